This design comes from an exercise in tuning for small area, a short achievable clock period and few clock cycles on the open sky130 flow, not from production work. Where RTL was checked, it was by simulation tests only, not by an equivalence proof against the original. The runs stand in the order in which they began. Some may have run side by side, so a run need not build on the results above it, and the first need not be the original design. Some runs may be left out. An edit can pass the tests and still lose a function that they never use. For runs 4 and 5, only the layout was checked, not whether the RTL still works.

===== flow/run.sh =====
#!/bin/bash
# synth_recipe.tcl (not shown) runs the flow's synth.tcl, then flattens the netlist and writes it again
# the make line also repeats each setting of config.mk as NAME=value (left out here)
make -C /OpenROAD-flow-scripts/flow DESIGN_CONFIG=/design/flow/config.mk WORK_HOME=/design/flow/orfs CLKGATE_MAP_FILE= SYNTH_SCRIPT=/design/flow/synth_recipe.tcl finish

===== flow/design.v =====
module inv16_core (
    input  wire         clk,
    input  wire         rst,           
    input  wire         start,         
    input  wire [15:0]  nsteps,        
    output wire         busy,
    input  wire         hw_we,
    input  wire [4:0]   hw_sel,        
    input  wire [15:0]  hw_data,
    output wire [255:0] regs,          
    output wire [15:0]  pc_o,
    output wire         dir_o,         
    output wire [1:0]   err_o,
    output wire         halted_o,
    output wire         brk_o,         
    output reg          mem_req,
    output reg          mem_we,
    output reg  [15:0]  mem_addr,
    output reg  [15:0]  mem_wdata,     
    input  wire         mem_ack,
    input  wire [15:0]  mem_rdata      
);
    localparam S_IDLE   = 3'd0;
    localparam S_FETCH  = 3'd1;
    localparam S_EXEC   = 3'd2;
    localparam S_TWIN   = 3'd3;
    localparam S_SRM_RD = 3'd4;
    localparam S_SRM_WR = 3'd5;
    localparam S_DIV    = 3'd6;
    localparam OP_ADD = 4'h0, OP_SUB = 4'h1, OP_ROR = 4'h2, OP_ROL = 4'h3;
    localparam OP_SHR = 4'h4, OP_SHL = 4'h5, OP_AND = 4'h6, OP_ORA = 4'h7;
    localparam OP_MUL = 4'h8, OP_DIV = 4'h9, OP_CMP = 4'hA, OP_JEQ = 4'hB;
    localparam OP_XRI = 4'hC, OP_SRR = 4'hD, OP_SRM = 4'hE, OP_BRK = 4'hF;
    localparam ERR_NONE = 2'd0, ERR_MISALIGNED = 2'd1;
    localparam ERR_MISMATCHED = 2'd2, ERR_SRR = 2'd3;
    reg [15:0] x [0:15];
    reg [15:0] pc;
    reg        dir;
    reg [1:0]  err;
    reg        halted;
    reg        brk_hit;
    reg [2:0]  state;
    reg [15:0] ir;
    reg [15:0] steps_left;
    reg [15:0] mdata;
    reg [4:0]  div_cnt;
    reg [15:0] div_q;
    reg [15:0] div_r;
    genvar gi;
    generate
        for (gi = 0; gi < 16; gi = gi + 1) begin : g_regs
            assign regs[16*gi +: 16] = x[gi];
        end
    endgenerate
    assign busy     = (state != S_IDLE);
    assign pc_o     = pc;
    assign dir_o    = dir;
    assign err_o    = err;
    assign halted_o = halted;
    assign brk_o    = brk_hit;
    wire [7:0] byte0 = ir[7:0];
    wire [7:0] byte1 = ir[15:8];
    wire [3:0] op = byte0[7:4];
    wire [3:0] fa = byte0[3:0];
    wire [3:0] fb = byte1[7:4];
    wire [3:0] fc = byte1[3:0];
    wire [15:0] va = x[fa];
    wire [15:0] vb = x[fb];
    wire [15:0] vc = x[fc];
    wire [3:0]  sh = vc[3:0];
    wire [15:0] pc_next = dir ? (pc - 16'd2) : (pc + 16'd2);
    reg [15:0] alu_f;
    always @(*) begin
        case (op)
            OP_ADD:  alu_f = vb + vc;
            OP_SUB:  alu_f = vb - vc;
            OP_ROR:  alu_f = vb >> sh;
            OP_ROL:  alu_f = vb << sh;
            OP_SHR:  alu_f = vb >> sh;
            OP_SHL:  alu_f = vb << sh;
            OP_AND:  alu_f = vb & vc;
            OP_ORA:  alu_f = vb | vc;
            OP_MUL:  alu_f = vb * vc;
            OP_CMP:  alu_f = (vb == vc) ? 16'h0000 : ((vb > vc) ? 16'h0001 : 16'hFFFF);
            default: alu_f = 16'h0000;
        endcase
    end
    wire [7:0] sb [0:3];
    assign sb[0] = va[7:0];
    assign sb[1] = va[15:8];
    assign sb[2] = vb[7:0];
    assign sb[3] = vb[15:8];
    reg [7:0] p0, p1, p2, p3;    
    always @(*) begin
        case (fc[2:0])
            3'd0: {p0, p1, p2, p3} = {8'd0, 8'd1, 8'd2, 8'd3};  
            3'd1: {p0, p1, p2, p3} = {8'd1, 8'd0, 8'd2, 8'd3};  
            3'd2: {p0, p1, p2, p3} = {8'd0, 8'd1, 8'd3, 8'd2};  
            3'd3: {p0, p1, p2, p3} = {8'd1, 8'd0, 8'd3, 8'd2};  
            3'd4: {p0, p1, p2, p3} = {8'd2, 8'd3, 8'd0, 8'd1};  
            3'd5: {p0, p1, p2, p3} = {8'd3, 8'd2, 8'd1, 8'd0};  
            3'd6: {p0, p1, p2, p3} = {8'd0, 8'd2, 8'd1, 8'd3};  
            default: {p0, p1, p2, p3} = {8'd3, 8'd1, 8'd2, 8'd0};  
        endcase
    end
    wire [15:0] srr_a = {sb[p1[1:0]], sb[p0[1:0]]};
    wire [15:0] srr_b = {sb[p3[1:0]], sb[p2[1:0]]};
    wire [16:0] div_trial = {div_r[15:0], div_q[15]} - {1'b0, vc};
    task automatic end_step(input stop);
        begin
            steps_left <= steps_left - 16'd1;
            if (stop || steps_left == 16'd1)
                state <= S_IDLE;
            else
                state <= S_FETCH;
        end
    endtask
    integer i;
    always @(posedge clk) begin
        if (rst) begin
            for (i = 0; i < 16; i = i + 1)
                x[i] <= 16'h0000;
            pc         <= 16'h0000;
            dir        <= 1'b0;
            err        <= ERR_NONE;
            halted     <= 1'b0;
            brk_hit    <= 1'b0;
            state      <= S_IDLE;
            ir         <= 16'h0000;
            steps_left <= 16'h0000;
            mdata      <= 16'h0000;
            div_cnt    <= 5'd0;
            div_q      <= 16'h0000;
            div_r      <= 16'h0000;
        end else begin
            case (state)
                S_IDLE: begin
                    if (start) begin
                        brk_hit    <= 1'b0;
                        steps_left <= nsteps;
                        if (err == ERR_NONE && !halted && nsteps != 16'd0)
                            state <= S_FETCH;
                    end else if (hw_we) begin
                        case (hw_sel)
                            5'd16:   pc  <= hw_data;
                            5'd17:   dir <= hw_data[0];
                            5'd18:   err <= hw_data[1:0];
                            default: if (!hw_sel[4]) x[hw_sel[3:0]] <= hw_data;
                        endcase
                    end
                end
                S_FETCH: begin
                    if (mem_ack) begin
                        ir    <= mem_rdata;
                        state <= S_EXEC;
                    end
                end
                S_EXEC: begin
                    case (op)
                        OP_DIV: begin
                            if (vc == 16'h0000) begin
                                pc <= pc_next;
                                end_step(1'b0);
                            end else begin
                                div_q   <= vb;
                                div_r   <= 16'h0000;
                                div_cnt <= 5'd16;
                                state   <= S_DIV;
                            end
                        end
                        OP_JEQ: begin
                            if (vb != vc) begin
                                pc <= pc_next;
                                end_step(1'b0);
                            end else if (va[0]) begin
                                err <= ERR_MISALIGNED;
                                end_step(1'b1);
                            end else begin
                                state <= S_TWIN;
                            end
                        end
                        OP_XRI: begin
                            x[fa] <= va ^ {8'h00, byte1};
                            pc    <= pc_next;
                            end_step(1'b0);
                        end
                        OP_SRR: begin
                            if (fc[3]) begin
                                err <= ERR_SRR;
                                end_step(1'b1);
                            end else begin
                                x[fa] <= srr_a;
                                x[fb] <= srr_b;
                                pc    <= pc_next;
                                end_step(1'b0);
                            end
                        end
                        OP_SRM: begin
                            state <= S_SRM_RD;
                        end
                        OP_BRK: begin
                            brk_hit <= 1'b1;
                            if (fa == 4'hF && fb == 4'hF)
                                halted <= 1'b1;
                            else
                                pc <= pc_next;
                            end_step(1'b1);
                        end
                        default: begin
                            x[fa] <= va ^ alu_f;
                            pc    <= pc_next;
                            end_step(1'b0);
                        end
                    endcase
                end
                S_TWIN: begin
                    if (mem_ack) begin
                        if (mem_rdata == ir) begin
                            x[fa] <= pc;
                            pc    <= va;
                            end_step(1'b0);
                        end else begin
                            err <= ERR_MISMATCHED;
                            end_step(1'b1);
                        end
                    end
                end
                S_SRM_RD: begin
                    if (mem_ack) begin
                        mdata <= mem_rdata;
                        state <= S_SRM_WR;
                    end
                end
                S_SRM_WR: begin
                    if (mem_ack) begin
                        x[fa] <= mdata;
                        pc    <= pc_next;
                        end_step(1'b0);
                    end
                end
                S_DIV: begin
                    if (div_cnt == 5'd0) begin
                        x[fa] <= va ^ div_q;
                        pc    <= pc_next;
                        end_step(1'b0);
                    end else begin
                        div_cnt <= div_cnt - 5'd1;
                        if (!div_trial[16]) begin
                            div_r <= div_trial[15:0];
                            div_q <= {div_q[14:0], 1'b1};
                        end else begin
                            div_r <= {div_r[14:0], div_q[15]};
                            div_q <= {div_q[14:0], 1'b0};
                        end
                    end
                end
                default: state <= S_IDLE;
            endcase
        end
    end
    always @(*) begin
        mem_req   = 1'b0;
        mem_we    = 1'b0;
        mem_addr  = pc;
        mem_wdata = 16'h0000;
        case (state)
            S_FETCH:  begin mem_req = 1'b1; mem_addr = pc; end
            S_TWIN:   begin mem_req = 1'b1; mem_addr = va; end
            S_SRM_RD: begin mem_req = 1'b1; mem_addr = vb; end
            S_SRM_WR: begin mem_req = 1'b1; mem_we = 1'b1; mem_addr = vb; mem_wdata = va; end
            default: ;
        endcase
    end
endmodule

===== flow/constraint.sdc =====
create_clock -name core_clock -period 11.0 [get_ports {clk}]
set_input_delay 2.2000 -clock core_clock [delete_from_list [all_inputs] [get_ports {clk}]]
set_output_delay 2.2000 -clock core_clock [all_outputs]
set_load 0.01 [all_outputs]

===== flow/config.mk =====
export PLATFORM = sky130hd
export DESIGN_NAME = inv16_core
export DESIGN_NICKNAME = inv16_core
export VERILOG_FILES = /design/flow/design.v
export SDC_FILE = /design/flow/constraint.sdc
export NUM_CORES = 4
export LEC_CHECK = 0
export CAP_MARGIN = 20
export CORE_MARGIN = 2
export CORE_UTILIZATION = 40
export SLEW_MARGIN = 20

==> results.tsv, run 1 <==
metric	value	unit
status	no timing/DRC/antenna violations	
async_flop_share	0	%
holdPathEnd	div_q[15]$_SDFFE_PP0P_	
worstRegToRegCells	25	
cts-root-buf	clkbuf_16	
cp_common_cell	fa_1	
slew_headroom	19.6	%
insertion_delay	0.66	ns
clock_sink_count	377	
grt_max_degree	70	
crit_buf_inv	5	
start_kind	flip-flop	
grt_first_pass_wirelength	225000	µm
rsz0062_at_grt	false	
tightest_slew	1.21	ns
post-cts-setup-buffers	0	
syn-num-nets	3841	
ant_nets	0	
ios	370	
post-route-drc-count	0	
fin_cells	4927	
drt_iter0_markers	5274	
synth.most_common_cell	nand2_1	
io_buffer_count	369	
timing.rr.end	x[2][15]$_DFFE_PP_	
hold_viol	0	
fmax	105	MHz
row_count	106	
critPathTopFamily	adder cells	
core-area	83300	µm²
synth_area_leader_cell	edfxtp_1	
gp_congestion	1.02	
synth-main-ff-cell	edfxtp_1	
syn_to_final_growth	18.6	%
dieWidth	293	µm
netlist_top_cells_count	nand2_1 (399), nor2_1 (330), o21ai_0 (257)	
syn_avg_cell_area	9.38	µm²
cts-resized-gates	0	
yosysWarnings	1	
synth_area	33500	µm²
required	11.50	ns
cts_tree	built	
drv_slew	0	
worst_slack	1.45	ns
vias	33009	
path_class	flip-flop to flip-flop	
worst_path_largest_cell_delay	0.80	ns
grt_use_total	35.7	%
htree_levels	2	
wl	157000	µm
cpMaxStageDelayCell	a21oi_2	
nFillCells	7895	
utilization	47.7	%
synthTopCellsByArea	edfxtp_1 (23%), mux4_2 (15%), dfxtp_1 (7.2%)	
r2r_slack	1.45	ns
min-delay-start	div_q[15]$_SDFFE_PP0P_	
vias_per_cell	6.70	
syn_inst	3569	
path_max_fanout	26	
antenna_found_initial	5	
fin_nets	4083	
die_height	293	µm
min_period	9.55	ns
ys_seq_area_share	30.2	%
setup_viol	0	
dp_hpwl	117000	µm
clk_pin_slew	0.07	ns
maxCapViolCount	0	
dp_slack	1.71	ns
holdBufCountCts	0	
drtPass1Iterations	8	
cts_buffers	45	
cp-end-kind	flip-flop	
holdPathStages	2	
synth_cell_type_count	98	
cp.arrival	10.04	ns
grt_pass1_vias	31384	
finalCritPeriodShare	86.8	%
drive_above_1_share	13.2	%
start_util	40.2	%
overflow	0	
hold_class	flip-flop to flip-flop	
skew	0.0401	ns
synth_top_area_share	23.0	%
synth_edf_count	256	
synth_seq_cells	377	
die-area	86000	µm²
cts_buffer_depth	3	
dp.cells	4843	
wl_per_cell	31.9	µm
setup_tns	0	ns
n_antenna_cell	0	
==> worst max path at each step <==
stage | from | end | slack, ns | cells past startpoint
floorplan | flip-flop | x[10][11]$_DFFE_PP_ | 3.06 | 33
global placement | flip-flop | x[6][15]$_DFFE_PP_ | 1.87 | 25
detailed placement | flip-flop | x[4][15]$_DFFE_PP_ | 1.71 | 25
CTS | flip-flop | x[7][11]$_DFFE_PP_ | 1.69 | 27
global route | flip-flop | x[7][11]$_DFFE_PP_ | 1.06 | 28
finish | flip-flop | x[2][15]$_DFFE_PP_ | 1.45 | 25
==> stage by stage <==
stage,hold WS [ns],instance area [µm²]
6_report,0.456,39700
3_3_place_gp,0.443,38200
2_1_floorplan,0.436,33500
4_1_cts,0.456,39700
3_5_place_dp,0.449,38200
5_1_grt,0.488,39700
==> kinds of logic after synthesis <==
group	synth area share [%]
multiplexers	16.7
XOR/XNOR	3.26
AO/OA/AOI/OAI	19.3
flip-flops	30.2
AND/OR/NAND/NOR	14.3
buffers and inverters	6.31
adder cells (fa/ha/maj)	9.88
==> cells in the final DEF (no fill, tap or decap), drive strengths merged, types with 121 or more instances in the layout <==
cell type      instances
o21ai                268
a21oi                211
nand2                399
clkdlybuf4s50        368
dfxtp                121
inv                  210
ha                   130
nand3                144
edfxtp               256
mux4                 220
nor2                 331
==> worst min-delay path: stages, from the launching register on <==
cell	delay, ns
dfxtp_1	0.30
nand2_1	0.05
a21oi_1	0.05
==> registers in the layout (all words and copies together) (netlist names), 2 cells and up, named ones only <==
signal	count
div_cnt	5
err	2
mdata	16
div_q	16
pc	16
ir	16
state	3
x	256
steps_left	16
div_r	16
==> cell type report <==
class | count | area (µm²) | area share, %
Clock inverter | 23 | 284 | 0.715
Inverter | 219 | 822 | 2.07
Tap cell | 1080 | 1350 | 3.40
Clock buffer | 60 | 1190 | 3.00
Sequential cell | 377 | 10100 | 25.5
Timing Repair Buffer | 482 | 4560 | 11.5
Multi-Input combinational cell | 2686 | 21400 | 53.8
==> per-layer routing <==
metal / wire, µm / GRT usage, % / vias to the layer above
met5: 60 / 0 / -
met4: 11300 / 21.7 / 8
met3: 20400 / 8.32 / 601
met2: 68100 / 53.3 / 2733
met1: 57400 / 47.0 / 15914
li1: - / - / 13753
Testbench counts, summed over its fixed seeds: cycles 267,658.
Power of run 1 is not shown: the default activity estimate is doubtful for this run.
==> inputs of run 2 (changes only) <==
==> flow/design.v (replaced) <==
module inv16_core (
    input  wire         clk,
    input  wire         rst,           
    input  wire         start,         
    input  wire [15:0]  nsteps,        
    output wire         busy,
    input  wire         hw_we,
    input  wire [4:0]   hw_sel,        
    input  wire [15:0]  hw_data,
    output wire [255:0] regs,          
    output wire [15:0]  pc_o,
    output wire         dir_o,         
    output wire [1:0]   err_o,
    output wire         halted_o,
    output wire         brk_o,         
    output reg          mem_req,
    output reg          mem_we,
    output reg  [15:0]  mem_addr,
    output wire [15:0]  mem_wdata,     
    input  wire         mem_ack,
    input  wire [15:0]  mem_rdata      
);
    localparam S_IDLE  = 3'd0;
    localparam S_FETCH = 3'd1;    
    localparam S_EXEC  = 3'd2;    
    localparam S_SRMW  = 3'd3;    
    localparam S_DIV   = 3'd4;    
    localparam OP_ADD = 4'h0, OP_SUB = 4'h1, OP_ROR = 4'h2, OP_ROL = 4'h3;
    localparam OP_SHR = 4'h4, OP_SHL = 4'h5, OP_AND = 4'h6, OP_ORA = 4'h7;
    localparam OP_MUL = 4'h8, OP_DIV = 4'h9, OP_CMP = 4'hA, OP_JEQ = 4'hB;
    localparam OP_XRI = 4'hC, OP_SRR = 4'hD, OP_SRM = 4'hE, OP_BRK = 4'hF;
    localparam ERR_NONE = 2'd0, ERR_MISALIGNED = 2'd1;
    localparam ERR_MISMATCHED = 2'd2, ERR_SRR = 2'd3;
    reg [15:0] x [0:15];
    reg [15:0] pc;
    reg        dir;
    reg [1:0]  err;
    reg        halted;
    reg        brk_hit;
    reg [2:0]  state;
    reg [15:0] ir;
    reg [15:0] steps_left;
    reg        last;           
    reg [15:0] dr;
    reg [15:0] dq;
    reg [3:0]  dcnt;           
    genvar gi;
    generate
        for (gi = 0; gi < 16; gi = gi + 1) begin : g_regs
            assign regs[16*gi +: 16] = x[gi];
        end
    endgenerate
    assign busy     = (state != S_IDLE);
    assign pc_o     = pc;
    assign dir_o    = dir;
    assign err_o    = err;
    assign halted_o = halted;
    assign brk_o    = brk_hit;
    wire [7:0] byte1 = ir[15:8];
    wire [3:0] op = ir[7:4];
    wire [3:0] fa = ir[3:0];
    wire [3:0] fb = ir[15:12];
    wire [3:0] fc = ir[11:8];
    wire [15:0] va = x[fa];
    wire [15:0] vb = x[fb];
    wire [15:0] vc = x[fc];
    wire [3:0]  sh = vc[3:0];
    wire [15:0] pc_next = dir ? (pc - 16'd2) : (pc + 16'd2);
    wire        is_sub = (op != OP_ADD);
    wire [16:0] sum    = {1'b0, vb} + {1'b0, vc ^ {16{is_sub}}} + {16'd0, is_sub};
    wire        eq     = (vb == vc);
    wire        lt     = ~sum[16];       
    function [4:0] bitlen(input [15:0] v);
        integer k;
        begin
            bitlen = 5'd0;
            for (k = 0; k < 16; k = k + 1)
                if (v[k]) bitlen = k + 1;
        end
    endfunction
    wire [4:0] lb = bitlen(vb);
    wire [4:0] lc = bitlen(vc);
    wire [4:0] dn = lb - lc;             
    wire       div_zero = (lc == 5'd0) || (lb < lc);    
    reg  [16:0] sh_in;
    reg  [3:0]  sh_amt;
    always @(*) begin
        if (op == OP_DIV) begin
            sh_in  = {1'b0, vb};
            sh_amt = ~dn[3:0];
        end else if (op[0]) begin       
            sh_in  = {1'b0, vb};
            sh_amt = sh;
        end else begin                  
            sh_in  = {vb, 1'b0};
            sh_amt = ~sh;
        end
    end
    wire [31:0] sh_out = {15'd0, sh_in} << sh_amt;
    reg [15:0] alu_f;
    always @(*) begin
        case (op)
            OP_ADD, OP_SUB: alu_f = sum[15:0];
            OP_ROR, OP_SHR: alu_f = sh_out[31:16];
            OP_ROL, OP_SHL: alu_f = sh_out[15:0];
            OP_AND:  alu_f = vb & vc;
            OP_ORA:  alu_f = vb | vc;
            OP_MUL:  alu_f = vb * vc;
            OP_CMP:  alu_f = eq ? 16'h0000 : (lt ? 16'hFFFF : 16'h0001);
            OP_XRI:  alu_f = {8'h00, byte1};
            default: alu_f = 16'h0000;
        endcase
    end
    reg [15:0] srr_a, srr_b;
    always @(*) begin
        case (fc[2:0])
            3'd0: begin srr_a = va;                     srr_b = vb;                     end
            3'd1: begin srr_a = {va[7:0], va[15:8]};    srr_b = vb;                     end
            3'd2: begin srr_a = va;                     srr_b = {vb[7:0], vb[15:8]};    end
            3'd3: begin srr_a = {va[7:0], va[15:8]};    srr_b = {vb[7:0], vb[15:8]};    end
            3'd4: begin srr_a = vb;                     srr_b = va;                     end
            3'd5: begin srr_a = {vb[7:0], vb[15:8]};    srr_b = {va[7:0], va[15:8]};    end
            3'd6: begin srr_a = {vb[7:0], va[7:0]};     srr_b = {vb[15:8], va[15:8]};   end
            default: begin srr_a = {va[15:8], vb[15:8]}; srr_b = {va[7:0], vb[7:0]};    end
        endcase
    end
    wire [16:0] div_trial = {dr, dq[15]} - {1'b0, vc};
    wire        div_bit   = ~div_trial[16];
    wire [15:0] div_q     = {dq[14:0], div_bit};
    wire jeq_twin = (op == OP_JEQ) && eq && !va[0];
    assign mem_wdata = va;
    always @(*) begin
        mem_req  = 1'b0;
        mem_we   = 1'b0;
        mem_addr = pc_next;
        case (state)
            S_IDLE:  begin
                mem_req  = start && err == ERR_NONE && !halted && nsteps != 16'd0;
                mem_addr = pc;
            end
            S_FETCH: begin mem_req = 1'b1; mem_addr = pc; end
            S_EXEC:  begin
                mem_req = 1'b1;
                if (op == OP_SRM)  mem_addr = vb;
                else if (jeq_twin) mem_addr = va;
            end
            S_SRMW:  begin mem_req = 1'b1; mem_we = 1'b1; mem_addr = vb; end
            S_DIV:   begin mem_req = (dcnt == 4'd0); end
            default: ;
        endcase
    end
    task automatic next_step;
        begin
            steps_left <= steps_left - 16'd1;
            last       <= (steps_left == 16'd2);
            if (last)
                state <= S_IDLE;
            else begin
                ir    <= mem_rdata;
                state <= S_EXEC;
            end
        end
    endtask
    always @(posedge clk) begin
        if (rst) begin
            pc         <= 16'h0000;
            dir        <= 1'b0;
            err        <= ERR_NONE;
            halted     <= 1'b0;
            brk_hit    <= 1'b0;
            state      <= S_IDLE;
        end else begin
            case (state)
                S_IDLE: begin
                    if (start) begin
                        brk_hit    <= 1'b0;
                        steps_left <= nsteps;
                        last       <= (nsteps == 16'd1);
                        if (err == ERR_NONE && !halted && nsteps != 16'd0) begin
                            ir    <= mem_rdata;
                            state <= mem_ack ? S_EXEC : S_FETCH;
                        end
                    end else if (hw_we) begin
                        case (hw_sel)
                            5'd16:   pc  <= hw_data;
                            5'd17:   dir <= hw_data[0];
                            5'd18:   err <= hw_data[1:0];
                            default: ;
                        endcase
                    end
                end
                S_FETCH: begin
                    if (mem_ack) begin
                        ir    <= mem_rdata;
                        state <= S_EXEC;
                    end
                end
                S_EXEC: if (mem_ack) begin
                    case (op)
                        OP_BRK: begin
                            brk_hit <= 1'b1;
                            if (fa == 4'hF && fb == 4'hF)
                                halted <= 1'b1;
                            else
                                pc <= pc_next;
                            state <= S_IDLE;
                        end
                        OP_SRR: begin
                            if (fc[3]) begin
                                err   <= ERR_SRR;
                                state <= S_IDLE;
                            end else begin
                                pc <= pc_next;
                                next_step;
                            end
                        end
                        OP_JEQ: begin
                            if (!eq) begin
                                pc <= pc_next;
                                next_step;
                            end else if (va[0]) begin
                                err   <= ERR_MISALIGNED;
                                state <= S_IDLE;
                            end else if (mem_rdata != ir) begin
                                err   <= ERR_MISMATCHED;
                                state <= S_IDLE;
                            end else begin
                                pc         <= va;
                                steps_left <= steps_left - 16'd1;
                                last       <= (steps_left == 16'd2);
                                if (last) state <= S_IDLE;
                            end
                        end
                        OP_SRM: begin
                            dr    <= mem_rdata;
                            state <= S_SRMW;
                        end
                        OP_DIV: begin
                            if (div_zero) begin
                                pc <= pc_next;
                                next_step;
                            end else begin
                                {dr, dq} <= sh_out[31:0];
                                dcnt     <= dn[3:0];
                                state    <= S_DIV;
                            end
                        end
                        default: begin
                            pc <= pc_next;
                            next_step;
                        end
                    endcase
                end
                S_SRMW: begin
                    if (mem_ack) begin
                        pc         <= pc_next;
                        steps_left <= steps_left - 16'd1;
                        last       <= (steps_left == 16'd2);
                        state      <= last ? S_IDLE : S_FETCH;
                    end
                end
                S_DIV: begin
                    if (dcnt != 4'd0) begin
                        dcnt <= dcnt - 4'd1;
                        dr   <= div_bit ? div_trial[15:0] : {dr[14:0], dq[15]};
                        dq   <= div_q;
                    end else if (mem_ack) begin
                        pc <= pc_next;
                        next_step;
                    end
                end
                default: state <= S_IDLE;
            endcase
        end
    end
    reg        we_a, we_b;
    reg [3:0]  wa;
    reg [15:0] wd_a;
    always @(*) begin
        we_a = 1'b0;
        we_b = 1'b0;
        wa   = fa;
        wd_a = va ^ alu_f;
        case (state)
            S_IDLE: begin
                we_a = hw_we && !start && !hw_sel[4];
                wa   = hw_sel[3:0];
                wd_a = hw_data;
            end
            S_EXEC: if (mem_ack) begin
                case (op)
                    OP_DIV, OP_BRK, OP_SRM: ;
                    OP_SRR: begin
                        we_a = !fc[3];
                        we_b = !fc[3];
                        wd_a = srr_a;
                    end
                    OP_JEQ: begin
                        we_a = eq && !va[0] && mem_rdata == ir;
                        wd_a = pc;
                    end
                    default: we_a = 1'b1;
                endcase
            end
            S_SRMW: begin
                we_a = mem_ack;
                wd_a = dr;
            end
            S_DIV: begin
                we_a = (dcnt == 4'd0) && mem_ack;
                wd_a = va ^ div_q;
            end
            default: ;
        endcase
    end
    integer i;
    always @(posedge clk) begin
        for (i = 0; i < 16; i = i + 1) begin
            if (rst)
                x[i] <= 16'h0000;
            else if (we_b && fb == i)
                x[i] <= srr_b;
            else if (we_a && wa == i)
                x[i] <= wd_a;
        end
    end
endmodule
==> run 2 against run 1 <==
Worst setup slack got worse by 0.59 ns. Wire length increased by 57%. Critical path type is now flip-flop to output port. Flip-flop and latch count decreased by 28. Design area increased by 6.4%. Synthesized area increased by 5.2%. Synthesized cell count increased by 25%. Cell count increased by 20%. Register-to-register slack got worse by 0.59 ns. Sequential share of layout area decreased by 7.3 points. Maximum frequency decreased by 5.8%. Largest cell class unchanged. Critical path depth decreased by 8. Highest routed layer unchanged.
==> results.tsv, run 2 <==
metric	value	unit	change
status	no timing/DRC/antenna violations		
grt_max_degree	96		+37%
netlist_top_cells_count	nand2_1 (407), nor2_1 (405), a21oi_1 (298)		
syn_inst	4447		+25%
final-seq-area	7680	µm²	-24%
r2r_start	ir[13]$_DFFE_PP_		
finalCritPeriodShare	92.1	%	+5.3 points
grt_first_pass_wirelength	337000	µm	+49%
grtUsageMet3	21.3	%	+13 points
overflow	0		unchanged
grt_pass1_vias	41129		+31%
synth_cell_type_count	116		+18%
timing.rr.end	x[5][14]$_SDFFE_PP0P_		
die_height	301	µm	+2.5%
nFillCells	8629		+9.3%
fin_nets	4969		+22%
clock_sink_count	349		-7.4%
path_max_fanout	24		-7.7%
setup_viol	0		unchanged
crit_chain	buf_4, and2_1, a32oi_1, o211ai_1, o32a_1, buf_4, ha_1, nor4_1, nand4_1, buf_4, inv_1, nand2_1, or2_2, nor2_1, a222oi_1, o22ai_1, clkdlybuf4s50_1		
ant_nets	0		unchanged
cp.arrival	7.93	ns	-2.11 ns
post-cts-setup-buffers	0		unchanged
cpMaxStageDelayCell	edfxtp_1		
cts_tree	built		
synthTopCellsByArea	dfxtp_1 (16%), edfxtp_1 (5.9%), fa_1 (4.8%)		
synth.most_common_cell	nand2_1		
drt_iter0_markers	8329		+58%
synth_area_leader_cell	dfxtp_1		
required	8.80	ns	-2.70 ns
syn_avg_cell_area	7.92	µm²	-16%
rsz0062_at_grt	false		
die-area	90500	µm²	+5.1%
min-delay-start	brk_hit$_SDFFE_PP0P_		
vias	43900		+33%
cts-resized-gates	0		unchanged
htree_levels	2		unchanged
dieWidth	301	µm	+2.5%
hold_class	flip-flop to flip-flop		
drtPass1Iterations	13		+5
clk_pin_slew	0.06	ns	about the same
path_class	flip-flop to output port		
holdPathEnd	brk_hit$_SDFFE_PP0P_		
tightest_slew	1.24	ns	+0.0311 ns
fmax	98.7	MHz	-5.8%
r2r_slack	0.87	ns	-0.59 ns
cts_buffer_depth	3		unchanged
synth_edf_count	69		-73%
syn_to_final_growth	20.0	%	
wl_per_cell	42.0	µm	+32%
io_buffer_count	369		unchanged
worst_path_largest_cell_delay	1.03	ns	+0.23 ns
cts_buffers	44		-2.2%
core-area	87000	µm²	+4.5%
synth_seq_cells	349		-7.4%
ys_seq_area_share	21.8	%	-8.4 points
multiInputGateArea	25300	µm²	+18%
hold_viol	0		unchanged
cp_common_cell	buf_4		
maxCapViolCount	0		unchanged
post-route-drc-count	0		unchanged
wl	248000	µm	+57%
cts-root-buf	clkbuf_16		
min_period	10.13	ns	+0.586 ns
synth_top_area_share	15.9	%	-7.0 points
final_common_cell	nand2_1		
synth-main-ff-cell	dfxtp_1		
worstRegToRegCells	33		+32%
gp_congestion	1.17		+15%
drive_above_1_share	10.6	%	-2.6 points
largest_register_ffs	256		unchanged
largest_register	x		
antenna_found_initial	27		+22
yosysWarnings	2		+1
slew_headroom	17.4	%	-2.2 points
drv_slew	0		unchanged
synth_area	35200	µm²	+5.2%
insertion_delay	0.65	ns	about the same
holdPathStages	2		unchanged
grt_use_total	52.9	%	+17 points
syn-num-nets	4722		+23%
async_flop_share	0	%	unchanged
start_kind	flip-flop		
vias_per_cell	7.44		+11%
cp-end-kind	output port		
ios	370		unchanged
row_count	108		+1.9%
top_usage_layer	met2		
start_util	40.5	%	+0.28 points
holdBufCountCts	0		unchanged
skew	0.0378	ns	-0.00221 ns
dp_hpwl	182000	µm	+56%
setup_tns	0	ns	unchanged
met2_usage	74.7	%	+21 points
mostFrequentLayoutCells	nand2_1 (406), nor2_1 (385), clkdlybuf4s50_1 (368), a21oi_1 (296), dfxtp_1 (279)		
use_met1	63.0	%	+16 points
## run 2: cell types whose count changed after synthesis, sizes merged, moves of 53 or more
cell / previous run / this run
a21oi: 211 / 302
clkbuf: 193 / 247
mux4: 220 / 9
mux2i: 44 / 100
o21ai: 268 / 215
edfxtp: 256 / 69
nand3: 144 / 82
nor4b: 1 / 174
a22oi: 71 / 145
nor2: 331 / 409
dfxtp: 121 / 280
nor3: 44 / 115
a221o: 7 / 155
## run 2: per-stage QoR
step / setup WS [ns] / instances / hold slack, ns / utilization (%) / area [µm²]
detailed placement: 1.55 / 5799 / 0.515 / 46.7 / 40600
global route: 0.697 / 5889 / 0.564 / 48.6 / 42300
CTS: 1.29 / 5878 / 0.535 / 48.4 / 42100
finish: 0.867 / 5900 / 0.526 / 48.6 / 42300
floorplan: 2.78 / 4447 / 0.519 / - / 35200
global placement: 1.72 / 5798 / 0.510 / 46.6 / 40600
## run 2: critical path, delay by kind of cell, from the launching register on
kind | cells | cell delay, ns
AO/OA/AOI/OAI | 5 | 1.76
adder cells (fa/ha/maj) | 1 | 0.28
AND/OR/NAND/NOR | 6 | 2.50
flip-flops | 1 | 1.03
buffers and inverters | 5 | 1.68
## run 2: cell families after synthesis
group	share of synthesized area, %
flops	21.8
mux	4.89
xor+xnor	3.86
compound gates	31.4
buf+inv	7.47
fa+ha+maj	9.50
simple gates	21.1
## run 2: cell type report
type	count	share of cell area [%]
multi-input combinational	3475	59.8
clock inverter	14	0.414
clock buffer	65	3.16
timing repair buffer	583	12.8
tap	1155	3.42
antenna	18	0.107
sequential	349	18.2
inverter	241	2.14
## run 2: per-layer routing
layer	wire, µm	vias to the layer above
met2	99400	4071
met1	88000	21151
li1	-	17384
met5	135	-
met4	24700	18
met3	35500	1276
## run 2: worst max path at each step
stage,cells past startpoint,slack (ns),start,to
2_1_floorplan,33,2.78,ir[11]$_DFFE_PP_,x[8][13]$_SDFFE_PP0P_
6_report,17,0.87,ir[13]$_DFFE_PP_,mem_addr[6]
4_1_cts,17,1.29,ir[13]$_DFFE_PP_,mem_addr[3]
3_5_place_dp,29,1.55,ir[13]$_DFFE_PP_,x[3][15]$_SDFFE_PP0P_
5_1_grt,33,0.70,ir[13]$_DFFE_PP_,x[7][14]$_SDFFE_PP0P_
3_3_place_gp,29,1.72,ir[13]$_DFFE_PP_,x[1][15]$_SDFFE_PP0P_
Testbench counts for the RTL of run 2, summed over its fixed seeds: cycles 110,237.
Power of run 2 is not shown: the default activity estimate is doubtful for this run.
==> inputs of run 3 (changes only) <==
--- a/flow/design.v
+++ b/flow/design.v
@@ -25,6 +25,8 @@
     localparam S_EXEC  = 3'd2;    
     localparam S_SRMW  = 3'd3;    
     localparam S_DIV   = 3'd4;    
+    localparam S_MUL   = 3'd5;    
+    localparam S_SRR   = 3'd6;    
     localparam OP_ADD = 4'h0, OP_SUB = 4'h1, OP_ROR = 4'h2, OP_ROL = 4'h3;
     localparam OP_SHR = 4'h4, OP_SHL = 4'h5, OP_AND = 4'h6, OP_ORA = 4'h7;
     localparam OP_MUL = 4'h8, OP_DIV = 4'h9, OP_CMP = 4'hA, OP_JEQ = 4'hB;
@@ -105,7 +107,6 @@
             OP_ROL, OP_SHL: alu_f = sh_out[15:0];
             OP_AND:  alu_f = vb & vc;
             OP_ORA:  alu_f = vb | vc;
-            OP_MUL:  alu_f = vb * vc;
             OP_CMP:  alu_f = eq ? 16'h0000 : (lt ? 16'hFFFF : 16'h0001);
             OP_XRI:  alu_f = {8'h00, byte1};
             default: alu_f = 16'h0000;
@@ -127,6 +128,9 @@
     wire [16:0] div_trial = {dr, dq[15]} - {1'b0, vc};
     wire        div_bit   = ~div_trial[16];
     wire [15:0] div_q     = {dq[14:0], div_bit};
+    wire [15:0] mul_lo = vb * {8'd0, vc[7:0]};
+    wire [7:0]  mul_hi = vb[7:0] * vc[15:8];
+    wire [15:0] mul_q  = {dr[15:8] + mul_hi, dr[7:0]};
     wire jeq_twin = (op == OP_JEQ) && eq && !va[0];
     assign mem_wdata = va;
     always @(*) begin
@@ -146,6 +150,7 @@
             end
             S_SRMW:  begin mem_req = 1'b1; mem_we = 1'b1; mem_addr = vb; end
             S_DIV:   begin mem_req = (dcnt == 4'd0); end
+            S_MUL, S_SRR: begin mem_req = 1'b1; end
             default: ;
         endcase
     end
@@ -210,8 +215,8 @@
                                 err   <= ERR_SRR;
                                 state <= S_IDLE;
                             end else begin
-                                pc <= pc_next;
-                                next_step;
+                                dr    <= srr_b;
+                                state <= S_SRR;
                             end
                         end
                         OP_JEQ: begin
@@ -235,6 +240,10 @@
                             dr    <= mem_rdata;
                             state <= S_SRMW;
                         end
+                        OP_MUL: begin
+                            dr    <= mul_lo;
+                            state <= S_MUL;
+                        end
                         OP_DIV: begin
                             if (div_zero) begin
                                 pc <= pc_next;
@@ -259,6 +268,12 @@
                         state      <= last ? S_IDLE : S_FETCH;
                     end
                 end
+                S_MUL, S_SRR: begin
+                    if (mem_ack) begin
+                        pc <= pc_next;
+                        next_step;
+                    end
+                end
                 S_DIV: begin
                     if (dcnt != 4'd0) begin
                         dcnt <= dcnt - 4'd1;
@@ -273,12 +288,11 @@
             endcase
         end
     end
-    reg        we_a, we_b;
+    reg        we_a;
     reg [3:0]  wa;
     reg [15:0] wd_a;
     always @(*) begin
         we_a = 1'b0;
-        we_b = 1'b0;
         wa   = fa;
         wd_a = va ^ alu_f;
         case (state)
@@ -289,10 +303,9 @@
             end
             S_EXEC: if (mem_ack) begin
                 case (op)
-                    OP_DIV, OP_BRK, OP_SRM: ;
+                    OP_DIV, OP_BRK, OP_SRM, OP_MUL: ;
                     OP_SRR: begin
                         we_a = !fc[3];
-                        we_b = !fc[3];
                         wd_a = srr_a;
                     end
                     OP_JEQ: begin
@@ -310,18 +323,23 @@
                 we_a = (dcnt == 4'd0) && mem_ack;
                 wd_a = va ^ div_q;
             end
+            S_MUL: begin
+                we_a = mem_ack;
+                wd_a = va ^ mul_q;
+            end
+            S_SRR: begin
+                we_a = mem_ack;
+                wa   = fb;
+                wd_a = dr;
+            end
             default: ;
         endcase
     end
+    wire [15:0] wd = rst ? 16'h0000 : wd_a;
     integer i;
     always @(posedge clk) begin
-        for (i = 0; i < 16; i = i + 1) begin
-            if (rst)
-                x[i] <= 16'h0000;
-            else if (we_b && fb == i)
-                x[i] <= srr_b;
-            else if (we_a && wa == i)
-                x[i] <= wd_a;
-        end
+        for (i = 0; i < 16; i = i + 1)
+            if (rst || (we_a && wa == i))
+                x[i] <= wd;
     end
 endmodule
==> run 3 against run 2 <==
Design area fell by 6.3%. Register-to-register slack improved by 0.30 ns. Non-clock buffer count fell by 29. Critical endpoint is now mem_addr[4]. Hold slack improved by 0.020 ns. Flip-flop and latch count did not move. Global-route usage fell by 5.9 points. Still clean. Wire length fell by 17%. Utilization fell by 0.12 points. Synthesized cell count fell by 17%.
==> results.tsv, run 3 <==
metric	value	unit	change
post-route-drc-count	0		unchanged
ios	370		unchanged
clk_pin_slew	0.06	ns	about the same
critPathTopFamily	simple AND/OR/NAND/NOR gates		
gp_congestion	1.12		-4.0%
start_util	40.3	%	-0.23 points
synth_top_area_share	29.7	%	+14 points
core-area	81700	µm²	-6.1%
drtPass1Iterations	9		-4
worst_path_largest_cell_delay	1.04	ns	about the same
required	8.80	ns	about the same
drt_iter0_markers	7710		-7.4%
grt_pass1_vias	33816		-18%
synth_seq_cells	349		unchanged
min-delay-start	dq[10]$_DFFE_PP_		
startpoint	ir[11]$_DFFE_PP_		
cpMaxStageDelayCell	nor4_1		
drive_above_1_share	10.7	%	+0.17 points
hold_viol	0		unchanged
dieWidth	291	µm	-3.3%
wl	207000	µm	-17%
io_buffer_count	369		unchanged
syn_inst	3683		-17%
crit_buf_inv	2		-3
slew_headroom	11.2	%	-6.2 points
drv_slew	0		unchanged
path_class	flip-flop to output port		
syn_avg_cell_area	8.93	µm²	+13%
holdPathEnd	dq[11]$_DFFE_PP_		
hold_class	flip-flop to flip-flop		
setup_tns	0	ns	unchanged
cts_buffers	41		-6.8%
netlist_top_cells_count	edfxtp_1 (325), nor2_1 (313), nand2_1 (306)		
cts-resized-gates	0		unchanged
crit_chain	clkinv_1, nor2_1, a221oi_1, o221ai_1, o32a_1, ha_1, nor4_1, nand4_1, nor2_1, nand2_1, nor2_1, a211oi_1, a211oi_1, a21oi_1, o21ai_0, clkdlybuf4s50_1		
syn-num-nets	3945		-16%
grt_max_degree	122		+27%
cp.arrival	8.43	ns	+0.50 ns
row_count	105		-2.8%
async_flop_share	0	%	unchanged
cts_buffer_depth	3		unchanged
cts-root-buf	clkbuf_16		
fin_nets	4251		-14%
synth.most_common_cell	edfxtp_1		
grt_use_total	47.0	%	-5.9 points
path_max_fanout	23		-4.2%
r2r_start	ir[11]$_DFFE_PP_		
cp_common_cell	nor2_1		
tightest_slew	1.33	ns	+0.0931 ns
synth_area_leader_cell	edfxtp_1		
grtUsageMet3	17.9	%	-3.4 points
overflow	0		unchanged
antenna_found_initial	19		-30%
ant_nets	0		unchanged
maxCapViolCount	0		unchanged
dp_hpwl	156000	µm	-14%
wl_per_cell	40.5	µm	-3.6%
use_met1	62.4	%	-0.62 points
post-cts-setup-buffers	0		unchanged
holdPathStages	2		unchanged
die_height	291	µm	-3.3%
largest_register_ffs	256		unchanged
htree_levels	2		unchanged
rsz0062_at_grt	false		
die-area	84500	µm²	-6.5%
grt_first_pass_wirelength	280000	µm	-17%
syn_to_final_growth	20.4	%	
insertion_delay	0.62	ns	-0.03 ns
top_usage_layer	met2		
synthTopCellsByArea	edfxtp_1 (30%), fa_1 (4.9%), ha_1 (4.7%)		
vias	37084		-16%
vias_per_cell	7.27		-2.3%
cp-end-kind	output port		
setup_viol	0		unchanged
holdBufCountCts	0		unchanged
worstRegToRegCells	23		-30%
status	no timing/DRC/antenna violations		
ys_seq_area_share	31.1	%	+9.3 points
clock_sink_count	349		unchanged
cts_tree	built		
synth_edf_count	325		+370%
yosysWarnings	2		unchanged
skew	0.0350	ns	-0.00280 ns
r2r_slack	1.17	ns	+0.30 ns
met2_usage	64.8	%	-9.9 points
timing.rr.end	x[1][6]$_DFFE_PP_		
synth-main-ff-cell	edfxtp_1		
largest_register	x		
fmax	94.0	MHz	-4.7%
finalCritPeriodShare	96.7	%	+4.5 points
final_common_cell	clkdlybuf4s50_1		
min_period	10.63	ns	+0.500 ns
start_kind	flip-flop		
mostFrequentLayoutCells	clkdlybuf4s50_1 (368), edfxtp_1 (325), nor2_1 (312), nand2_1 (306), a21oi_1 (219)		
synth_area	32900	µm²	-6.6%
synth_cell_type_count	126		+8.6%
run 3: per-layer routing:
layer,vias up,part of all wire [%]
met5,-,0.021
met4,8,7.5
met3,907,15
met2,3569,39
met1,17975,38
li1,14625,-
run 3: cell families (layout without fill, tap and decap cells):
family / count (synthesis) / after routing / synth area share [%]
simple gates: 1107 / 1107 / 16.8
fa+ha+maj: 210 / 210 / 9.79
mux: 145 / 145 / 4.91
compound gates: 1225 / 1225 / 26.7
other cells: 0 / 12 / 0
xor+xnor: 155 / 155 / 4.13
flops: 349 / 349 / 31.1
buf+inv: 492 / 829 / 6.61
run 3: worst min-delay path, delay by kind of cell, from the launching register on:
family	cells	cell delay (ns)
AND/OR/NAND/NOR	1	0.05
AO/OA/AOI/OAI	1	0.06
flip-flops	1	0.34
run 3: worst max path at each step:
| stage | depth (start not counted) | to |
|---|---|---|
| 5_1_grt | 16 | mem_addr[11] |
| 2_1_floorplan | 28 | x[0][13]$_DFFE_PP_ |
| 6_report | 16 | mem_addr[4] |
| 4_1_cts | 16 | mem_addr[4] |
| 3_5_place_dp | 16 | mem_addr[4] |
| 3_3_place_gp | 16 | mem_addr[6] |
run 3: cell type report:
cell class / instances / area, µm²
Antenna cell: 12 / 30.0
Clock buffer: 45 / 1040
Clock inverter: 29 / 343
Fill cell: 7809 / 42100
Inverter: 201 / 766
Multi-Input combinational cell: 2842 / 20800
Sequential cell: 349 / 10200
Tap cell: 1070 / 1340
Timing Repair Buffer: 554 / 5090
run 3: stage by stage:
stage / util (%) / instances / instance area [µm²] / hold WS, ns / setup WS [ns]
finish: 48.5 / 5102 / 39600 / 0.546 / 0.367
global route: 48.4 / 5091 / 39600 / 0.548 / 0.323
CTS: 48.4 / 5090 / 39600 / 0.534 / 0.897
detailed placement: 46.7 / 5016 / 38200 / 0.518 / 1.58
global placement: 46.7 / 5016 / 38200 / 0.465 / 1.53
floorplan: - / 3683 / 32900 / 0.514 / 3.40
Testbench counts for the RTL of run 3, summed over its fixed seeds: cycles 118,559.
Power of run 3 is not shown: the default activity estimate is doubtful for this run.
==> inputs of run 4 (changes only) <==
--- a/flow/design.v
+++ b/flow/design.v
@@ -27,6 +27,7 @@
     localparam S_DIV   = 3'd4;    
     localparam S_MUL   = 3'd5;    
     localparam S_SRR   = 3'd6;    
+    localparam S_DRAIN = 3'd7;    
     localparam OP_ADD = 4'h0, OP_SUB = 4'h1, OP_ROR = 4'h2, OP_ROL = 4'h3;
     localparam OP_SHR = 4'h4, OP_SHL = 4'h5, OP_AND = 4'h6, OP_ORA = 4'h7;
     localparam OP_MUL = 4'h8, OP_DIV = 4'h9, OP_CMP = 4'hA, OP_JEQ = 4'hB;
@@ -63,9 +64,17 @@
     wire [3:0] fa = ir[3:0];
     wire [3:0] fb = ir[15:12];
     wire [3:0] fc = ir[11:8];
-    wire [15:0] va = x[fa];
-    wire [15:0] vb = x[fb];
-    wire [15:0] vc = x[fc];
+    function [15:0] rdport(input [3:0] sel, input [255:0] r);
+        integer k;
+        begin
+            rdport = 16'h0000;
+            for (k = 0; k < 16; k = k + 1)
+                rdport = rdport | (r[16*k +: 16] & {16{sel == k}});
+        end
+    endfunction
+    wire [15:0] va = rdport(fa, regs);
+    wire [15:0] vb = rdport(fb, regs);
+    wire [15:0] vc = rdport(fc, regs);
     wire [3:0]  sh = vc[3:0];
     wire [15:0] pc_next = dir ? (pc - 16'd2) : (pc + 16'd2);
     wire        is_sub = (op != OP_ADD);
@@ -131,7 +140,6 @@
     wire [15:0] mul_lo = vb * {8'd0, vc[7:0]};
     wire [7:0]  mul_hi = vb[7:0] * vc[15:8];
     wire [15:0] mul_q  = {dr[15:8] + mul_hi, dr[7:0]};
-    wire jeq_twin = (op == OP_JEQ) && eq && !va[0];
     assign mem_wdata = va;
     always @(*) begin
         mem_req  = 1'b0;
@@ -139,14 +147,14 @@
         mem_addr = pc_next;
         case (state)
             S_IDLE:  begin
-                mem_req  = start && err == ERR_NONE && !halted && nsteps != 16'd0;
+                mem_req  = start && err == ERR_NONE && !halted;
                 mem_addr = pc;
             end
-            S_FETCH: begin mem_req = 1'b1; mem_addr = pc; end
+            S_FETCH, S_DRAIN: begin mem_req = 1'b1; mem_addr = pc; end
             S_EXEC:  begin
                 mem_req = 1'b1;
-                if (op == OP_SRM)  mem_addr = vb;
-                else if (jeq_twin) mem_addr = va;
+                if (op == OP_SRM)      mem_addr = vb;
+                else if (op == OP_JEQ) mem_addr = va;    
             end
             S_SRMW:  begin mem_req = 1'b1; mem_we = 1'b1; mem_addr = vb; end
             S_DIV:   begin mem_req = (dcnt == 4'd0); end
@@ -181,9 +189,12 @@
                         brk_hit    <= 1'b0;
                         steps_left <= nsteps;
                         last       <= (nsteps == 16'd1);
-                        if (err == ERR_NONE && !halted && nsteps != 16'd0) begin
-                            ir    <= mem_rdata;
-                            state <= mem_ack ? S_EXEC : S_FETCH;
+                        if (err == ERR_NONE && !halted) begin
+                            ir <= mem_rdata;
+                            if (nsteps == 16'd0)
+                                state <= mem_ack ? S_IDLE : S_DRAIN;
+                            else
+                                state <= mem_ack ? S_EXEC : S_FETCH;
                         end
                     end else if (hw_we) begin
                         case (hw_sel)
@@ -194,6 +205,9 @@
                         endcase
                     end
                 end
+                S_DRAIN: begin
+                    if (mem_ack) state <= S_IDLE;
+                end
                 S_FETCH: begin
                     if (mem_ack) begin
                         ir    <= mem_rdata;
@@ -221,8 +235,10 @@
                         end
                         OP_JEQ: begin
                             if (!eq) begin
-                                pc <= pc_next;
-                                next_step;
+                                pc         <= pc_next;
+                                steps_left <= steps_left - 16'd1;
+                                last       <= (steps_left == 16'd2);
+                                state      <= last ? S_IDLE : S_FETCH;
                             end else if (va[0]) begin
                                 err   <= ERR_MISALIGNED;
                                 state <= S_IDLE;
--- a/flow/config.mk
+++ b/flow/config.mk
@@ -8,4 +8,5 @@
 export CAP_MARGIN = 20
 export CORE_MARGIN = 2
 export CORE_UTILIZATION = 40
+export SETUP_SLACK_MARGIN = 5
 export SLEW_MARGIN = 20
==> run 4 against run 3 <==
Worst setup slack improved by 3.7 ns. Cell count up 6.8%. Clock-buffer cell count increased by 7. Non-clock buffer count is 368 higher. Design area rose by 18%. Critical path depth up 25.
==> results.tsv, run 4 <==
metric	value	unit	change
cts_buffer_depth	3		unchanged
synth_area_leader_cell	edfxtp_1		
r2r_start	ir[12]$_DFFE_PP_		
cts_tree	built		
grt_pass1_vias	37330		+10%
skew	0.0410	ns	+0.00591 ns
vias	40241		+8.5%
status	no timing/DRC/antenna violations		
clock_sink_count	349		unchanged
htree_levels	2		unchanged
dieWidth	289	µm	-0.51%
syn_inst	3653		-0.81%
drt_iter0_markers	7653		-0.74%
drtPass1Iterations	9		unchanged
grt_use_total	53.5	%	+6.6 points
worst_path_largest_cell_delay	0.42	ns	-0.62 ns
cts_buffers	42		+2.4%
async_flop_share	0	%	unchanged
hold_viol	0		unchanged
syn-num-nets	3918		-0.68%
final-seq-area	10300	µm²	+0.11%
required	11.46	ns	+2.66 ns
mostFrequentLayoutCells	buf_4 (361), clkdlybuf4s50_1 (354), edfxtp_1 (325), nand2_1 (312), nor2_1 (259)		
cpMaxStageDelayCell	edfxtp_1		
r2r_slack	4.07	ns	+2.90 ns
wl_per_cell	42.6	µm	+5.1%
post-route-drc-count	0		unchanged
fin_nets	4601		+8.2%
rsz0062_at_grt	true		
core-area	80500	µm²	-1.4%
vias_per_cell	7.39		+1.6%
largest_register_ffs	256		unchanged
synth-main-ff-cell	edfxtp_1		
fmax	144	MHz	+53%
synth_top_area_share	30.0	%	+0.31 points
drive_above_1_share	26.4	%	+16 points
maxCapViolCount	0		unchanged
die_height	289	µm	-0.51%
hold_class	flip-flop to flip-flop		
crit_buf_inv	30		+28
insertion_delay	0.64	ns	+0.02 ns
synth.most_common_cell	nand2_1		
holdBufCountCts	0		unchanged
cts-root-buf	clkbuf_16		
cp-endpoint	x[1][9]$_DFFE_PP_		
utilization	57.9	%	+9.5 points
overflow	0		unchanged
worstRegToRegCells	41		+78%
slew_headroom	18.4	%	+7.3 points
timing.rr.end	x[1][9]$_DFFE_PP_		
synth_edf_count	325		unchanged
start_util	40.4	%	+0.16 points
ys_seq_area_share	31.5	%	+0.33 points
yosysWarnings	2		unchanged
synthTopCellsByArea	edfxtp_1 (30%), fa_1 (5.0%), ha_1 (4.8%)		
dp_hpwl	156000	µm	about the same
drv_slew	0		unchanged
cp-end-kind	flip-flop		
ant_nets	0		unchanged
grt_max_degree	61		-50%
clk_pin_slew	0.07	ns	about the same
final_common_cell	buf_4		
path_class	flip-flop to flip-flop		
synth_seq_cells	349		unchanged
ios	370		unchanged
startpoint	ir[12]$_DFFE_PP_		
cp_common_cell	buf_4		
row_count	104		-0.95%
setup_tns	0	ns	unchanged
io_buffer_count	369		unchanged
hold_ws	0.486	ns	-0.0599 ns
tightest_slew	1.21	ns	-0.119 ns
multiInputGateArea	23000	µm²	+11%
setup_viol	0		unchanged
syn_avg_cell_area	8.91	µm²	-0.23%
finalCritPeriodShare	63.0	%	-34 points
cp.arrival	7.39	ns	-1.04 ns
die-area	83700	µm²	-1.0%
synth_area	32600	µm²	-1.0%
path_max_fanout	13		-43%
critPathTopFamily	buffers and inverters		
gp_congestion	1.13		+1.0%
largest_register	x		
start_kind	flip-flop		
netlist_top_cells_count	nand2_1 (334), edfxtp_1 (325), nor2_1 (293)		
min_period	6.93	ns	-3.70 ns
grt_first_pass_wirelength	309000	µm	+10%
antenna_found_initial	17		-2
wl	232000	µm	+12%
nFillCells	7045		-9.8%
synth_cell_type_count	107		-15%
worst-path-stages	41		+25
syn_to_final_growth	43.4	%	
run 4: what timing repair did:
action                     CTS  global route
setup buffers              270            82
pin swaps                  103            98
setup endpoints to repair  650           609
cloned                      30             3
gates resized for setup    568           217
run 4: per-layer routing:
| layer | global-route usage, % | part of all wire (%) | routed length (µm) | up-vias |
|---|---|---|---|---|
| met1 | 61.9 | 33 | 77500 | 19168 |
| met2 | 74.6 | 39 | 91500 | 4329 |
| met5 | 0 | 0.028 | 66 | - |
| met3 | 24.9 | 16 | 36400 | 1435 |
| li1 | - | - | - | 15299 |
| met4 | 45.2 | 11 | 26500 | 10 |
run 4: worst min path at each step:
stage | depth (start not counted) | slack (ns) | end | from
floorplan | 2 | 0.48 | brk_hit$_SDFFE_PP0P_ | brk_hit$_SDFFE_PP0P_
global placement | 2 | 0.47 | brk_hit$_SDFFE_PP0P_ | brk_hit$_SDFFE_PP0P_
detailed placement | 2 | 0.47 | brk_hit$_SDFFE_PP0P_ | brk_hit$_SDFFE_PP0P_
CTS | 2 | 0.49 | brk_hit$_SDFFE_PP0P_ | brk_hit$_SDFFE_PP0P_
global route | 2 | 0.52 | brk_hit$_SDFFE_PP0P_ | brk_hit$_SDFFE_PP0P_
finish | 2 | 0.49 | brk_hit$_SDFFE_PP0P_ | brk_hit$_SDFFE_PP0P_
run 4: final cells by class:
type	instances	share of cell area, %
Multi-Input combinational cell	2829	49.3
Timing Repair Buffer	922	21.1
Tap cell	1060	2.84
Inverter	192	1.79
Clock inverter	26	0.544
Sequential cell	349	22.0
Clock buffer	52	2.40
Antenna cell	18	0.0965
run 4: cells by family (layout without fill, tap and decap cells):
group / after synthesis / in the layout / share of synthesized area (%)
mux: 163 / 163 / 5.77
fa+ha+maj: 213 / 213 / 10.0
other cells: 0 / 18 / 0
compound gates: 1204 / 1205 / 25.7
simple gates: 1086 / 1087 / 16.5
flops: 349 / 349 / 31.5
buf+inv: 477 / 1192 / 6.13
xor+xnor: 161 / 161 / 4.37
run 4: worst reg2reg max path: cells and delay by family, from the launching register on:
family | cells | cell delay [ns]
AO/OA/AOI/OAI | 7 | 1.71
multiplexers | 2 | 0.33
XOR/XNOR | 1 | 0.13
AND/OR/NAND/NOR | 1 | 0.13
flip-flops | 1 | 0.42
buffers and inverters | 30 | 4.04
run 4: per-stage QoR:
stage	cells	area [µm²]	setup slack, ns
finish	5448	46700	4.07
global route	5433	46600	4.08
floorplan	3653	32800	4.92
detailed placement	4967	38100	2.47
CTS	5345	45000	4.39
global placement	4967	38100	2.52
Power of run 4 is not shown: default switching activity piles up to over one toggle a cycle in this logic, so the estimate is an artifact.
==> inputs of run 5 (changes only) <==
--- a/flow/design.v
+++ b/flow/design.v
@@ -137,9 +137,219 @@
     wire [16:0] div_trial = {dr, dq[15]} - {1'b0, vc};
     wire        div_bit   = ~div_trial[16];
     wire [15:0] div_q     = {dq[14:0], div_bit};
-    wire [15:0] mul_lo = vb * {8'd0, vc[7:0]};
-    wire [7:0]  mul_hi = vb[7:0] * vc[15:8];
-    wire [15:0] mul_q  = {dr[15:8] + mul_hi, dr[7:0]};
+    wire mcs_1 = (vb[13] & vc[0]) ^ (vb[12] & vc[1]);
+    wire mcs_2 = (vb[13] & vc[0]) & (vb[12] & vc[1]);
+    wire mcs_3 = (vb[14] & vc[0]) ^ (vb[13] & vc[1]) ^ (vb[12] & vc[2]);
+    wire mcs_4 = ((vb[14] & vc[0]) & (vb[13] & vc[1])) | ((vb[14] & vc[0]) & (vb[12] & vc[2])) | ((vb[13] & vc[1]) & (vb[12] & vc[2]));
+    wire mcs_5 = (vb[11] & vc[3]) ^ (vb[10] & vc[4]);
+    wire mcs_6 = (vb[11] & vc[3]) & (vb[10] & vc[4]);
+    wire mcs_7 = (vb[15] & vc[0]) ^ (vb[14] & vc[1]) ^ (vb[13] & vc[2]);
+    wire mcs_8 = ((vb[15] & vc[0]) & (vb[14] & vc[1])) | ((vb[15] & vc[0]) & (vb[13] & vc[2])) | ((vb[14] & vc[1]) & (vb[13] & vc[2]));
+    wire mcs_9 = (vb[12] & vc[3]) ^ (vb[11] & vc[4]) ^ (vb[10] & vc[5]);
+    wire mcs_10 = ((vb[12] & vc[3]) & (vb[11] & vc[4])) | ((vb[12] & vc[3]) & (vb[10] & vc[5])) | ((vb[11] & vc[4]) & (vb[10] & vc[5]));
+    wire mcs_11 = (vb[9] & vc[6]) ^ (vb[8] & vc[7]);
+    wire mcs_12 = (vb[9] & vc[6]) & (vb[8] & vc[7]);
+    wire mcs_13 = (vb[9] & vc[0]) ^ (vb[8] & vc[1]);
+    wire mcs_14 = (vb[9] & vc[0]) & (vb[8] & vc[1]);
+    wire mcs_15 = (vb[10] & vc[0]) ^ (vb[9] & vc[1]) ^ (vb[8] & vc[2]);
+    wire mcs_16 = ((vb[10] & vc[0]) & (vb[9] & vc[1])) | ((vb[10] & vc[0]) & (vb[8] & vc[2])) | ((vb[9] & vc[1]) & (vb[8] & vc[2]));
+    wire mcs_17 = (vb[7] & vc[3]) ^ (vb[6] & vc[4]);
+    wire mcs_18 = (vb[7] & vc[3]) & (vb[6] & vc[4]);
+    wire mcs_19 = (vb[11] & vc[0]) ^ (vb[10] & vc[1]) ^ (vb[9] & vc[2]);
+    wire mcs_20 = ((vb[11] & vc[0]) & (vb[10] & vc[1])) | ((vb[11] & vc[0]) & (vb[9] & vc[2])) | ((vb[10] & vc[1]) & (vb[9] & vc[2]));
+    wire mcs_21 = (vb[8] & vc[3]) ^ (vb[7] & vc[4]) ^ (vb[6] & vc[5]);
+    wire mcs_22 = ((vb[8] & vc[3]) & (vb[7] & vc[4])) | ((vb[8] & vc[3]) & (vb[6] & vc[5])) | ((vb[7] & vc[4]) & (vb[6] & vc[5]));
+    wire mcs_23 = (vb[5] & vc[6]) ^ (vb[4] & vc[7]);
+    wire mcs_24 = (vb[5] & vc[6]) & (vb[4] & vc[7]);
+    wire mcs_25 = (vb[12] & vc[0]) ^ (vb[11] & vc[1]) ^ (vb[10] & vc[2]);
+    wire mcs_26 = ((vb[12] & vc[0]) & (vb[11] & vc[1])) | ((vb[12] & vc[0]) & (vb[10] & vc[2])) | ((vb[11] & vc[1]) & (vb[10] & vc[2]));
+    wire mcs_27 = (vb[9] & vc[3]) ^ (vb[8] & vc[4]) ^ (vb[7] & vc[5]);
+    wire mcs_28 = ((vb[9] & vc[3]) & (vb[8] & vc[4])) | ((vb[9] & vc[3]) & (vb[7] & vc[5])) | ((vb[8] & vc[4]) & (vb[7] & vc[5]));
+    wire mcs_29 = (vb[6] & vc[6]) ^ (vb[5] & vc[7]) ^ (vb[4] & vc[8]);
+    wire mcs_30 = ((vb[6] & vc[6]) & (vb[5] & vc[7])) | ((vb[6] & vc[6]) & (vb[4] & vc[8])) | ((vb[5] & vc[7]) & (vb[4] & vc[8]));
+    wire mcs_31 = (vb[3] & vc[9]) ^ (vb[2] & vc[10]);
+    wire mcs_32 = (vb[3] & vc[9]) & (vb[2] & vc[10]);
+    wire mcs_33 = (vb[11] & vc[2]) ^ (vb[10] & vc[3]) ^ (vb[9] & vc[4]);
+    wire mcs_34 = ((vb[11] & vc[2]) & (vb[10] & vc[3])) | ((vb[11] & vc[2]) & (vb[9] & vc[4])) | ((vb[10] & vc[3]) & (vb[9] & vc[4]));
+    wire mcs_35 = (vb[8] & vc[5]) ^ (vb[7] & vc[6]) ^ (vb[6] & vc[7]);
+    wire mcs_36 = ((vb[8] & vc[5]) & (vb[7] & vc[6])) | ((vb[8] & vc[5]) & (vb[6] & vc[7])) | ((vb[7] & vc[6]) & (vb[6] & vc[7]));
+    wire mcs_37 = (vb[5] & vc[8]) ^ (vb[4] & vc[9]) ^ (vb[3] & vc[10]);
+    wire mcs_38 = ((vb[5] & vc[8]) & (vb[4] & vc[9])) | ((vb[5] & vc[8]) & (vb[3] & vc[10])) | ((vb[4] & vc[9]) & (vb[3] & vc[10]));
+    wire mcs_39 = (vb[2] & vc[11]) ^ (vb[1] & vc[12]) ^ (vb[0] & vc[13]);
+    wire mcs_40 = ((vb[2] & vc[11]) & (vb[1] & vc[12])) | ((vb[2] & vc[11]) & (vb[0] & vc[13])) | ((vb[1] & vc[12]) & (vb[0] & vc[13]));
+    wire mcs_41 = mcs_2 ^ (vb[9] & vc[5]) ^ (vb[8] & vc[6]);
+    wire mcs_42 = (mcs_2 & (vb[9] & vc[5])) | (mcs_2 & (vb[8] & vc[6])) | ((vb[9] & vc[5]) & (vb[8] & vc[6]));
+    wire mcs_43 = (vb[7] & vc[7]) ^ (vb[6] & vc[8]) ^ (vb[5] & vc[9]);
+    wire mcs_44 = ((vb[7] & vc[7]) & (vb[6] & vc[8])) | ((vb[7] & vc[7]) & (vb[5] & vc[9])) | ((vb[6] & vc[8]) & (vb[5] & vc[9]));
+    wire mcs_45 = (vb[4] & vc[10]) ^ (vb[3] & vc[11]) ^ (vb[2] & vc[12]);
+    wire mcs_46 = ((vb[4] & vc[10]) & (vb[3] & vc[11])) | ((vb[4] & vc[10]) & (vb[2] & vc[12])) | ((vb[3] & vc[11]) & (vb[2] & vc[12]));
+    wire mcs_47 = (vb[1] & vc[13]) ^ (vb[0] & vc[14]) ^ mcs_3;
+    wire mcs_48 = ((vb[1] & vc[13]) & (vb[0] & vc[14])) | ((vb[1] & vc[13]) & mcs_3) | ((vb[0] & vc[14]) & mcs_3);
+    wire mcs_49 = mcs_4 ^ mcs_6 ^ (vb[7] & vc[8]);
+    wire mcs_50 = (mcs_4 & mcs_6) | (mcs_4 & (vb[7] & vc[8])) | (mcs_6 & (vb[7] & vc[8]));
+    wire mcs_51 = (vb[6] & vc[9]) ^ (vb[5] & vc[10]) ^ (vb[4] & vc[11]);
+    wire mcs_52 = ((vb[6] & vc[9]) & (vb[5] & vc[10])) | ((vb[6] & vc[9]) & (vb[4] & vc[11])) | ((vb[5] & vc[10]) & (vb[4] & vc[11]));
+    wire mcs_53 = (vb[3] & vc[12]) ^ (vb[2] & vc[13]) ^ (vb[1] & vc[14]);
+    wire mcs_54 = ((vb[3] & vc[12]) & (vb[2] & vc[13])) | ((vb[3] & vc[12]) & (vb[1] & vc[14])) | ((vb[2] & vc[13]) & (vb[1] & vc[14]));
+    wire mcs_55 = (vb[0] & vc[15]) ^ mcs_7 ^ mcs_9;
+    wire mcs_56 = ((vb[0] & vc[15]) & mcs_7) | ((vb[0] & vc[15]) & mcs_9) | (mcs_7 & mcs_9);
+    wire mcs_57 = (vb[6] & vc[0]) ^ (vb[5] & vc[1]);
+    wire mcs_58 = (vb[6] & vc[0]) & (vb[5] & vc[1]);
+    wire mcs_59 = (vb[7] & vc[0]) ^ (vb[6] & vc[1]) ^ (vb[5] & vc[2]);
+    wire mcs_60 = ((vb[7] & vc[0]) & (vb[6] & vc[1])) | ((vb[7] & vc[0]) & (vb[5] & vc[2])) | ((vb[6] & vc[1]) & (vb[5] & vc[2]));
+    wire mcs_61 = (vb[4] & vc[3]) ^ (vb[3] & vc[4]);
+    wire mcs_62 = (vb[4] & vc[3]) & (vb[3] & vc[4]);
+    wire mcs_63 = (vb[8] & vc[0]) ^ (vb[7] & vc[1]) ^ (vb[6] & vc[2]);
+    wire mcs_64 = ((vb[8] & vc[0]) & (vb[7] & vc[1])) | ((vb[8] & vc[0]) & (vb[6] & vc[2])) | ((vb[7] & vc[1]) & (vb[6] & vc[2]));
+    wire mcs_65 = (vb[5] & vc[3]) ^ (vb[4] & vc[4]) ^ (vb[3] & vc[5]);
+    wire mcs_66 = ((vb[5] & vc[3]) & (vb[4] & vc[4])) | ((vb[5] & vc[3]) & (vb[3] & vc[5])) | ((vb[4] & vc[4]) & (vb[3] & vc[5]));
+    wire mcs_67 = (vb[2] & vc[6]) ^ (vb[1] & vc[7]);
+    wire mcs_68 = (vb[2] & vc[6]) & (vb[1] & vc[7]);
+    wire mcs_69 = (vb[7] & vc[2]) ^ (vb[6] & vc[3]) ^ (vb[5] & vc[4]);
+    wire mcs_70 = ((vb[7] & vc[2]) & (vb[6] & vc[3])) | ((vb[7] & vc[2]) & (vb[5] & vc[4])) | ((vb[6] & vc[3]) & (vb[5] & vc[4]));
+    wire mcs_71 = (vb[4] & vc[5]) ^ (vb[3] & vc[6]) ^ (vb[2] & vc[7]);
+    wire mcs_72 = ((vb[4] & vc[5]) & (vb[3] & vc[6])) | ((vb[4] & vc[5]) & (vb[2] & vc[7])) | ((vb[3] & vc[6]) & (vb[2] & vc[7]));
+    wire mcs_73 = (vb[1] & vc[8]) ^ (vb[0] & vc[9]) ^ mcs_13;
+    wire mcs_74 = ((vb[1] & vc[8]) & (vb[0] & vc[9])) | ((vb[1] & vc[8]) & mcs_13) | ((vb[0] & vc[9]) & mcs_13);
+    wire mcs_75 = mcs_14 ^ (vb[5] & vc[5]) ^ (vb[4] & vc[6]);
+    wire mcs_76 = (mcs_14 & (vb[5] & vc[5])) | (mcs_14 & (vb[4] & vc[6])) | ((vb[5] & vc[5]) & (vb[4] & vc[6]));
+    wire mcs_77 = (vb[3] & vc[7]) ^ (vb[2] & vc[8]) ^ (vb[1] & vc[9]);
+    wire mcs_78 = ((vb[3] & vc[7]) & (vb[2] & vc[8])) | ((vb[3] & vc[7]) & (vb[1] & vc[9])) | ((vb[2] & vc[8]) & (vb[1] & vc[9]));
+    wire mcs_79 = (vb[0] & vc[10]) ^ mcs_15 ^ mcs_17;
+    wire mcs_80 = ((vb[0] & vc[10]) & mcs_15) | ((vb[0] & vc[10]) & mcs_17) | (mcs_15 & mcs_17);
+    wire mcs_81 = mcs_16 ^ mcs_18 ^ (vb[3] & vc[8]);
+    wire mcs_82 = (mcs_16 & mcs_18) | (mcs_16 & (vb[3] & vc[8])) | (mcs_18 & (vb[3] & vc[8]));
+    wire mcs_83 = (vb[2] & vc[9]) ^ (vb[1] & vc[10]) ^ (vb[0] & vc[11]);
+    wire mcs_84 = ((vb[2] & vc[9]) & (vb[1] & vc[10])) | ((vb[2] & vc[9]) & (vb[0] & vc[11])) | ((vb[1] & vc[10]) & (vb[0] & vc[11]));
+    wire mcs_85 = mcs_19 ^ mcs_21 ^ mcs_23;
+    wire mcs_86 = (mcs_19 & mcs_21) | (mcs_19 & mcs_23) | (mcs_21 & mcs_23);
+    wire mcs_87 = mcs_20 ^ mcs_22 ^ mcs_24;
+    wire mcs_88 = (mcs_20 & mcs_22) | (mcs_20 & mcs_24) | (mcs_22 & mcs_24);
+    wire mcs_89 = (vb[1] & vc[11]) ^ (vb[0] & vc[12]) ^ mcs_25;
+    wire mcs_90 = ((vb[1] & vc[11]) & (vb[0] & vc[12])) | ((vb[1] & vc[11]) & mcs_25) | ((vb[0] & vc[12]) & mcs_25);
+    wire mcs_91 = mcs_27 ^ mcs_29 ^ mcs_31;
+    wire mcs_92 = (mcs_27 & mcs_29) | (mcs_27 & mcs_31) | (mcs_29 & mcs_31);
+    wire mcs_93 = mcs_26 ^ mcs_28 ^ mcs_30;
+    wire mcs_94 = (mcs_26 & mcs_28) | (mcs_26 & mcs_30) | (mcs_28 & mcs_30);
+    wire mcs_95 = mcs_32 ^ mcs_1 ^ mcs_33;
+    wire mcs_96 = (mcs_32 & mcs_1) | (mcs_32 & mcs_33) | (mcs_1 & mcs_33);
+    wire mcs_97 = mcs_35 ^ mcs_37 ^ mcs_39;
+    wire mcs_98 = (mcs_35 & mcs_37) | (mcs_35 & mcs_39) | (mcs_37 & mcs_39);
+    wire mcs_99 = mcs_34 ^ mcs_36 ^ mcs_38;
+    wire mcs_100 = (mcs_34 & mcs_36) | (mcs_34 & mcs_38) | (mcs_36 & mcs_38);
+    wire mcs_101 = mcs_40 ^ mcs_5 ^ mcs_41;
+    wire mcs_102 = (mcs_40 & mcs_5) | (mcs_40 & mcs_41) | (mcs_5 & mcs_41);
+    wire mcs_103 = mcs_43 ^ mcs_45 ^ mcs_47;
+    wire mcs_104 = (mcs_43 & mcs_45) | (mcs_43 & mcs_47) | (mcs_45 & mcs_47);
+    wire mcs_105 = mcs_42 ^ mcs_44 ^ mcs_46;
+    wire mcs_106 = (mcs_42 & mcs_44) | (mcs_42 & mcs_46) | (mcs_44 & mcs_46);
+    wire mcs_107 = mcs_48 ^ mcs_11 ^ mcs_49;
+    wire mcs_108 = (mcs_48 & mcs_11) | (mcs_48 & mcs_49) | (mcs_11 & mcs_49);
+    wire mcs_109 = mcs_51 ^ mcs_53 ^ mcs_55;
+    wire mcs_110 = (mcs_51 & mcs_53) | (mcs_51 & mcs_55) | (mcs_53 & mcs_55);
+    wire mcs_111 = (vb[4] & vc[0]) ^ (vb[3] & vc[1]);
+    wire mcs_112 = (vb[4] & vc[0]) & (vb[3] & vc[1]);
+    wire mcs_113 = (vb[5] & vc[0]) ^ (vb[4] & vc[1]) ^ (vb[3] & vc[2]);
+    wire mcs_114 = ((vb[5] & vc[0]) & (vb[4] & vc[1])) | ((vb[5] & vc[0]) & (vb[3] & vc[2])) | ((vb[4] & vc[1]) & (vb[3] & vc[2]));
+    wire mcs_115 = (vb[2] & vc[3]) ^ (vb[1] & vc[4]);
+    wire mcs_116 = (vb[2] & vc[3]) & (vb[1] & vc[4]);
+    wire mcs_117 = (vb[4] & vc[2]) ^ (vb[3] & vc[3]) ^ (vb[2] & vc[4]);
+    wire mcs_118 = ((vb[4] & vc[2]) & (vb[3] & vc[3])) | ((vb[4] & vc[2]) & (vb[2] & vc[4])) | ((vb[3] & vc[3]) & (vb[2] & vc[4]));
+    wire mcs_119 = (vb[1] & vc[5]) ^ (vb[0] & vc[6]) ^ mcs_57;
+    wire mcs_120 = ((vb[1] & vc[5]) & (vb[0] & vc[6])) | ((vb[1] & vc[5]) & mcs_57) | ((vb[0] & vc[6]) & mcs_57);
+    wire mcs_121 = mcs_58 ^ (vb[2] & vc[5]) ^ (vb[1] & vc[6]);
+    wire mcs_122 = (mcs_58 & (vb[2] & vc[5])) | (mcs_58 & (vb[1] & vc[6])) | ((vb[2] & vc[5]) & (vb[1] & vc[6]));
+    wire mcs_123 = (vb[0] & vc[7]) ^ mcs_59 ^ mcs_61;
+    wire mcs_124 = ((vb[0] & vc[7]) & mcs_59) | ((vb[0] & vc[7]) & mcs_61) | (mcs_59 & mcs_61);
+    wire mcs_125 = mcs_60 ^ mcs_62 ^ (vb[0] & vc[8]);
+    wire mcs_126 = (mcs_60 & mcs_62) | (mcs_60 & (vb[0] & vc[8])) | (mcs_62 & (vb[0] & vc[8]));
+    wire mcs_127 = mcs_63 ^ mcs_65 ^ mcs_67;
+    wire mcs_128 = (mcs_63 & mcs_65) | (mcs_63 & mcs_67) | (mcs_65 & mcs_67);
+    wire mcs_129 = mcs_64 ^ mcs_66 ^ mcs_68;
+    wire mcs_130 = (mcs_64 & mcs_66) | (mcs_64 & mcs_68) | (mcs_66 & mcs_68);
+    wire mcs_131 = mcs_69 ^ mcs_71 ^ mcs_73;
+    wire mcs_132 = (mcs_69 & mcs_71) | (mcs_69 & mcs_73) | (mcs_71 & mcs_73);
+    wire mcs_133 = mcs_70 ^ mcs_72 ^ mcs_74;
+    wire mcs_134 = (mcs_70 & mcs_72) | (mcs_70 & mcs_74) | (mcs_72 & mcs_74);
+    wire mcs_135 = mcs_75 ^ mcs_77 ^ mcs_79;
+    wire mcs_136 = (mcs_75 & mcs_77) | (mcs_75 & mcs_79) | (mcs_77 & mcs_79);
+    wire mcs_137 = mcs_76 ^ mcs_78 ^ mcs_80;
+    wire mcs_138 = (mcs_76 & mcs_78) | (mcs_76 & mcs_80) | (mcs_78 & mcs_80);
+    wire mcs_139 = mcs_81 ^ mcs_83 ^ mcs_85;
+    wire mcs_140 = (mcs_81 & mcs_83) | (mcs_81 & mcs_85) | (mcs_83 & mcs_85);
+    wire mcs_141 = mcs_82 ^ mcs_84 ^ mcs_86;
+    wire mcs_142 = (mcs_82 & mcs_84) | (mcs_82 & mcs_86) | (mcs_84 & mcs_86);
+    wire mcs_143 = mcs_87 ^ mcs_89 ^ mcs_91;
+    wire mcs_144 = (mcs_87 & mcs_89) | (mcs_87 & mcs_91) | (mcs_89 & mcs_91);
+    wire mcs_145 = mcs_88 ^ mcs_90 ^ mcs_92;
+    wire mcs_146 = (mcs_88 & mcs_90) | (mcs_88 & mcs_92) | (mcs_90 & mcs_92);
+    wire mcs_147 = mcs_93 ^ mcs_95 ^ mcs_97;
+    wire mcs_148 = (mcs_93 & mcs_95) | (mcs_93 & mcs_97) | (mcs_95 & mcs_97);
+    wire mcs_149 = mcs_94 ^ mcs_96 ^ mcs_98;
+    wire mcs_150 = (mcs_94 & mcs_96) | (mcs_94 & mcs_98) | (mcs_96 & mcs_98);
+    wire mcs_151 = mcs_99 ^ mcs_101 ^ mcs_103;
+    wire mcs_152 = (mcs_99 & mcs_101) | (mcs_99 & mcs_103) | (mcs_101 & mcs_103);
+    wire mcs_153 = mcs_100 ^ mcs_102 ^ mcs_104;
+    wire mcs_154 = (mcs_100 & mcs_102) | (mcs_100 & mcs_104) | (mcs_102 & mcs_104);
+    wire mcs_155 = mcs_105 ^ mcs_107 ^ mcs_109;
+    wire mcs_156 = (mcs_105 & mcs_107) | (mcs_105 & mcs_109) | (mcs_107 & mcs_109);
+    wire mcs_157 = (vb[3] & vc[0]) ^ (vb[2] & vc[1]);
+    wire mcs_158 = (vb[3] & vc[0]) & (vb[2] & vc[1]);
+    wire mcs_159 = (vb[2] & vc[2]) ^ (vb[1] & vc[3]) ^ (vb[0] & vc[4]);
+    wire mcs_160 = ((vb[2] & vc[2]) & (vb[1] & vc[3])) | ((vb[2] & vc[2]) & (vb[0] & vc[4])) | ((vb[1] & vc[3]) & (vb[0] & vc[4]));
+    wire mcs_161 = mcs_112 ^ (vb[0] & vc[5]) ^ mcs_113;
+    wire mcs_162 = (mcs_112 & (vb[0] & vc[5])) | (mcs_112 & mcs_113) | ((vb[0] & vc[5]) & mcs_113);
+    wire mcs_163 = mcs_114 ^ mcs_116 ^ mcs_117;
+    wire mcs_164 = (mcs_114 & mcs_116) | (mcs_114 & mcs_117) | (mcs_116 & mcs_117);
+    wire mcs_165 = mcs_118 ^ mcs_120 ^ mcs_121;
+    wire mcs_166 = (mcs_118 & mcs_120) | (mcs_118 & mcs_121) | (mcs_120 & mcs_121);
+    wire mcs_167 = mcs_122 ^ mcs_124 ^ mcs_125;
+    wire mcs_168 = (mcs_122 & mcs_124) | (mcs_122 & mcs_125) | (mcs_124 & mcs_125);
+    wire mcs_169 = mcs_126 ^ mcs_128 ^ mcs_129;
+    wire mcs_170 = (mcs_126 & mcs_128) | (mcs_126 & mcs_129) | (mcs_128 & mcs_129);
+    wire mcs_171 = mcs_130 ^ mcs_132 ^ mcs_133;
+    wire mcs_172 = (mcs_130 & mcs_132) | (mcs_130 & mcs_133) | (mcs_132 & mcs_133);
+    wire mcs_173 = mcs_134 ^ mcs_136 ^ mcs_137;
+    wire mcs_174 = (mcs_134 & mcs_136) | (mcs_134 & mcs_137) | (mcs_136 & mcs_137);
+    wire mcs_175 = mcs_138 ^ mcs_140 ^ mcs_141;
+    wire mcs_176 = (mcs_138 & mcs_140) | (mcs_138 & mcs_141) | (mcs_140 & mcs_141);
+    wire mcs_177 = mcs_142 ^ mcs_144 ^ mcs_145;
+    wire mcs_178 = (mcs_142 & mcs_144) | (mcs_142 & mcs_145) | (mcs_144 & mcs_145);
+    wire mcs_179 = mcs_146 ^ mcs_148 ^ mcs_149;
+    wire mcs_180 = (mcs_146 & mcs_148) | (mcs_146 & mcs_149) | (mcs_148 & mcs_149);
+    wire mcs_181 = mcs_150 ^ mcs_152 ^ mcs_153;
+    wire mcs_182 = (mcs_150 & mcs_152) | (mcs_150 & mcs_153) | (mcs_152 & mcs_153);
+    wire mcs_183 = (vb[2] & vc[0]) ^ (vb[1] & vc[1]);
+    wire mcs_184 = (vb[2] & vc[0]) & (vb[1] & vc[1]);
+    wire mcs_185 = (vb[1] & vc[2]) ^ (vb[0] & vc[3]) ^ mcs_157;
+    wire mcs_186 = ((vb[1] & vc[2]) & (vb[0] & vc[3])) | ((vb[1] & vc[2]) & mcs_157) | ((vb[0] & vc[3]) & mcs_157);
+    wire mcs_187 = mcs_158 ^ mcs_111 ^ mcs_159;
+    wire mcs_188 = (mcs_158 & mcs_111) | (mcs_158 & mcs_159) | (mcs_111 & mcs_159);
+    wire mcs_189 = mcs_160 ^ mcs_115 ^ mcs_161;
+    wire mcs_190 = (mcs_160 & mcs_115) | (mcs_160 & mcs_161) | (mcs_115 & mcs_161);
+    wire mcs_191 = mcs_162 ^ mcs_119 ^ mcs_163;
+    wire mcs_192 = (mcs_162 & mcs_119) | (mcs_162 & mcs_163) | (mcs_119 & mcs_163);
+    wire mcs_193 = mcs_164 ^ mcs_123 ^ mcs_165;
+    wire mcs_194 = (mcs_164 & mcs_123) | (mcs_164 & mcs_165) | (mcs_123 & mcs_165);
+    wire mcs_195 = mcs_166 ^ mcs_127 ^ mcs_167;
+    wire mcs_196 = (mcs_166 & mcs_127) | (mcs_166 & mcs_167) | (mcs_127 & mcs_167);
+    wire mcs_197 = mcs_168 ^ mcs_131 ^ mcs_169;
+    wire mcs_198 = (mcs_168 & mcs_131) | (mcs_168 & mcs_169) | (mcs_131 & mcs_169);
+    wire mcs_199 = mcs_170 ^ mcs_135 ^ mcs_171;
+    wire mcs_200 = (mcs_170 & mcs_135) | (mcs_170 & mcs_171) | (mcs_135 & mcs_171);
+    wire mcs_201 = mcs_172 ^ mcs_139 ^ mcs_173;
+    wire mcs_202 = (mcs_172 & mcs_139) | (mcs_172 & mcs_173) | (mcs_139 & mcs_173);
+    wire mcs_203 = mcs_174 ^ mcs_143 ^ mcs_175;
+    wire mcs_204 = (mcs_174 & mcs_143) | (mcs_174 & mcs_175) | (mcs_143 & mcs_175);
+    wire mcs_205 = mcs_176 ^ mcs_147 ^ mcs_177;
+    wire mcs_206 = (mcs_176 & mcs_147) | (mcs_176 & mcs_177) | (mcs_147 & mcs_177);
+    wire mcs_207 = mcs_178 ^ mcs_151 ^ mcs_179;
+    wire mcs_208 = (mcs_178 & mcs_151) | (mcs_178 & mcs_179) | (mcs_151 & mcs_179);
+    wire mcs_209 = mcs_180 ^ mcs_155 ^ mcs_181;
+    wire mcs_210 = (mcs_180 & mcs_155) | (mcs_180 & mcs_181) | (mcs_155 & mcs_181);
+    wire [15:0] mul_s = {mcs_208, mcs_206, mcs_204, mcs_202, mcs_200, mcs_198, mcs_196, mcs_194, mcs_192, mcs_190, mcs_188, mcs_186, mcs_184, (vb[0] & vc[2]), (vb[1] & vc[0]), (vb[0] & vc[0])};
+    wire [15:0] mul_c = {mcs_209, mcs_207, mcs_205, mcs_203, mcs_201, mcs_199, mcs_197, mcs_195, mcs_193, mcs_191, mcs_189, mcs_187, mcs_185, mcs_183, (vb[0] & vc[1]), 1'b0};
+    wire [15:0] mul_q = dr + dq;
     assign mem_wdata = va;
     always @(*) begin
         mem_req  = 1'b0;
@@ -257,7 +467,8 @@
                             state <= S_SRMW;
                         end
                         OP_MUL: begin
-                            dr    <= mul_lo;
+                            dr    <= mul_s;
+                            dq    <= mul_c;
                             state <= S_MUL;
                         end
                         OP_DIV: begin
==> run 5 against run 4 <==
The layout now fails its checks (max-capacitance violations, max-slew violations). Synthesized area increased by 2.7%. First-iteration DRC count about the same. Sequential share of layout area decreased by 0.18 points. Clock-buffer cell count increased by 1. Synthesized cell count increased by 3.8%.
==> results.tsv, run 5 <==
metric	value	unit	change
status	complete, but fails checks		
failed_checks	max-capacitance violations, max-slew violations		
syn_to_final_growth	40.7	%	
crit_buf_inv	6		-80%
die-area	85900	µm²	+2.7%
grt_max_degree	74		+21%
synth_top_area_share	29.2	%	-0.79 points
die_height	293	µm	+1.3%
ios	370		unchanged
mostFrequentLayoutCells	clkdlybuf4s50_1 (353), buf_4 (342), edfxtp_1 (325), nor2_1 (303), nand2_1 (269)		
grtUsageMet3	19.5	%	-5.4 points
setup_viol	0		unchanged
min-delay-start	brk_hit$_SDFFE_PP0P_		
cts_tree	built		
grt_first_pass_wirelength	308000	µm	-0.38%
synth.most_common_cell	nor2_1		
drtPass1Iterations	14		+5
dp_slack	2.03	ns	-0.439 ns
cp-end-kind	flip-flop		
worst-path-stages	25		-39%
synth_cell_type_count	110		+2.8%
nFillCells	7509		+6.6%
vias	40584		+0.85%
synth_area	33400	µm²	+2.7%
cts_buffers	41		-2.4%
hold_viol	0		unchanged
dieWidth	293	µm	+1.3%
synth_area_leader_cell	edfxtp_1		
clock_sink_count	349		unchanged
rsz0062_at_grt	true		
vias_per_cell	7.30		-1.1%
cp.arrival	6.93	ns	-0.46 ns
dp_hpwl	160000	µm	+2.4%
syn-num-nets	4046		+3.3%
async_flop_share	0	%	unchanged
hold_class	flip-flop to flip-flop		
skew	0.0561	ns	+0.0152 ns
cts-root-buf	clkbuf_16		
met2_usage	73.4	%	-1.2 points
start_util	40.2	%	-0.20 points
holdPathStages	2		unchanged
cts_buffer_depth	3		unchanged
insertion_delay	0.64	ns	about the same
r2r_start	ir[13]$_DFFE_PP_		
tightest_slew	1.58	ns	+0.374 ns
syn_inst	3790		+3.8%
setup_tns	0	ns	unchanged
top_usage_layer	met2		
start_kind	flip-flop		
cpMaxStageDelayCell	fa_1		
holdPathEnd	brk_hit$_SDFFE_PP0P_		
overflow	0		unchanged
worst_slack	4.52	ns	+0.453 ns
worst_path_largest_cell_delay	0.54	ns	+0.12 ns
antenna_found_initial	16		-1
synth_seq_cells	349		unchanged
clk_pin_slew	0.07	ns	about the same
critPathTopFamily	adder cells		
required	11.46	ns	about the same
final_common_cell	clkdlybuf4s50_1		
yosysWarnings	2		unchanged
grt_pass1_vias	37241		-0.24%
path_max_fanout	21		+8
holdBufCountCts	0		unchanged
path_class	flip-flop to flip-flop		
wl_per_cell	41.9	µm	-1.6%
fmax	154	MHz	+7.0%
finalCritPeriodShare	58.9	%	-4.1 points
timing.rr.end	dq[15]$_DFFE_PP_		
slew_headroom	-6.29	%	-25 points
r2r_slack	4.52	ns	+0.45 ns
worstRegToRegCells	25		-39%
ant_nets	0		unchanged
use_met1	61.8	%	-0.15 points
maxCapViolCount	1		+1
grt_use_total	51.4	%	-2.1 points
fin_nets	4692		+2.0%
ys_seq_area_share	30.6	%	-0.83 points
netlist_top_cells_count	nor2_1 (333), edfxtp_1 (325), nand2_1 (277)		
syn_avg_cell_area	8.82	µm²	-0.99%
core-area	83200	µm²	+3.2%
post-route-drc-count	0		unchanged
drv_slew	20		+20
synthTopCellsByArea	edfxtp_1 (29%), fa_1 (5.0%), ha_1 (4.3%)		
min_period	6.48	ns	-0.453 ns
synth-main-ff-cell	edfxtp_1		
largest_register	x		
largest_register_ffs	256		unchanged
htree_levels	2		unchanged
io_buffer_count	369		unchanged
gp_congestion	1.08		-4.6%
drt_iter0_markers	7649		-0.052%
drive_above_1_share	25.4	%	-1.1 points
row_count	106		+1.9%
synth_edf_count	325		unchanged
wl	233000	µm	+0.34%
[run 5: cell count changes after synthesis, moves of 26 or more]
cell / before / now
a21oi_1: 254 / 223
a31oi_1: 38 / 64
nand2_1: 334 / 277
nor2_1: 293 / 333
nor3_1: 65 / 97
o21ai_0: 180 / 245
[run 5: routing by layer]
layer	part of all wire (%)	vias up
met5	0.036	-
met4	11	10
met3	15	1321
met2	40	4090
met1	34	19340
li1	-	15823
[run 5: final cells by class]
| type | instances | area (µm²) | share of cell area, % |
|---|---|---|---|
| multi-input cells | 2947 | 23600 | 50.2 |
| flip-flops and latches | 349 | 10300 | 21.8 |
| repair buffers | 911 | 9610 | 20.4 |
| well taps | 1080 | 1350 | 2.87 |
| clock buffers | 53 | 1100 | 2.34 |
| inverters | 186 | 823 | 1.75 |
| clock inverters | 23 | 283 | 0.601 |
| diodes | 7 | 17.5 | 0.0372 |
[run 5: worst max-delay path by stage]
stage	startpoint	endpoint
floorplan	ir[14]$_DFFE_PP_	x[0][7]$_DFFE_PP_
detailed placement	ir[11]$_DFFE_PP_	x[6][13]$_DFFE_PP_
finish	ir[13]$_DFFE_PP_	dq[15]$_DFFE_PP_
CTS	ir[14]$_DFFE_PP_	x[5][13]$_DFFE_PP_
global route	ir[15]$_DFFE_PP_	x[3][13]$_DFFE_PP_
global placement	ir[11]$_DFFE_PP_	x[6][13]$_DFFE_PP_
[run 5: cell families after synthesis]
family / Yosys count / synth area share, %
AO/OA/AOI/OAI: 1270 / 26.5
AND/OR/NAND/NOR: 1169 / 17.6
flip-flops: 349 / 30.6
multiplexers: 176 / 5.97
adder cells (fa/ha/maj): 202 / 9.39
XOR/XNOR: 129 / 3.46
buffers and inverters: 495 / 6.41
[run 5: what timing repair did]
action / CTS / global route
resized for setup: 521 / 264
cloned: 23 / 11
setup buffers: 249 / 84
setup endpoints to repair: 656 / 559
pin swaps: 127 / 121
endpoints found under the hold margin: 0 / 0
[run 5: worst register-to-register path, delay by kind of cell, from the launching register on]
kind / cells / cell delay, ns
fa+ha+maj: 4 / 1.75
compound gates: 3 / 0.56
buf+inv: 6 / 1.16
flops: 1 / 0.48
xor+xnor: 8 / 1.64
simple gates: 4 / 0.67
[run 5: per-stage QoR]
| stage | std cells | instance area [µm²] | util, % | hold slack [ns] |
|---|---|---|---|---|
| 2_1_floorplan | 3790 | 33600 | - | 0.481 |
| 3_3_place_gp | 5106 | 38800 | 46.7 | 0.452 |
| 3_5_place_dp | 5106 | 38900 | 46.7 | 0.455 |
| 4_1_cts | 5454 | 45000 | 54.1 | 0.474 |
| 5_1_grt | 5551 | 47000 | 56.6 | 0.491 |
| 6_report | 5556 | 47000 | 56.6 | 0.471 |
Power of run 5 is left out for the same reason.
==> inputs of run 6 (changes only) <==
==> flow/design.v (replaced) <==
module inv16_core (
    input  wire         clk,
    input  wire         rst,           
    input  wire         start,         
    input  wire [15:0]  nsteps,        
    output wire         busy,
    input  wire         hw_we,
    input  wire [4:0]   hw_sel,        
    input  wire [15:0]  hw_data,
    output wire [255:0] regs,          
    output wire [15:0]  pc_o,
    output wire         dir_o,         
    output wire [1:0]   err_o,
    output wire         halted_o,
    output wire         brk_o,         
    output reg          mem_req,
    output reg          mem_we,
    output reg  [15:0]  mem_addr,
    output wire [15:0]  mem_wdata,     
    input  wire         mem_ack,
    input  wire [15:0]  mem_rdata      
);
    localparam S_IDLE  = 4'd0;
    localparam S_FETCH = 4'd1;    
    localparam S_EXEC  = 4'd2;    
    localparam S_SRMW  = 4'd3;    
    localparam S_DIV   = 4'd4;    
    localparam S_MUL   = 4'd5;    
    localparam S_SRR   = 4'd6;    
    localparam S_DIVA  = 4'd8;    
    localparam S_UNDO  = 4'd9;    
    localparam OP_ADD = 4'h0, OP_SUB = 4'h1, OP_ROR = 4'h2, OP_ROL = 4'h3;
    localparam OP_SHR = 4'h4, OP_SHL = 4'h5, OP_AND = 4'h6, OP_ORA = 4'h7;
    localparam OP_MUL = 4'h8, OP_DIV = 4'h9, OP_CMP = 4'hA, OP_JEQ = 4'hB;
    localparam OP_XRI = 4'hC, OP_SRR = 4'hD, OP_SRM = 4'hE, OP_BRK = 4'hF;
    localparam ERR_NONE = 2'd0, ERR_MISALIGNED = 2'd1;
    localparam ERR_MISMATCHED = 2'd2, ERR_SRR = 2'd3;
    reg [15:0] x [0:15];
    reg [15:0] pc;
    reg        dir;
    reg [1:0]  err;
    reg        halted;
    reg        brk_hit;
    reg [3:0]  state;
    reg [15:0] ir;
    reg [15:0] oa, ob, oc;     
    reg        sub_q;          
    reg        f_sum, f_shr, f_shl, f_and, f_or, f_cmp, f_xri, f_div;
    reg [15:0] ia;             
    reg [15:0] steps_left;
    reg        last;           
    reg [15:0] dr;
    reg [15:0] dq;
    reg [3:0]  dcnt;           
    reg [3:0]  ufa;            
    genvar gi;
    generate
        for (gi = 0; gi < 16; gi = gi + 1) begin : g_regs
            assign regs[16*gi +: 16] = x[gi];
        end
    endgenerate
    assign busy     = (state != S_IDLE);
    assign pc_o     = pc;
    assign dir_o    = dir;
    assign err_o    = err;
    assign halted_o = halted;
    assign brk_o    = brk_hit;
    wire [7:0] byte1 = ir[15:8];
    wire [3:0] op = ir[7:4];
    wire [3:0] fa = ir[3:0];
    wire [3:0] fb = ir[15:12];
    wire [3:0] fc = ir[11:8];
    wire [3:0] sh = oc[3:0];
    reg  [15:0] pc_next;       
    wire [15:0] sum    = ob + (oc ^ {16{sub_q}}) + {15'd0, sub_q};
    wire        eq     = ~|(ob ^ oc);
    wire        lt     = (ob < oc);      
    function [4:0] bitlen(input [15:0] v);
        integer k;
        begin
            bitlen = 5'd0;
            for (k = 0; k < 16; k = k + 1)
                if (v[k]) bitlen = k + 1;
        end
    endfunction
    wire [4:0] lb = bitlen(ob);
    wire [4:0] lc = bitlen(oc);
    wire [4:0] dn = lb - lc;                           
    wire       div_zero = lt || (oc == 16'd0);         
    reg  [16:0] sh_in;
    reg  [3:0]  sh_amt;
    always @(*) begin
        if (f_div) begin
            sh_in  = {1'b0, ob};
            sh_amt = ~dcnt;
        end else if (f_shl) begin       
            sh_in  = {1'b0, ob};
            sh_amt = sh;
        end else begin                  
            sh_in  = {ob, 1'b0};
            sh_amt = ~sh;
        end
    end
    wire [31:0] sh_out = {15'd0, sh_in} << sh_amt;
    wire [15:0] alu_f = ({16{f_sum}} & sum)
                      | ({16{f_shr}} & sh_out[31:16])
                      | ({16{f_shl}} & sh_out[15:0])
                      | ({16{f_and}} & (ob & oc))
                      | ({16{f_or}}  & (ob | oc))
                      | ({16{f_cmp}} & (eq ? 16'h0000 : (lt ? 16'hFFFF : 16'h0001)))
                      | ({16{f_xri}} & {8'h00, byte1});
    reg [15:0] srr_a, srr_b;
    always @(*) begin
        case (fc[2:0])
            3'd0: begin srr_a = oa;                     srr_b = ob;                     end
            3'd1: begin srr_a = {oa[7:0], oa[15:8]};    srr_b = ob;                     end
            3'd2: begin srr_a = oa;                     srr_b = {ob[7:0], ob[15:8]};    end
            3'd3: begin srr_a = {oa[7:0], oa[15:8]};    srr_b = {ob[7:0], ob[15:8]};    end
            3'd4: begin srr_a = ob;                     srr_b = oa;                     end
            3'd5: begin srr_a = {ob[7:0], ob[15:8]};    srr_b = {oa[7:0], oa[15:8]};    end
            3'd6: begin srr_a = {ob[7:0], oa[7:0]};     srr_b = {ob[15:8], oa[15:8]};   end
            default: begin srr_a = {oa[15:8], ob[15:8]}; srr_b = {oa[7:0], ob[7:0]};    end
        endcase
    end
    wire [16:0] div_trial = {dr, dq[15]} - {1'b0, oc};
    wire        div_bit   = ~div_trial[16];
    wire [15:0] div_q     = {dq[14:0], div_bit};
    wire mcs_1 = (ob[13] & oc[0]) ^ (ob[12] & oc[1]);
    wire mcs_2 = (ob[13] & oc[0]) & (ob[12] & oc[1]);
    wire mcs_3 = (ob[14] & oc[0]) ^ (ob[13] & oc[1]) ^ (ob[12] & oc[2]);
    wire mcs_4 = ((ob[14] & oc[0]) & (ob[13] & oc[1])) | ((ob[14] & oc[0]) & (ob[12] & oc[2])) | ((ob[13] & oc[1]) & (ob[12] & oc[2]));
    wire mcs_5 = (ob[11] & oc[3]) ^ (ob[10] & oc[4]);
    wire mcs_6 = (ob[11] & oc[3]) & (ob[10] & oc[4]);
    wire mcs_7 = (ob[15] & oc[0]) ^ (ob[14] & oc[1]) ^ (ob[13] & oc[2]);
    wire mcs_8 = ((ob[15] & oc[0]) & (ob[14] & oc[1])) | ((ob[15] & oc[0]) & (ob[13] & oc[2])) | ((ob[14] & oc[1]) & (ob[13] & oc[2]));
    wire mcs_9 = (ob[12] & oc[3]) ^ (ob[11] & oc[4]) ^ (ob[10] & oc[5]);
    wire mcs_10 = ((ob[12] & oc[3]) & (ob[11] & oc[4])) | ((ob[12] & oc[3]) & (ob[10] & oc[5])) | ((ob[11] & oc[4]) & (ob[10] & oc[5]));
    wire mcs_11 = (ob[9] & oc[6]) ^ (ob[8] & oc[7]);
    wire mcs_12 = (ob[9] & oc[6]) & (ob[8] & oc[7]);
    wire mcs_13 = (ob[9] & oc[0]) ^ (ob[8] & oc[1]);
    wire mcs_14 = (ob[9] & oc[0]) & (ob[8] & oc[1]);
    wire mcs_15 = (ob[10] & oc[0]) ^ (ob[9] & oc[1]) ^ (ob[8] & oc[2]);
    wire mcs_16 = ((ob[10] & oc[0]) & (ob[9] & oc[1])) | ((ob[10] & oc[0]) & (ob[8] & oc[2])) | ((ob[9] & oc[1]) & (ob[8] & oc[2]));
    wire mcs_17 = (ob[7] & oc[3]) ^ (ob[6] & oc[4]);
    wire mcs_18 = (ob[7] & oc[3]) & (ob[6] & oc[4]);
    wire mcs_19 = (ob[11] & oc[0]) ^ (ob[10] & oc[1]) ^ (ob[9] & oc[2]);
    wire mcs_20 = ((ob[11] & oc[0]) & (ob[10] & oc[1])) | ((ob[11] & oc[0]) & (ob[9] & oc[2])) | ((ob[10] & oc[1]) & (ob[9] & oc[2]));
    wire mcs_21 = (ob[8] & oc[3]) ^ (ob[7] & oc[4]) ^ (ob[6] & oc[5]);
    wire mcs_22 = ((ob[8] & oc[3]) & (ob[7] & oc[4])) | ((ob[8] & oc[3]) & (ob[6] & oc[5])) | ((ob[7] & oc[4]) & (ob[6] & oc[5]));
    wire mcs_23 = (ob[5] & oc[6]) ^ (ob[4] & oc[7]);
    wire mcs_24 = (ob[5] & oc[6]) & (ob[4] & oc[7]);
    wire mcs_25 = (ob[12] & oc[0]) ^ (ob[11] & oc[1]) ^ (ob[10] & oc[2]);
    wire mcs_26 = ((ob[12] & oc[0]) & (ob[11] & oc[1])) | ((ob[12] & oc[0]) & (ob[10] & oc[2])) | ((ob[11] & oc[1]) & (ob[10] & oc[2]));
    wire mcs_27 = (ob[9] & oc[3]) ^ (ob[8] & oc[4]) ^ (ob[7] & oc[5]);
    wire mcs_28 = ((ob[9] & oc[3]) & (ob[8] & oc[4])) | ((ob[9] & oc[3]) & (ob[7] & oc[5])) | ((ob[8] & oc[4]) & (ob[7] & oc[5]));
    wire mcs_29 = (ob[6] & oc[6]) ^ (ob[5] & oc[7]) ^ (ob[4] & oc[8]);
    wire mcs_30 = ((ob[6] & oc[6]) & (ob[5] & oc[7])) | ((ob[6] & oc[6]) & (ob[4] & oc[8])) | ((ob[5] & oc[7]) & (ob[4] & oc[8]));
    wire mcs_31 = (ob[3] & oc[9]) ^ (ob[2] & oc[10]);
    wire mcs_32 = (ob[3] & oc[9]) & (ob[2] & oc[10]);
    wire mcs_33 = (ob[11] & oc[2]) ^ (ob[10] & oc[3]) ^ (ob[9] & oc[4]);
    wire mcs_34 = ((ob[11] & oc[2]) & (ob[10] & oc[3])) | ((ob[11] & oc[2]) & (ob[9] & oc[4])) | ((ob[10] & oc[3]) & (ob[9] & oc[4]));
    wire mcs_35 = (ob[8] & oc[5]) ^ (ob[7] & oc[6]) ^ (ob[6] & oc[7]);
    wire mcs_36 = ((ob[8] & oc[5]) & (ob[7] & oc[6])) | ((ob[8] & oc[5]) & (ob[6] & oc[7])) | ((ob[7] & oc[6]) & (ob[6] & oc[7]));
    wire mcs_37 = (ob[5] & oc[8]) ^ (ob[4] & oc[9]) ^ (ob[3] & oc[10]);
    wire mcs_38 = ((ob[5] & oc[8]) & (ob[4] & oc[9])) | ((ob[5] & oc[8]) & (ob[3] & oc[10])) | ((ob[4] & oc[9]) & (ob[3] & oc[10]));
    wire mcs_39 = (ob[2] & oc[11]) ^ (ob[1] & oc[12]) ^ (ob[0] & oc[13]);
    wire mcs_40 = ((ob[2] & oc[11]) & (ob[1] & oc[12])) | ((ob[2] & oc[11]) & (ob[0] & oc[13])) | ((ob[1] & oc[12]) & (ob[0] & oc[13]));
    wire mcs_41 = mcs_2 ^ (ob[9] & oc[5]) ^ (ob[8] & oc[6]);
    wire mcs_42 = (mcs_2 & (ob[9] & oc[5])) | (mcs_2 & (ob[8] & oc[6])) | ((ob[9] & oc[5]) & (ob[8] & oc[6]));
    wire mcs_43 = (ob[7] & oc[7]) ^ (ob[6] & oc[8]) ^ (ob[5] & oc[9]);
    wire mcs_44 = ((ob[7] & oc[7]) & (ob[6] & oc[8])) | ((ob[7] & oc[7]) & (ob[5] & oc[9])) | ((ob[6] & oc[8]) & (ob[5] & oc[9]));
    wire mcs_45 = (ob[4] & oc[10]) ^ (ob[3] & oc[11]) ^ (ob[2] & oc[12]);
    wire mcs_46 = ((ob[4] & oc[10]) & (ob[3] & oc[11])) | ((ob[4] & oc[10]) & (ob[2] & oc[12])) | ((ob[3] & oc[11]) & (ob[2] & oc[12]));
    wire mcs_47 = (ob[1] & oc[13]) ^ (ob[0] & oc[14]) ^ mcs_3;
    wire mcs_48 = ((ob[1] & oc[13]) & (ob[0] & oc[14])) | ((ob[1] & oc[13]) & mcs_3) | ((ob[0] & oc[14]) & mcs_3);
    wire mcs_49 = mcs_4 ^ mcs_6 ^ (ob[7] & oc[8]);
    wire mcs_50 = (mcs_4 & mcs_6) | (mcs_4 & (ob[7] & oc[8])) | (mcs_6 & (ob[7] & oc[8]));
    wire mcs_51 = (ob[6] & oc[9]) ^ (ob[5] & oc[10]) ^ (ob[4] & oc[11]);
    wire mcs_52 = ((ob[6] & oc[9]) & (ob[5] & oc[10])) | ((ob[6] & oc[9]) & (ob[4] & oc[11])) | ((ob[5] & oc[10]) & (ob[4] & oc[11]));
    wire mcs_53 = (ob[3] & oc[12]) ^ (ob[2] & oc[13]) ^ (ob[1] & oc[14]);
    wire mcs_54 = ((ob[3] & oc[12]) & (ob[2] & oc[13])) | ((ob[3] & oc[12]) & (ob[1] & oc[14])) | ((ob[2] & oc[13]) & (ob[1] & oc[14]));
    wire mcs_55 = (ob[0] & oc[15]) ^ mcs_7 ^ mcs_9;
    wire mcs_56 = ((ob[0] & oc[15]) & mcs_7) | ((ob[0] & oc[15]) & mcs_9) | (mcs_7 & mcs_9);
    wire mcs_57 = (ob[6] & oc[0]) ^ (ob[5] & oc[1]);
    wire mcs_58 = (ob[6] & oc[0]) & (ob[5] & oc[1]);
    wire mcs_59 = (ob[7] & oc[0]) ^ (ob[6] & oc[1]) ^ (ob[5] & oc[2]);
    wire mcs_60 = ((ob[7] & oc[0]) & (ob[6] & oc[1])) | ((ob[7] & oc[0]) & (ob[5] & oc[2])) | ((ob[6] & oc[1]) & (ob[5] & oc[2]));
    wire mcs_61 = (ob[4] & oc[3]) ^ (ob[3] & oc[4]);
    wire mcs_62 = (ob[4] & oc[3]) & (ob[3] & oc[4]);
    wire mcs_63 = (ob[8] & oc[0]) ^ (ob[7] & oc[1]) ^ (ob[6] & oc[2]);
    wire mcs_64 = ((ob[8] & oc[0]) & (ob[7] & oc[1])) | ((ob[8] & oc[0]) & (ob[6] & oc[2])) | ((ob[7] & oc[1]) & (ob[6] & oc[2]));
    wire mcs_65 = (ob[5] & oc[3]) ^ (ob[4] & oc[4]) ^ (ob[3] & oc[5]);
    wire mcs_66 = ((ob[5] & oc[3]) & (ob[4] & oc[4])) | ((ob[5] & oc[3]) & (ob[3] & oc[5])) | ((ob[4] & oc[4]) & (ob[3] & oc[5]));
    wire mcs_67 = (ob[2] & oc[6]) ^ (ob[1] & oc[7]);
    wire mcs_68 = (ob[2] & oc[6]) & (ob[1] & oc[7]);
    wire mcs_69 = (ob[7] & oc[2]) ^ (ob[6] & oc[3]) ^ (ob[5] & oc[4]);
    wire mcs_70 = ((ob[7] & oc[2]) & (ob[6] & oc[3])) | ((ob[7] & oc[2]) & (ob[5] & oc[4])) | ((ob[6] & oc[3]) & (ob[5] & oc[4]));
    wire mcs_71 = (ob[4] & oc[5]) ^ (ob[3] & oc[6]) ^ (ob[2] & oc[7]);
    wire mcs_72 = ((ob[4] & oc[5]) & (ob[3] & oc[6])) | ((ob[4] & oc[5]) & (ob[2] & oc[7])) | ((ob[3] & oc[6]) & (ob[2] & oc[7]));
    wire mcs_73 = (ob[1] & oc[8]) ^ (ob[0] & oc[9]) ^ mcs_13;
    wire mcs_74 = ((ob[1] & oc[8]) & (ob[0] & oc[9])) | ((ob[1] & oc[8]) & mcs_13) | ((ob[0] & oc[9]) & mcs_13);
    wire mcs_75 = mcs_14 ^ (ob[5] & oc[5]) ^ (ob[4] & oc[6]);
    wire mcs_76 = (mcs_14 & (ob[5] & oc[5])) | (mcs_14 & (ob[4] & oc[6])) | ((ob[5] & oc[5]) & (ob[4] & oc[6]));
    wire mcs_77 = (ob[3] & oc[7]) ^ (ob[2] & oc[8]) ^ (ob[1] & oc[9]);
    wire mcs_78 = ((ob[3] & oc[7]) & (ob[2] & oc[8])) | ((ob[3] & oc[7]) & (ob[1] & oc[9])) | ((ob[2] & oc[8]) & (ob[1] & oc[9]));
    wire mcs_79 = (ob[0] & oc[10]) ^ mcs_15 ^ mcs_17;
    wire mcs_80 = ((ob[0] & oc[10]) & mcs_15) | ((ob[0] & oc[10]) & mcs_17) | (mcs_15 & mcs_17);
    wire mcs_81 = mcs_16 ^ mcs_18 ^ (ob[3] & oc[8]);
    wire mcs_82 = (mcs_16 & mcs_18) | (mcs_16 & (ob[3] & oc[8])) | (mcs_18 & (ob[3] & oc[8]));
    wire mcs_83 = (ob[2] & oc[9]) ^ (ob[1] & oc[10]) ^ (ob[0] & oc[11]);
    wire mcs_84 = ((ob[2] & oc[9]) & (ob[1] & oc[10])) | ((ob[2] & oc[9]) & (ob[0] & oc[11])) | ((ob[1] & oc[10]) & (ob[0] & oc[11]));
    wire mcs_85 = mcs_19 ^ mcs_21 ^ mcs_23;
    wire mcs_86 = (mcs_19 & mcs_21) | (mcs_19 & mcs_23) | (mcs_21 & mcs_23);
    wire mcs_87 = mcs_20 ^ mcs_22 ^ mcs_24;
    wire mcs_88 = (mcs_20 & mcs_22) | (mcs_20 & mcs_24) | (mcs_22 & mcs_24);
    wire mcs_89 = (ob[1] & oc[11]) ^ (ob[0] & oc[12]) ^ mcs_25;
    wire mcs_90 = ((ob[1] & oc[11]) & (ob[0] & oc[12])) | ((ob[1] & oc[11]) & mcs_25) | ((ob[0] & oc[12]) & mcs_25);
    wire mcs_91 = mcs_27 ^ mcs_29 ^ mcs_31;
    wire mcs_92 = (mcs_27 & mcs_29) | (mcs_27 & mcs_31) | (mcs_29 & mcs_31);
    wire mcs_93 = mcs_26 ^ mcs_28 ^ mcs_30;
    wire mcs_94 = (mcs_26 & mcs_28) | (mcs_26 & mcs_30) | (mcs_28 & mcs_30);
    wire mcs_95 = mcs_32 ^ mcs_1 ^ mcs_33;
    wire mcs_96 = (mcs_32 & mcs_1) | (mcs_32 & mcs_33) | (mcs_1 & mcs_33);
    wire mcs_97 = mcs_35 ^ mcs_37 ^ mcs_39;
    wire mcs_98 = (mcs_35 & mcs_37) | (mcs_35 & mcs_39) | (mcs_37 & mcs_39);
    wire mcs_99 = mcs_34 ^ mcs_36 ^ mcs_38;
    wire mcs_100 = (mcs_34 & mcs_36) | (mcs_34 & mcs_38) | (mcs_36 & mcs_38);
    wire mcs_101 = mcs_40 ^ mcs_5 ^ mcs_41;
    wire mcs_102 = (mcs_40 & mcs_5) | (mcs_40 & mcs_41) | (mcs_5 & mcs_41);
    wire mcs_103 = mcs_43 ^ mcs_45 ^ mcs_47;
    wire mcs_104 = (mcs_43 & mcs_45) | (mcs_43 & mcs_47) | (mcs_45 & mcs_47);
    wire mcs_105 = mcs_42 ^ mcs_44 ^ mcs_46;
    wire mcs_106 = (mcs_42 & mcs_44) | (mcs_42 & mcs_46) | (mcs_44 & mcs_46);
    wire mcs_107 = mcs_48 ^ mcs_11 ^ mcs_49;
    wire mcs_108 = (mcs_48 & mcs_11) | (mcs_48 & mcs_49) | (mcs_11 & mcs_49);
    wire mcs_109 = mcs_51 ^ mcs_53 ^ mcs_55;
    wire mcs_110 = (mcs_51 & mcs_53) | (mcs_51 & mcs_55) | (mcs_53 & mcs_55);
    wire mcs_111 = (ob[4] & oc[0]) ^ (ob[3] & oc[1]);
    wire mcs_112 = (ob[4] & oc[0]) & (ob[3] & oc[1]);
    wire mcs_113 = (ob[5] & oc[0]) ^ (ob[4] & oc[1]) ^ (ob[3] & oc[2]);
    wire mcs_114 = ((ob[5] & oc[0]) & (ob[4] & oc[1])) | ((ob[5] & oc[0]) & (ob[3] & oc[2])) | ((ob[4] & oc[1]) & (ob[3] & oc[2]));
    wire mcs_115 = (ob[2] & oc[3]) ^ (ob[1] & oc[4]);
    wire mcs_116 = (ob[2] & oc[3]) & (ob[1] & oc[4]);
    wire mcs_117 = (ob[4] & oc[2]) ^ (ob[3] & oc[3]) ^ (ob[2] & oc[4]);
    wire mcs_118 = ((ob[4] & oc[2]) & (ob[3] & oc[3])) | ((ob[4] & oc[2]) & (ob[2] & oc[4])) | ((ob[3] & oc[3]) & (ob[2] & oc[4]));
    wire mcs_119 = (ob[1] & oc[5]) ^ (ob[0] & oc[6]) ^ mcs_57;
    wire mcs_120 = ((ob[1] & oc[5]) & (ob[0] & oc[6])) | ((ob[1] & oc[5]) & mcs_57) | ((ob[0] & oc[6]) & mcs_57);
    wire mcs_121 = mcs_58 ^ (ob[2] & oc[5]) ^ (ob[1] & oc[6]);
    wire mcs_122 = (mcs_58 & (ob[2] & oc[5])) | (mcs_58 & (ob[1] & oc[6])) | ((ob[2] & oc[5]) & (ob[1] & oc[6]));
    wire mcs_123 = (ob[0] & oc[7]) ^ mcs_59 ^ mcs_61;
    wire mcs_124 = ((ob[0] & oc[7]) & mcs_59) | ((ob[0] & oc[7]) & mcs_61) | (mcs_59 & mcs_61);
    wire mcs_125 = mcs_60 ^ mcs_62 ^ (ob[0] & oc[8]);
    wire mcs_126 = (mcs_60 & mcs_62) | (mcs_60 & (ob[0] & oc[8])) | (mcs_62 & (ob[0] & oc[8]));
    wire mcs_127 = mcs_63 ^ mcs_65 ^ mcs_67;
    wire mcs_128 = (mcs_63 & mcs_65) | (mcs_63 & mcs_67) | (mcs_65 & mcs_67);
    wire mcs_129 = mcs_64 ^ mcs_66 ^ mcs_68;
    wire mcs_130 = (mcs_64 & mcs_66) | (mcs_64 & mcs_68) | (mcs_66 & mcs_68);
    wire mcs_131 = mcs_69 ^ mcs_71 ^ mcs_73;
    wire mcs_132 = (mcs_69 & mcs_71) | (mcs_69 & mcs_73) | (mcs_71 & mcs_73);
    wire mcs_133 = mcs_70 ^ mcs_72 ^ mcs_74;
    wire mcs_134 = (mcs_70 & mcs_72) | (mcs_70 & mcs_74) | (mcs_72 & mcs_74);
    wire mcs_135 = mcs_75 ^ mcs_77 ^ mcs_79;
    wire mcs_136 = (mcs_75 & mcs_77) | (mcs_75 & mcs_79) | (mcs_77 & mcs_79);
    wire mcs_137 = mcs_76 ^ mcs_78 ^ mcs_80;
    wire mcs_138 = (mcs_76 & mcs_78) | (mcs_76 & mcs_80) | (mcs_78 & mcs_80);
    wire mcs_139 = mcs_81 ^ mcs_83 ^ mcs_85;
    wire mcs_140 = (mcs_81 & mcs_83) | (mcs_81 & mcs_85) | (mcs_83 & mcs_85);
    wire mcs_141 = mcs_82 ^ mcs_84 ^ mcs_86;
    wire mcs_142 = (mcs_82 & mcs_84) | (mcs_82 & mcs_86) | (mcs_84 & mcs_86);
    wire mcs_143 = mcs_87 ^ mcs_89 ^ mcs_91;
    wire mcs_144 = (mcs_87 & mcs_89) | (mcs_87 & mcs_91) | (mcs_89 & mcs_91);
    wire mcs_145 = mcs_88 ^ mcs_90 ^ mcs_92;
    wire mcs_146 = (mcs_88 & mcs_90) | (mcs_88 & mcs_92) | (mcs_90 & mcs_92);
    wire mcs_147 = mcs_93 ^ mcs_95 ^ mcs_97;
    wire mcs_148 = (mcs_93 & mcs_95) | (mcs_93 & mcs_97) | (mcs_95 & mcs_97);
    wire mcs_149 = mcs_94 ^ mcs_96 ^ mcs_98;
    wire mcs_150 = (mcs_94 & mcs_96) | (mcs_94 & mcs_98) | (mcs_96 & mcs_98);
    wire mcs_151 = mcs_99 ^ mcs_101 ^ mcs_103;
    wire mcs_152 = (mcs_99 & mcs_101) | (mcs_99 & mcs_103) | (mcs_101 & mcs_103);
    wire mcs_153 = mcs_100 ^ mcs_102 ^ mcs_104;
    wire mcs_154 = (mcs_100 & mcs_102) | (mcs_100 & mcs_104) | (mcs_102 & mcs_104);
    wire mcs_155 = mcs_105 ^ mcs_107 ^ mcs_109;
    wire mcs_156 = (mcs_105 & mcs_107) | (mcs_105 & mcs_109) | (mcs_107 & mcs_109);
    wire mcs_157 = (ob[3] & oc[0]) ^ (ob[2] & oc[1]);
    wire mcs_158 = (ob[3] & oc[0]) & (ob[2] & oc[1]);
    wire mcs_159 = (ob[2] & oc[2]) ^ (ob[1] & oc[3]) ^ (ob[0] & oc[4]);
    wire mcs_160 = ((ob[2] & oc[2]) & (ob[1] & oc[3])) | ((ob[2] & oc[2]) & (ob[0] & oc[4])) | ((ob[1] & oc[3]) & (ob[0] & oc[4]));
    wire mcs_161 = mcs_112 ^ (ob[0] & oc[5]) ^ mcs_113;
    wire mcs_162 = (mcs_112 & (ob[0] & oc[5])) | (mcs_112 & mcs_113) | ((ob[0] & oc[5]) & mcs_113);
    wire mcs_163 = mcs_114 ^ mcs_116 ^ mcs_117;
    wire mcs_164 = (mcs_114 & mcs_116) | (mcs_114 & mcs_117) | (mcs_116 & mcs_117);
    wire mcs_165 = mcs_118 ^ mcs_120 ^ mcs_121;
    wire mcs_166 = (mcs_118 & mcs_120) | (mcs_118 & mcs_121) | (mcs_120 & mcs_121);
    wire mcs_167 = mcs_122 ^ mcs_124 ^ mcs_125;
    wire mcs_168 = (mcs_122 & mcs_124) | (mcs_122 & mcs_125) | (mcs_124 & mcs_125);
    wire mcs_169 = mcs_126 ^ mcs_128 ^ mcs_129;
    wire mcs_170 = (mcs_126 & mcs_128) | (mcs_126 & mcs_129) | (mcs_128 & mcs_129);
    wire mcs_171 = mcs_130 ^ mcs_132 ^ mcs_133;
    wire mcs_172 = (mcs_130 & mcs_132) | (mcs_130 & mcs_133) | (mcs_132 & mcs_133);
    wire mcs_173 = mcs_134 ^ mcs_136 ^ mcs_137;
    wire mcs_174 = (mcs_134 & mcs_136) | (mcs_134 & mcs_137) | (mcs_136 & mcs_137);
    wire mcs_175 = mcs_138 ^ mcs_140 ^ mcs_141;
    wire mcs_176 = (mcs_138 & mcs_140) | (mcs_138 & mcs_141) | (mcs_140 & mcs_141);
    wire mcs_177 = mcs_142 ^ mcs_144 ^ mcs_145;
    wire mcs_178 = (mcs_142 & mcs_144) | (mcs_142 & mcs_145) | (mcs_144 & mcs_145);
    wire mcs_179 = mcs_146 ^ mcs_148 ^ mcs_149;
    wire mcs_180 = (mcs_146 & mcs_148) | (mcs_146 & mcs_149) | (mcs_148 & mcs_149);
    wire mcs_181 = mcs_150 ^ mcs_152 ^ mcs_153;
    wire mcs_182 = (mcs_150 & mcs_152) | (mcs_150 & mcs_153) | (mcs_152 & mcs_153);
    wire mcs_183 = (ob[2] & oc[0]) ^ (ob[1] & oc[1]);
    wire mcs_184 = (ob[2] & oc[0]) & (ob[1] & oc[1]);
    wire mcs_185 = (ob[1] & oc[2]) ^ (ob[0] & oc[3]) ^ mcs_157;
    wire mcs_186 = ((ob[1] & oc[2]) & (ob[0] & oc[3])) | ((ob[1] & oc[2]) & mcs_157) | ((ob[0] & oc[3]) & mcs_157);
    wire mcs_187 = mcs_158 ^ mcs_111 ^ mcs_159;
    wire mcs_188 = (mcs_158 & mcs_111) | (mcs_158 & mcs_159) | (mcs_111 & mcs_159);
    wire mcs_189 = mcs_160 ^ mcs_115 ^ mcs_161;
    wire mcs_190 = (mcs_160 & mcs_115) | (mcs_160 & mcs_161) | (mcs_115 & mcs_161);
    wire mcs_191 = mcs_162 ^ mcs_119 ^ mcs_163;
    wire mcs_192 = (mcs_162 & mcs_119) | (mcs_162 & mcs_163) | (mcs_119 & mcs_163);
    wire mcs_193 = mcs_164 ^ mcs_123 ^ mcs_165;
    wire mcs_194 = (mcs_164 & mcs_123) | (mcs_164 & mcs_165) | (mcs_123 & mcs_165);
    wire mcs_195 = mcs_166 ^ mcs_127 ^ mcs_167;
    wire mcs_196 = (mcs_166 & mcs_127) | (mcs_166 & mcs_167) | (mcs_127 & mcs_167);
    wire mcs_197 = mcs_168 ^ mcs_131 ^ mcs_169;
    wire mcs_198 = (mcs_168 & mcs_131) | (mcs_168 & mcs_169) | (mcs_131 & mcs_169);
    wire mcs_199 = mcs_170 ^ mcs_135 ^ mcs_171;
    wire mcs_200 = (mcs_170 & mcs_135) | (mcs_170 & mcs_171) | (mcs_135 & mcs_171);
    wire mcs_201 = mcs_172 ^ mcs_139 ^ mcs_173;
    wire mcs_202 = (mcs_172 & mcs_139) | (mcs_172 & mcs_173) | (mcs_139 & mcs_173);
    wire mcs_203 = mcs_174 ^ mcs_143 ^ mcs_175;
    wire mcs_204 = (mcs_174 & mcs_143) | (mcs_174 & mcs_175) | (mcs_143 & mcs_175);
    wire mcs_205 = mcs_176 ^ mcs_147 ^ mcs_177;
    wire mcs_206 = (mcs_176 & mcs_147) | (mcs_176 & mcs_177) | (mcs_147 & mcs_177);
    wire mcs_207 = mcs_178 ^ mcs_151 ^ mcs_179;
    wire mcs_208 = (mcs_178 & mcs_151) | (mcs_178 & mcs_179) | (mcs_151 & mcs_179);
    wire mcs_209 = mcs_180 ^ mcs_155 ^ mcs_181;
    wire mcs_210 = (mcs_180 & mcs_155) | (mcs_180 & mcs_181) | (mcs_155 & mcs_181);
    wire [15:0] mul_s = {mcs_208, mcs_206, mcs_204, mcs_202, mcs_200, mcs_198, mcs_196, mcs_194, mcs_192, mcs_190, mcs_188, mcs_186, mcs_184, (ob[0] & oc[2]), (ob[1] & oc[0]), (ob[0] & oc[0])};
    wire [15:0] mul_c = {mcs_209, mcs_207, mcs_205, mcs_203, mcs_201, mcs_199, mcs_197, mcs_195, mcs_193, mcs_191, mcs_189, mcs_187, mcs_185, mcs_183, (ob[0] & oc[1]), 1'b0};
    wire [15:0] mul_q = dr + dq;
    wire twin_ok = (mem_rdata == ir);
    wire ia_ok = (ia == pc);
    reg [15:0] pc_d;
    reg [15:0] base_addr;
    always @(*) begin
        mem_req   = 1'b0;
        mem_we    = 1'b0;
        base_addr = pc_next;
        case (state)
            S_IDLE, S_FETCH: begin mem_req = 1'b1; base_addr = ia; end
            S_EXEC:  begin
                mem_req = 1'b1;
                if (op == OP_SRM) base_addr = ob;
            end
            S_SRMW:  begin mem_req = 1'b1; mem_we = 1'b1; base_addr = ob; end
            S_MUL, S_SRR: begin mem_req = 1'b1; end
            S_DIV:   begin mem_req = (dcnt == 4'd0); end
            default: ;
        endcase
    end
    wire jeq_even = (state == S_EXEC) && (op == OP_JEQ) && !oa[0];
    always @(*) mem_addr = (jeq_even && eq) ? oa : base_addr;
    assign mem_wdata = oa;
    reg done, ld;
    always @(*) begin
        done = 1'b0;
        ld   = 1'b0;
        case (state)
            S_IDLE:  ld = start && err == ERR_NONE && !halted && nsteps != 16'd0 && mem_ack && ia_ok;
            S_FETCH: ld = mem_ack && ia_ok;
            S_EXEC:  if (mem_ack) begin
                case (op)
                    OP_BRK, OP_SRM, OP_MUL, OP_SRR: ;
                    OP_JEQ:  done = !eq || !oa[0];    
                    OP_DIV:  done = div_zero;
                    default: done = 1'b1;
                endcase
            end
            S_MUL, S_SRR: done = mem_ack;
            S_DIV:   done = (dcnt == 4'd0) && mem_ack;
            default: ;
        endcase
        if (done && !last) ld = 1'b1;
    end
    reg        we;
    reg [3:0]  wa;
    reg [15:0] wd;
    always @(*) begin
        we = 1'b0;
        wa = fa;
        wd = oa ^ alu_f;
        case (state)
            S_IDLE: begin
                we = hw_we && !start && !hw_sel[4];
                wa = hw_sel[3:0];
                wd = hw_data;
            end
            S_EXEC: if (mem_ack) begin
                case (op)
                    OP_DIV, OP_BRK, OP_SRM, OP_MUL: ;
                    OP_SRR: begin
                        we = !fc[3];
                        wd = srr_a;
                    end
                    OP_JEQ: begin
                        we = eq && !oa[0];
                        wd = pc;
                    end
                    default: we = 1'b1;
                endcase
            end
            S_SRMW: begin
                we = mem_ack;
                wd = dr;
            end
            S_MUL: begin
                we = mem_ack;
                wd = oa ^ mul_q;
            end
            S_SRR: begin
                we = mem_ack;
                wa = fb;
                wd = dr;
            end
            S_DIV: begin
                we = (dcnt == 4'd0) && mem_ack;
                wd = oa ^ div_q;
            end
            S_UNDO: begin
                we = 1'b1;
                wa = ufa;
                wd = dq;
            end
            default: ;
        endcase
    end
    function [15:0] rdport(input [3:0] sel, input [255:0] r);
        integer k;
        begin
            rdport = 16'h0000;
            for (k = 0; k < 16; k = k + 1)
                rdport = rdport | (r[16*k +: 16] & {16{sel == k}});
        end
    endfunction
    wire [3:0]  na = mem_rdata[3:0];
    wire [3:0]  nb = mem_rdata[15:12];
    wire [3:0]  nc = mem_rdata[11:8];
    wire [15:0] ra = (we && wa == na) ? wd : rdport(na, regs);
    wire [15:0] rb = (we && wa == nb) ? wd : rdport(nb, regs);
    wire [15:0] rc = (we && wa == nc) ? wd : rdport(nc, regs);
    always @(posedge clk) begin
        if (ld) begin
            ir <= mem_rdata;
            oa <= ra;
            ob <= rb;
            oc <= rc;
            sub_q <= (mem_rdata[7:4] != OP_ADD);
            f_sum <= (mem_rdata[7:4] == OP_ADD) || (mem_rdata[7:4] == OP_SUB);
            f_shr <= (mem_rdata[7:4] == OP_ROR) || (mem_rdata[7:4] == OP_SHR);
            f_shl <= (mem_rdata[7:4] == OP_ROL) || (mem_rdata[7:4] == OP_SHL);
            f_and <= (mem_rdata[7:4] == OP_AND);
            f_or  <= (mem_rdata[7:4] == OP_ORA);
            f_cmp <= (mem_rdata[7:4] == OP_CMP);
            f_xri <= (mem_rdata[7:4] == OP_XRI);
            f_div <= (mem_rdata[7:4] == OP_DIV);
        end
    end
    always @(posedge clk) begin
        pc <= pc_d;
        if (rst) begin
            dir        <= 1'b0;
            err        <= ERR_NONE;
            halted     <= 1'b0;
            brk_hit    <= 1'b0;
            state      <= S_IDLE;
        end else begin
            if (done) begin
                steps_left <= steps_left - 16'd1;
                last       <= (steps_left == 16'd2);
                state      <= last ? S_IDLE : S_EXEC;
            end
            case (state)
                S_IDLE: begin
                    if (start) begin
                        brk_hit    <= 1'b0;
                        steps_left <= nsteps;
                        last       <= (nsteps == 16'd1);
                        if (err == ERR_NONE && !halted && nsteps != 16'd0)
                            state <= (mem_ack && ia_ok) ? S_EXEC : S_FETCH;
                    end else if (hw_we) begin
                        case (hw_sel)
                            5'd17:   dir <= hw_data[0];
                            5'd18:   err <= hw_data[1:0];
                            default: ;
                        endcase
                    end
                end
                S_FETCH: if (mem_ack && ia_ok) state <= S_EXEC;
                S_EXEC: if (mem_ack) begin
                    case (op)
                        OP_BRK: begin
                            brk_hit <= 1'b1;
                            if (fa == 4'hF && fb == 4'hF)
                                halted <= 1'b1;
                            state <= S_IDLE;
                        end
                        OP_SRR: begin
                            if (fc[3]) begin
                                err   <= ERR_SRR;
                                state <= S_IDLE;
                            end else begin
                                dr    <= srr_b;
                                state <= S_SRR;
                            end
                        end
                        OP_JEQ: begin
                            if (!eq) ;
                            else if (oa[0]) begin
                                err   <= ERR_MISALIGNED;
                                state <= S_IDLE;
                            end else begin
                                dr  <= pc;
                                dq  <= oa;
                                ufa <= fa;
                                if (!twin_ok) begin
                                    err   <= ERR_MISMATCHED;
                                    state <= S_UNDO;
                                end
                            end
                        end
                        OP_SRM: begin
                            dr    <= mem_rdata;
                            state <= S_SRMW;
                        end
                        OP_DIV: begin
                            if (!div_zero) begin
                                dcnt  <= dn[3:0];
                                state <= S_DIVA;
                            end
                        end
                        OP_MUL: begin
                            dr    <= mul_s;
                            dq    <= mul_c;
                            state <= S_MUL;
                        end
                        default: ;
                    endcase
                end
                S_SRMW: begin
                    if (mem_ack) begin
                        steps_left <= steps_left - 16'd1;
                        last       <= (steps_left == 16'd2);
                        state      <= last ? S_IDLE : S_FETCH;
                    end
                end
                S_MUL, S_SRR: ;
                S_UNDO: state <= S_IDLE;
                S_DIVA: begin
                    {dr, dq} <= sh_out[31:0];
                    state    <= S_DIV;
                end
                S_DIV: begin
                    if (dcnt != 4'd0) begin
                        dcnt <= dcnt - 4'd1;
                        dr   <= div_bit ? div_trial[15:0] : {dr[14:0], dq[15]};
                        dq   <= div_q;
                    end
                end
                default: state <= S_IDLE;
            endcase
        end
    end
    always @(*) begin
        pc_d = pc;
        if (rst)
            pc_d = 16'h0000;
        else case (state)
            S_IDLE:  if (!start && hw_we && hw_sel == 5'd16) pc_d = hw_data;
            S_EXEC:  if (mem_ack) begin
                case (op)
                    OP_BRK:  if (!(fa == 4'hF && fb == 4'hF)) pc_d = pc_next;
                    OP_SRR, OP_SRM, OP_MUL: ;
                    OP_JEQ:  if (!eq) pc_d = pc_next; else if (!oa[0]) pc_d = oa;
                    OP_DIV:  if (div_zero) pc_d = pc_next;
                    default: pc_d = pc_next;
                endcase
            end
            S_SRMW, S_MUL, S_SRR: if (mem_ack) pc_d = pc_next;
            S_DIV:   if (dcnt == 4'd0 && mem_ack) pc_d = pc_next;
            S_UNDO:  pc_d = dr;
            default: ;
        endcase
    end
    always @(posedge clk)
        if (rst || mem_ack || !mem_req)
            ia <= pc_d;
    wire dir_d = rst ? 1'b0 :
                 (state == S_IDLE && !start && hw_we && hw_sel == 5'd17) ? hw_data[0] : dir;
    always @(posedge clk)
        pc_next <= dir_d ? (pc_d - 16'd2) : (pc_d + 16'd2);
    wire [15:0] wd_r = rst ? 16'h0000 : wd;
    integer i;
    always @(posedge clk) begin
        for (i = 0; i < 16; i = i + 1)
            if (rst || (we && wa == i))
                x[i] <= wd_r;
    end
endmodule
==> flow/flow/run.sh (new file) <==
#!/bin/bash
set -euo pipefail
export BUFFER_PORTS_ARGS="-buffer_cell sky130_fd_sc_hd__buf_1"
export SETUP_SLACK_MARGIN=6
bash standard.sh > standard.log 2>&1
==> flow/standard.sh (new file) <==
#!/bin/bash
# synth_recipe.tcl (not shown) runs the flow's synth.tcl, then flattens the netlist and writes it again
# the make line also repeats each setting of config.mk as NAME=value (left out here)
make -C /OpenROAD-flow-scripts/flow DESIGN_CONFIG=/design/flow/config.mk WORK_HOME=/design/flow/orfs CLKGATE_MAP_FILE= SYNTH_SCRIPT=/design/flow/synth_recipe.tcl "${@:-finish}"
==> flow/config.mk (replaced) <==
export PLATFORM = sky130hd
export DESIGN_NAME = inv16_core
export DESIGN_NICKNAME = inv16_core
export VERILOG_FILES = /design/flow/design.v
export SDC_FILE = /design/flow/constraint.sdc
export NUM_CORES = 4
export LEC_CHECK = 0
export CAP_MARGIN = 30
export CORE_MARGIN = 2
export CORE_UTILIZATION = 45
export SLEW_MARGIN = 30
export TNS_END_PERCENT = 10
removed: flow/run.sh
==> run 6 against run 5 <==
The run now finishes clean. Utilization is 1.9 points lower. Critical path depth down 13. Die area is 5.3% lower. Design area is 8.7% lower. Sequential share of layout area up 8.2 points. Global-route usage down 4.1 points. Synthesized cell count rose by 1.3%. Wire length fell by 14%. Clock skew up 0.00051 ns. Cell count decreased by 3.5%. Hold slack improved by 0.052 ns. Maximum frequency up 22%.
==> results.tsv, run 6 <==
metric	value	unit	change
syn-num-nets	4105		+1.5%
cp.arrival	3.13	ns	-3.80 ns
setup_tns	0	ns	unchanged
hold_ws	0.522	ns	+0.0516 ns
row_count	103		-2.8%
syn_to_final_growth	20.7	%	
fin_nets	4532		-3.4%
cts_buffer_depth	3		unchanged
ant_nets	0		unchanged
clk_pin_slew	0.06	ns	about the same
largest_register_ffs	256		unchanged
ios	370		unchanged
final_common_cell	edfxtp_1		
start_kind	flip-flop		
rsz0062_at_grt	true		
cts-root-buf	clkbuf_16		
post-route-drc-count	0		unchanged
timing.rr.end	oc[15]$_DFFE_PP_		
syn_inst	3838		+1.3%
cts_buffers	51		+24%
fin_cells	5361		-3.5%
wl_per_cell	37.5	µm	-10%
min_period	5.33	ns	-1.15 ns
r2r_slack	5.74	ns	+1.22 ns
dp.cells	5124		+0.35%
r2r_start	f_shl$_DFFE_PP_		
yosysWarnings	2		unchanged
skew	0.0566	ns	+0.000507 ns
drv_slew	0		-100%
io_buffer_count	369		unchanged
slew_headroom	22.7	%	+29 points
wl	201000	µm	-14%
status	no timing/DRC/antenna violations		
vias	39077		-3.7%
overflow	0		unchanged
hold_viol	0		unchanged
synth_edf_count	402		+24%
hold_class	flip-flop to flip-flop		
synth.most_common_cell	edfxtp_1		
antenna_found_initial	13		-3
cp-endpoint	mem_addr[7]		
dp_hpwl	138000	µm	-14%
path_max_fanout	24		+14%
tightest_slew	1.15	ns	-0.437 ns
grt_first_pass_wirelength	277000	µm	-10%
maxCapViolCount	0		-1
synth-main-ff-cell	edfxtp_1		
fmax	188	MHz	+22%
worst_slack	5.67	ns	+1.15 ns
ys_seq_area_share	36.2	%	+5.5 points
die_height	285	µm	-2.7%
drive_above_1_share	15.4	%	-10 points
dp_slack	3.92	ns	+1.89 ns
setup_viol	0		unchanged
vias_per_cell	7.29		-0.21%
mostFrequentLayoutCells	edfxtp_1 (402), buf_1 (352), nor2_1 (296), a22oi_1 (265), nand2_1 (264)		
synthTopCellsByArea	edfxtp_1 (34%), a22oi_1 (5.6%), fa_1 (4.7%)		
synth_cell_type_count	112		+1.8%
async_flop_share	0	%	unchanged
die-area	81400	µm²	-5.3%
grt_use_total	47.3	%	-4.1 points
largest_register	x		
cp-end-kind	output port		
finalCritPeriodShare	48.4	%	-10 points
htree_levels	2		unchanged
drtPass1Iterations	14		unchanged
synth_top_area_share	33.9	%	+4.7 points
dieWidth	285	µm	-2.7%
start_util	45.3	%	+5.1 points
core-area	78600	µm²	-5.5%
syn_avg_cell_area	9.28	µm²	+5.1%
worstRegToRegCells	11		-56%
synth_seq_cells	442		+27%
cts_tree	built		
gp_congestion	1.03		-4.3%
clock_sink_count	442		+27%
synth_area_leader_cell	edfxtp_1		
startpoint	oc[0]$_DFFE_PP_		
drt_iter0_markers	6944		-9.2%
netlist_top_cells_count	edfxtp_1 (402), nor2_1 (334), nand2_1 (268)		
path_class	flip-flop to output port		
insertion_delay	0.68	ns	+0.04 ns
grt_pass1_vias	36240		-2.7%
synth_area	35600	µm²	+6.5%
required	8.80	ns	-2.66 ns
grt_max_degree	68		-8.1%
## run 6: cell count changes in the layout (fill, tap and decap cells not counted), sizes merged, moves of 38 or more
cell / change
xor2: +58
buf: +129
clkdlybuf4s50: -353
o21ai: -72
a22oi: +151
mux2: -40
edfxtp: +77
a22o: +38
## run 6: cells by family after synthesis
| family | count (synthesis) | share of synthesized area, % |
|---|---|---|
| xor gates and xnor gates | 165 | 4.10 |
| adders and majority gates | 209 | 9.10 |
| buffers and inverters | 462 | 5.09 |
| and+or+nand+nor | 1117 | 15.2 |
| DFF | 442 | 36.2 |
| muxes | 138 | 4.11 |
| AOI/OAI and AO/OA | 1305 | 26.3 |
## run 6: per-stage QoR
step           util, %  instance area (µm²)
6_report          54.7                43000
5_1_grt           54.7                43000
3_3_place_gp      49.1                38600
3_5_place_dp      49.5                38900
4_1_cts           54.1                42500
2_1_floorplan        -                35700
## run 6: metal layers
metal | vias to the layer above | part of all wire [%] | global-route usage [%]
li1 | 15658 | - | -
met1 | 18604 | 34 | 57.5
met2 | 3650 | 41 | 69.3
met3 | 1143 | 14 | 16.1
met4 | 22 | 10 | 35.9
met5 | - | 0.086 | 0.291
## run 6: worst max-delay path: stages, from the launching register on
cell,delay (ns)
edfxtp_1,0.37
buf_12,0.24
inv_8,0.10
ha_1,0.34
nor4_4,0.28
buf_4,0.19
nand2b_4,0.07
nor3_4,0.17
buf_12,0.19
nand2_8,0.10
nor2_4,0.14
a21oi_1,0.05
buf_2,0.17
## run 6: what timing repair did
item                       CTS  global route
gates cloned                 8             0
pin swaps                   29            27
setup endpoints to repair  578           125
hold buffers                 0             0
setup buffers              110            20
gates resized for setup    202            63
## run 6: final cells by class
type / count / area, µm²
Antenna cell: 3 / 7.51
Clock buffer: 59 / 1330
Clock inverter: 37 / 424
Fill cell: 7300 / 35600
Inverter: 167 / 768
Multi-Input combinational cell: 2937 / 22000
Sequential cell: 442 / 12900
Tap cell: 1050 / 1310
Timing Repair Buffer: 665 / 4250
Timing Repair inverter: 1 / 5.00
## run 6: how the worst min path moves through the flow
stage,startpoint,end,slack (ns),depth (start not counted)
2_1_floorplan,ir[3]$_DFFE_PP_,ufa[3]$_DFFE_PP_,0.49,0
3_3_place_gp,brk_hit$_SDFFE_PP0P_,brk_hit$_SDFFE_PP0P_,0.51,2
3_5_place_dp,err[0]$_SDFFE_PP0P_,err[0]$_SDFFE_PP0P_,0.52,2
4_1_cts,err[0]$_SDFFE_PP0P_,err[0]$_SDFFE_PP0P_,0.53,2
5_1_grt,err[0]$_SDFFE_PP0P_,err[0]$_SDFFE_PP0P_,0.54,2
6_report,err[0]$_SDFFE_PP0P_,err[0]$_SDFFE_PP0P_,0.52,2
Testbench counts for the RTL of run 6, summed over its fixed seeds: cycles 120,793.
Power of run 6 is not shown: the default activity estimate is doubtful for this run.
==> inputs of run 7 (changes only) <==
--- a/flow/design.v
+++ b/flow/design.v
@@ -27,7 +27,7 @@
     localparam S_DIV   = 4'd4;    
     localparam S_MUL   = 4'd5;    
     localparam S_SRR   = 4'd6;    
-    localparam S_DIVA  = 4'd8;    
+    localparam S_DRAIN = 4'd7;    
     localparam S_UNDO  = 4'd9;    
     localparam OP_ADD = 4'h0, OP_SUB = 4'h1, OP_ROR = 4'h2, OP_ROL = 4'h3;
     localparam OP_SHR = 4'h4, OP_SHL = 4'h5, OP_AND = 4'h6, OP_ORA = 4'h7;
@@ -46,7 +46,6 @@
     reg [15:0] oa, ob, oc;     
     reg        sub_q;          
     reg        f_sum, f_shr, f_shl, f_and, f_or, f_cmp, f_xri, f_div;
-    reg [15:0] ia;             
     reg [15:0] steps_left;
     reg        last;           
     reg [15:0] dr;
@@ -92,7 +91,7 @@
     always @(*) begin
         if (f_div) begin
             sh_in  = {1'b0, ob};
-            sh_amt = ~dcnt;
+            sh_amt = ~dn[3:0];
         end else if (f_shl) begin       
             sh_in  = {1'b0, ob};
             sh_amt = sh;
@@ -109,19 +108,24 @@
                       | ({16{f_or}}  & (ob | oc))
                       | ({16{f_cmp}} & (eq ? 16'h0000 : (lt ? 16'hFFFF : 16'h0001)))
                       | ({16{f_xri}} & {8'h00, byte1});
-    reg [15:0] srr_a, srr_b;
+    reg [1:0] p0, p1, p2, p3;
     always @(*) begin
         case (fc[2:0])
-            3'd0: begin srr_a = oa;                     srr_b = ob;                     end
-            3'd1: begin srr_a = {oa[7:0], oa[15:8]};    srr_b = ob;                     end
-            3'd2: begin srr_a = oa;                     srr_b = {ob[7:0], ob[15:8]};    end
-            3'd3: begin srr_a = {oa[7:0], oa[15:8]};    srr_b = {ob[7:0], ob[15:8]};    end
-            3'd4: begin srr_a = ob;                     srr_b = oa;                     end
-            3'd5: begin srr_a = {ob[7:0], ob[15:8]};    srr_b = {oa[7:0], oa[15:8]};    end
-            3'd6: begin srr_a = {ob[7:0], oa[7:0]};     srr_b = {ob[15:8], oa[15:8]};   end
-            default: begin srr_a = {oa[15:8], ob[15:8]}; srr_b = {oa[7:0], ob[7:0]};    end
+            3'd0: {p0, p1, p2, p3} = {2'd0, 2'd1, 2'd2, 2'd3};  
+            3'd1: {p0, p1, p2, p3} = {2'd1, 2'd0, 2'd2, 2'd3};  
+            3'd2: {p0, p1, p2, p3} = {2'd0, 2'd1, 2'd3, 2'd2};  
+            3'd3: {p0, p1, p2, p3} = {2'd1, 2'd0, 2'd3, 2'd2};  
+            3'd4: {p0, p1, p2, p3} = {2'd2, 2'd3, 2'd0, 2'd1};  
+            3'd5: {p0, p1, p2, p3} = {2'd3, 2'd2, 2'd1, 2'd0};  
+            3'd6: {p0, p1, p2, p3} = {2'd0, 2'd2, 2'd1, 2'd3};  
+            default: {p0, p1, p2, p3} = {2'd3, 2'd1, 2'd2, 2'd0};  
         endcase
     end
+    wire        srr_hi = (state == S_SRR);
+    wire [1:0]  q_lo   = srr_hi ? p2 : p0;
+    wire [1:0]  q_hi   = srr_hi ? p3 : p1;
+    wire [31:0] sbytes = {ob, oa};
+    wire [15:0] srr_out = {sbytes[8*q_hi +: 8], sbytes[8*q_lo +: 8]};
     wire [16:0] div_trial = {dr, dq[15]} - {1'b0, oc};
     wire        div_bit   = ~div_trial[16];
     wire [15:0] div_q     = {dq[14:0], div_bit};
@@ -339,7 +343,6 @@
     wire [15:0] mul_c = {mcs_209, mcs_207, mcs_205, mcs_203, mcs_201, mcs_199, mcs_197, mcs_195, mcs_193, mcs_191, mcs_189, mcs_187, mcs_185, mcs_183, (ob[0] & oc[1]), 1'b0};
     wire [15:0] mul_q = dr + dq;
     wire twin_ok = (mem_rdata == ir);
-    wire ia_ok = (ia == pc);
     reg [15:0] pc_d;
     reg [15:0] base_addr;
     always @(*) begin
@@ -347,7 +350,8 @@
         mem_we    = 1'b0;
         base_addr = pc_next;
         case (state)
-            S_IDLE, S_FETCH: begin mem_req = 1'b1; base_addr = ia; end
+            S_IDLE:  begin mem_req = start && err == ERR_NONE && !halted; base_addr = pc; end
+            S_FETCH, S_DRAIN: begin mem_req = 1'b1; base_addr = pc; end
             S_EXEC:  begin
                 mem_req = 1'b1;
                 if (op == OP_SRM) base_addr = ob;
@@ -366,8 +370,8 @@
         done = 1'b0;
         ld   = 1'b0;
         case (state)
-            S_IDLE:  ld = start && err == ERR_NONE && !halted && nsteps != 16'd0 && mem_ack && ia_ok;
-            S_FETCH: ld = mem_ack && ia_ok;
+            S_IDLE:  ld = start && err == ERR_NONE && !halted && nsteps != 16'd0 && mem_ack;
+            S_FETCH: ld = mem_ack;
             S_EXEC:  if (mem_ack) begin
                 case (op)
                     OP_BRK, OP_SRM, OP_MUL, OP_SRR: ;
@@ -400,7 +404,7 @@
                     OP_DIV, OP_BRK, OP_SRM, OP_MUL: ;
                     OP_SRR: begin
                         we = !fc[3];
-                        wd = srr_a;
+                        wd = srr_out;
                     end
                     OP_JEQ: begin
                         we = eq && !oa[0];
@@ -420,7 +424,7 @@
             S_SRR: begin
                 we = mem_ack;
                 wa = fb;
-                wd = dr;
+                wd = srr_out;
             end
             S_DIV: begin
                 we = (dcnt == 4'd0) && mem_ack;
@@ -485,8 +489,12 @@
                         brk_hit    <= 1'b0;
                         steps_left <= nsteps;
                         last       <= (nsteps == 16'd1);
-                        if (err == ERR_NONE && !halted && nsteps != 16'd0)
-                            state <= (mem_ack && ia_ok) ? S_EXEC : S_FETCH;
+                        if (err == ERR_NONE && !halted) begin
+                            if (nsteps == 16'd0)
+                                state <= mem_ack ? S_IDLE : S_DRAIN;
+                            else
+                                state <= mem_ack ? S_EXEC : S_FETCH;
+                        end
                     end else if (hw_we) begin
                         case (hw_sel)
                             5'd17:   dir <= hw_data[0];
@@ -495,7 +503,8 @@
                         endcase
                     end
                 end
-                S_FETCH: if (mem_ack && ia_ok) state <= S_EXEC;
+                S_DRAIN: if (mem_ack) state <= S_IDLE;
+                S_FETCH: if (mem_ack) state <= S_EXEC;
                 S_EXEC: if (mem_ack) begin
                     case (op)
                         OP_BRK: begin
@@ -509,7 +518,6 @@
                                 err   <= ERR_SRR;
                                 state <= S_IDLE;
                             end else begin
-                                dr    <= srr_b;
                                 state <= S_SRR;
                             end
                         end
@@ -534,8 +542,9 @@
                         end
                         OP_DIV: begin
                             if (!div_zero) begin
-                                dcnt  <= dn[3:0];
-                                state <= S_DIVA;
+                                {dr, dq} <= sh_out[31:0];
+                                dcnt     <= dn[3:0];
+                                state    <= S_DIV;
                             end
                         end
                         OP_MUL: begin
@@ -555,10 +564,6 @@
                 end
                 S_MUL, S_SRR: ;
                 S_UNDO: state <= S_IDLE;
-                S_DIVA: begin
-                    {dr, dq} <= sh_out[31:0];
-                    state    <= S_DIV;
-                end
                 S_DIV: begin
                     if (dcnt != 4'd0) begin
                         dcnt <= dcnt - 4'd1;
@@ -591,9 +596,6 @@
             default: ;
         endcase
     end
-    always @(posedge clk)
-        if (rst || mem_ack || !mem_req)
-            ia <= pc_d;
     wire dir_d = rst ? 1'b0 :
                  (state == S_IDLE && !start && hw_we && hw_sel == 5'd17) ? hw_data[0] : dir;
     always @(posedge clk)
==> flow/config.mk (replaced) <==
export PLATFORM = sky130hd
export DESIGN_NAME = inv16_core
export DESIGN_NICKNAME = inv16_core
export VERILOG_FILES = /design/flow/design.v
export SDC_FILE = /design/flow/constraint.sdc
export NUM_CORES = 4
export LEC_CHECK = 0
export CAP_MARGIN = 20
export CORE_MARGIN = 2
export CORE_UTILIZATION = 40
export SLEW_MARGIN = 20
export TNS_END_PERCENT = 5
==> run 7 against run 6 <==
Still clean. Die area is 5.9% higher. Register-to-register slack worse by 0.31 ns. Clock-buffer cell count is 7 lower.
==> results.tsv, run 7 <==
metric	value	unit	change
vias_per_cell	7.13		-2.2%
r2r_start	ob[6]$_DFFE_PP_		
wl_per_cell	35.7	µm	-4.7%
gp_congestion	1.08		+4.2%
netlist_top_cells_count	edfxtp_1 (386), nor2_1 (360), a22oi_1 (261)		
fin_nets	4299		-5.1%
cts-root-buf	clkbuf_16		
clock_sink_count	426		-3.6%
htree_levels	2		unchanged
final_common_cell	edfxtp_1		
synth_top_area_share	34.6	%	+0.64 points
syn-num-nets	3832		-6.7%
synth_edf_count	386		-4.0%
cts_tree	built		
worstRegToRegCells	19		+8
finalCritPeriodShare	52.8	%	+4.4 points
post-route-drc-count	0		unchanged
yosysWarnings	2		unchanged
syn_inst	3565		-7.1%
synth.most_common_cell	edfxtp_1		
dp_hpwl	126000	µm	-8.4%
wl	184000	µm	-8.5%
cts_buffer_depth	3		unchanged
async_flop_share	0	%	unchanged
synth_seq_cells	426		-3.6%
syn_to_final_growth	21.8	%	
timing.rr.end	x[1][1]$_DFFE_PP_		
die-area	86200	µm²	+5.9%
synth_area	33500	µm²	-5.8%
fmax	172	MHz	-8.3%
drv_slew	0		unchanged
path_max_fanout	8		-67%
clk_pin_slew	0.07	ns	about the same
die_height	294	µm	+2.9%
start_util	40.3	%	-5.0 points
cp.arrival	3.61	ns	+0.48 ns
setup_viol	0		unchanged
rsz0062_at_grt	true		
synth-main-ff-cell	edfxtp_1		
drive_above_1_share	16.2	%	+0.85 points
skew	0.0446	ns	-0.0120 ns
ys_seq_area_share	36.9	%	+0.78 points
cp-end-kind	output port		
largest_register	x		
startpoint	oc[12]$_DFFE_PP_		
drtPass1Iterations	12		-2
io_buffer_count	369		unchanged
largest_register_ffs	256		unchanged
dieWidth	294	µm	+2.9%
cpMaxStageDelayCell	edfxtp_1		
tightest_slew	1.30	ns	+0.153 ns
hold_viol	0		unchanged
insertion_delay	0.64	ns	-0.04 ns
worst_path_largest_cell_delay	0.55	ns	+0.18 ns
overflow	0		unchanged
path_class	flip-flop to output port		
drt_iter0_markers	7819		+13%
ant_nets	0		unchanged
antenna_found_initial	10		-3
grt_max_degree	71		+4.4%
slew_headroom	12.1	%	-11 points
row_count	106		+2.9%
status	no timing/DRC/antenna violations		
synth_cell_type_count	94		-16%
maxCapViolCount	0		unchanged
cts_buffers	48		-5.9%
n_antenna_cell	0		-3
ios	370		unchanged
holdBufCountCts	0		unchanged
grt_first_pass_wirelength	254000	µm	-8.2%
hold_class	flip-flop to flip-flop		
grt_pass1_vias	34001		-6.2%
syn_avg_cell_area	9.41	µm²	+1.4%
setup_tns	0	ns	unchanged
cp-endpoint	mem_addr[7]		
min_period	5.81	ns	+0.480 ns
grt_use_total	40.8	%	-6.5 points
mostFrequentLayoutCells	edfxtp_1 (386), buf_1 (350), nor2_1 (323), a22oi_1 (261), buf_4 (261)		
vias	36738		-6.0%
r2r_slack	5.43	ns	-0.31 ns
synthTopCellsByArea	edfxtp_1 (35%), a22oi_1 (5.8%), fa_1 (5.0%)		
synth_area_leader_cell	edfxtp_1		
crit_chain	inv_4, ha_1, or4_4, nor4_4, and3_4, buf_12, and3_4, buf_12, nand2_8, nor2_4, a21oi_2, buf_2		
core-area	83300	µm²	+5.9%
required	8.80	ns	about the same
start_kind	flip-flop		
==> run 7: cell types whose count changed in the layout (fill, tap and decap cells not counted), sizes merged, moves of 23 or more <==
cell	delta
a21oi	-49
a221oi	+23
nand2	-43
nor2	+26
nor3	-49
o21ai	+25
==> run 7: final cells by class <==
type / instances / area (µm²)
repair buffers: 670 / 4050
clock inverters: 37 / 450
well taps: 1080 / 1350
multi-input cells: 2701 / 20500
clock buffers: 52 / 1230
flip-flops and latches: 426 / 12400
fillers: 7899 / 42400
inverters: 185 / 826
==> run 7: per-layer routing <==
metal  global-route usage, %  wire length [µm]  vias up
li1                        -                 -    14626
met1                    50.2             63700    17373
met2                    58.6             73900     3607
met3                    17.5             29600     1116
met4                    26.0             16600       16
met5                       0               145        -
==> run 7: repair_timing <==
action,CTS,global route
setup buffers,60,102
endpoints found under the setup margin,695,660
resized for setup,146,132
gates cloned,3,3
pin swaps,10,50
==> run 7: through the flow <==
stage          cells  area, µm²  hold slack [ns]  setup WS [ns]  utilization (%)
5_1_grt         5151      40800            0.548           5.13             49.0
3_3_place_gp    4892      36700            0.492           4.27             44.0
4_1_cts         5044      39400            0.513           5.24             47.3
6_report        5151      40800            0.508           5.19             49.0
3_5_place_dp    4892      36700            0.498           4.19             44.1
2_1_floorplan   3565      33600            0.489           5.51                -
==> run 7: how the worst min path moves through the flow <==
stage                               startpoint                   end  slack, ns  cells past startpoint
final                     brk_hit$_SDFFE_PP0P_  brk_hit$_SDFFE_PP0P_       0.51                      2
after global routing      brk_hit$_SDFFE_PP0P_  brk_hit$_SDFFE_PP0P_       0.55                      2
after CTS                 brk_hit$_SDFFE_PP0P_  brk_hit$_SDFFE_PP0P_       0.51                      2
after detailed placement  brk_hit$_SDFFE_PP0P_  brk_hit$_SDFFE_PP0P_       0.50                      2
after global placement    brk_hit$_SDFFE_PP0P_  brk_hit$_SDFFE_PP0P_       0.49                      2
after floorplan             pc[0]$_SDFFE_PP0N_    pc[0]$_SDFFE_PP0N_       0.49                      2
==> run 7: cells by family after synthesis <==
family / count (synthesis) / share of synthesized area (%)
xor gates and xnor gates: 172 / 4.54
adders and majority gates: 209 / 9.65
and+or+nand+nor: 977 / 13.5
AOI/OAI and AO/OA: 1208 / 25.6
DFF: 426 / 36.9
muxes: 132 / 4.64
buffers and inverters: 441 / 5.12
==> run 7: worst max-delay path, delay by kind of cell, from the launching register on <==
| kind | cells | cell delay (ns) |
|---|---|---|
| AOI/OAI and AO/OA | 1 | 0.04 |
| adders and majority gates | 1 | 0.34 |
| buffers and inverters | 4 | 0.50 |
| DFF | 1 | 0.55 |
| and+or+nand+nor | 6 | 1.53 |
Testbench counts for the RTL of run 7, summed over its fixed seeds: cycles 118,883.
Power of run 7 is not shown: the default activity estimate is doubtful for this run.
==> inputs of run 8 (changes only) <==
==> flow/config.mk (replaced) <==
export PLATFORM = sky130hd
export DESIGN_NAME = inv16_core
export DESIGN_NICKNAME = inv16_core
export VERILOG_FILES = /design/flow/design.v
export SDC_FILE = /design/flow/constraint.sdc
export NUM_CORES = 4
export LEC_CHECK = 0
export CAP_MARGIN = 30
export CORE_MARGIN = 2
export CORE_UTILIZATION = 45
export SLEW_MARGIN = 30
export TNS_END_PERCENT = 10
==> run 8 against run 7 <==
Via count grew 0.46%. Clock-buffer cell count increased by 1. First-iteration DRC count is 4.6% lower. Synthesized cell count is the same. Hold slack gained 0.0017 ns. Cell count is 2.1% lower. Register-to-register slack worse by 0.12 ns. Worst setup slack worse by 0.076 ns. Global-route usage increased by 5.0 points. Critical path depth stayed put. Maximum frequency fell by 1.3%. Wire length grew 0.30%. Critical path type unchanged. Critical endpoint is now mem_addr[14].
==> results.tsv, run 8 <==
metric	value	unit	change
status	no timing/DRC/antenna violations		
path_class	flip-flop to output port		
drv_slew	0		unchanged
dr_wl_met2	75500	µm	+2.1%
vias	36906		+0.46%
drt_iter0_markers	7462		-4.6%
drtPass1Iterations	12		unchanged
rsz0062_at_grt	true		
syn_inst	3565		unchanged
maxCapViolCount	0		unchanged
crit_chain	buf_12, clkinvlp_4, ha_1, or4_4, nor4_4, and3_4, buf_12, and3_4, nand2_4, nor2_1, a21oi_1, buf_1		
tightest_slew	1.18	ns	-0.118 ns
overflow	0		unchanged
hold_ws	0.510	ns	+0.00172 ns
die_height	277	µm	-5.6%
drive_above_1_share	16.5	%	+0.34 points
cpMaxStageDelayCell	or4_4		
slew_headroom	20.4	%	+8.2 points
fmax	170	MHz	-1.3%
dpl-instance-area	36800	µm²	+0.27%
synth_top_area_share	34.6	%	unchanged
core-area	74100	µm²	-11%
setup_tns	0	ns	unchanged
design_area	41100	µm²	+0.53%
ys_seq_area_share	36.9	%	unchanged
holdBufCountCts	0		unchanged
crit_buf_inv	4		unchanged
mostFrequentLayoutCells	edfxtp_1 (386), buf_1 (353), nor2_1 (323), a22oi_1 (261), buf_4 (250)		
min_period	5.89	ns	+0.0761 ns
grt_use_total	45.8	%	+5.0 points
synth_cell_type_count	94		unchanged
cts_buffers	49		+2.1%
grt_pass1_vias	34305		+0.89%
wl	185000	µm	+0.30%
cp.arrival	3.69	ns	+0.08 ns
largest_register_ffs	256		unchanged
ios	370		unchanged
async_flop_share	0	%	unchanged
synth.most_common_cell	edfxtp_1		
synth_area	33500	µm²	unchanged
final_common_cell	edfxtp_1		
skew	0.0265	ns	-0.0181 ns
fin_nets	4300		+0.023%
worst_path_largest_cell_delay	0.52	ns	-0.03 ns
die-area	76700	µm²	-11%
syn-num-nets	3832		unchanged
insertion_delay	0.65	ns	about the same
gp_congestion	1.08		-0.10%
top_layer_used	met5		
cts-root-buf	clkbuf_16		
wl_met1	63300	µm	-0.51%
r2r_start	oc[6]$_DFFE_PP_		
ant_nets	0		unchanged
cp-end-kind	output port		
synth_edf_count	386		unchanged
setup_viol	0		unchanged
syn_avg_cell_area	9.41	µm²	unchanged
start_kind	flip-flop		
wl_per_cell	36.6	µm	+2.5%
row_count	100		-5.7%
grt_first_pass_wirelength	255000	µm	+0.19%
dieWidth	277	µm	-5.6%
required	8.80	ns	about the same
dp_hpwl	128000	µm	+1.4%
hold_viol	0		unchanged
largest_register	x		
met3_length	28500	µm	-3.9%
grt_max_degree	55		-23%
finalCritPeriodShare	53.5	%	+0.69 points
syn_to_final_growth	22.4	%	
critPathTopFamily	simple AND/OR/NAND/NOR gates		
antenna_found_initial	7		-3
cts_buffer_depth	3		unchanged
vias_per_cell	7.32		+2.6%
synth_seq_cells	426		unchanged
hold_class	flip-flop to flip-flop		
synthTopCellsByArea	edfxtp_1 (35%), a22oi_1 (5.8%), fa_1 (5.0%)		
synth-main-ff-cell	edfxtp_1		
post-route-drc-count	0		unchanged
cts_tree	built		
start_util	45.3	%	+5.0 points
startpoint	ob[8]$_DFFE_PP_		
htree_levels	2		unchanged
clock_sink_count	426		unchanged
io_buffer_count	369		unchanged
synth_area_leader_cell	edfxtp_1		
min-delay-start	brk_hit$_SDFFE_PP0P_		
netlist_top_cells_count	edfxtp_1 (386), nor2_1 (360), a22oi_1 (261)		
path_max_fanout	7		-1
clk_pin_slew	0.07	ns	about the same
yosysWarnings	2		unchanged
-- run 8: changes by cell type in the layout (fill, tap and decap cells not counted), sizes merged --
cell | previous run | this run
clkinv | 26 | 24
inv | 160 | 164
a21boi | 9 | 10
bufinv | 8 | 11
clkinvlp | 28 | 24
buf | 660 | 661
nor2 | 361 | 362
diode | 0 | 1
clkbuf | 61 | 59
-- run 8: area by class of cell --
class	count	area, µm²
Inverter	185	791
Clock inverter	38	573
Multi-Input combinational cell	2703	20700
Clock buffer	53	1260
Antenna cell	1	2.50
Sequential cell	426	12400
Tap cell	969	1210
Timing Repair Buffer	668	4170
Fill cell	6715	33000
-- run 8: worst register-to-register path, delay by kind of cell, from the launching register on --
kind,cells,cell delay (ns)
AO/OA/AOI/OAI,9,2.22
AND/OR/NAND/NOR,2,0.19
adder cells (fa/ha/maj),1,0.50
multiplexers,3,0.60
flip-flops,1,0.57
XOR/XNOR,1,0.13
buffers and inverters,8,1.19
-- run 8: through the flow --
step           setup WS (ns)  std cells  utilization, %
2_1_floorplan           5.51       3565               -
6_report                5.11       5043            55.4
3_3_place_gp            4.42       4795            49.4
4_1_cts                 5.20       4950            53.5
3_5_place_dp            4.37       4803            49.7
5_1_grt                 5.06       5042            55.4
-- run 8: timing repair --
item,in CTS,in global routing
setup buffers,53,84
resized for setup,153,135
cloned,3,7
endpoints found under the setup margin,650,430
hold endpoints to repair,0,0
pin swaps,11,28
-- run 8: routing by layer --
metal / track usage (%) / vias to the layer above
met2: 67.1 / 3628
met4: 30.1 / 12
met3: 16.9 / 1142
li1: - / 14646
met1: 56.5 / 17478
met5: 0.813 / -
-- run 8: cells by family (layout without fill, tap and decap cells) --
family,count (synthesis),in the layout,synth area share [%]
other cells,0,1,0
xor+xnor,172,172,4.54
flops,426,426,36.9
simple gates,977,981,13.5
fa+ha+maj,209,209,9.65
compound gates,1208,1209,25.6
buf+inv,441,944,5.12
mux,132,132,4.64
-- run 8: path summary, 6_finish.rpt --
kind                               end  slack (ns)  depth (start not counted)
setup / recovery          mem_addr[14]        5.11                         12
setup reg to reg       oc[4]$_DFFE_PP_        5.31                         24
hold reg to reg   brk_hit$_SDFFE_PP0P_        0.51                          2
hold / removal    brk_hit$_SDFFE_PP0P_        0.51                          2
Power of run 8 is not shown: the default activity estimate is doubtful for this run.
==> inputs of run 9 (changes only) <==
--- a/flow/design.v
+++ b/flow/design.v
@@ -29,6 +29,7 @@
     localparam S_SRR   = 4'd6;    
     localparam S_DRAIN = 4'd7;    
     localparam S_UNDO  = 4'd9;    
+    localparam S_TWIN  = 4'd10;   
     localparam OP_ADD = 4'h0, OP_SUB = 4'h1, OP_ROR = 4'h2, OP_ROL = 4'h3;
     localparam OP_SHR = 4'h4, OP_SHL = 4'h5, OP_AND = 4'h6, OP_ORA = 4'h7;
     localparam OP_MUL = 4'h8, OP_DIV = 4'h9, OP_CMP = 4'hA, OP_JEQ = 4'hB;
@@ -45,6 +46,7 @@
     reg [15:0] ir;
     reg [15:0] oa, ob, oc;     
     reg        sub_q;          
+    reg        eqk;            
     reg        f_sum, f_shr, f_shl, f_and, f_or, f_cmp, f_xri, f_div;
     reg [15:0] steps_left;
     reg        last;           
@@ -358,12 +360,13 @@
             end
             S_SRMW:  begin mem_req = 1'b1; mem_we = 1'b1; base_addr = ob; end
             S_MUL, S_SRR: begin mem_req = 1'b1; end
+            S_TWIN:  begin mem_req = 1'b1; base_addr = oa; end
             S_DIV:   begin mem_req = (dcnt == 4'd0); end
             default: ;
         endcase
     end
-    wire jeq_even = (state == S_EXEC) && (op == OP_JEQ) && !oa[0];
-    always @(*) mem_addr = (jeq_even && eq) ? oa : base_addr;
+    wire twin_now = (state == S_EXEC) && (op == OP_JEQ) && eqk && !oa[0];
+    always @(*) mem_addr = twin_now ? oa : base_addr;
     assign mem_wdata = oa;
     reg done, ld;
     always @(*) begin
@@ -375,12 +378,12 @@
             S_EXEC:  if (mem_ack) begin
                 case (op)
                     OP_BRK, OP_SRM, OP_MUL, OP_SRR: ;
-                    OP_JEQ:  done = !eq || !oa[0];    
+                    OP_JEQ:  done = !eq || (eqk && !oa[0]);    
                     OP_DIV:  done = div_zero;
                     default: done = 1'b1;
                 endcase
             end
-            S_MUL, S_SRR: done = mem_ack;
+            S_MUL, S_SRR, S_TWIN: done = mem_ack;
             S_DIV:   done = (dcnt == 4'd0) && mem_ack;
             default: ;
         endcase
@@ -407,12 +410,16 @@
                         wd = srr_out;
                     end
                     OP_JEQ: begin
-                        we = eq && !oa[0];
+                        we = eqk && !oa[0];
                         wd = pc;
                     end
                     default: we = 1'b1;
                 endcase
             end
+            S_TWIN: begin
+                we = mem_ack;
+                wd = pc;
+            end
             S_SRMW: begin
                 we = mem_ack;
                 wd = dr;
@@ -449,9 +456,14 @@
     wire [3:0]  na = mem_rdata[3:0];
     wire [3:0]  nb = mem_rdata[15:12];
     wire [3:0]  nc = mem_rdata[11:8];
+    wire [15:0] xb = rdport(nb, regs);
+    wire [15:0] xc = rdport(nc, regs);
+    wire        fb_hit = we && wa == nb;
+    wire        fc_hit = we && wa == nc;
     wire [15:0] ra = (we && wa == na) ? wd : rdport(na, regs);
-    wire [15:0] rb = (we && wa == nb) ? wd : rdport(nb, regs);
-    wire [15:0] rc = (we && wa == nc) ? wd : rdport(nc, regs);
+    wire [15:0] rb = fb_hit ? wd : xb;
+    wire [15:0] rc = fc_hit ? wd : xc;
+    wire        eqk_d = (nb == nc) || (!fb_hit && !fc_hit && xb == xc);
     always @(posedge clk) begin
         if (ld) begin
             ir <= mem_rdata;
@@ -459,6 +471,7 @@
             ob <= rb;
             oc <= rc;
             sub_q <= (mem_rdata[7:4] != OP_ADD);
+            eqk   <= eqk_d;
             f_sum <= (mem_rdata[7:4] == OP_ADD) || (mem_rdata[7:4] == OP_SUB);
             f_shr <= (mem_rdata[7:4] == OP_ROR) || (mem_rdata[7:4] == OP_SHR);
             f_shl <= (mem_rdata[7:4] == OP_ROL) || (mem_rdata[7:4] == OP_SHL);
@@ -526,6 +539,8 @@
                             else if (oa[0]) begin
                                 err   <= ERR_MISALIGNED;
                                 state <= S_IDLE;
+                            end else if (!eqk) begin
+                                state <= S_TWIN;
                             end else begin
                                 dr  <= pc;
                                 dq  <= oa;
@@ -564,6 +579,15 @@
                 end
                 S_MUL, S_SRR: ;
                 S_UNDO: state <= S_IDLE;
+                S_TWIN: if (mem_ack) begin
+                    dr  <= pc;
+                    dq  <= oa;
+                    ufa <= fa;
+                    if (!twin_ok) begin
+                        err   <= ERR_MISMATCHED;
+                        state <= S_UNDO;
+                    end
+                end
                 S_DIV: begin
                     if (dcnt != 4'd0) begin
                         dcnt <= dcnt - 4'd1;
@@ -585,7 +609,7 @@
                 case (op)
                     OP_BRK:  if (!(fa == 4'hF && fb == 4'hF)) pc_d = pc_next;
                     OP_SRR, OP_SRM, OP_MUL: ;
-                    OP_JEQ:  if (!eq) pc_d = pc_next; else if (!oa[0]) pc_d = oa;
+                    OP_JEQ:  if (!eq) pc_d = pc_next; else if (!oa[0] && eqk) pc_d = oa;
                     OP_DIV:  if (div_zero) pc_d = pc_next;
                     default: pc_d = pc_next;
                 endcase
@@ -593,6 +617,7 @@
             S_SRMW, S_MUL, S_SRR: if (mem_ack) pc_d = pc_next;
             S_DIV:   if (dcnt == 4'd0 && mem_ack) pc_d = pc_next;
             S_UNDO:  pc_d = dr;
+            S_TWIN:  if (mem_ack) pc_d = oa;
             default: ;
         endcase
     end
==> run 9 against run 8 <==
Still clean on timing, DRC and antenna. Clock skew is 0.027 ns higher. Global-route usage increased by 3.3 points. Non-clock buffer count rose by 74. Sequential share of layout area decreased by 2.1 points. Register-to-register slack gained 0.33 ns. Maximum frequency is 7.2% higher. Worst setup slack gained 0.40 ns. Synthesized cell count grew 8.9%. Wire length grew 15%. First-iteration DRC count rose by 2.1%. Critical endpoint is now mem_addr[1]. Highest routed layer unchanged.
==> results.tsv, run 9 <==
metric	value	unit	change
htree_levels	2		unchanged
syn_avg_cell_area	9.19	µm²	-2.3%
grt_first_pass_wirelength	286000	µm	+12%
row_count	103		+3.0%
ys_seq_area_share	34.8	%	-2.1 points
overflow	0		unchanged
required	8.80	ns	about the same
post-route-drc-count	0		unchanged
syn-num-nets	4152		+8.4%
min_period	5.49	ns	-0.396 ns
largest_register_ffs	256		unchanged
vias	40251		+9.1%
vias_per_cell	7.33		+0.15%
synth.most_common_cell	edfxtp_1		
die_height	286	µm	+3.1%
hold_viol	0		unchanged
finalCritPeriodShare	49.9	%	-3.6 points
wl_per_cell	38.6	µm	+5.5%
cts_tree	built		
die-area	81600	µm²	+6.3%
hold_ws	0.526	ns	+0.0159 ns
synth-main-ff-cell	edfxtp_1		
rsz0062_at_grt	true		
clock_sink_count	427		+0.23%
drive_above_1_share	19.1	%	+2.5 points
cp.arrival	3.29	ns	-0.40 ns
slew_headroom	29.8	%	+9.4 points
start_kind	flip-flop		
async_flop_share	0	%	unchanged
fmax	182	MHz	+7.2%
holdBufCountCts	0		unchanged
largest_register	x		
cts_buffer_depth	3		unchanged
netlist_top_cells_count	edfxtp_1 (387), nor2_1 (345), nand2_1 (336)		
grt_pass1_vias	37057		+8.0%
grt_max_degree	75		+36%
synth_top_area_share	32.6	%	-2.0 points
design_area	44300	µm²	+7.9%
insertion_delay	0.66	ns	about the same
dieWidth	286	µm	+3.1%
dp_hpwl	150000	µm	+17%
setup_viol	0		unchanged
synth_cell_type_count	109		+16%
grt_use_total	49.2	%	+3.3 points
antenna_found_initial	9		+2
yosysWarnings	2		unchanged
maxCapViolCount	0		unchanged
drt_iter0_markers	7622		+2.1%
skew	0.0537	ns	+0.0272 ns
path_class	flip-flop to output port		
io_buffer_count	369		unchanged
wl	212000	µm	+15%
synth_seq_cells	427		+0.23%
ant_nets	0		unchanged
clk_pin_slew	0.06	ns	about the same
cts-root-buf	clkbuf_16		
drv_slew	0		unchanged
gp_congestion	1.10		+2.1%
drtPass1Iterations	13		+1
ios	370		unchanged
syn_to_final_growth	24.2	%	
path_max_fanout	5		-2
synth_area_leader_cell	edfxtp_1		
dpl-instance-area	39000	µm²	+5.9%
fin_nets	4667		+8.5%
dp.cells	5178		+7.8%
hold_class	flip-flop to flip-flop		
start_util	45.3	%	about the same
cp-end-kind	output port		
synth_edf_count	387		+0.26%
cts_buffers	47		-4.1%
final_common_cell	edfxtp_1		
status	no timing/DRC/antenna violations		
fin_cells	5492		+8.9%
synthTopCellsByArea	edfxtp_1 (33%), fa_1 (4.7%), ha_1 (4.5%)		
mostFrequentLayoutCells	edfxtp_1 (387), buf_1 (344), nand2_1 (321), nor2_1 (314), buf_4 (287)		
setup_tns	0	ns	unchanged
tightest_slew	1.05	ns	-0.132 ns
core-area	78700	µm²	+6.3%
syn_inst	3884		+8.9%
synth_area	35700	µm²	+6.4%
[run 9: cell types whose count changed after synthesis, moves of 20 or more]
cell,before,now
a31oi_1,27,62
a32oi_1,4,32
a22oi_1,261,178
o21ai_0,199,244
nor2b_1,17,42
a221oi_1,115,80
a222oi_1,30,52
nand3_1,113,84
buf_1,14,39
nand2_1,226,336
mux2_2,8,54
and2_1,6,26
xnor2_1,92,120
[run 9: timing repair]
item	CTS	global route
pin swaps	31	95
gates cloned	3	14
resized for setup	149	288
setup buffers	53	151
endpoints found under the setup margin	693	593
[run 9: stage by stage]
step           utilization [%]  setup slack [ns]
6_report                  56.3              5.51
3_5_place_dp              49.5              3.95
5_1_grt                   56.3              5.45
4_1_cts                   52.8              5.52
2_1_floorplan                -              5.33
3_3_place_gp              49.3              4.04
[run 9: cell families (layout without fill, tap and decap cells)]
kind of cell | count (synthesis) | after routing | synth area share, %
adders and majority gates | 210 | 210 | 9.11
buffers and inverters | 471 | 1019 | 5.13
AOI/OAI and AO/OA | 1280 | 1282 | 25.4
and+or+nand+nor | 1116 | 1118 | 14.6
xor gates and xnor gates | 186 | 186 | 4.67
other | 0 | 6 | 0
muxes | 194 | 194 | 6.31
DFF | 427 | 427 | 34.8
[run 9: critical path: stages (launching register included)]
cell	delay, ns
edfxtp_1	0.40
buf_6	0.14
buf_6	0.11
buf_6	0.12
nand4b_1	0.20
o21ai_1	0.14
buf_6	0.14
buf_8	0.14
buf_6	0.13
a222oi_1	0.61
a31oi_1	0.30
buf_2	0.22
[run 9: per-layer routing]
| metal | wire length [µm] | GRT usage, % | vias to the layer above | share of wire, % |
|---|---|---|---|---|
| li1 | - | - | 15915 | - |
| met1 | 72400 | 59.7 | 19202 | 34 |
| met2 | 88500 | 72.4 | 3862 | 42 |
| met3 | 29400 | 16.1 | 1262 | 14 |
| met4 | 21800 | 37.4 | 10 | 10 |
| met5 | 66 | 0.291 | - | 0.031 |
[run 9: final cells by class]
cell class | instances | area, µm²
Fill cell | 7175 | 34400
Multi-Input combinational cell | 2990 | 23100
Sequential cell | 427 | 12400
Timing Repair Buffer | 742 | 5150
Tap cell | 1050 | 1310
Clock buffer | 56 | 1210
Inverter | 191 | 833
Clock inverter | 30 | 315
Antenna cell | 6 | 15.0
[run 9: final timing paths]
kind	start	endpoint	slack (ns)	cells past startpoint
max reg2reg	oc[8]$_DFFE_PP_	pc_next[15]$_DFF_P_	5.64	24
max	ir[6]$_DFFE_PP_	mem_addr[1]	5.51	11
min	err[0]$_SDFFE_PP0P_	err[0]$_SDFFE_PP0P_	0.53	2
min reg2reg	err[0]$_SDFFE_PP0P_	err[0]$_SDFFE_PP0P_	0.53	2
Testbench counts for the RTL of run 9, summed over its fixed seeds: cycles 119,468.
Power of run 9 is not shown: the default activity estimate is doubtful for this run.
==> inputs of run 10 (changes only) <==
--- a/flow/design.v
+++ b/flow/design.v
@@ -418,7 +418,7 @@
             end
             S_TWIN: begin
                 we = mem_ack;
-                wd = pc;
+                wd = dr;           
             end
             S_SRMW: begin
                 we = mem_ack;
@@ -535,20 +535,23 @@
                             end
                         end
                         OP_JEQ: begin
-                            if (!eq) ;
-                            else if (oa[0]) begin
-                                err   <= ERR_MISALIGNED;
-                                state <= S_IDLE;
-                            end else if (!eqk) begin
-                                state <= S_TWIN;
-                            end else begin
-                                dr  <= pc;
-                                dq  <= oa;
-                                ufa <= fa;
-                                if (!twin_ok) begin
+                            dr  <= pc;
+                            dq  <= oa;
+                            ufa <= fa;
+                            if (eqk) begin
+                                if (oa[0]) begin
+                                    err   <= ERR_MISALIGNED;
+                                    state <= S_IDLE;
+                                end else if (!twin_ok) begin
                                     err   <= ERR_MISMATCHED;
                                     state <= S_UNDO;
                                 end
+                            end else if (eq) begin
+                                if (oa[0]) begin
+                                    err   <= ERR_MISALIGNED;
+                                    state <= S_UNDO;
+                                end else
+                                    state <= S_TWIN;
                             end
                         end
                         OP_SRM: begin
@@ -580,9 +583,6 @@
                 S_MUL, S_SRR: ;
                 S_UNDO: state <= S_IDLE;
                 S_TWIN: if (mem_ack) begin
-                    dr  <= pc;
-                    dq  <= oa;
-                    ufa <= fa;
                     if (!twin_ok) begin
                         err   <= ERR_MISMATCHED;
                         state <= S_UNDO;
@@ -609,7 +609,7 @@
                 case (op)
                     OP_BRK:  if (!(fa == 4'hF && fb == 4'hF)) pc_d = pc_next;
                     OP_SRR, OP_SRM, OP_MUL: ;
-                    OP_JEQ:  if (!eq) pc_d = pc_next; else if (!oa[0] && eqk) pc_d = oa;
+                    OP_JEQ:  if (!eqk) pc_d = pc_next; else if (!oa[0]) pc_d = oa;
                     OP_DIV:  if (div_zero) pc_d = pc_next;
                     default: pc_d = pc_next;
                 endcase
==> run 10 against run 9 <==
Clock skew increased by 0.020 ns. Critical endpoint is now eqk$_DFFE_PP_. Sequential share of layout area rose by 2.2 points. First-iteration DRC count shrank 12%. Worst setup slack improved by 0.12 ns. Highest routed layer unchanged. Synthesized cell count down 5.8%. Die area down 2.8%. Synthesized area is 2.8% lower. Via count decreased by 8.4%.
==> results.tsv, run 10 <==
metric	value	unit	change
yosysWarnings	2		unchanged
fmax	186	MHz	+2.1%
status	no timing/DRC/antenna violations		
mostFrequentLayoutCells	edfxtp_1 (387), buf_1 (356), nor2_1 (308), nand2_1 (277), a22oi_1 (245)		
cts_buffers	48		+2.1%
vias_per_cell	7.18		-2.0%
crit_chain	clkbuf_2, buf_4, nand2_1, nor3_2, buf_4, a22oi_1, o2111ai_1, nor2_1, xnor2_1, nand2_1, nor4_1, nand4_1, o31ai_1		
die_height	282	µm	-1.4%
setup_viol	0		unchanged
tightest_slew	1.13	ns	+0.0802 ns
ios	370		unchanged
row_count	101		-1.9%
path_max_fanout	26		+21
synth.most_common_cell	edfxtp_1		
cp.arrival	5.80	ns	+2.51 ns
async_flop_share	0	%	unchanged
overflow	0		unchanged
synth-main-ff-cell	edfxtp_1		
path_class	input pin to flip-flop		
rsz0062_at_grt	true		
syn_avg_cell_area	9.48	µm²	+3.2%
drt_iter0_markers	6705		-12%
slew_headroom	24.4	%	-5.3 points
io_buffer_count	369		unchanged
r2r_slack	5.77	ns	+0.13 ns
holdBufCountCts	0		unchanged
final-seq-area	12400	µm²	about the same
finalCritPeriodShare	48.9	%	-1.0 points
synth_top_area_share	33.5	%	+0.95 points
grt_use_total	44.0	%	-5.1 points
core-area	76100	µm²	-3.4%
synthTopCellsByArea	edfxtp_1 (34%), a22oi_1 (5.3%), fa_1 (4.8%)		
skew	0.0738	ns	+0.0201 ns
cp-end-kind	flip-flop		
drtPass1Iterations	12		-1
synth_edf_count	387		unchanged
critPathTopFamily	simple AND/OR/NAND/NOR gates		
wl	180000	µm	-15%
grt_max_degree	71		-5.3%
vias	36857		-8.4%
ys_seq_area_share	35.8	%	+1.0 points
largest_register	x		
cpMaxStageDelayCell	nor3_2		
htree_levels	2		unchanged
ant_nets	0		unchanged
hold_class	flip-flop to flip-flop		
gp_congestion	1.05		-5.0%
multiInputGateArea	21300	µm²	-7.6%
crit_buf_inv	3		-4
worst_path_largest_cell_delay	0.82	ns	+0.21 ns
post-route-drc-count	0		unchanged
syn_inst	3658		-5.8%
required	11.42	ns	+2.62 ns
start_util	45.6	%	+0.26 points
fin_nets	4335		-7.1%
maxCapViolCount	0		unchanged
wl_per_cell	35.1	µm	-9.1%
synth_area	34700	µm²	-2.8%
dieWidth	282	µm	-1.4%
grt_pass1_vias	34788		-6.1%
min_period	5.37	ns	-0.115 ns
syn-num-nets	3925		-5.5%
drv_slew	0		unchanged
hold_viol	0		unchanged
grt_first_pass_wirelength	251000	µm	-12%
final_common_cell	edfxtp_1		
largest_register_ffs	256		unchanged
insertion_delay	0.66	ns	about the same
netlist_top_cells_count	edfxtp_1 (387), nor2_1 (326), nand2_1 (281)		
cts-root-buf	clkbuf_16		
start_kind	input pin		
die-area	79300	µm²	-2.8%
clk_pin_slew	0.07	ns	about the same
clock_sink_count	427		unchanged
synth_seq_cells	427		unchanged
antenna_found_initial	2		-7
synth_cell_type_count	112		+2.8%
drive_above_1_share	14.4	%	-4.7 points
nFillCells	7110		-0.91%
cts_buffer_depth	3		unchanged
synth_area_leader_cell	edfxtp_1		
cts_tree	built		
syn_to_final_growth	18.6	%	
setup_tns	0	ns	unchanged
dp_hpwl	125000	µm	-17%
==> run 10: changes by cell type after synthesis, sizes merged, moves of 16 or more <==
cell	change
nor2	-19
a221o	+17
nor3	+16
clkbuf	-23
mux2i	-37
xor2	+19
nand2	-56
mux2	-27
o21ai	-97
a22oi	+68
inv	-26
a31oi	-26
==> run 10: repair_timing <==
| item | 4_1_cts | 5_1_grt |
|---|---|---|
| setup endpoints to repair | 370 | 335 |
| setup buffers | 65 | 38 |
| gates resized for setup | 158 | 59 |
| cloned | 3 | 3 |
| pin swaps | 28 | 25 |
==> run 10: stage by stage <==
step / setup WS, ns / std cells / utilization, % / instance area [µm²] / hold slack (ns)
6_report: 5.63 / 5134 / 54.1 / 41100 / 0.532
5_1_grt: 5.54 / 5132 / 54.1 / 41100 / 0.557
4_1_cts: 5.83 / 5091 / 53.3 / 40500 / 0.524
3_5_place_dp: 4.53 / 4939 / 49.5 / 37600 / 0.510
3_3_place_gp: 4.59 / 4938 / 49.4 / 37600 / 0.499
2_1_floorplan: 5.46 / 3658 / - / 34700 / 0.478
==> run 10: cell families after synthesis <==
| kind of cell | count (synthesis) | share of synthesized area [%] |
|---|---|---|
| multiplexers | 127 | 4.40 |
| adder cells (fa/ha/maj) | 209 | 9.34 |
| buffers and inverters | 436 | 5.13 |
| XOR/XNOR | 195 | 5.02 |
| AND/OR/NAND/NOR | 1085 | 15.2 |
| AO/OA/AOI/OAI | 1179 | 25.1 |
| flip-flops | 427 | 35.8 |
==> run 10: final cells by class <==
cell class / instances / area share [%]
antenna: 2 / 0.0122
clock buffer: 53 / 2.97
clock inverter: 31 / 1.05
inverter: 170 / 1.77
multi-input combinational: 2796 / 51.8
sequential: 427 / 30.2
tap: 1030 / 3.13
timing repair buffer: 625 / 9.06
==> run 10: worst register-to-register path, stage by stage, from the launching register on <==
cell	delay [ns]
edfxtp_1	0.58
inv_1	0.45
nor2_1	0.14
fa_1	0.53
inv_1	0.06
fa_1	0.45
fa_1	0.51
fa_1	0.48
xnor2_1	0.18
xnor2_1	0.15
xnor2_1	0.17
xnor2_1	0.14
xnor2_2	0.34
nor2_1	0.08
a211oi_1	0.55
o31ai_1	0.11
==> run 10: worst paths after layout <==
check / start / end / cells after the start
setup / recovery: mem_rdata[13] / eqk$_DFFE_PP_ / 13
hold / removal: ir[0]$_DFFE_PP_ / ufa[0]$_DFFE_PP_ / 0
setup reg to reg: oc[12]$_DFFE_PP_ / dq[15]$_DFFE_PP_ / 15
hold reg to reg: ir[0]$_DFFE_PP_ / ufa[0]$_DFFE_PP_ / 0
==> run 10: per-layer routing <==
layer	global-route usage [%]	vias to the layer above	share of wire (%)
li1	-	14945	-
met1	54.2	17542	35
met2	65.6	3392	42
met3	14.7	974	14
met4	29.2	4	8.5
met5	0.611	-	0.042
Testbench counts for the RTL of run 10, summed over its fixed seeds: cycles 119,469.
Power of run 10 is not shown: the default activity estimate is doubtful for this run.
==> inputs of run 11 (changes only) <==
--- a/flow/design.v
+++ b/flow/design.v
@@ -27,7 +27,6 @@
     localparam S_DIV   = 4'd4;    
     localparam S_MUL   = 4'd5;    
     localparam S_SRR   = 4'd6;    
-    localparam S_DRAIN = 4'd7;    
     localparam S_UNDO  = 4'd9;    
     localparam S_TWIN  = 4'd10;   
     localparam OP_ADD = 4'h0, OP_SUB = 4'h1, OP_ROR = 4'h2, OP_ROL = 4'h3;
@@ -47,7 +46,8 @@
     reg [15:0] oa, ob, oc;     
     reg        sub_q;          
     reg        eqk;            
-    reg        f_sum, f_shr, f_shl, f_and, f_or, f_cmp, f_xri, f_div;
+    reg        f_sum, f_shr, f_shl, f_and, f_or, f_cmp, f_xri, f_div, f_jeq;
+    reg [15:0] ia;             
     reg [15:0] steps_left;
     reg        last;           
     reg [15:0] dr;
@@ -345,6 +345,7 @@
     wire [15:0] mul_c = {mcs_209, mcs_207, mcs_205, mcs_203, mcs_201, mcs_199, mcs_197, mcs_195, mcs_193, mcs_191, mcs_189, mcs_187, mcs_185, mcs_183, (ob[0] & oc[1]), 1'b0};
     wire [15:0] mul_q = dr + dq;
     wire twin_ok = (mem_rdata == ir);
+    wire ia_ok = (ia == pc);
     reg [15:0] pc_d;
     reg [15:0] base_addr;
     always @(*) begin
@@ -352,8 +353,7 @@
         mem_we    = 1'b0;
         base_addr = pc_next;
         case (state)
-            S_IDLE:  begin mem_req = start && err == ERR_NONE && !halted; base_addr = pc; end
-            S_FETCH, S_DRAIN: begin mem_req = 1'b1; base_addr = pc; end
+            S_IDLE, S_FETCH: begin mem_req = 1'b1; base_addr = ia; end
             S_EXEC:  begin
                 mem_req = 1'b1;
                 if (op == OP_SRM) base_addr = ob;
@@ -365,7 +365,7 @@
             default: ;
         endcase
     end
-    wire twin_now = (state == S_EXEC) && (op == OP_JEQ) && eqk && !oa[0];
+    wire twin_now = (state == S_EXEC) && f_jeq && eqk && !oa[0];
     always @(*) mem_addr = twin_now ? oa : base_addr;
     assign mem_wdata = oa;
     reg done, ld;
@@ -373,8 +373,8 @@
         done = 1'b0;
         ld   = 1'b0;
         case (state)
-            S_IDLE:  ld = start && err == ERR_NONE && !halted && nsteps != 16'd0 && mem_ack;
-            S_FETCH: ld = mem_ack;
+            S_IDLE:  ld = start && err == ERR_NONE && !halted && nsteps != 16'd0 && mem_ack && ia_ok;
+            S_FETCH: ld = mem_ack && ia_ok;
             S_EXEC:  if (mem_ack) begin
                 case (op)
                     OP_BRK, OP_SRM, OP_MUL, OP_SRR: ;
@@ -480,6 +480,7 @@
             f_cmp <= (mem_rdata[7:4] == OP_CMP);
             f_xri <= (mem_rdata[7:4] == OP_XRI);
             f_div <= (mem_rdata[7:4] == OP_DIV);
+            f_jeq <= (mem_rdata[7:4] == OP_JEQ);
         end
     end
     always @(posedge clk) begin
@@ -502,12 +503,8 @@
                         brk_hit    <= 1'b0;
                         steps_left <= nsteps;
                         last       <= (nsteps == 16'd1);
-                        if (err == ERR_NONE && !halted) begin
-                            if (nsteps == 16'd0)
-                                state <= mem_ack ? S_IDLE : S_DRAIN;
-                            else
-                                state <= mem_ack ? S_EXEC : S_FETCH;
-                        end
+                        if (err == ERR_NONE && !halted && nsteps != 16'd0)
+                            state <= (mem_ack && ia_ok) ? S_EXEC : S_FETCH;
                     end else if (hw_we) begin
                         case (hw_sel)
                             5'd17:   dir <= hw_data[0];
@@ -516,8 +513,7 @@
                         endcase
                     end
                 end
-                S_DRAIN: if (mem_ack) state <= S_IDLE;
-                S_FETCH: if (mem_ack) state <= S_EXEC;
+                S_FETCH: if (mem_ack && ia_ok) state <= S_EXEC;
                 S_EXEC: if (mem_ack) begin
                     case (op)
                         OP_BRK: begin
@@ -621,6 +617,9 @@
             default: ;
         endcase
     end
+    always @(posedge clk)
+        if (rst || mem_ack || !mem_req)
+            ia <= pc_d;
     wire dir_d = rst ? 1'b0 :
                  (state == S_IDLE && !start && hw_we && hw_sel == 5'd17) ? hw_data[0] : dir;
     always @(posedge clk)
==> run 11 against run 10 <==
Synthesized area rose by 2.4%. Non-clock buffer count is 60 higher. Clock skew shrank 0.0086 ns. First-iteration DRC count shrank 2.0%. Highest routed layer unchanged. Utilization rose by 0.98 points. Cell count grew 4.3%. Sequential share of layout area hardly changed. Design area is 4.0% higher. Synthesized cell count increased by 4.1%. Critical endpoint unchanged.
==> results.tsv, run 11 <==
metric	value	unit	change
mostFrequentLayoutCells	edfxtp_1 (404), buf_1 (359), nor2_1 (321), buf_4 (264), nand2_1 (259)		
hold_viol	0		unchanged
synth_seq_cells	444		+4.0%
skew	0.0652	ns	-0.00863 ns
syn-num-nets	4075		+3.8%
clk_pin_slew	0.06	ns	about the same
rsz0062_at_grt	true		
final_common_cell	edfxtp_1		
path_max_fanout	30		+15%
start_util	45.7	%	+0.087 points
startpoint	mem_rdata[15]		
worstRegToRegCells	22		+7
fin_nets	4534		+4.6%
cts-root-buf	clkbuf_16		
start_kind	input pin		
holdBufCountCts	0		unchanged
synthTopCellsByArea	edfxtp_1 (34%), a22oi_1 (5.0%), fa_1 (4.7%)		
required	11.53	ns	+0.11 ns
overflow	0		unchanged
synth_top_area_share	34.2	%	+0.67 points
post-route-drc-count	0		unchanged
maxCapViolCount	0		unchanged
setup_tns	0	ns	unchanged
io_buffer_count	369		unchanged
synth-compound-area-share	25.2	%	+0.13 points
cp-end-kind	flip-flop		
cp.arrival	5.95	ns	+0.15 ns
final-seq-area	12900	µm²	+4.1%
vias_per_cell	7.24		+0.92%
synth_area_leader_cell	edfxtp_1		
dieWidth	285	µm	+1.2%
ant_nets	0		unchanged
drtPass1Iterations	11		-1
cts_tree	built		
synth.most_common_cell	edfxtp_1		
grt_first_pass_wirelength	280000	µm	+12%
yosys.area_share.simple	14.6	%	-0.64 points
timing.rr.end	pc_next[14]$_DFF_P_		
path_class	input pin to flip-flop		
nFillCells	7077		-0.46%
synth_area	35500	µm²	+2.4%
die-area	81200	µm²	+2.3%
dp_hpwl	139000	µm	+11%
largest_register	x		
status	no timing/DRC/antenna violations		
r2r_start	oc[9]$_DFFE_PP_		
drv_slew	0		unchanged
insertion_delay	0.67	ns	about the same
synth_xor_area_share	4.97	%	-0.056 points
cts_buffer_depth	3		unchanged
async_flop_share	0	%	unchanged
largest_register_ffs	256		unchanged
clock_sink_count	444		+4.0%
slew_headroom	23.1	%	-1.3 points
wl	202000	µm	+12%
grt_pass1_vias	36914		+6.1%
row_count	102		+0.99%
synth_comb_area_leader	compound AO/OA/AOI/OAI gates		
grt_use_total	48.0	%	+4.0 points
min_period	5.42	ns	+0.0506 ns
cts_buffers	49		+2.1%
hold_class	flip-flop to flip-flop		
fmax	184	MHz	-0.93%
die_height	285	µm	+1.2%
htree_levels	2		unchanged
vias	38796		+5.3%
ios	370		unchanged
gp_congestion	1.05		+0.70%
synth_cell_type_count	104		-7.1%
syn_inst	3809		+4.1%
ys_seq_area_share	36.4	%	+0.61 points
netlist_top_cells_count	edfxtp_1 (404), nor2_1 (356), nand2_1 (269)		
core-area	77700	µm²	+2.2%
finalCritPeriodShare	49.3	%	+0.46 points
grt_max_degree	70		-1.4%
wl_per_cell	37.7	µm	+7.3%
drt_iter0_markers	6573		-2.0%
synth-main-ff-cell	edfxtp_1		
setup_viol	0		unchanged
drive_above_1_share	16.0	%	+1.6 points
crit_chain	clkbuf_2, buf_4, nand2_1, nor2_1, buf_4, a222oi_1, nand3_1, nor2_1, xnor2_1, nand3_1, nor4_1, a41o_1		
cpMaxStageDelayCell	nor2_1		
tightest_slew	1.15	ns	+0.0234 ns
synthMuxAreaShare	4.45	%	+0.057 points
cp-endpoint	eqk$_DFFE_PP_		
worst_path_largest_cell_delay	0.72	ns	-0.10 ns
syn_avg_cell_area	9.32	µm²	-1.7%
r2r_slack	5.58	ns	-0.19 ns
antenna_found_initial	12		+10
synth_edf_count	404		+4.4%
yosysWarnings	2		unchanged
synthAdderAreaFrac	9.09	%	-0.25 points
multiInputGateArea	21800	µm²	+2.4%
syn_to_final_growth	20.5	%	
[run 11: kinds of logic (layout without fill, tap and decap cells)]
logic type / count (synthesis) / in the layout
and+or+nand+nor: 1092 / 1095
DFF: 444 / 444
muxes: 141 / 144
other: 0 / 8
buffers and inverters: 478 / 970
AOI/OAI and AO/OA: 1248 / 1248
xor gates and xnor gates: 198 / 198
adders and majority gates: 208 / 208
[run 11: final cells by class]
type	instances	share of cell area, %
multi-input combinational	2893	51.0
sequential	444	30.2
timing repair buffer	685	9.97
tap	1040	3.04
clock buffer	58	2.97
inverter	195	1.95
clock inverter	32	0.795
antenna	8	0.0468
[run 11: routing by layer]
layer  vias to the layer above  global-route usage, %  share of wire [%]
met5                         -                      0              0.027
met4                        10                   34.1                9.4
met3                      1107                   16.7                 14
met2                      3466                   71.5                 42
met1                     18722                   57.9                 35
li1                      15491                      -                  -
[run 11: through the flow]
stage / utilization [%] / instances / instance area (µm²) / hold WS (ns) / setup slack (ns)
floorplan: - / 3809 / 35600 / 0.488 / 5.16
global placement: 49.5 / 5095 / 38500 / 0.510 / 4.19
detailed placement: 49.6 / 5096 / 38500 / 0.512 / 4.10
CTS: 54.3 / 5311 / 42200 / 0.521 / 5.77
global route: 55.0 / 5348 / 42800 / 0.560 / 5.50
finish: 55.1 / 5355 / 42800 / 0.538 / 5.58
[run 11: what timing repair did]
| action | CTS | global route |
|---|---|---|
| cloned | 6 | 1 |
| setup buffers | 119 | 32 |
| gates resized for setup | 248 | 56 |
| setup endpoints to repair | 444 | 375 |
| pin swaps | 50 | 55 |
[run 11: critical path, delay by kind of cell]
| kind | cells | cell delay [ns] |
|---|---|---|
| buffers and inverters | 3 | 0.96 |
| AND/OR/NAND/NOR | 6 | 1.91 |
| XOR/XNOR | 1 | 0.49 |
| AO/OA/AOI/OAI | 2 | 0.32 |
[run 11: worst min-delay path by stage]
| stage | start | end | slack, ns | cells past startpoint |
|---|---|---|---|---|
| 2_1_floorplan | err[0]$_SDFFE_PP0P_ | err[0]$_SDFFE_PP0P_ | 0.49 | 2 |
| 3_3_place_gp | err[0]$_SDFFE_PP0P_ | err[0]$_SDFFE_PP0P_ | 0.51 | 2 |
| 3_5_place_dp | err[0]$_SDFFE_PP0P_ | err[0]$_SDFFE_PP0P_ | 0.51 | 2 |
| 4_1_cts | err[0]$_SDFFE_PP0P_ | err[0]$_SDFFE_PP0P_ | 0.52 | 2 |
| 5_1_grt | err[0]$_SDFFE_PP0P_ | err[0]$_SDFFE_PP0P_ | 0.56 | 2 |
| 6_report | err[0]$_SDFFE_PP0P_ | err[0]$_SDFFE_PP0P_ | 0.54 | 2 |
Testbench counts for the RTL of run 11, summed over its fixed seeds: cycles 119,469.
Power of run 11 is not shown: the default activity estimate is doubtful for this run.
==> inputs of run 12 (changes only) <==
--- a/flow/design.v
+++ b/flow/design.v
@@ -27,6 +27,7 @@
     localparam S_DIV   = 4'd4;    
     localparam S_MUL   = 4'd5;    
     localparam S_SRR   = 4'd6;    
+    localparam S_DRAIN = 4'd7;    
     localparam S_UNDO  = 4'd9;    
     localparam S_TWIN  = 4'd10;   
     localparam OP_ADD = 4'h0, OP_SUB = 4'h1, OP_ROR = 4'h2, OP_ROL = 4'h3;
@@ -46,8 +47,7 @@
     reg [15:0] oa, ob, oc;     
     reg        sub_q;          
     reg        eqk;            
-    reg        f_sum, f_shr, f_shl, f_and, f_or, f_cmp, f_xri, f_div, f_jeq;
-    reg [15:0] ia;             
+    reg        f_sum, f_shr, f_shl, f_and, f_or, f_cmp, f_xri, f_div, f_srm;
     reg [15:0] steps_left;
     reg        last;           
     reg [15:0] dr;
@@ -76,24 +76,23 @@
     wire [15:0] sum    = ob + (oc ^ {16{sub_q}}) + {15'd0, sub_q};
     wire        eq     = ~|(ob ^ oc);
     wire        lt     = (ob < oc);      
-    function [4:0] bitlen(input [15:0] v);
-        integer k;
+    function [3:0] leadpos(input [15:0] v);
+        reg [1:0] g;
+        reg [3:0] n;
         begin
-            bitlen = 5'd0;
-            for (k = 0; k < 16; k = k + 1)
-                if (v[k]) bitlen = k + 1;
+            g = (|v[15:12]) ? 2'd3 : (|v[11:8]) ? 2'd2 : (|v[7:4]) ? 2'd1 : 2'd0;
+            n = v[4*g +: 4];
+            leadpos = {g, (n[3] ? 2'd3 : n[2] ? 2'd2 : n[1] ? 2'd1 : 2'd0)};
         end
     endfunction
-    wire [4:0] lb = bitlen(ob);
-    wire [4:0] lc = bitlen(oc);
-    wire [4:0] dn = lb - lc;                           
+    wire [3:0] dn = leadpos(ob) - leadpos(oc);         
     wire       div_zero = lt || (oc == 16'd0);         
     reg  [16:0] sh_in;
     reg  [3:0]  sh_amt;
     always @(*) begin
         if (f_div) begin
             sh_in  = {1'b0, ob};
-            sh_amt = ~dn[3:0];
+            sh_amt = ~dn;
         end else if (f_shl) begin       
             sh_in  = {1'b0, ob};
             sh_amt = sh;
@@ -345,7 +344,6 @@
     wire [15:0] mul_c = {mcs_209, mcs_207, mcs_205, mcs_203, mcs_201, mcs_199, mcs_197, mcs_195, mcs_193, mcs_191, mcs_189, mcs_187, mcs_185, mcs_183, (ob[0] & oc[1]), 1'b0};
     wire [15:0] mul_q = dr + dq;
     wire twin_ok = (mem_rdata == ir);
-    wire ia_ok = (ia == pc);
     reg [15:0] pc_d;
     reg [15:0] base_addr;
     always @(*) begin
@@ -353,10 +351,11 @@
         mem_we    = 1'b0;
         base_addr = pc_next;
         case (state)
-            S_IDLE, S_FETCH: begin mem_req = 1'b1; base_addr = ia; end
+            S_IDLE:  begin mem_req = start && err == ERR_NONE && !halted; base_addr = pc; end
+            S_FETCH, S_DRAIN: begin mem_req = 1'b1; base_addr = pc; end
             S_EXEC:  begin
                 mem_req = 1'b1;
-                if (op == OP_SRM) base_addr = ob;
+                if (f_srm) base_addr = ob;
             end
             S_SRMW:  begin mem_req = 1'b1; mem_we = 1'b1; base_addr = ob; end
             S_MUL, S_SRR: begin mem_req = 1'b1; end
@@ -365,7 +364,7 @@
             default: ;
         endcase
     end
-    wire twin_now = (state == S_EXEC) && f_jeq && eqk && !oa[0];
+    wire twin_now = (state == S_EXEC) && (op == OP_JEQ) && eqk && !oa[0];
     always @(*) mem_addr = twin_now ? oa : base_addr;
     assign mem_wdata = oa;
     reg done, ld;
@@ -373,8 +372,8 @@
         done = 1'b0;
         ld   = 1'b0;
         case (state)
-            S_IDLE:  ld = start && err == ERR_NONE && !halted && nsteps != 16'd0 && mem_ack && ia_ok;
-            S_FETCH: ld = mem_ack && ia_ok;
+            S_IDLE:  ld = start && err == ERR_NONE && !halted && nsteps != 16'd0 && mem_ack;
+            S_FETCH: ld = mem_ack;
             S_EXEC:  if (mem_ack) begin
                 case (op)
                     OP_BRK, OP_SRM, OP_MUL, OP_SRR: ;
@@ -456,14 +455,10 @@
     wire [3:0]  na = mem_rdata[3:0];
     wire [3:0]  nb = mem_rdata[15:12];
     wire [3:0]  nc = mem_rdata[11:8];
-    wire [15:0] xb = rdport(nb, regs);
-    wire [15:0] xc = rdport(nc, regs);
-    wire        fb_hit = we && wa == nb;
-    wire        fc_hit = we && wa == nc;
     wire [15:0] ra = (we && wa == na) ? wd : rdport(na, regs);
-    wire [15:0] rb = fb_hit ? wd : xb;
-    wire [15:0] rc = fc_hit ? wd : xc;
-    wire        eqk_d = (nb == nc) || (!fb_hit && !fc_hit && xb == xc);
+    wire [15:0] rb = (we && wa == nb) ? wd : rdport(nb, regs);
+    wire [15:0] rc = (we && wa == nc) ? wd : rdport(nc, regs);
+    wire        eqk_d = (nb == nc);
     always @(posedge clk) begin
         if (ld) begin
             ir <= mem_rdata;
@@ -480,7 +475,7 @@
             f_cmp <= (mem_rdata[7:4] == OP_CMP);
             f_xri <= (mem_rdata[7:4] == OP_XRI);
             f_div <= (mem_rdata[7:4] == OP_DIV);
-            f_jeq <= (mem_rdata[7:4] == OP_JEQ);
+            f_srm <= (mem_rdata[7:4] == OP_SRM);
         end
     end
     always @(posedge clk) begin
@@ -503,8 +498,12 @@
                         brk_hit    <= 1'b0;
                         steps_left <= nsteps;
                         last       <= (nsteps == 16'd1);
-                        if (err == ERR_NONE && !halted && nsteps != 16'd0)
-                            state <= (mem_ack && ia_ok) ? S_EXEC : S_FETCH;
+                        if (err == ERR_NONE && !halted) begin
+                            if (nsteps == 16'd0)
+                                state <= mem_ack ? S_IDLE : S_DRAIN;
+                            else
+                                state <= mem_ack ? S_EXEC : S_FETCH;
+                        end
                     end else if (hw_we) begin
                         case (hw_sel)
                             5'd17:   dir <= hw_data[0];
@@ -513,7 +512,8 @@
                         endcase
                     end
                 end
-                S_FETCH: if (mem_ack && ia_ok) state <= S_EXEC;
+                S_DRAIN: if (mem_ack) state <= S_IDLE;
+                S_FETCH: if (mem_ack) state <= S_EXEC;
                 S_EXEC: if (mem_ack) begin
                     case (op)
                         OP_BRK: begin
@@ -557,7 +557,7 @@
                         OP_DIV: begin
                             if (!div_zero) begin
                                 {dr, dq} <= sh_out[31:0];
-                                dcnt     <= dn[3:0];
+                                dcnt     <= dn;
                                 state    <= S_DIV;
                             end
                         end
@@ -595,35 +595,40 @@
             endcase
         end
     end
+    reg [15:0] pc_adv;
     always @(*) begin
-        pc_d = pc;
-        if (rst)
-            pc_d = 16'h0000;
-        else case (state)
-            S_IDLE:  if (!start && hw_we && hw_sel == 5'd16) pc_d = hw_data;
-            S_EXEC:  if (mem_ack) begin
+        pc_adv = pc;
+        case (state)
+            S_EXEC: begin
                 case (op)
-                    OP_BRK:  if (!(fa == 4'hF && fb == 4'hF)) pc_d = pc_next;
+                    OP_BRK:  if (!(fa == 4'hF && fb == 4'hF)) pc_adv = pc_next;
                     OP_SRR, OP_SRM, OP_MUL: ;
-                    OP_JEQ:  if (!eqk) pc_d = pc_next; else if (!oa[0]) pc_d = oa;
-                    OP_DIV:  if (div_zero) pc_d = pc_next;
-                    default: pc_d = pc_next;
+                    OP_JEQ:  if (!eqk) pc_adv = pc_next; else if (!oa[0]) pc_adv = oa;
+                    OP_DIV:  if (div_zero) pc_adv = pc_next;
+                    default: pc_adv = pc_next;
                 endcase
             end
-            S_SRMW, S_MUL, S_SRR: if (mem_ack) pc_d = pc_next;
-            S_DIV:   if (dcnt == 4'd0 && mem_ack) pc_d = pc_next;
-            S_UNDO:  pc_d = dr;
-            S_TWIN:  if (mem_ack) pc_d = oa;
+            S_SRMW, S_MUL, S_SRR: pc_adv = pc_next;
+            S_DIV:   if (dcnt == 4'd0) pc_adv = pc_next;
+            S_UNDO:  pc_adv = dr;
+            S_TWIN:  pc_adv = oa;
             default: ;
         endcase
     end
+    wire pc_hold = mem_req && !mem_ack;
+    always @(*) begin
+        if (rst)
+            pc_d = 16'h0000;
+        else if (state == S_IDLE)
+            pc_d = (!start && hw_we && hw_sel == 5'd16) ? hw_data : pc;
+        else
+            pc_d = pc_hold ? pc : pc_adv;
+    end
+    wire [15:0] pcn_src = rst ? 16'h0000 : (state == S_IDLE) ? pc : pc_adv;
+    wire        pcn_dir = !rst && dir;
     always @(posedge clk)
-        if (rst || mem_ack || !mem_req)
-            ia <= pc_d;
-    wire dir_d = rst ? 1'b0 :
-                 (state == S_IDLE && !start && hw_we && hw_sel == 5'd17) ? hw_data[0] : dir;
-    always @(posedge clk)
-        pc_next <= dir_d ? (pc_d - 16'd2) : (pc_d + 16'd2);
+        if (rst || state == S_IDLE || !pc_hold)
+            pc_next <= pcn_dir ? (pcn_src - 16'd2) : (pcn_src + 16'd2);
     wire [15:0] wd_r = rst ? 16'h0000 : wd;
     integer i;
     always @(posedge clk) begin
==> run 12 against run 11 <==
Hold slack worse by 0.023 ns. Critical endpoint is now dq[4]$_DFFE_PP_. Clock-buffer cell count shrank 6. Synthesized cell count down 2.1%. Register-to-register slack got worse by 0.02 ns. Utilization rose by 0.11 points. Critical path type is now flip-flop to flip-flop. Design area decreased by 3.9%.
==> results.tsv, run 12 <==
metric	value	unit	change
setup_viol	0		unchanged
synth_top_area_share	35.7	%	+1.5 points
holdBufCountCts	0		unchanged
hold_viol	0		unchanged
mostFrequentLayoutCells	edfxtp_1 (404), buf_1 (365), nand2_1 (329), nor2_1 (301), a22oi_1 (280)		
wl	185000	µm	-8.4%
start_kind	flip-flop		
gp_congestion	1.13		+7.5%
vias_per_cell	7.24		about the same
cts_tree	built		
row_count	100		-2.0%
syn_avg_cell_area	9.11	µm²	-2.2%
drtPass1Iterations	13		+2
dp_hpwl	128000	µm	-7.6%
vias	37693		-2.8%
die_height	279	µm	-2.1%
maxCapViolCount	0		unchanged
htree_levels	2		unchanged
setup_tns	0	ns	unchanged
crit_chain	buf_4, buf_6, or4_4, o21ai_2, a21oi_1, a21o_1, ha_2, fa_2, nand2b_4, and2_1, o221a_2, nand2_1, a21oi_1, a21oi_2, o311ai_0, o21ai_0, o21ai_0		
post-route-drc-count	0		unchanged
rsz0062_at_grt	true		
fin_cells	5204		-2.8%
cpMaxStageDelayCell	o311ai_0		
io_buffer_count	369		unchanged
wl_per_cell	35.5	µm	-5.7%
critPathTopFamily	compound AO/OA/AOI/OAI gates		
min_period	5.44	ns	+0.0166 ns
final_common_cell	edfxtp_1		
synth_area_leader_cell	edfxtp_1		
worst_path_largest_cell_delay	0.94	ns	+0.22 ns
path_class	flip-flop to flip-flop		
synth_seq_cells	429		-3.4%
skew	0.0309	ns	-0.0343 ns
grt_first_pass_wirelength	256000	µm	-8.6%
syn_inst	3730		-2.1%
ios	370		unchanged
cts_buffers	49		unchanged
die-area	77700	µm²	-4.2%
cp.arrival	5.90	ns	-0.05 ns
crit_buf_inv	2		-1
fmax	184	MHz	-0.31%
required	11.46	ns	-0.07 ns
synth_cell_type_count	93		-11%
overflow	0		unchanged
cts_buffer_depth	3		unchanged
hold_class	flip-flop to flip-flop		
antenna_found_initial	15		+3
syn-num-nets	3998		-1.9%
start_util	45.6	%	-0.10 points
synth.most_common_cell	edfxtp_1		
drive_above_1_share	14.8	%	-1.2 points
grt_pass1_vias	34692		-6.0%
grt_max_degree	62		-11%
path_max_fanout	6		-80%
dieWidth	279	µm	-2.1%
slew_headroom	20.7	%	-2.4 points
synthTopCellsByArea	edfxtp_1 (36%), a22oi_1 (6.2%), fa_1 (4.9%)		
cp-end-kind	flip-flop		
synth-main-ff-cell	edfxtp_1		
syn_to_final_growth	21.0	%	
clock_sink_count	429		-3.4%
synth_edf_count	404		unchanged
ant_nets	0		unchanged
core-area	74600	µm²	-4.1%
tightest_slew	1.18	ns	+0.0298 ns
async_flop_share	0	%	unchanged
largest_register	x		
dp.cells	4976		-2.4%
insertion_delay	0.63	ns	-0.04 ns
utilization	55.2	%	+0.11 points
netlist_top_cells_count	edfxtp_1 (404), nand2_1 (333), nor2_1 (325)		
clk_pin_slew	0.06	ns	about the same
drt_iter0_markers	7021		+6.8%
drv_slew	0		unchanged
status	no timing/DRC/antenna violations		
yosysWarnings	2		unchanged
synth_area	34000	µm²	-4.3%
finalCritPeriodShare	49.5	%	+0.15 points
ys_seq_area_share	37.2	%	+0.74 points
largest_register_ffs	256		unchanged
cts-root-buf	clkbuf_16		
grt_use_total	45.5	%	-2.5 points
fin_nets	4462		-1.6%
-- run 12: cell types whose count changed after synthesis, moves of 19 or more --
cell,previous run,this run
nor2_1,356,325
buf_2,30,7
a21oi_1,222,252
nor3_1,82,122
nand3_1,134,109
o21ai_0,184,220
a22oi_1,236,280
mux2_2,30,6
mux2i_1,98,50
a222oi_1,48,29
nand2_1,269,333
-- run 12: path summary, 6_finish.rpt --
path	start	end	slack, ns	cells past startpoint
setup / recovery	oc[10]$_DFFE_PP_	dq[4]$_DFFE_PP_	5.56	17
hold / removal	brk_hit$_SDFFE_PP0P_	brk_hit$_SDFFE_PP0P_	0.51	2
setup reg to reg	oc[10]$_DFFE_PP_	dq[4]$_DFFE_PP_	5.56	17
hold reg to reg	brk_hit$_SDFFE_PP0P_	brk_hit$_SDFFE_PP0P_	0.51	2
-- run 12: final cells by class --
| cell class | instances | area [µm²] |
|---|---|---|
| Sequential cell | 429 | 12600 |
| Multi-Input combinational cell | 2863 | 20800 |
| Clock buffer | 52 | 1260 |
| Inverter | 178 | 757 |
| Antenna cell | 3 | 7.51 |
| Fill cell | 6873 | 33400 |
| Tap cell | 969 | 1210 |
| Clock inverter | 37 | 355 |
| Timing Repair Buffer | 673 | 4100 |
-- run 12: what timing repair did --
action,CTS,global route
pin swaps,29,44
setup buffers,72,58
resized for setup,157,99
gates cloned,3,2
setup endpoints to repair,365,344
-- run 12: logic make-up (layout without fill, tap and decap cells) --
| logic type | count (synthesis) | in the layout | synth area share [%] |
|---|---|---|---|
| compound gates | 1295 | 1295 | 26.5 |
| simple gates | 1122 | 1124 | 15.3 |
| buf+inv | 440 | 940 | 4.92 |
| flops | 429 | 429 | 37.2 |
| fa+ha+maj | 210 | 210 | 9.56 |
| xor+xnor | 170 | 170 | 4.38 |
| mux | 64 | 64 | 2.14 |
| other cells | 0 | 3 | 0 |
-- run 12: per-layer routing --
layer	global-route usage, %	part of all wire (%)	routed length (µm)	vias up
li1	-	-	-	15209
met1	56.5	35	64100	17804
met2	66.8	41	76600	3600
met3	17.3	15	28300	1058
met4	27.9	8.5	15700	22
met5	0.313	0.074	136	-
-- run 12: metrics by stage --
| stage | worst slack (ns) | hold WS (ns) | area (µm²) |
|---|---|---|---|
| CTS | 5.60 | 0.521 | 40100 |
| global route | 5.38 | 0.553 | 41100 |
| detailed placement | 4.08 | 0.509 | 37200 |
| floorplan | 5.83 | 0.493 | 34100 |
| global placement | 4.19 | 0.511 | 37100 |
| finish | 5.56 | 0.514 | 41100 |
-- run 12: tightest hold or removal path: stages (launching register included) --
cell and delay, ns:
dfxtp_1 0.32, nor2_1 0.10, nor3_1 0.04
Testbench counts for the RTL of run 12, summed over its fixed seeds: cycles 120,493.
Power of run 12 is not shown: the default activity estimate is doubtful for this run.
==> inputs of run 13 (changes only) <==
--- a/flow/design.v
+++ b/flow/design.v
@@ -28,6 +28,7 @@
     localparam S_MUL   = 4'd5;    
     localparam S_SRR   = 4'd6;    
     localparam S_DRAIN = 4'd7;    
+    localparam S_DIVA  = 4'd8;    
     localparam S_UNDO  = 4'd9;    
     localparam S_TWIN  = 4'd10;   
     localparam OP_ADD = 4'h0, OP_SUB = 4'h1, OP_ROR = 4'h2, OP_ROL = 4'h3;
@@ -92,7 +93,7 @@
     always @(*) begin
         if (f_div) begin
             sh_in  = {1'b0, ob};
-            sh_amt = ~dn;
+            sh_amt = ~dcnt;
         end else if (f_shl) begin       
             sh_in  = {1'b0, ob};
             sh_amt = sh;
@@ -556,9 +557,8 @@
                         end
                         OP_DIV: begin
                             if (!div_zero) begin
-                                {dr, dq} <= sh_out[31:0];
-                                dcnt     <= dn;
-                                state    <= S_DIV;
+                                dcnt  <= dn;
+                                state <= S_DIVA;
                             end
                         end
                         OP_MUL: begin
@@ -578,6 +578,10 @@
                 end
                 S_MUL, S_SRR: ;
                 S_UNDO: state <= S_IDLE;
+                S_DIVA: begin
+                    {dr, dq} <= sh_out[31:0];
+                    state    <= S_DIV;
+                end
                 S_TWIN: if (mem_ack) begin
                     if (!twin_ok) begin
                         err   <= ERR_MISMATCHED;
@@ -626,9 +630,20 @@
     end
     wire [15:0] pcn_src = rst ? 16'h0000 : (state == S_IDLE) ? pc : pc_adv;
     wire        pcn_dir = !rst && dir;
+    function [15:0] step2(input [15:0] v, input d);
+        reg [14:0] t;
+        integer i;
+        begin
+            t = v[15:1] ^ {15{d}};
+            step2[0] = v[0];
+            step2[1] = ~v[1];
+            for (i = 1; i < 15; i = i + 1)
+                step2[i + 1] = v[i + 1] ^ (&(t | ~((15'd1 << i) - 15'd1)));
+        end
+    endfunction
     always @(posedge clk)
         if (rst || state == S_IDLE || !pc_hold)
-            pc_next <= pcn_dir ? (pcn_src - 16'd2) : (pcn_src + 16'd2);
+            pc_next <= step2(pcn_src, pcn_dir);
     wire [15:0] wd_r = rst ? 16'h0000 : wd;
     integer i;
     always @(posedge clk) begin
==> run 13 against run 12 <==
Cell count is 6.0% lower. Global-route usage is 2.6 points lower. Utilization is 3.5 points lower. Sequential share of layout area is 2.2 points higher. First-iteration DRC count is 2.9% lower. Hold slack worse by 0.016 ns. Synthesized cell count is 5.1% lower. Flip-flop and latch count stayed put. Worst setup slack better by 0.020 ns. Via count is 6.6% lower. Highest routed layer unchanged. Wire length is 7.6% lower. Maximum frequency is 0.37% higher.
==> results.tsv, run 13 <==
metric	value	unit	change
post-route-drc-count	0		unchanged
clock_sink_count	429		unchanged
htree_levels	2		unchanged
rsz0062_at_grt	true		
cts_tree	built		
maxCapViolCount	0		unchanged
largest_register_ffs	256		unchanged
ant_nets	0		unchanged
worstRegToRegCells	16		-1
fin_cells	4890		-6.0%
status	no timing/DRC/antenna violations		
grt_max_degree	76		+23%
syn_to_final_growth	14.2	%	
setup_viol	0		unchanged
r2r_slack	5.76	ns	+0.20 ns
worst_slack	5.58	ns	+0.0200 ns
skew	0.0732	ns	+0.0423 ns
grt_pass1_vias	33359		-3.8%
wl	171000	µm	-7.6%
path_max_fanout	2		-4
largest_register	x		
synthTopCellsByArea	edfxtp_1 (36%), a22oi_1 (5.5%), fa_1 (4.9%)		
row_count	100		unchanged
timing.rr.end	dq[15]$_DFFE_PP_		
drive_above_1_share	10.6	%	-4.2 points
insertion_delay	0.65	ns	+0.02 ns
vias_per_cell	7.20		-0.55%
path_class	input pin to output port		
syn_inst	3541		-5.1%
cp-endpoint	mem_req		
hold_class	flip-flop to flip-flop		
dp_hpwl	121000	µm	-5.7%
cts_buffer_depth	3		unchanged
yosysWarnings	2		unchanged
synth_seq_cells	429		unchanged
mostFrequentLayoutCells	edfxtp_1 (404), buf_1 (365), nand2_1 (315), nor2_1 (271), a21oi_1 (245)		
wl_per_cell	34.9	µm	-1.7%
antenna_found_initial	7		-8
synth_cell_type_count	116		+25%
drtPass1Iterations	14		+1
synth-main-ff-cell	edfxtp_1		
dp.cells	4787		-3.8%
final_common_cell	edfxtp_1		
ys_seq_area_share	37.6	%	+0.47 points
die-area	76800	µm²	-1.2%
hold_viol	0		unchanged
netlist_top_cells_count	edfxtp_1 (404), nand2_1 (316), nor2_1 (287)		
core-area	74200	µm²	-0.50%
clk_pin_slew	0.06	ns	about the same
dp_slack	5.39	ns	+1.31 ns
die_height	277	µm	-0.62%
required	8.80	ns	-2.66 ns
overflow	0		unchanged
ios	370		unchanged
synth.most_common_cell	edfxtp_1		
fin_nets	4135		-7.3%
hold_ws	0.498	ns	-0.0160 ns
synth_area	33600	µm²	-1.3%
vias	35223		-6.6%
io_buffer_count	369		unchanged
start_kind	input pin		
dieWidth	277	µm	-0.62%
synth_area_leader_cell	edfxtp_1		
cp-end-kind	output port		
synth_edf_count	404		unchanged
r2r_start	ob[0]$_DFFE_PP_		
startpoint	start		
syn_avg_cell_area	9.48	µm²	+4.0%
min_period	5.42	ns	-0.0200 ns
syn-num-nets	3795		-5.1%
tightest_slew	1.13	ns	-0.0486 ns
slew_headroom	24.4	%	+3.7 points
fmax	184	MHz	+0.37%
drv_slew	0		unchanged
cp.arrival	3.22	ns	-2.68 ns
grt_use_total	42.9	%	-2.6 points
setup_tns	0	ns	unchanged
async_flop_share	0	%	unchanged
cts_buffers	46		-6.1%
holdBufCountCts	0		unchanged
finalCritPeriodShare	49.3	%	-0.18 points
grt_first_pass_wirelength	240000	µm	-6.2%
cts-root-buf	clkbuf_16		
start_util	45.2	%	-0.34 points
synth_top_area_share	36.1	%	+0.45 points
gp_congestion	1.07		-5.8%
drt_iter0_markers	6818		-2.9%
-- run 13: cells by family after synthesis --
family,Yosys count,synth area share [%]
AO/OA/AOI/OAI,1181,25.5
AND/OR/NAND/NOR,1086,15.6
flip-flops,429,37.6
buffers and inverters,413,5.10
adder cells (fa/ha/maj),196,9.14
XOR/XNOR,164,4.28
multiplexers,72,2.81
-- run 13: cell type report --
cell class / instances / area, µm²
fillers: 6957 / 35900
multi-input cells: 2699 / 19600
flip-flops and latches: 429 / 12600
repair buffers: 536 / 2680
well taps: 969 / 1210
clock buffers: 51 / 1170
inverters: 169 / 641
clock inverters: 33 / 389
diodes: 4 / 10.0
-- run 13: layer usage --
metal,wire [µm],vias up,global-route usage (%),share of wire (%)
met2,71500,3228,62.9,42
met1,60700,16695,54.1,36
met5,89,-,0.688,0.052
met3,24700,932,14.7,14
li1,-,14360,-,-
met4,13600,8,27.1,8.0
-- run 13: worst max-delay path: stages --
cell and delay (ns):
buf_8 0.07, or4b_4 0.45, o211ai_1 0.17, a22o_1 0.19, buf_2 0.14
-- run 13: worst min path at each step --
stage | startpoint | endpoint | cells past startpoint
after floorplan | ir[0]$_DFFE_PP_ | ufa[0]$_DFFE_PP_ | 0
after global placement | brk_hit$_SDFFE_PP0P_ | brk_hit$_SDFFE_PP0P_ | 2
after detailed placement | brk_hit$_SDFFE_PP0P_ | brk_hit$_SDFFE_PP0P_ | 2
after CTS | brk_hit$_SDFFE_PP0P_ | brk_hit$_SDFFE_PP0P_ | 2
after global routing | brk_hit$_SDFFE_PP0P_ | brk_hit$_SDFFE_PP0P_ | 2
final | brk_hit$_SDFFE_PP0P_ | brk_hit$_SDFFE_PP0P_ | 2
-- run 13: what timing repair did --
action | in CTS | in global routing
pin swaps | 3 | 2
setup endpoints to repair | 259 | 268
setup buffers | 12 | 3
gates resized for setup | 32 | 11
-- run 13: per-stage QoR --
step | instance area, µm² | util (%)
after CTS | 38200 | 51.5
after global placement | 36400 | 49.1
after global routing | 38300 | 51.6
after detailed placement | 36400 | 49.1
final | 38300 | 51.7
after floorplan | 33600 | -
Testbench counts for the RTL of run 13, summed over its fixed seeds: cycles 122,403.
Power of run 13 is not shown: the default activity estimate is doubtful for this run.
==> inputs of run 14 (changes only) <==
--- a/flow/design.v
+++ b/flow/design.v
@@ -44,6 +44,8 @@
     reg        halted;
     reg        brk_hit;
     reg [3:0]  state;
+    reg        req_q;          
+    reg        start_ok;       
     reg [15:0] ir;
     reg [15:0] oa, ob, oc;     
     reg        sub_q;          
@@ -348,20 +350,14 @@
     reg [15:0] pc_d;
     reg [15:0] base_addr;
     always @(*) begin
-        mem_req   = 1'b0;
+        mem_req   = req_q || (start && start_ok);
         mem_we    = 1'b0;
         base_addr = pc_next;
         case (state)
-            S_IDLE:  begin mem_req = start && err == ERR_NONE && !halted; base_addr = pc; end
-            S_FETCH, S_DRAIN: begin mem_req = 1'b1; base_addr = pc; end
-            S_EXEC:  begin
-                mem_req = 1'b1;
-                if (f_srm) base_addr = ob;
-            end
-            S_SRMW:  begin mem_req = 1'b1; mem_we = 1'b1; base_addr = ob; end
-            S_MUL, S_SRR: begin mem_req = 1'b1; end
-            S_TWIN:  begin mem_req = 1'b1; base_addr = oa; end
-            S_DIV:   begin mem_req = (dcnt == 4'd0); end
+            S_IDLE, S_FETCH, S_DRAIN: base_addr = pc;
+            S_EXEC:  if (f_srm) base_addr = ob;
+            S_SRMW:  begin mem_we = 1'b1; base_addr = ob; end
+            S_TWIN:  base_addr = oa;
             default: ;
         endcase
     end
@@ -479,19 +475,27 @@
             f_srm <= (mem_rdata[7:4] == OP_SRM);
         end
     end
+    reg [3:0] sn;
+    reg [1:0] en;
+    reg       hn;
+    reg [3:0] cn;
     always @(posedge clk) begin
         pc <= pc_d;
+        sn = state;
+        en = err;
+        hn = halted;
+        cn = dcnt;
         if (rst) begin
             dir        <= 1'b0;
-            err        <= ERR_NONE;
-            halted     <= 1'b0;
+            en        = ERR_NONE;
+            hn     = 1'b0;
             brk_hit    <= 1'b0;
-            state      <= S_IDLE;
+            sn      = S_IDLE;
         end else begin
             if (done) begin
                 steps_left <= steps_left - 16'd1;
                 last       <= (steps_left == 16'd2);
-                state      <= last ? S_IDLE : S_EXEC;
+                sn      = last ? S_IDLE : S_EXEC;
             end
             case (state)
                 S_IDLE: begin
@@ -501,34 +505,34 @@
                         last       <= (nsteps == 16'd1);
                         if (err == ERR_NONE && !halted) begin
                             if (nsteps == 16'd0)
-                                state <= mem_ack ? S_IDLE : S_DRAIN;
+                                sn = mem_ack ? S_IDLE : S_DRAIN;
                             else
-                                state <= mem_ack ? S_EXEC : S_FETCH;
+                                sn = mem_ack ? S_EXEC : S_FETCH;
                         end
                     end else if (hw_we) begin
                         case (hw_sel)
                             5'd17:   dir <= hw_data[0];
-                            5'd18:   err <= hw_data[1:0];
+                            5'd18:   en = hw_data[1:0];
                             default: ;
                         endcase
                     end
                 end
-                S_DRAIN: if (mem_ack) state <= S_IDLE;
-                S_FETCH: if (mem_ack) state <= S_EXEC;
+                S_DRAIN: if (mem_ack) sn = S_IDLE;
+                S_FETCH: if (mem_ack) sn = S_EXEC;
                 S_EXEC: if (mem_ack) begin
                     case (op)
                         OP_BRK: begin
                             brk_hit <= 1'b1;
                             if (fa == 4'hF && fb == 4'hF)
-                                halted <= 1'b1;
-                            state <= S_IDLE;
+                                hn = 1'b1;
+                            sn = S_IDLE;
                         end
                         OP_SRR: begin
                             if (fc[3]) begin
-                                err   <= ERR_SRR;
-                                state <= S_IDLE;
+                                en   = ERR_SRR;
+                                sn = S_IDLE;
                             end else begin
-                                state <= S_SRR;
+                                sn = S_SRR;
                             end
                         end
                         OP_JEQ: begin
@@ -537,34 +541,34 @@
                             ufa <= fa;
                             if (eqk) begin
                                 if (oa[0]) begin
-                                    err   <= ERR_MISALIGNED;
-                                    state <= S_IDLE;
+                                    en   = ERR_MISALIGNED;
+                                    sn = S_IDLE;
                                 end else if (!twin_ok) begin
-                                    err   <= ERR_MISMATCHED;
-                                    state <= S_UNDO;
+                                    en   = ERR_MISMATCHED;
+                                    sn = S_UNDO;
                                 end
                             end else if (eq) begin
                                 if (oa[0]) begin
-                                    err   <= ERR_MISALIGNED;
-                                    state <= S_UNDO;
+                                    en   = ERR_MISALIGNED;
+                                    sn = S_UNDO;
                                 end else
-                                    state <= S_TWIN;
+                                    sn = S_TWIN;
                             end
                         end
                         OP_SRM: begin
                             dr    <= mem_rdata;
-                            state <= S_SRMW;
+                            sn = S_SRMW;
                         end
                         OP_DIV: begin
                             if (!div_zero) begin
-                                dcnt  <= dn;
-                                state <= S_DIVA;
+                                cn  = dn;
+                                sn = S_DIVA;
                             end
                         end
                         OP_MUL: begin
                             dr    <= mul_s;
                             dq    <= mul_c;
-                            state <= S_MUL;
+                            sn = S_MUL;
                         end
                         default: ;
                     endcase
@@ -573,31 +577,39 @@
                     if (mem_ack) begin
                         steps_left <= steps_left - 16'd1;
                         last       <= (steps_left == 16'd2);
-                        state      <= last ? S_IDLE : S_FETCH;
+                        sn      = last ? S_IDLE : S_FETCH;
                     end
                 end
                 S_MUL, S_SRR: ;
-                S_UNDO: state <= S_IDLE;
+                S_UNDO: sn = S_IDLE;
                 S_DIVA: begin
                     {dr, dq} <= sh_out[31:0];
-                    state    <= S_DIV;
+                    sn    = S_DIV;
                 end
                 S_TWIN: if (mem_ack) begin
                     if (!twin_ok) begin
-                        err   <= ERR_MISMATCHED;
-                        state <= S_UNDO;
+                        en   = ERR_MISMATCHED;
+                        sn = S_UNDO;
                     end
                 end
                 S_DIV: begin
                     if (dcnt != 4'd0) begin
-                        dcnt <= dcnt - 4'd1;
+                        cn = dcnt - 4'd1;
                         dr   <= div_bit ? div_trial[15:0] : {dr[14:0], dq[15]};
                         dq   <= div_q;
                     end
                 end
-                default: state <= S_IDLE;
+                default: sn = S_IDLE;
             endcase
         end
+        state    <= sn;
+        err      <= en;
+        halted   <= hn;
+        dcnt     <= cn;
+        req_q    <= (sn == S_FETCH) || (sn == S_DRAIN) || (sn == S_EXEC) || (sn == S_SRMW) ||
+                    (sn == S_MUL) || (sn == S_SRR) || (sn == S_TWIN) ||
+                    (sn == S_DIV && cn == 4'd0);
+        start_ok <= (sn == S_IDLE) && en == ERR_NONE && !hn;
     end
     reg [15:0] pc_adv;
     always @(*) begin
==> run 14 against run 13 <==
Still clean on timing, DRC and antenna. Synthesized area decreased by 0.26%. Die area shrank 0.26%. Flip-flop and latch count grew 2. Maximum frequency up 3.6%. Critical path depth grew 2. Largest cell class unchanged.
==> results.tsv, run 14 <==
metric	value	unit	change
status	no timing/DRC/antenna violations		
grt_use_total	46.3	%	+3.4 points
start_kind	flip-flop		
cp-endpoint	mem_addr[7]		
grtUsageMet3	16.7	%	+1.9 points
grt_first_pass_wirelength	256000	µm	+6.6%
dieWidth	277	µm	-0.13%
syn_inst	3565		+0.68%
grt_pass1_vias	33533		+0.52%
startpoint	state[2]$_DFF_P_		
overflow	0		unchanged
synth_seq_cells	431		+0.47%
drv_slew	0		unchanged
drt_iter0_markers	7141		+4.7%
dp_hpwl	132000	µm	+9.0%
r2r_slack	5.92	ns	+0.16 ns
tightest_slew	1.10	ns	-0.0388 ns
final-seq-area	12600	µm²	about the same
multiInputGateArea	19700	µm²	+0.73%
hold_viol	0		unchanged
synth.most_common_cell	edfxtp_1		
synth_area_leader_cell	edfxtp_1		
fmax	191	MHz	+3.6%
ys_seq_area_share	37.7	%	+0.10 points
clk_pin_slew	0.06	ns	about the same
die-area	76600	µm²	-0.26%
cpMaxStageDelayCell	a222oi_1		
nFillCells	6875		-1.2%
path_max_fanout	27		+25
row_count	100		unchanged
min_period	5.23	ns	-0.187 ns
worst_path_largest_cell_delay	1.00	ns	+0.55 ns
drtPass1Iterations	13		-1
setup_viol	0		unchanged
yosysWarnings	2		unchanged
wl	184000	µm	+7.8%
cts_buffers	49		+6.5%
syn-num-nets	3819		+0.63%
final_common_cell	edfxtp_1		
insertion_delay	0.65	ns	about the same
setup_tns	0	ns	unchanged
gp_congestion	1.06		-0.51%
clock_sink_count	431		+0.47%
synth_area	33500	µm²	-0.26%
path_class	flip-flop to output port		
start_util	45.2	%	about the same
timing.rr.end	x[13][2]$_DFFE_PP_		
vias_per_cell	7.35		+2.0%
met2_usage	67.8	%	+4.9 points
syn_avg_cell_area	9.39	µm²	-0.94%
cts_tree	built		
cp.arrival	3.03	ns	-0.19 ns
vias	36325		+3.1%
syn_to_final_growth	17.0	%	
drive_above_1_share	11.0	%	+0.42 points
cts_buffer_depth	3		unchanged
worstRegToRegCells	15		-1
ant_nets	0		unchanged
utilization	52.8	%	+1.2 points
cts-root-buf	clkbuf_16		
required	8.80	ns	about the same
ios	370		unchanged
crit_chain	nand2b_2, nor2_2, buf_4, a222oi_1, nand3_1, o21a_1, buf_1		
synth_top_area_share	35.9	%	-0.26 points
mostFrequentLayoutCells	edfxtp_1 (400), buf_1 (366), nand2_1 (296), nor2_1 (280), a22oi_1 (250)		
synth_edf_count	400		-0.99%
largest_register	x		
wl_per_cell	37.2	µm	+6.6%
antenna_found_initial	10		+3
hold_class	flip-flop to flip-flop		
rsz0062_at_grt	true		
async_flop_share	0	%	unchanged
r2r_start	ob[1]$_DFFE_PP_		
io_buffer_count	369		unchanged
use_met1	58.1	%	+4.1 points
maxCapViolCount	0		unchanged
synth_cell_type_count	106		-8.6%
netlist_top_cells_count	edfxtp_1 (400), nand2_1 (298), nor2_1 (297)		
finalCritPeriodShare	47.6	%	-1.7 points
synth-main-ff-cell	edfxtp_1		
skew	0.0555	ns	-0.0177 ns
core-area	74100	µm²	-0.17%
cp-end-kind	output port		
largest_register_ffs	256		unchanged
top_usage_layer	met2		
post-route-drc-count	0		unchanged
synthTopCellsByArea	edfxtp_1 (36%), a22oi_1 (5.6%), fa_1 (4.9%)		
slew_headroom	26.2	%	+1.8 points
die_height	277	µm	-0.13%
fin_nets	4181		+1.1%
grt_max_degree	72		-5.3%
htree_levels	2		unchanged
## run 14: cell count changes in the layout (fill, tap and decap cells not counted), moves of 17 or more
cell / before / now
nand3_1: 115 / 146
a21oi_1: 245 / 218
o211ai_1: 44 / 22
nand2_1: 315 / 296
o21a_1: 11 / 29
o21ai_4: 0 / 17
## run 14: stage by stage
step	hold WS (ns)	std cells	setup WS, ns	instance area [µm²]
finish	0.551	4944	5.77	39100
global route	0.558	4940	5.77	39100
CTS	0.549	4925	5.84	38900
detailed placement	0.514	4825	5.40	37000
global placement	0.509	4811	5.31	36600
floorplan	0.492	3565	6.02	33500
## run 14: final cells by class
type,count,area share [%]
clock buffer,58,3.30
clock inverter,34,1.29
sequential,431,32.3
timing repair buffer,555,7.84
inverter,171,1.72
multi-input combinational,2719,50.4
tap,969,3.10
antenna,7,0.0447
## run 14: worst min-delay path by stage
stage | start | endpoint | slack, ns | depth (start not counted)
floorplan | ir[0]$_DFFE_PP_ | ufa[0]$_DFFE_PP_ | 0.49 | 0
global placement | brk_hit$_SDFFE_PP0P_ | brk_hit$_SDFFE_PP0P_ | 0.51 | 2
detailed placement | brk_hit$_SDFFE_PP0P_ | brk_hit$_SDFFE_PP0P_ | 0.51 | 2
CTS | brk_hit$_SDFFE_PP0P_ | brk_hit$_SDFFE_PP0P_ | 0.55 | 2
global route | brk_hit$_SDFFE_PP0P_ | brk_hit$_SDFFE_PP0P_ | 0.56 | 2
finish | brk_hit$_SDFFE_PP0P_ | brk_hit$_SDFFE_PP0P_ | 0.55 | 2
## run 14: worst max-delay path: cells and delay by family (launching register included)
kind	cells	cell delay [ns]
AOI/OAI and AO/OA	2	1.16
buffers and inverters	2	0.37
DFF	1	0.43
and+or+nand+nor	3	0.44
## run 14: cells by family (layout without fill, tap and decap cells)
| logic type | after synthesis | in the layout | share of synthesized area (%) |
|---|---|---|---|
| compound gates | 1190 | 1190 | 25.7 |
| flops | 431 | 431 | 37.7 |
| buf+inv | 415 | 818 | 4.74 |
| simple gates | 1091 | 1091 | 15.4 |
| xor+xnor | 164 | 164 | 4.29 |
| other cells | 0 | 7 | 0 |
| mux | 78 | 78 | 2.97 |
| fa+ha+maj | 196 | 196 | 9.17 |
## run 14: repair_timing
action	in CTS	in global routing
setup buffers	8	7
resized for setup	27	19
gates cloned	0	0
hold buffers	0	0
setup endpoints to repair	178	210
pin swaps	4	5
## run 14: layer usage
metal	wire [µm]	vias up
li1	-	14516
met1	65800	17297
met2	75700	3518
met3	26600	982
met4	15800	12
met5	161	-
Testbench counts for the RTL of run 14, summed over its fixed seeds: cycles 122,403.
Power of run 14 is not shown: the default activity estimate is doubtful for this run.
==> inputs of run 15 (changes only) <==
==> flow/flow/run.sh (replaced) <==
#!/bin/bash
set -euo pipefail
export BUFFER_PORTS_ARGS="-buffer_cell sky130_fd_sc_hd__buf_1"
export SETUP_SLACK_MARGIN=6.5
bash standard.sh > standard.log 2>&1
==> run 15 against run 14 <==
Flip-flop and latch count unchanged. Clock-buffer cell count decreased by 2. Design area increased by 1.7%. Critical path type unchanged.
==> results.tsv, run 15 <==
metric	value	unit	change
worst_slack	5.94	ns	+0.173 ns
synth_xor_area_share	4.29	%	unchanged
cp.arrival	2.86	ns	-0.17 ns
cts_buffer_depth	3		unchanged
io_buffer_count	369		unchanged
nFillCells	6846		-0.42%
final-seq-area	12600	µm²	about the same
min_period	5.06	ns	-0.173 ns
die-area	76600	µm²	unchanged
synth_seq_cells	431		unchanged
synth-compound-area-share	25.7	%	unchanged
drv_slew	0		unchanged
drive_above_1_share	13.2	%	+2.2 points
clk_pin_slew	0.07	ns	about the same
antenna_found_initial	6		-4
synth_comb_area_leader	compound AO/OA/AOI/OAI gates		
syn_avg_cell_area	9.39	µm²	unchanged
ios	370		unchanged
synth-main-ff-cell	edfxtp_1		
insertion_delay	0.66	ns	about the same
rsz0062_at_grt	true		
netlist_top_cells_count	edfxtp_1 (400), nand2_1 (298), nor2_1 (297)		
startpoint	oa[6]$_DFFE_PP_		
finalCritPeriodShare	46.0	%	-1.6 points
synthAdderAreaFrac	9.17	%	unchanged
dp_hpwl	130000	µm	-1.2%
r2r_start	oc[0]$_DFFE_PP_		
cp-end-kind	output port		
core-area	74100	µm²	unchanged
ys_seq_area_share	37.7	%	unchanged
fin_nets	4246		+1.6%
dr_wl_met2	75800	µm	about the same
synth_cell_type_count	106		unchanged
die_height	277	µm	unchanged
hold_class	flip-flop to flip-flop		
largest_register_ffs	256		unchanged
synth_top_area_share	35.9	%	unchanged
synth_area_leader_cell	edfxtp_1		
syn_inst	3565		unchanged
crit_chain	a222oi_1, nand3_1, o21a_1, buf_2		
dpl-instance-area	37000	µm²	about the same
largest_register	x		
tightest_slew	1.13	ns	+0.0327 ns
synthMuxAreaShare	2.97	%	unchanged
setup_tns	0	ns	unchanged
async_flop_share	0	%	unchanged
grt_max_degree	73		+1.4%
clock_sink_count	431		unchanged
min-delay-start	brk_hit$_SDFFE_PP0P_		
drtPass1Iterations	17		+4
mostFrequentLayoutCells	edfxtp_1 (400), buf_1 (363), nand2_1 (294), nor2_1 (273), a22oi_1 (250)		
htree_levels	2		unchanged
yosysWarnings	2		unchanged
syn-num-nets	3819		unchanged
start_util	45.2	%	unchanged
drt_iter0_markers	6869		-3.8%
fin_cells	5004		+1.2%
fmax	198	MHz	+3.4%
cts_tree	built		
cts_buffers	48		-2.0%
dp.cells	4824		-0.021%
synth.most_common_cell	edfxtp_1		
vias_per_cell	7.25		-1.3%
grt_pass1_vias	33634		+0.30%
cpMaxStageDelayCell	a222oi_1		
path_class	flip-flop to output port		
top_layer_used	met5		
synth_edf_count	400		unchanged
post-route-drc-count	0		unchanged
met3_length	26000	µm	-1.9%
wl_per_cell	36.6	µm	-1.7%
start_kind	flip-flop		
vias	36278		-0.13%
cts-root-buf	clkbuf_16		
maxCapViolCount	0		unchanged
overflow	0		unchanged
worst_path_largest_cell_delay	0.99	ns	about the same
path_max_fanout	10		-63%
grt_use_total	45.9	%	-0.37 points
grt_first_pass_wirelength	254000	µm	-0.81%
ant_nets	0		unchanged
hold_viol	0		unchanged
synth_area	33500	µm²	unchanged
gp_congestion	1.04		-2.2%
row_count	100		unchanged
wl	183000	µm	-0.48%
dp_slack	5.28	ns	-0.114 ns
syn_to_final_growth	18.9	%	
skew	0.0684	ns	+0.0129 ns
design_area	39800	µm²	+1.7%
slew_headroom	24.8	%	-1.4 points
wl_met1	64100	µm	-2.7%
setup_viol	0		unchanged
synthTopCellsByArea	edfxtp_1 (36%), a22oi_1 (5.6%), fa_1 (4.9%)		
yosys.area_share.simple	15.4	%	unchanged
multiInputGateArea	19900	µm²	+0.99%
status	no timing/DRC/antenna violations		
final_common_cell	edfxtp_1		
dieWidth	277	µm	unchanged
required	8.80	ns	about the same
## run 15: cell counts after synthesis
No cell type changed its count.
## run 15: final timing paths
check                    endpoint  slack, ns  depth (start not counted)
max reg2reg      dr[15]$_DFFE_PP_       6.13                         13
min reg2reg  brk_hit$_SDFFE_PP0P_       0.52                          2
min          brk_hit$_SDFFE_PP0P_       0.52                          2
max                   mem_addr[6]       5.94                          4
## run 15: critical path: cells and delay by family, from the launching register on
family	cells	cell delay, ns
DFF	1	0.77
and+or+nand+nor	1	0.16
buffers and inverters	1	0.14
AOI/OAI and AO/OA	2	1.14
## run 15: stage by stage
stage          utilization, %  hold slack [ns]
3_3_place_gp             49.5            0.498
6_report                 53.7            0.524
5_1_grt                  53.7            0.562
2_1_floorplan               -            0.492
3_5_place_dp             50.0            0.507
4_1_cts                  53.1            0.525
## run 15: cell type report
class	instances	area share, %
diodes	5	0.0314
multi-input cells	2720	50.1
flip-flops and latches	431	31.8
clock buffers	56	3.29
repair buffers	620	9.30
inverters	171	1.77
well taps	969	3.05
clock inverters	32	0.754
## run 15: layer usage
| metal | global-route usage (%) | vias up |
|---|---|---|
| li1 | - | 14654 |
| met1 | 56.7 | 17140 |
| met2 | 67.4 | 3456 |
| met3 | 15.5 | 1020 |
| met4 | 32.3 | 8 |
| met5 | 0 | - |
## run 15: logic make-up (layout without fill, tap and decap cells)
group | Yosys count | in the layout
mux | 78 | 78
compound gates | 1190 | 1190
simple gates | 1091 | 1092
xor+xnor | 164 | 164
fa+ha+maj | 196 | 196
other cells | 0 | 5
buf+inv | 415 | 879
flops | 431 | 431
## run 15: repair_timing
item / in CTS / in global routing
resized for setup: 87 / 36
setup endpoints to repair: 421 / 342
pin swaps: 32 / 11
setup buffers: 44 / 34
hold buffers: 0 / 0
cloned: 4 / 0
Power of run 15 is not shown: the default activity estimate is doubtful for this run.
==> inputs of run 16 (changes only) <==
==> flow/flow/run.sh (replaced) <==
#!/bin/bash
set -euo pipefail
export BUFFER_PORTS_ARGS="-buffer_cell sky130_fd_sc_hd__buf_1"
export SETUP_SLACK_MARGIN=7
bash standard.sh > standard.log 2>&1
==> run 16 against run 15 <==
Synthesized area stayed put. Worst setup slack better by 0.28 ns. Design area is 4.6% higher. Largest cell class unchanged. Register-to-register slack better by 0.19 ns. Via count is 2.6% higher. First-iteration DRC count is 2.7% higher. Synthesized cell count stayed put. Wire length is 1.0% higher. Still clean on timing, DRC and antenna. Flip-flop and latch count stayed put.
==> results.tsv, run 16 <==
metric	value	unit	change
synth_area	33500	µm²	unchanged
dp_hpwl	127000	µm	-2.6%
synth-main-ff-cell	edfxtp_1		
yosysWarnings	2		unchanged
drt_iter0_markers	7053		+2.7%
wl	185000	µm	+1.0%
final_common_cell	edfxtp_1		
start_util	45.2	%	unchanged
grt_max_degree	60		-18%
tightest_slew	1.16	ns	+0.0348 ns
grt_first_pass_wirelength	257000	µm	+1.3%
clock_sink_count	431		unchanged
cts_buffers	47		-2.1%
dp_slack	5.35	ns	+0.0688 ns
hold_class	flip-flop to flip-flop		
syn_avg_cell_area	9.39	µm²	unchanged
ys_seq_area_share	37.7	%	unchanged
row_count	100		unchanged
gp_congestion	1.09		+5.1%
setup_viol	0		unchanged
cts-root-buf	clkbuf_16		
netlist_top_cells_count	edfxtp_1 (400), nand2_1 (298), nor2_1 (297)		
synth_edf_count	400		unchanged
grt_pass1_vias	34348		+2.1%
core-area	74100	µm²	unchanged
vias_per_cell	7.30		+0.64%
rsz0062_at_grt	true		
mostFrequentLayoutCells	edfxtp_1 (400), buf_1 (347), nand2_1 (291), nor2_1 (271), buf_4 (264)		
largest_register	x		
htree_levels	2		unchanged
path_class	input pin to output port		
post-route-drc-count	0		unchanged
vias	37234		+2.6%
synth_area_leader_cell	edfxtp_1		
maxCapViolCount	0		unchanged
syn_to_final_growth	24.4	%	
hold_viol	0		unchanged
setup_tns	0	ns	unchanged
synth_cell_type_count	106		unchanged
required	8.80	ns	about the same
holdBufCountCts	0		unchanged
syn-num-nets	3819		unchanged
r2r_slack	6.32	ns	+0.19 ns
fin_nets	4339		+2.2%
finalCritPeriodShare	43.5	%	-2.5 points
async_flop_share	0	%	unchanged
synth_top_area_share	35.9	%	unchanged
io_buffer_count	369		unchanged
synth.most_common_cell	edfxtp_1		
cts_buffer_depth	3		unchanged
nFillCells	6636		-3.1%
grt_use_total	46.1	%	+0.24 points
clk_pin_slew	0.06	ns	about the same
overflow	0		unchanged
worst_slack	6.21	ns	+0.277 ns
ant_nets	0		unchanged
cp-end-kind	output port		
dieWidth	277	µm	unchanged
die-area	76600	µm²	unchanged
cp.arrival	2.59	ns	-0.27 ns
skew	0.0491	ns	-0.0193 ns
status	no timing/DRC/antenna violations		
synthTopCellsByArea	edfxtp_1 (36%), a22oi_1 (5.6%), fa_1 (4.9%)		
largest_register_ffs	256		unchanged
antenna_found_initial	10		+4
insertion_delay	0.63	ns	-0.03 ns
syn_inst	3565		unchanged
die_height	277	µm	unchanged
min_period	4.79	ns	-0.277 ns
drtPass1Iterations	13		-4
ios	370		unchanged
drv_slew	0		unchanged
path_max_fanout	2		-8
drive_above_1_share	17.5	%	+4.3 points
start_kind	input pin		
fmax	209	MHz	+5.8%
slew_headroom	22.5	%	-2.3 points
wl_per_cell	36.3	µm	-0.93%
synth_seq_cells	431		unchanged
cts_tree	built		
## run 16: cell counts after synthesis
Identical to the previous run, type by type.
## run 16: kinds of logic after synthesis
| kind of cell | Yosys count | synth area share (%) |
|---|---|---|
| adders and majority gates | 196 | 9.17 |
| buffers and inverters | 415 | 4.74 |
| muxes | 78 | 2.97 |
| AOI/OAI and AO/OA | 1190 | 25.7 |
| xor gates and xnor gates | 164 | 4.29 |
| and+or+nand+nor | 1091 | 15.4 |
| DFF | 431 | 37.7 |
## run 16: layout make-up
cell class / instances / area (µm²) / area share [%]
Antenna cell: 10 / 25.0 / 0.0601
Clock buffer: 49 / 1180 / 2.84
Clock inverter: 39 / 405 / 0.974
Inverter: 171 / 757 / 1.82
Multi-Input combinational cell: 2720 / 20400 / 49.1
Sequential cell: 431 / 12600 / 30.4
Tap cell: 969 / 1210 / 2.91
Timing Repair Buffer: 714 / 4970 / 11.9
## run 16: per-layer routing
layer  vias up  global-route usage [%]  share of wire (%)
met5         -                       0              0.043
met4        10                    30.5                9.2
met3      1110                    18.0                 15
met2      3609                    67.3                 41
met1     17638                    56.6                 35
li1      14867                       -                  -
## run 16: metrics by stage
step	utilization [%]	std cells	cell area, µm²	hold slack [ns]
after floorplan	-	3565	33600	0.492
after global placement	49.6	4814	36700	0.509
after detailed placement	49.9	4825	37000	0.521
after CTS	54.3	5022	40200	0.532
after global routing	56.2	5098	41600	0.547
final	56.2	5103	41600	0.537
## run 16: worst paths after layout
path | start | to | cells after the start
setup / recovery | start | mem_req | 3
hold / removal | brk_hit$_SDFFE_PP0P_ | brk_hit$_SDFFE_PP0P_ | 2
hold reg to reg | brk_hit$_SDFFE_PP0P_ | brk_hit$_SDFFE_PP0P_ | 2
setup reg to reg | ob[8]$_DFFE_PP_ | dr[13]$_DFFE_PP_ | 14
## run 16: critical path, stage by stage
cell    delay (ns)
buf_12        0.10
a21o_1        0.15
buf_2         0.13
## run 16: repair_timing
| action | 4_1_cts | 5_1_grt |
|---|---|---|
| setup buffers | 100 | 60 |
| endpoints found under the setup margin | 619 | 598 |
| endpoints found under the hold margin | 0 | 0 |
| resized for setup | 166 | 165 |
| gates cloned | 9 | 5 |
| pin swaps | 31 | 40 |
Power of run 16 is not shown: the default activity estimate is doubtful for this run.
==> inputs of run 17 (changes only) <==
--- a/flow/design.v
+++ b/flow/design.v
@@ -46,11 +46,12 @@
     reg [3:0]  state;
     reg        req_q;          
     reg        start_ok;       
+    reg        st_busy, st_pc, st_exec, st_srmw, st_twin;    
     reg [15:0] ir;
     reg [15:0] oa, ob, oc;     
     reg        sub_q;          
     reg        eqk;            
-    reg        f_sum, f_shr, f_shl, f_and, f_or, f_cmp, f_xri, f_div, f_srm;
+    reg        f_sum, f_shr, f_shl, f_and, f_or, f_cmp, f_xri, f_div, f_srm, f_jeq;
     reg [15:0] steps_left;
     reg        last;           
     reg [15:0] dr;
@@ -63,7 +64,7 @@
             assign regs[16*gi +: 16] = x[gi];
         end
     endgenerate
-    assign busy     = (state != S_IDLE);
+    assign busy     = st_busy;
     assign pc_o     = pc;
     assign dir_o    = dir;
     assign err_o    = err;
@@ -351,17 +352,17 @@
     reg [15:0] base_addr;
     always @(*) begin
         mem_req   = req_q || (start && start_ok);
-        mem_we    = 1'b0;
-        base_addr = pc_next;
-        case (state)
-            S_IDLE, S_FETCH, S_DRAIN: base_addr = pc;
-            S_EXEC:  if (f_srm) base_addr = ob;
-            S_SRMW:  begin mem_we = 1'b1; base_addr = ob; end
-            S_TWIN:  base_addr = oa;
-            default: ;
-        endcase
+        mem_we    = st_srmw;
+        if (st_pc)
+            base_addr = pc;
+        else if (st_twin)
+            base_addr = oa;
+        else if (st_srmw || (st_exec && f_srm))
+            base_addr = ob;
+        else
+            base_addr = pc_next;
     end
-    wire twin_now = (state == S_EXEC) && (op == OP_JEQ) && eqk && !oa[0];
+    wire twin_now = st_exec && f_jeq && eqk && !oa[0];
     always @(*) mem_addr = twin_now ? oa : base_addr;
     assign mem_wdata = oa;
     reg done, ld;
@@ -473,6 +474,7 @@
             f_xri <= (mem_rdata[7:4] == OP_XRI);
             f_div <= (mem_rdata[7:4] == OP_DIV);
             f_srm <= (mem_rdata[7:4] == OP_SRM);
+            f_jeq <= (mem_rdata[7:4] == OP_JEQ);
         end
     end
     reg [3:0] sn;
@@ -610,6 +612,11 @@
                     (sn == S_MUL) || (sn == S_SRR) || (sn == S_TWIN) ||
                     (sn == S_DIV && cn == 4'd0);
         start_ok <= (sn == S_IDLE) && en == ERR_NONE && !hn;
+        st_busy  <= (sn != S_IDLE);
+        st_pc    <= (sn == S_IDLE) || (sn == S_FETCH) || (sn == S_DRAIN);
+        st_exec  <= (sn == S_EXEC);
+        st_srmw  <= (sn == S_SRMW);
+        st_twin  <= (sn == S_TWIN);
     end
     reg [15:0] pc_adv;
     always @(*) begin
==> flow/flow/run.sh (replaced) <==
#!/bin/bash
set -euo pipefail
export BUFFER_PORTS_ARGS="-buffer_cell sky130_fd_sc_hd__buf_1"
export SETUP_SLACK_MARGIN=6.5
bash standard.sh > standard.log 2>&1
==> run 17 against run 16 <==
Highest routed layer unchanged. Critical endpoint is now pc_next[15]$_DFFE_PP_. Clock-buffer cell count is 11 higher. Die area is 1.6% higher. Global-route usage is 3.2 points higher. Design area is 2.6% lower.
==> results.tsv, run 17 <==
metric	value	unit	change
status	no timing/DRC/antenna violations		
fin_nets	4373		+0.78%
min_period	4.93	ns	+0.147 ns
ant_nets	0		unchanged
vias	38056		+2.2%
skew	0.0504	ns	+0.00134 ns
min-delay-start	brk_hit$_SDFFE_PP0P_		
maxCapViolCount	0		unchanged
final_common_cell	edfxtp_1		
cts_buffers	50		+6.4%
crit_buf_inv	2		unchanged
synthTopCellsByArea	edfxtp_1 (35%), a22oi_1 (5.9%), fa_1 (4.8%)		
wl_per_cell	38.7	µm	+6.6%
slew_headroom	21.5	%	-1.0 points
gp_congestion	1.06		-3.1%
cts-root-buf	clkbuf_16		
drv_slew	0		unchanged
yosysWarnings	2		unchanged
vias_per_cell	7.41		+1.5%
path_class	flip-flop to flip-flop		
r2r_start	oc[11]$_DFFE_PP_		
synth_area	34000	µm²	+1.6%
async_flop_share	0	%	unchanged
critPathTopFamily	compound AO/OA/AOI/OAI gates		
drtPass1Iterations	11		-2
largest_register	x		
clock_sink_count	437		+1.4%
row_count	100		unchanged
overflow	0		unchanged
dieWidth	279	µm	+0.78%
path_max_fanout	8		+6
start_kind	flip-flop		
tightest_slew	1.18	ns	+0.0151 ns
grt_pass1_vias	35285		+2.7%
synth-main-ff-cell	edfxtp_1		
dp_hpwl	139000	µm	+9.6%
syn_to_final_growth	19.2	%	
start_util	45.6	%	+0.41 points
synth_top_area_share	35.4	%	-0.47 points
synth_edf_count	401		+0.25%
synth_cell_type_count	88		-17%
setup_tns	0	ns	unchanged
grt_first_pass_wirelength	273000	µm	+6.0%
wl	199000	µm	+7.3%
required	11.37	ns	+2.57 ns
synth_seq_cells	437		+1.4%
clk_pin_slew	0.06	ns	about the same
cp-end-kind	flip-flop		
syn_avg_cell_area	9.23	µm²	-1.7%
cts_tree	built		
htree_levels	2		unchanged
cts_buffer_depth	3		unchanged
startpoint	oc[11]$_DFFE_PP_		
fmax	203	MHz	-3.0%
grt_use_total	49.3	%	+3.2 points
largest_register_ffs	256		unchanged
post-route-drc-count	0		unchanged
mostFrequentLayoutCells	edfxtp_1 (401), buf_1 (353), nand2_1 (301), nor2_1 (296), a22oi_1 (265)		
finalCritPeriodShare	44.8	%	+1.3 points
worst_path_largest_cell_delay	0.66	ns	+0.51 ns
die-area	77800	µm²	+1.6%
utilization	54.4	%	-1.8 points
setup_viol	0		unchanged
synth.most_common_cell	edfxtp_1		
core-area	74600	µm²	+0.68%
grt_max_degree	70		+17%
ys_seq_area_share	37.5	%	-0.21 points
nFillCells	6922		+4.3%
insertion_delay	0.65	ns	+0.02 ns
cp.arrival	5.31	ns	+2.72 ns
cpMaxStageDelayCell	o41ai_4		
drive_above_1_share	14.2	%	-3.3 points
syn_inst	3684		+3.3%
rsz0062_at_grt	true		
netlist_top_cells_count	edfxtp_1 (401), nor2_1 (323), nand2_1 (306)		
ios	370		unchanged
drt_iter0_markers	7269		+3.1%
die_height	279	µm	+0.78%
crit_chain	inv_1, ha_1, a221oi_1, o31a_1, o41ai_4, buf_4, o21ai_4, a221oi_4, nor3_4, or4_4, a2111o_1, nor4_2, mux2_1		
syn-num-nets	3938		+3.1%
antenna_found_initial	12		+2
holdBufCountCts	0		unchanged
io_buffer_count	369		unchanged
hold_viol	0		unchanged
hold_class	flip-flop to flip-flop		
synth_area_leader_cell	edfxtp_1		
[run 17: cell count changes after synthesis, moves of 9 or more]
cell / previous run / this run
nand3_1: 146 / 121
a221oi_1: 109 / 122
a22oi_1: 250 / 265
nor3_1: 122 / 137
a21oi_1: 222 / 247
o21ai_0: 151 / 203
clkbuf_1: 221 / 246
a222oi_1: 52 / 30
o221ai_1: 25 / 16
o211ai_1: 22 / 33
o2111ai_1: 17 / 8
nor2_1: 297 / 323
nand2b_1: 31 / 42
[run 17: cells by family (layout without fill, tap and decap cells)]
kind of cell,Yosys count,after routing,share of synthesized area [%]
AOI/OAI and AO/OA,1259,1261,26.1
muxes,83,83,3.08
xor gates and xnor gates,169,169,4.35
buffers and inverters,431,901,4.81
DFF,437,437,37.5
other,0,12,0
adders and majority gates,196,196,9.02
and+or+nand+nor,1109,1109,15.1
[run 17: per-stage QoR]
step / cells / area [µm²] / setup WS, ns / hold WS (ns)
3_5_place_dp: 4919 / 37100 / 4.93 / 0.485
3_3_place_gp: 4918 / 37000 / 5.11 / 0.470
2_1_floorplan: 3684 / 34100 / 6.25 / 0.492
5_1_grt: 5128 / 40500 / 6.06 / 0.538
6_report: 5137 / 40500 / 6.07 / 0.500
4_1_cts: 5094 / 39900 / 6.20 / 0.497
[run 17: layout make-up]
| class | count | area (µm²) | area share, % |
|---|---|---|---|
| multi-input combinational | 2818 | 20400 | 50.4 |
| sequential | 437 | 12800 | 31.5 |
| timing repair buffer | 644 | 3690 | 9.09 |
| clock buffer | 60 | 1290 | 3.18 |
| tap | 969 | 1210 | 2.99 |
| inverter | 168 | 741 | 1.83 |
| clock inverter | 29 | 379 | 0.935 |
| antenna | 12 | 30.0 | 0.0741 |
[run 17: tightest hold or removal path: stages, from the launching register on]
cell and delay, ns:
dfxtp_1 0.33, a21oi_1 0.06, nor2_1 0.07
[run 17: final timing paths]
kind / endpoint / slack (ns) / depth (start not counted)
worst max register to register: pc_next[15]$_DFFE_PP_ / 6.07 / 13
worst min-delay path: brk_hit$_SDFFE_PP0P_ / 0.50 / 2
worst max-delay path: pc_next[15]$_DFFE_PP_ / 6.07 / 13
worst min register to register: brk_hit$_SDFFE_PP0P_ / 0.50 / 2
[run 17: repair_timing]
action                                  CTS  global route
cloned                                    1             2
setup buffers                            85            26
endpoints found under the setup margin  464           536
pin swaps                                27            31
gates resized for setup                 136            94
[run 17: per-layer routing]
metal / GRT usage (%) / wire (µm)
met1: 60.7 / 69300
met2: 71.0 / 81000
met3: 16.9 / 28400
met4: 37.7 / 19800
met5: 0.375 / 36
Testbench counts for the RTL of run 17, summed over its fixed seeds: cycles 122,403.
Power of run 17 is not shown: the default activity estimate is doubtful for this run.
==> inputs of run 18 (changes only) <==
==> flow/design.v: back to that of run 14 <==
--- a/flow/config.mk
+++ b/flow/config.mk
@@ -7,6 +7,6 @@
 export LEC_CHECK = 0
 export CAP_MARGIN = 30
 export CORE_MARGIN = 2
-export CORE_UTILIZATION = 45
+export CORE_UTILIZATION = 50
 export SLEW_MARGIN = 30
 export TNS_END_PERCENT = 10
==> run 18 against run 17 <==
Design area shrank 0.61%. Worst setup slack worse by 0.10 ns. Utilization is 6.7 points higher. Sequential share of layout area is 0.10 points lower. Register-to-register slack hardly changed. Clock skew is 0.019 ns lower. Critical path type is now flip-flop to output port. Non-clock buffer count up 10. Still clean on timing, DRC and antenna. Critical path depth down 5. Die area shrank 11%. Critical endpoint is now mem_addr[1]. Cell count is 3.8% lower. Synthesized cell count shrank 3.2%. Flip-flop and latch count is 6 lower.
==> results.tsv, run 18 <==
metric	value	unit	change
synth_top_area_share	35.9	%	+0.47 points
worst_path_largest_cell_delay	0.84	ns	+0.18 ns
cts_buffer_depth	3		unchanged
cp-end-kind	output port		
holdBufCountCts	0		unchanged
ios	370		unchanged
cpMaxStageDelayCell	a222oi_1		
io_buffer_count	369		unchanged
multiInputGateArea	20200	µm²	-1.1%
ant_nets	0		unchanged
synth_seq_cells	431		-1.4%
critPathTopFamily	compound AO/OA/AOI/OAI gates		
mostFrequentLayoutCells	edfxtp_1 (400), buf_1 (355), nand2_1 (295), nor2_1 (272), a22oi_1 (250)		
status	no timing/DRC/antenna violations		
maxCapViolCount	0		unchanged
grt_first_pass_wirelength	265000	µm	-2.7%
synthTopCellsByArea	edfxtp_1 (36%), a22oi_1 (5.6%), fa_1 (4.9%)		
vias_per_cell	7.78		+5.1%
final-seq-area	12600	µm²	-0.94%
path_max_fanout	7		-1
startpoint	state[0]$_DFF_P_		
grt_pass1_vias	35884		+1.7%
crit_buf_inv	3		+1
synth_area_leader_cell	edfxtp_1		
cts_buffers	49		-2.0%
synth_xor_area_share	4.29	%	-0.062 points
drv_slew	0		unchanged
core-area	66000	µm²	-12%
drtPass1Iterations	15		+4
synth.most_common_cell	edfxtp_1		
final_common_cell	edfxtp_1		
fmax	199	MHz	-2.0%
synth-compound-area-share	25.7	%	-0.39 points
overflow	0		unchanged
r2r_start	dr[0]$_DFFE_PP_		
syn-num-nets	3819		-3.0%
start_kind	flip-flop		
row_count	94		-6.0%
syn_inst	3565		-3.2%
yosys.area_share.simple	15.4	%	+0.29 points
synth_comb_area_leader	compound AO/OA/AOI/OAI gates		
wl_per_cell	38.5	µm	-0.32%
synth_area	33500	µm²	-1.6%
setup_tns	0	ns	unchanged
fin_nets	4281		-2.1%
setup_viol	0		unchanged
required	8.80	ns	-2.57 ns
hold_class	flip-flop to flip-flop		
synth_edf_count	400		-0.25%
ys_seq_area_share	37.7	%	+0.21 points
start_util	50.7	%	+5.1 points
yosysWarnings	2		unchanged
grt_max_degree	69		-1.4%
largest_register	x		
finalCritPeriodShare	45.8	%	+0.91 points
hold_viol	0		unchanged
min_period	5.03	ns	+0.100 ns
wl	190000	µm	-4.1%
tightest_slew	1.20	ns	+0.0259 ns
clock_sink_count	431		-1.4%
path_class	flip-flop to output port		
cts-root-buf	clkbuf_16		
die_height	263	µm	-5.8%
dp_hpwl	131000	µm	-5.6%
slew_headroom	19.1	%	-2.3 points
syn_to_final_growth	20.4	%	
async_flop_share	0	%	unchanged
crit_chain	nand2b_4, buf_4, nor2_4, buf_16, a222oi_1, nand3_1, o21a_1, clkbuf_2		
antenna_found_initial	13		+1
post-route-drc-count	0		unchanged
htree_levels	2		unchanged
synthMuxAreaShare	2.97	%	-0.12 points
die-area	69000	µm²	-11%
largest_register_ffs	256		unchanged
grt_use_total	52.9	%	+3.6 points
synthAdderAreaFrac	9.17	%	+0.14 points
nFillCells	5598		-19%
rsz0062_at_grt	true		
syn_avg_cell_area	9.39	µm²	+1.7%
cp.arrival	2.83	ns	-2.48 ns
netlist_top_cells_count	edfxtp_1 (400), nand2_1 (298), nor2_1 (297)		
synth_cell_type_count	106		+20%
drt_iter0_markers	8558		+18%
skew	0.0314	ns	-0.0191 ns
cts_tree	built		
synth-main-ff-cell	edfxtp_1		
insertion_delay	0.64	ns	about the same
gp_congestion	1.10		+4.5%
vias	38454		+1.0%
dieWidth	263	µm	-5.8%
drive_above_1_share	14.9	%	+0.64 points
min-delay-start	halted$_DFF_P_		
clk_pin_slew	0.06	ns	about the same
## run 18: changes by cell type after synthesis, moves of 22 or more
cell,before,now
o21ai_0,203,151
nand3_1,121,146
clkbuf_1,246,221
a222oi_1,30,52
a21oi_1,247,222
nor2_1,323,297
## run 18: worst register-to-register path: stages (launching register included)
cell      delay, ns
edfxtp_1       0.56
ha_1           0.33
fa_1           0.44
a211oi_1       0.42
o21ai_0        0.25
nand3_1        0.14
a31oi_1        0.14
a21o_1         0.22
a21oi_1        0.19
xor2_1         0.11
o21ai_0        0.77
nand3_1        0.19
a32oi_2        0.56
a21oi_2        0.28
## run 18: worst paths after layout
| check | slack (ns) | end | depth (start not counted) |
|---|---|---|---|
| max reg2reg | 6.07 | oc[14]$_DFFE_PP_ | 13 |
| max | 5.97 | mem_addr[1] | 8 |
| min | 0.53 | halted$_DFF_P_ | 2 |
| min reg2reg | 0.53 | halted$_DFF_P_ | 2 |
## run 18: kinds of logic (layout without fill, tap and decap cells)
| kind of cell | after synthesis | count (layout) |
|---|---|---|
| AO/OA/AOI/OAI | 1190 | 1190 |
| XOR/XNOR | 164 | 164 |
| adder cells (fa/ha/maj) | 196 | 196 |
| buffers and inverters | 415 | 914 |
| flip-flops | 431 | 431 |
| multiplexers | 78 | 78 |
| other | 0 | 11 |
| AND/OR/NAND/NOR | 1091 | 1092 |
## run 18: final cells by class
| cell class | count | area share (%) |
|---|---|---|
| clock buffers | 56 | 3.13 |
| flip-flops and latches | 431 | 31.4 |
| inverters | 171 | 1.76 |
| well taps | 864 | 2.68 |
| multi-input cells | 2720 | 50.2 |
| diodes | 11 | 0.0683 |
| clock inverters | 33 | 0.761 |
| repair buffers | 654 | 10.0 |
## run 18: metrics by stage
step	hold WS (ns)	instances	area (µm²)	utilization, %	worst slack (ns)
final	0.535	4940	40300	61.1	5.97
after global routing	0.579	4930	40300	61.0	6.01
after CTS	0.532	4847	39100	59.3	6.19
after global placement	0.508	4697	36500	55.3	5.60
after floorplan	0.492	3565	33600	-	6.17
after detailed placement	0.522	4707	36700	55.6	5.40
## run 18: timing repair
item | 4_1_cts | 5_1_grt
gates resized for setup | 111 | 95
endpoints found under the setup margin | 419 | 405
cloned | 5 | 1
pin swaps | 33 | 30
setup buffers | 46 | 78
## run 18: layer usage
metal | track usage (%) | vias to the layer above | wire [µm]
met2 | 74.1 | 4330 | 75700
met4 | 38.3 | 26 | 19400
li1 | - | 14732 | -
met1 | 62.5 | 17903 | 61700
met5 | 3.60 | - | 477
met3 | 26.1 | 1463 | 33100
Testbench counts for the RTL of run 18, summed over its fixed seeds: cycles 122,403.
Power of run 18 is not shown: the default activity estimate is doubtful for this run.
==> inputs of run 19 (changes only) <==
--- a/flow/config.mk
+++ b/flow/config.mk
@@ -7,6 +7,6 @@
 export LEC_CHECK = 0
 export CAP_MARGIN = 30
 export CORE_MARGIN = 2
-export CORE_UTILIZATION = 50
+export CORE_UTILIZATION = 45
 export SLEW_MARGIN = 30
-export TNS_END_PERCENT = 10
+export TNS_END_PERCENT = 25
==> run 19 against run 18 <==
Still clean. Critical path depth up 2. Die area up 11%. Wire length down 2.7%. Clock-buffer cell count unchanged. Utilization down 6.1 points. Flip-flop and latch count unchanged. Register-to-register slack better by 0.19 ns. Sequential share of layout area down 0.35 points. Design area up 1.1%. Hold slack worse by 0.012 ns. Synthesized area unchanged. Highest routed layer unchanged.
==> results.tsv, run 19 <==
metric	value	unit	change
status	no timing/DRC/antenna violations		
yosysWarnings	2		unchanged
hold_viol	0		unchanged
dp_hpwl	130000	µm	-0.82%
synth_edf_count	400		unchanged
drt_iter0_markers	7002		-18%
clock_sink_count	431		unchanged
synth_area_leader_cell	edfxtp_1		
cts_buffer_depth	3		unchanged
ys_seq_area_share	37.7	%	unchanged
cp.arrival	2.79	ns	-0.04 ns
finalCritPeriodShare	45.3	%	-0.41 points
ant_nets	0		unchanged
wl	185000	µm	-2.7%
row_count	100		+6.4%
syn-num-nets	3819		unchanged
r2r_slack	6.26	ns	+0.19 ns
skew	0.0756	ns	+0.0443 ns
clk_pin_slew	0.06	ns	about the same
synth-main-ff-cell	edfxtp_1		
grt_use_total	46.1	%	-6.8 points
cp-endpoint	mem_addr[5]		
fin_nets	4297		+0.37%
synth.most_common_cell	edfxtp_1		
syn_to_final_growth	21.7	%	
synth_cell_type_count	106		unchanged
cts-root-buf	clkbuf_16		
synth_seq_cells	431		unchanged
fmax	201	MHz	+0.91%
vias	36849		-4.2%
io_buffer_count	369		unchanged
cts_tree	built		
grt_max_degree	73		+5.8%
slew_headroom	25.3	%	+6.1 points
syn_avg_cell_area	9.39	µm²	unchanged
start_kind	flip-flop		
rsz0062_at_grt	true		
largest_register	x		
mostFrequentLayoutCells	edfxtp_1 (400), buf_1 (360), nand2_1 (294), nor2_1 (264), a22oi_1 (250)		
r2r_start	f_div$_DFFE_PP_		
netlist_top_cells_count	edfxtp_1 (400), nand2_1 (298), nor2_1 (297)		
holdPathStages	2		unchanged
nFillCells	6760		+21%
wl_per_cell	36.6	µm	-5.0%
synth_top_area_share	35.9	%	unchanged
final_common_cell	edfxtp_1		
syn_inst	3565		unchanged
grt_first_pass_wirelength	255000	µm	-3.9%
required	8.80	ns	about the same
insertion_delay	0.66	ns	+0.02 ns
hold_class	flip-flop to flip-flop		
synth_area	33500	µm²	unchanged
die_height	277	µm	+5.3%
tightest_slew	1.11	ns	-0.0945 ns
largest_register_ffs	256		unchanged
grt_pass1_vias	33761		-5.9%
synthTopCellsByArea	edfxtp_1 (36%), a22oi_1 (5.6%), fa_1 (4.9%)		
maxCapViolCount	0		unchanged
cts_buffers	48		-2.0%
timing.rr.end	x[7][13]$_DFFE_PP_		
vias_per_cell	7.29		-6.4%
worstRegToRegCells	11		-2
ios	370		unchanged
drv_slew	0		unchanged
start_util	45.2	%	-5.5 points
setup_viol	0		unchanged
gp_congestion	1.04		-6.1%
die-area	76600	µm²	+11%
drtPass1Iterations	14		-1
startpoint	state[0]$_DFF_P_		
drive_above_1_share	15.5	%	+0.58 points
cp-end-kind	output port		
dieWidth	277	µm	+5.3%
htree_levels	2		unchanged
path_class	flip-flop to output port		
antenna_found_initial	7		-6
post-route-drc-count	0		unchanged
min_period	4.99	ns	-0.0454 ns
overflow	0		unchanged
core-area	74100	µm²	+12%
async_flop_share	0	%	unchanged
setup_tns	0	ns	unchanged
path_max_fanout	6		-1
-- run 19: stage by stage --
step | setup WS, ns | instance area [µm²] | utilization (%) | hold WS [ns] | instances
final | 6.01 | 40700 | 55.0 | 0.523 | 5057
after global routing | 6.02 | 40700 | 55.0 | 0.562 | 5053
after CTS | 6.15 | 39500 | 53.3 | 0.525 | 4969
after detailed placement | 5.28 | 37000 | 50.0 | 0.507 | 4824
after global placement | 5.42 | 36700 | 49.5 | 0.498 | 4810
after floorplan | 6.17 | 33600 | - | 0.492 | 3565
-- run 19: worst max-delay path: stages (launching register included) --
cell	delay (ns)
dfxtp_4	0.38
nand2b_4	0.14
nor3_2	0.05
buf_6	0.12
nand2_4	0.07
nand2_4	0.08
a222oi_1	0.67
buf_4	0.28
nand3_2	0.08
o21a_1	0.11
buf_2	0.13
-- run 19: worst min-delay path by stage --
stage | slack, ns | start | endpoint
after global placement | 0.50 | brk_hit$_SDFFE_PP0P_ | brk_hit$_SDFFE_PP0P_
after floorplan | 0.49 | ir[0]$_DFFE_PP_ | ufa[0]$_DFFE_PP_
after global routing | 0.56 | ir[2]$_DFFE_PP_ | ufa[2]$_DFFE_PP_
after detailed placement | 0.51 | brk_hit$_SDFFE_PP0P_ | brk_hit$_SDFFE_PP0P_
final | 0.52 | brk_hit$_SDFFE_PP0P_ | brk_hit$_SDFFE_PP0P_
after CTS | 0.53 | brk_hit$_SDFFE_PP0P_ | brk_hit$_SDFFE_PP0P_
-- run 19: area by class of cell --
type                    instances  area, µm²  area share (%)
diodes                          7       17.5          0.0430
clock buffers                  56       1310            3.21
clock inverters                32        300           0.737
inverters                     171        742            1.82
multi-input cells            2720      20200            49.6
flip-flops and latches        431      12600            31.0
well taps                     969       1210            2.98
repair buffers                671       4300            10.5
-- run 19: layer usage --
layer	part of all wire (%)	track usage [%]
met1	35	56.9
met5	0.068	0
met3	14	16.1
met2	42	67.5
met4	9.2	32.4
-- run 19: cell families after synthesis --
group	after synthesis	synth area share, %
AOI/OAI and AO/OA	1190	25.7
xor gates and xnor gates	164	4.29
adders and majority gates	196	9.17
buffers and inverters	415	4.74
DFF	431	37.7
muxes	78	2.97
and+or+nand+nor	1091	15.4
-- run 19: timing repair --
action | in CTS | in global routing
setup endpoints to repair | 421 | 319
resized for setup | 97 | 141
pin swaps | 36 | 49
cloned | 4 | 1
setup buffers | 53 | 73
hold buffers | 0 | 0
Power of run 19 is not shown: the default activity estimate is doubtful for this run.
==> inputs of run 20 (changes only) <==
--- a/flow/config.mk
+++ b/flow/config.mk
@@ -8,5 +8,6 @@
 export CAP_MARGIN = 30
 export CORE_MARGIN = 2
 export CORE_UTILIZATION = 45
+export CTS_BUF_LIST = sky130_fd_sc_hd__clkbuf_4 sky130_fd_sc_hd__clkbuf_8
 export SLEW_MARGIN = 30
-export TNS_END_PERCENT = 25
+export TNS_END_PERCENT = 10
==> run 20 against run 19 <==
Clock skew decreased by 0.010 ns. Sequential share of layout area increased by 0.23 points. Die area unchanged. Highest routed layer unchanged.
==> results.tsv, run 20 <==
metric	value	unit	change
status	no timing/DRC/antenna violations		
gp_congestion	1.04		unchanged
netlist_top_cells_count	edfxtp_1 (400), nand2_1 (298), nor2_1 (297)		
drv_slew	0		unchanged
hold_viol	0		unchanged
synthTopCellsByArea	edfxtp_1 (36%), a22oi_1 (5.6%), fa_1 (4.9%)		
io_buffer_count	369		unchanged
hold_ws	0.507	ns	-0.0159 ns
clk_pin_slew	0.06	ns	about the same
synth_seq_cells	431		unchanged
cp.arrival	2.77	ns	-0.02 ns
maxCapViolCount	0		unchanged
largest_register_ffs	256		unchanged
cts_buffers	75		+56%
path_max_fanout	16		+10
syn_inst	3565		unchanged
synth_xor_area_share	4.29	%	unchanged
ys_seq_area_share	37.7	%	unchanged
grt_use_total	46.3	%	+0.17 points
fmax	201	MHz	+0.38%
htree_levels	3		+1
drt_iter0_markers	7224		+3.2%
cts-root-buf	clkbuf_8		
cts_tree	built		
synth-compound-area-share	25.7	%	unchanged
largest_register	x		
setup_viol	0		unchanged
rsz0062_at_grt	true		
cp-end-kind	output port		
dieWidth	277	µm	unchanged
fin_nets	4302		+0.12%
synth_top_area_share	35.9	%	unchanged
start_util	45.2	%	unchanged
cts_buffer_depth	3		unchanged
vias_per_cell	7.21		-1.0%
synth_comb_area_leader	compound AO/OA/AOI/OAI gates		
row_count	100		unchanged
synth_edf_count	400		unchanged
drtPass1Iterations	15		+1
dp_hpwl	130000	µm	unchanged
vias	36673		-0.48%
grt_first_pass_wirelength	256000	µm	+0.40%
drive_above_1_share	15.2	%	-0.22 points
synthMuxAreaShare	2.97	%	unchanged
synth.most_common_cell	edfxtp_1		
async_flop_share	0	%	unchanged
min_period	4.97	ns	-0.0189 ns
slew_headroom	25.8	%	+0.56 points
grt_pass1_vias	33916		+0.46%
hold_class	flip-flop to flip-flop		
r2r_slack	6.10	ns	-0.16 ns
antenna_found_initial	7		unchanged
wl_per_cell	36.4	µm	-0.64%
grt_max_degree	73		unchanged
path_class	flip-flop to output port		
yosys.area_share.simple	15.4	%	unchanged
setup_tns	0	ns	unchanged
required	8.80	ns	about the same
synthAdderAreaFrac	9.17	%	unchanged
insertion_delay	0.73	ns	+0.07 ns
ant_nets	0		unchanged
synth_area	33500	µm²	unchanged
start_kind	flip-flop		
die-area	76600	µm²	unchanged
synth_area_leader_cell	edfxtp_1		
syn-num-nets	3819		unchanged
yosysWarnings	2		unchanged
die_height	277	µm	unchanged
final_common_cell	edfxtp_1		
ios	370		unchanged
mostFrequentLayoutCells	edfxtp_1 (400), buf_1 (363), nand2_1 (294), nor2_1 (276), a22oi_1 (250)		
skew	0.0655	ns	-0.0101 ns
post-route-drc-count	0		unchanged
syn_to_final_growth	20.8	%	
tightest_slew	1.11	ns	-0.000723 ns
clock_sink_count	431		unchanged
synth_cell_type_count	106		unchanged
syn_avg_cell_area	9.39	µm²	unchanged
overflow	0		unchanged
finalCritPeriodShare	45.2	%	-0.17 points
core-area	74100	µm²	unchanged
wl	185000	µm	-0.11%
synth-main-ff-cell	edfxtp_1		
## run 20: cell families (layout without fill, tap and decap cells)
| kind of cell | count (synthesis) | count (layout) |
|---|---|---|
| adder cells (fa/ha/maj) | 196 | 196 |
| AND/OR/NAND/NOR | 1091 | 1092 |
| multiplexers | 78 | 78 |
| buffers and inverters | 415 | 957 |
| XOR/XNOR | 164 | 164 |
| AO/OA/AOI/OAI | 1190 | 1190 |
| other | 0 | 7 |
| flip-flops | 431 | 431 |
## run 20: timing repair
action / CTS / global route
pin swaps: 32 / 21
setup buffers: 44 / 61
hold endpoints to repair: 0 / 0
resized for setup: 87 / 87
hold buffers: 0 / 0
gates cloned: 4 / 0
setup endpoints to repair: 420 / 395
## run 20: cell type report
cell class | count | area (µm²)
antenna | 7 | 17.5
clock buffer | 97 | 1230
clock inverter | 40 | 449
fill | 6829 | 33600
inverter | 171 | 719
multi-input combinational | 2720 | 20100
sequential | 431 | 12600
tap | 969 | 1210
timing repair buffer | 649 | 4060
## run 20: layer usage
metal,vias to the layer above,track usage [%],wire (µm)
li1,14782,-,-
met1,17444,57.1,64800
met2,3439,68.3,77400
met3,1002,16.2,26100
met4,6,31.4,16500
met5,-,0.313,149
## run 20: path summary, 6_finish.rpt
path	start	to	cells after the start
worst max-delay path	state[1]$_DFF_P_	mem_addr[5]	8
worst min-delay path	ir[2]$_DFFE_PP_	ufa[2]$_DFFE_PP_	0
worst max register to register	oc[0]$_DFFE_PP_	dr[15]$_DFFE_PP_	13
worst min register to register	ir[2]$_DFFE_PP_	ufa[2]$_DFFE_PP_	0
## run 20: stage by stage
step           std cells  instance area, µm²  setup slack, ns  utilization (%)
5_1_grt             5081               40400             6.02             54.6
4_1_cts             5009               39400             6.11             53.2
3_3_place_gp        4810               36700             5.42             49.5
6_report            5084               40400             6.03             54.6
3_5_place_dp        4824               37000             5.28             50.0
2_1_floorplan       3565               33600             6.17                -
## run 20: critical path: stages, from the launching register on
cell	delay (ns)
dfxtp_4	0.39
and2_4	0.20
a21oi_4	0.18
nor2_4	0.11
a222oi_1	0.53
buf_2	0.31
nand3_1	0.09
o21a_1	0.13
buf_1	0.13
Power of run 20 is not shown: the default activity estimate is doubtful for this run.

[port drivers added, routing unchanged]
In the flow no input, the clock included, has a driving cell. The finished layouts below were timed again as built, in two steps.
Step 1: set_driving_cell puts a clkbuf_16 on clk and a buf_2 on each other input, an assumption about the parent block.
Step 2 adds t to the input delays and takes it off the output delays; t is the mean of the earliest and latest rising clock arrival at the registers after step 1. Input paths then give back, and output paths get back, about the clock's delay inside the block.
a / b / c = no drivers / after step 1 / after step 2; a / b = the first two.
run | t, ns | setup WS [ns] | latest minus earliest clock arrival (ns)
run 1 | 0.709 | 1.453 / 1.453 / 1.453 | 0.040 / 0.040
run 2 | 0.712 | 0.867 / 0.788 / 0.871 | 0.038 / 0.037
run 3 | 0.667 | 0.367 / 0.298 / 0.965 | 0.035 / 0.035
run 4 | 0.685 | 4.071 / 4.071 / 4.071 | 0.041 / 0.041
run 5 | 0.695 | 4.525 / 4.467 / 4.525 | 0.056 / 0.056
run 6 | 0.724 | 5.671 / 5.600 / 5.147 | 0.056 / 0.056
run 7 | 0.690 | 5.191 / 5.117 / 4.987 | 0.045 / 0.045
run 8 | 0.708 | 5.115 / 5.044 / 4.965 | 0.027 / 0.027
run 9 | 0.705 | 5.510 / 5.435 / 5.022 | 0.054 / 0.054
run 10 | 0.694 | 5.626 / 5.671 / 4.977 | 0.074 / 0.073
run 11 | 0.708 | 5.575 / 5.511 / 4.909 | 0.065 / 0.065
run 12 | 0.690 | 5.559 / 5.541 / 5.338 | 0.032 / 0.032
run 13 | 0.691 | 5.579 / 5.523 / 5.523 | 0.073 / 0.074
run 14 | 0.689 | 5.765 / 5.698 / 5.638 | 0.056 / 0.055
run 15 | 0.702 | 5.938 / 5.867 / 5.718 | 0.068 / 0.069
run 16 | 0.676 | 6.215 / 6.161 / 5.873 | 0.049 / 0.049
run 17 | 0.697 | 6.068 / 6.049 / 5.820 | 0.050 / 0.051
run 18 | 0.693 | 5.967 / 5.898 / 5.382 | 0.032 / 0.032
run 19 | 0.697 | 6.013 / 5.941 / 5.662 | 0.076 / 0.076
run 20 | 0.760 | 6.032 / 5.964 / 5.702 | 0.067 / 0.067
The setup slack of run 11, which loses most, moves by -0.064 ns with the drivers and by -0.666 ns with both steps.
